Background: an optimization exercise with open tools, aiming at small area. Do not read the settings as production practice. RTL that was checked went through simulation tests only; none was proved equivalent to the original. Order is by start time. A run may have started before the one above it ended, and the first run may already hold edits. Some runs may be left out. An edit can pass the tests and still lose a function that they never use. No functional check of the RTL was part of runs 4 to 8, 12 and 13.

==> design.v <==
module tw_prim (
    input  wire       clk,
    input  wire       rst,
    input  wire       start,
    input  wire [2:0] op,
    input  wire       in_tx,       
    input  wire [7:0] wdata,       
    input  wire       ack_out,     
    input  wire [1:0] scl_pin,
    input  wire [1:0] sda_pin,
    input  wire [7:0] s_delay,     
    input  wire [7:0] l_delay,     
    output reg        done,        
    output reg  [1:0] err,         
    output reg        ack_in,      
    output reg  [7:0] rdata,       
    output reg        ev_valid,
    input  wire       ev_ready,
    output reg  [2:0] ev_kind,
    output reg  [1:0] ev_pin,
    output reg  [7:0] ev_arg,
    input  wire       smp_level
);
    localparam OP_START = 3'd0, OP_STOP = 3'd1, OP_WBYTE = 3'd2, OP_RBYTE = 3'd3,
               OP_FF = 3'd4, OP_CFG = 3'd5;
    localparam EV_CFG = 3'd0, EV_LOW = 3'd1, EV_REL = 3'd2, EV_SMP = 3'd3, EV_WAIT = 3'd4;
    localparam [3:0] MAX_STRETCH = 4'd12;
    localparam ERR_OK = 2'd0, ERR_ARB = 2'd1, ERR_LCS = 2'd2;
    localparam R_START = 2'd0, R_STOP = 2'd1, R_TICK = 2'd2;
    localparam P_IDLE = 6'd0,
               SI0 = 6'd1,  SI1 = 6'd2,  SI2 = 6'd3,  SI3 = 6'd4,
               SR0 = 6'd5,  SR1 = 6'd6,  SR2 = 6'd7,
               SI4 = 6'd8,  SI5 = 6'd9,  SI6 = 6'd10, SI7 = 6'd11, SI8 = 6'd12, SI9 = 6'd13,
               SP0 = 6'd14, SP1 = 6'd15, SP2 = 6'd16, SP3 = 6'd17, SP4 = 6'd18, SP5 = 6'd19,
               SW  = 6'd20,
               B_SET = 6'd21,
               T0 = 6'd22, T1 = 6'd23, T2 = 6'd24, T4 = 6'd25, T5 = 6'd26, T6 = 6'd27, T7 = 6'd28,
               B_END = 6'd29,
               FF0 = 6'd30, FF1 = 6'd31,
               C0 = 6'd32, C1 = 6'd33,
               P_DONE = 6'd34;
    reg [5:0] state;
    reg [2:0] op_r;
    reg [7:0] wdata_r;
    reg       ack_out_r;
    reg [3:0] bitn;         
    reg [3:0] polls;
    reg [1:0] ret;          
    reg [1:0] err_next;     
    wire fire = ev_valid && ev_ready;
    wire is_write = (op_r == OP_WBYTE);
    wire set_low  = is_write ? (bitn != 4'd8 && !wdata_r[7 - bitn[2:0]])
                             : (bitn == 4'd8 && !ack_out_r);
    wire tick_smp = is_write ? (bitn == 4'd8) : (bitn != 4'd8);
    always @(*) begin
        ev_valid = 1'b1;
        ev_kind  = EV_WAIT;
        ev_pin   = sda_pin;
        ev_arg   = s_delay;
        case (state)
            SI0: ev_kind = EV_REL;
            SI1: begin ev_kind = EV_REL; ev_pin = scl_pin; end
            SI2: ;
            SI3: ev_kind = EV_SMP;
            SR0: ev_kind = EV_REL;
            SR1: ;
            SR2: begin ev_kind = EV_REL; ev_pin = scl_pin; end
            SI4: ;
            SI5: ev_kind = EV_LOW;
            SI6: ;
            SI7: begin ev_kind = EV_LOW; ev_pin = scl_pin; end
            SI8: ;
            SI9: ev_kind = EV_REL;
            SP0: ev_kind = EV_LOW;
            SP1: ;
            SP2: begin ev_kind = EV_REL; ev_pin = scl_pin; end
            SP3: ;
            SP4: ev_kind = EV_REL;
            SP5: ;
            SW:  begin ev_kind = EV_SMP; ev_pin = scl_pin; end
            B_SET: ev_kind = set_low ? EV_LOW : EV_REL;
            T0:  begin ev_kind = EV_LOW; ev_pin = scl_pin; end
            T1:  ;
            T2:  begin ev_kind = EV_REL; ev_pin = scl_pin; end
            T4:  ev_arg = l_delay;
            T5:  ev_kind = EV_SMP;
            T6:  begin ev_kind = EV_LOW; ev_pin = scl_pin; end
            T7:  ;
            B_END: ev_kind = EV_REL;
            FF0: begin ev_kind = EV_REL; ev_pin = scl_pin; end
            FF1: ev_kind = EV_REL;
            C0:  begin ev_kind = EV_CFG; ev_pin = scl_pin; end
            C1:  ev_kind = EV_CFG;
            default: ev_valid = 1'b0;
        endcase
    end
    always @(posedge clk) begin
        if (rst) begin
            state     <= P_IDLE;
            done      <= 1'b0;
            err       <= ERR_OK;
            ack_in    <= 1'b0;
            rdata     <= 8'd0;
            op_r      <= 3'd0;
            wdata_r   <= 8'd0;
            ack_out_r <= 1'b0;
            bitn      <= 4'd0;
            polls     <= 4'd0;
            ret       <= R_START;
            err_next  <= ERR_OK;
        end else begin
            done <= 1'b0;
            case (state)
                P_IDLE: begin
                    if (start) begin
                        op_r      <= op;
                        wdata_r   <= wdata;
                        ack_out_r <= ack_out;
                        bitn      <= 4'd0;
                        polls     <= 4'd0;
                        err       <= ERR_OK;
                        case (op)
                            OP_START: state <= in_tx ? SR0 : SI0;
                            OP_STOP:  state <= SP0;
                            OP_WBYTE: state <= B_SET;
                            OP_RBYTE: state <= B_SET;
                            OP_FF:    begin err_next <= ERR_OK; state <= FF0; end
                            default:  state <= C0;
                        endcase
                    end
                end
                SI0: if (fire) state <= SI1;
                SI1: if (fire) state <= SI2;
                SI2: if (fire) state <= SI3;
                SI3: begin
                    if (fire) begin
                        if (!smp_level) begin
                            err_next <= ERR_ARB;
                            state    <= FF0;
                        end else begin
                            ret   <= R_START;
                            polls <= 4'd0;
                            state <= SW;
                        end
                    end
                end
                SR0: if (fire) state <= SR1;
                SR1: if (fire) state <= SR2;
                SR2: begin
                    if (fire) begin
                        ret   <= R_START;
                        polls <= 4'd0;
                        state <= SW;
                    end
                end
                SI4: if (fire) state <= SI5;
                SI5: if (fire) state <= SI6;
                SI6: if (fire) state <= SI7;
                SI7: if (fire) state <= SI8;
                SI8: if (fire) state <= SI9;
                SI9: if (fire) state <= P_DONE;
                SP0: if (fire) state <= SP1;
                SP1: if (fire) state <= SP2;
                SP2: begin
                    if (fire) begin
                        ret   <= R_STOP;
                        polls <= 4'd0;
                        state <= SW;
                    end
                end
                SP3: if (fire) state <= SP4;
                SP4: if (fire) state <= SP5;
                SP5: if (fire) state <= P_DONE;
                SW: begin
                    if (fire) begin
                        if (smp_level) begin
                            case (ret)
                                R_START: state <= SI4;
                                R_STOP:  state <= SP3;
                                default: state <= T4;
                            endcase
                        end else if (polls + 4'd1 == MAX_STRETCH) begin
                            err_next <= ERR_LCS;
                            state    <= FF0;
                        end else begin
                            polls <= polls + 4'd1;
                        end
                    end
                end
                B_SET: if (fire) state <= T0;
                T0: if (fire) state <= T1;
                T1: if (fire) state <= T2;
                T2: begin
                    if (fire) begin
                        ret   <= R_TICK;
                        polls <= 4'd0;
                        state <= SW;
                    end
                end
                T4: if (fire) state <= tick_smp ? T5 : T6;
                T5: begin
                    if (fire) begin
                        if (is_write)
                            ack_in <= smp_level;
                        else
                            rdata[7 - bitn[2:0]] <= smp_level;
                        state <= T6;
                    end
                end
                T6: if (fire) state <= T7;
                T7: begin
                    if (fire) begin
                        bitn <= bitn + 4'd1;
                        if (bitn == 4'd8)
                            state <= is_write ? P_DONE : B_END;
                        else
                            state <= B_SET;
                    end
                end
                B_END: if (fire) state <= P_DONE;
                FF0: if (fire) state <= FF1;
                FF1: begin
                    if (fire) begin
                        err   <= err_next;
                        state <= P_DONE;
                    end
                end
                C0: if (fire) state <= C1;
                C1: if (fire) state <= P_DONE;
                P_DONE: begin
                    done  <= 1'b1;
                    state <= P_IDLE;
                end
                default: state <= P_IDLE;
            endcase
        end
    end
endmodule
module tw_master (
    input  wire        clk,
    input  wire        rst,
    input  wire        cmd_valid,
    output wire        cmd_ready,
    input  wire [31:0] cmd,
    output reg         done,
    output reg  [7:0]  status,
    output reg  [7:0]  result,
    output reg         faulted,
    output reg  [7:0]  fault_reason,
    input  wire        tx_we,
    input  wire [3:0]  tx_addr,
    input  wire [7:0]  tx_data,
    output wire        ev_valid,
    input  wire        ev_ready,
    output wire [2:0]  ev_kind,
    output wire [1:0]  ev_pin,
    output wire [7:0]  ev_arg,
    input  wire        smp_level,
    output reg         tw_init,
    output reg         tw_in_tx,
    output reg  [1:0]  tw_speed,
    input  wire [3:0]  rx_idx,
    output wire [7:0]  rx_data,
    output reg  [3:0]  dev_count,
    input  wire [2:0]  dl_idx,
    output wire [6:0]  dl_addr
);
    localparam NUM_PINS = 4;
    localparam BUF_SIZE = 16;
    localparam MAX_DEV  = 8;
    localparam [1:0] DEFAULT_SPEED = 2'd1;
    localparam [7:0] TW_INIT = 8'h10, TW_SET_SPEED = 8'h11, TW_START = 8'h12,
                     TW_STOP = 8'h13, TW_WRITE_BYTE = 8'h14, TW_READ_BYTE = 8'h15,
                     TW_WRITE_BYTES = 8'h16, TW_READ_BYTES = 8'h17, TW_START_RW = 8'h18,
                     TW_START_WRITE = 8'h19, TW_START_READ = 8'h1A, TW_SCAN = 8'h1B,
                     TW_FREE = 8'h1C;
    localparam [7:0] ST_OK = 8'h00, ST_INIT_CONFLICT = 8'h01, ST_ARB_LOST = 8'h03,
                     ST_LONG_STRETCH = 8'h04, ST_NO_ACK = 8'h05,
                     ST_STOP_OUTSIDE = 8'h09, ST_OUT_OF_MEMORY = 8'h0B;
    localparam [7:0] UF_ILLEGAL_OPCODE = 8'h01, UF_RESERVED_FIELD = 8'h02,
                     UF_TW_NOT_INIT = 8'h03, UF_TW_NOT_IN_TX = 8'h04,
                     UF_BAD_PIN = 8'h05, UF_SAME_PIN = 8'h06,
                     UF_LEN_TOO_BIG = 8'h09, UF_TX_UNWRITTEN = 8'h0A;
    localparam [2:0] OP_START = 3'd0, OP_STOP = 3'd1, OP_WBYTE = 3'd2, OP_RBYTE = 3'd3,
                     OP_FF = 3'd4, OP_CFG = 3'd5;
    localparam [1:0] ERR_OK = 2'd0, ERR_ARB = 2'd1, ERR_LCS = 2'd2;
    localparam X_IDLE      = 4'd0,
               X_CFG       = 4'd1,    
               X_START     = 4'd2,    
               X_STOP      = 4'd3,    
               X_WB        = 4'd4,    
               X_RB        = 4'd5,    
               X_WBS       = 4'd6,    
               X_RBS       = 4'd7,    
               X_FF_NOACK  = 4'd8,    
               X_SRW_START = 4'd9,    
               X_SRW_ADDR  = 4'd10,   
               X_SRW_STOP  = 4'd11,   
               X_SW_REG    = 4'd12,   
               X_SCAN_STOP = 4'd13,   
               X_FAULT     = 4'd14;
    function [7:0] short_delay;
        input [1:0] lvl;
        begin
            case (lvl)
                2'd0:    short_delay = 8'd40;
                2'd1:    short_delay = 8'd20;
                2'd2:    short_delay = 8'd10;
                default: short_delay = 8'd5;
            endcase
        end
    endfunction
    reg [3:0]  state;
    reg        issued;
    reg [7:0]  op;
    reg [7:0]  opa;
    reg [7:0]  opb;
    reg [1:0]  scl_pin;
    reg [1:0]  sda_pin;
    reg [7:0]  s_delay;
    reg [7:0]  l_delay;
    reg [7:0]  txbuf [0:BUF_SIZE-1];
    reg [BUF_SIZE-1:0] tx_written;
    reg [7:0]  rxbuf [0:BUF_SIZE-1];
    reg [6:0]  dlist [0:MAX_DEV-1];
    reg [7:0]  idx;           
    reg [7:0]  addr_byte;     
    reg        son;           
    reg        second_srw;    
    reg [6:0]  scan_addr;
    assign rx_data = rxbuf[rx_idx];
    assign dl_addr = dlist[dl_idx];
    assign cmd_ready = (state == X_IDLE) && !faulted;
    wire [7:0] c_op = cmd[31:24];
    wire [7:0] c_a  = cmd[23:16];
    wire [7:0] c_b  = cmd[15:8];
    wire [7:0] c_c  = cmd[7:0];
    reg c_legal;
    reg c_reserved;
    always @(*) begin
        c_legal    = 1'b1;
        c_reserved = 1'b0;
        case (c_op)
            TW_INIT:        c_reserved = (c_c != 8'd0);
            TW_SET_SPEED:   c_reserved = (cmd[23:18] != 6'd0) || (cmd[15:0] != 16'd0);
            TW_START, TW_STOP, TW_SCAN, TW_FREE:
                            c_reserved = (cmd[23:0] != 24'd0);
            TW_WRITE_BYTE, TW_WRITE_BYTES, TW_READ_BYTES:
                            c_reserved = (cmd[15:0] != 16'd0);
            TW_READ_BYTE:   c_reserved = (cmd[23:17] != 7'd0) || (cmd[15:0] != 16'd0);
            TW_START_RW:    c_reserved = (cmd[15:9] != 7'd0) || (c_c != 8'd0);
            TW_START_WRITE, TW_START_READ:
                            c_reserved = c_a[7] || (c_c != 8'd0);
            default:        c_legal = 1'b0;
        endcase
    end
    wire c_needs_init = !(c_op == TW_INIT || c_op == TW_SET_SPEED ||
                          c_op == TW_STOP || c_op == TW_FREE);
    wire c_byte_xfer  = (c_op == TW_WRITE_BYTE) || (c_op == TW_READ_BYTE) ||
                        (c_op == TW_WRITE_BYTES) || (c_op == TW_READ_BYTES);
    wire c_len_op     = (c_op == TW_WRITE_BYTES) || (c_op == TW_READ_BYTES);
    reg c_tx_ok;
    integer k;
    always @(*) begin
        c_tx_ok = 1'b1;
        for (k = 0; k < BUF_SIZE; k = k + 1)
            if (k < c_a && !tx_written[k])
                c_tx_ok = 1'b0;
    end
    reg        p_start;
    reg [2:0]  p_op;
    reg [7:0]  p_wdata;
    reg        p_ack_out;
    wire       p_done;
    wire [1:0] p_err;
    wire       p_ack_in;
    wire [7:0] p_rdata;
    always @(*) begin
        p_start   = 1'b0;
        p_op      = OP_START;
        p_wdata   = 8'd0;
        p_ack_out = 1'b0;
        case (state)
            X_CFG:       begin p_start = !issued; p_op = OP_CFG; end
            X_START:     begin p_start = !issued; p_op = OP_START; end
            X_STOP:      begin p_start = !issued; p_op = OP_STOP; end
            X_WB:        begin p_start = !issued; p_op = OP_WBYTE; p_wdata = opa; end
            X_RB:        begin p_start = !issued; p_op = OP_RBYTE; p_ack_out = opa[0]; end
            X_WBS:       begin p_start = !issued; p_op = OP_WBYTE; p_wdata = txbuf[idx[3:0]]; end
            X_RBS:       begin p_start = !issued; p_op = OP_RBYTE; p_ack_out = (idx + 8'd1 == opa); end
            X_FF_NOACK:  begin p_start = !issued; p_op = OP_FF; end
            X_SRW_START: begin p_start = !issued; p_op = OP_START; end
            X_SRW_ADDR:  begin p_start = !issued; p_op = OP_WBYTE; p_wdata = addr_byte; end
            X_SRW_STOP:  begin p_start = !issued; p_op = OP_STOP; end
            X_SW_REG:    begin p_start = !issued; p_op = OP_WBYTE; p_wdata = opb; end
            X_SCAN_STOP: begin p_start = !issued; p_op = OP_STOP; end
            default: ;
        endcase
    end
    tw_prim u_prim (
        .clk       (clk),
        .rst       (rst),
        .start     (p_start),
        .op        (p_op),
        .in_tx     (tw_in_tx),
        .wdata     (p_wdata),
        .ack_out   (p_ack_out),
        .scl_pin   (scl_pin),
        .sda_pin   (sda_pin),
        .s_delay   (s_delay),
        .l_delay   (l_delay),
        .done      (p_done),
        .err       (p_err),
        .ack_in    (p_ack_in),
        .rdata     (p_rdata),
        .ev_valid  (ev_valid),
        .ev_ready  (ev_ready),
        .ev_kind   (ev_kind),
        .ev_pin    (ev_pin),
        .ev_arg    (ev_arg),
        .smp_level (smp_level)
    );
    wire [7:0] err_status = (p_err == ERR_ARB) ? ST_ARB_LOST : ST_LONG_STRETCH;
    wire       scan_last = (scan_addr == 7'h77);
    integer i;
    always @(posedge clk) begin
        if (rst) begin
            state        <= X_IDLE;
            issued       <= 1'b0;
            done         <= 1'b0;
            status       <= ST_OK;
            result       <= 8'd0;
            faulted      <= 1'b0;
            fault_reason <= 8'd0;
            op           <= 8'd0;
            opa          <= 8'd0;
            opb          <= 8'd0;
            scl_pin      <= 2'd0;
            sda_pin      <= 2'd0;
            s_delay      <= 8'd0;
            l_delay      <= 8'd0;
            tw_init      <= 1'b0;
            tw_in_tx     <= 1'b0;
            tw_speed     <= 2'd0;
            tx_written   <= {BUF_SIZE{1'b0}};
            dev_count    <= 4'd0;
            idx          <= 8'd0;
            addr_byte    <= 8'd0;
            son          <= 1'b0;
            second_srw   <= 1'b0;
            scan_addr    <= 7'd0;
            for (i = 0; i < BUF_SIZE; i = i + 1)
                rxbuf[i] <= 8'd0;
        end else begin
            done <= 1'b0;
            if (p_start)
                issued <= 1'b1;
            if (p_done)
                issued <= 1'b0;
            if (tx_we && state == X_IDLE) begin
                txbuf[tx_addr]      <= tx_data;
                tx_written[tx_addr] <= 1'b1;
            end
            case (state)
            X_IDLE: begin
                if (cmd_valid && !faulted) begin
                    op  <= c_op;
                    opa <= c_a;
                    opb <= c_b;
                    if (!c_legal) begin
                        fault_reason <= UF_ILLEGAL_OPCODE;
                        faulted      <= 1'b1;
                        state        <= X_FAULT;
                    end else if (c_reserved) begin
                        fault_reason <= UF_RESERVED_FIELD;
                        faulted      <= 1'b1;
                        state        <= X_FAULT;
                    end else if (c_needs_init && !tw_init) begin
                        fault_reason <= UF_TW_NOT_INIT;
                        faulted      <= 1'b1;
                        state        <= X_FAULT;
                    end else if (c_byte_xfer && !tw_in_tx) begin
                        fault_reason <= UF_TW_NOT_IN_TX;
                        faulted      <= 1'b1;
                        state        <= X_FAULT;
                    end else if (c_len_op && c_a > BUF_SIZE) begin
                        fault_reason <= UF_LEN_TOO_BIG;
                        faulted      <= 1'b1;
                        state        <= X_FAULT;
                    end else if (c_op == TW_WRITE_BYTES && !c_tx_ok) begin
                        fault_reason <= UF_TX_UNWRITTEN;
                        faulted      <= 1'b1;
                        state        <= X_FAULT;
                    end else begin
                        case (c_op)
                            TW_INIT: begin
                                if (c_a >= NUM_PINS || c_b >= NUM_PINS) begin
                                    fault_reason <= UF_BAD_PIN;
                                    faulted      <= 1'b1;
                                    state        <= X_FAULT;
                                end else if (c_a == c_b) begin
                                    fault_reason <= UF_SAME_PIN;
                                    faulted      <= 1'b1;
                                    state        <= X_FAULT;
                                end else if (tw_init) begin
                                    status <= (c_a[1:0] == scl_pin && c_b[1:0] == sda_pin)
                                              ? ST_OK : ST_INIT_CONFLICT;
                                    done   <= 1'b1;
                                end else begin
                                    scl_pin <= c_a[1:0];
                                    sda_pin <= c_b[1:0];
                                    state   <= X_CFG;
                                end
                            end
                            TW_SET_SPEED: begin
                                tw_speed <= c_a[1:0];
                                s_delay  <= short_delay(c_a[1:0]);
                                l_delay  <= short_delay(c_a[1:0]) << 1;
                                status   <= ST_OK;
                                done     <= 1'b1;
                            end
                            TW_START: state <= X_START;
                            TW_STOP: begin
                                if (!tw_in_tx) begin
                                    status <= ST_STOP_OUTSIDE;
                                    done   <= 1'b1;
                                end else begin
                                    state <= X_STOP;
                                end
                            end
                            TW_WRITE_BYTE: state <= X_WB;
                            TW_READ_BYTE:  state <= X_RB;
                            TW_WRITE_BYTES, TW_READ_BYTES: begin
                                idx <= 8'd0;
                                if (c_a == 8'd0) begin
                                    status <= ST_OK;
                                    done   <= 1'b1;
                                end else begin
                                    state <= (c_op == TW_WRITE_BYTES) ? X_WBS : X_RBS;
                                end
                            end
                            TW_START_RW: begin
                                addr_byte  <= c_a;
                                son        <= c_b[0];
                                second_srw <= 1'b0;
                                state      <= X_SRW_START;
                            end
                            TW_START_WRITE, TW_START_READ: begin
                                addr_byte  <= {c_a[6:0], 1'b0};
                                son        <= 1'b1;
                                second_srw <= 1'b0;
                                state      <= X_SRW_START;
                            end
                            TW_SCAN: begin
                                dev_count  <= 4'd0;
                                scan_addr  <= 7'h08;
                                addr_byte  <= {7'h08, 1'b0};
                                son        <= 1'b1;
                                second_srw <= 1'b0;
                                state      <= X_SRW_START;
                            end
                            TW_FREE: begin
                                dev_count <= 4'd0;
                                status    <= ST_OK;
                                done      <= 1'b1;
                            end
                            default: ;
                        endcase
                    end
                end
            end
            X_CFG: begin
                if (p_done) begin
                    tw_speed <= DEFAULT_SPEED;
                    s_delay  <= short_delay(DEFAULT_SPEED);
                    l_delay  <= short_delay(DEFAULT_SPEED) << 1;
                    tw_in_tx <= 1'b0;
                    tw_init  <= 1'b1;
                    status   <= ST_OK;
                    done     <= 1'b1;
                    state    <= X_IDLE;
                end
            end
            X_START: begin
                if (p_done) begin
                    done  <= 1'b1;
                    state <= X_IDLE;
                    if (p_err == ERR_OK) begin
                        tw_in_tx <= 1'b1;
                        status   <= ST_OK;
                    end else begin
                        tw_in_tx <= 1'b0;
                        status   <= err_status;
                    end
                end
            end
            X_STOP: begin
                if (p_done) begin
                    tw_in_tx <= 1'b0;
                    status   <= (p_err == ERR_OK) ? ST_OK : ST_LONG_STRETCH;
                    done     <= 1'b1;
                    state    <= X_IDLE;
                end
            end
            X_WB: begin
                if (p_done) begin
                    done  <= 1'b1;
                    state <= X_IDLE;
                    if (p_err == ERR_OK) begin
                        result <= {7'd0, p_ack_in};
                        status <= ST_OK;
                    end else begin
                        tw_in_tx <= 1'b0;
                        status   <= ST_LONG_STRETCH;
                    end
                end
            end
            X_RB: begin
                if (p_done) begin
                    done  <= 1'b1;
                    state <= X_IDLE;
                    if (p_err == ERR_OK) begin
                        result <= p_rdata;
                        status <= ST_OK;
                    end else begin
                        tw_in_tx <= 1'b0;
                        status   <= ST_LONG_STRETCH;
                    end
                end
            end
            X_WBS: begin
                if (p_done) begin
                    if (p_err != ERR_OK) begin
                        tw_in_tx <= 1'b0;
                        status   <= ST_LONG_STRETCH;
                        done     <= 1'b1;
                        state    <= X_IDLE;
                    end else if (p_ack_in) begin
                        state <= X_FF_NOACK;
                    end else if (idx + 8'd1 == opa) begin
                        status <= ST_OK;
                        done   <= 1'b1;
                        state  <= X_IDLE;
                    end else begin
                        idx <= idx + 8'd1;
                    end
                end
            end
            X_RBS: begin
                if (p_done) begin
                    if (p_err != ERR_OK) begin
                        tw_in_tx <= 1'b0;
                        status   <= ST_LONG_STRETCH;
                        done     <= 1'b1;
                        state    <= X_IDLE;
                    end else begin
                        rxbuf[idx[3:0]] <= p_rdata;
                        if (idx + 8'd1 == opa) begin
                            status <= ST_OK;
                            done   <= 1'b1;
                            state  <= X_IDLE;
                        end else begin
                            idx <= idx + 8'd1;
                        end
                    end
                end
            end
            X_FF_NOACK: begin
                if (p_done) begin
                    tw_in_tx <= 1'b0;
                    status   <= ST_NO_ACK;
                    done     <= 1'b1;
                    state    <= X_IDLE;
                end
            end
            X_SRW_START: begin
                if (p_done) begin
                    if (p_err != ERR_OK) begin
                        tw_in_tx <= 1'b0;
                        if (op == TW_SCAN)
                            dev_count <= 4'd0;
                        status <= err_status;
                        done   <= 1'b1;
                        state  <= X_IDLE;
                    end else begin
                        tw_in_tx <= 1'b1;
                        state    <= X_SRW_ADDR;
                    end
                end
            end
            X_SRW_ADDR: begin
                if (p_done) begin
                    if (p_err != ERR_OK) begin
                        tw_in_tx <= 1'b0;
                        if (op == TW_SCAN)
                            dev_count <= 4'd0;
                        status <= ST_LONG_STRETCH;
                        done   <= 1'b1;
                        state  <= X_IDLE;
                    end else if (p_ack_in) begin
                        if (son) begin
                            state <= X_SRW_STOP;
                        end else begin
                            status <= ST_NO_ACK;
                            done   <= 1'b1;
                            state  <= X_IDLE;
                        end
                    end else begin
                        case (op)
                            TW_START_RW: begin
                                status <= ST_OK;
                                done   <= 1'b1;
                                state  <= X_IDLE;
                            end
                            TW_START_WRITE: state <= X_SW_REG;
                            TW_START_READ: begin
                                if (second_srw) begin
                                    status <= ST_OK;
                                    done   <= 1'b1;
                                    state  <= X_IDLE;
                                end else begin
                                    state <= X_SW_REG;
                                end
                            end
                            default: state <= X_SCAN_STOP;    
                        endcase
                    end
                end
            end
            X_SRW_STOP: begin
                if (p_done) begin
                    tw_in_tx <= 1'b0;
                    if (op == TW_SCAN) begin
                        if (scan_last) begin
                            result <= {4'd0, dev_count};
                            status <= ST_OK;
                            done   <= 1'b1;
                            state  <= X_IDLE;
                        end else begin
                            scan_addr <= scan_addr + 7'd1;
                            addr_byte <= {scan_addr + 7'd1, 1'b0};
                            state     <= X_SRW_START;
                        end
                    end else begin
                        status <= ST_NO_ACK;
                        done   <= 1'b1;
                        state  <= X_IDLE;
                    end
                end
            end
            X_SW_REG: begin
                if (p_done) begin
                    if (p_err != ERR_OK) begin
                        tw_in_tx <= 1'b0;
                        status   <= ST_LONG_STRETCH;
                        done     <= 1'b1;
                        state    <= X_IDLE;
                    end else if (p_ack_in) begin
                        state <= X_FF_NOACK;
                    end else if (op == TW_START_READ) begin
                        addr_byte  <= {opa[6:0], 1'b1};
                        second_srw <= 1'b1;
                        state      <= X_SRW_START;
                    end else begin
                        status <= ST_OK;
                        done   <= 1'b1;
                        state  <= X_IDLE;
                    end
                end
            end
            X_SCAN_STOP: begin
                if (p_done) begin
                    tw_in_tx <= 1'b0;
                    if (p_err != ERR_OK) begin
                        dev_count <= 4'd0;
                        status    <= ST_LONG_STRETCH;
                        done      <= 1'b1;
                        state     <= X_IDLE;
                    end else if (dev_count == MAX_DEV) begin
                        dev_count <= 4'd0;
                        status    <= ST_OUT_OF_MEMORY;
                        done      <= 1'b1;
                        state     <= X_IDLE;
                    end else begin
                        dlist[dev_count[2:0]] <= scan_addr;
                        dev_count <= dev_count + 4'd1;
                        if (scan_last) begin
                            result <= {4'd0, dev_count + 4'd1};
                            status <= ST_OK;
                            done   <= 1'b1;
                            state  <= X_IDLE;
                        end else begin
                            scan_addr <= scan_addr + 7'd1;
                            addr_byte <= {scan_addr + 7'd1, 1'b0};
                            state     <= X_SRW_START;
                        end
                    end
                end
            end
            X_FAULT: ;
            default: state <= X_IDLE;
            endcase
        end
    end
endmodule
==> run.sh <==
#!/bin/bash
# synth_recipe.tcl (not shown) runs the flow's synth.tcl, then flattens the netlist and writes it again
# the make line also repeats each setting of config.mk as NAME=value (left out here)
make -C /OpenROAD-flow-scripts/flow DESIGN_CONFIG=/design/flow/config.mk WORK_HOME=/design/flow/orfs CLKGATE_MAP_FILE= SYNTH_SCRIPT=/design/flow/synth_recipe.tcl finish
==> config.mk <==
export PLATFORM = sky130hd
export DESIGN_NAME = tw_master
export DESIGN_NICKNAME = tw_master
export VERILOG_FILES = /design/flow/design.v
export SDC_FILE = /design/flow/constraint.sdc
export NUM_CORES = 4
export LEC_CHECK = 0
export CAP_MARGIN = 20
export CORE_MARGIN = 2
export CORE_UTILIZATION = 40
export SLEW_MARGIN = 20
==> constraint.sdc <==
create_clock -name core_clock -period 10.0 [get_ports {clk}]
set_input_delay 2.0000 -clock core_clock [delete_from_list [all_inputs] [get_ports {clk}]]
set_output_delay 2.0000 -clock core_clock [all_outputs]
set_load 0.01 [all_outputs]
==> key figures, run 1 <==
Worst hold path
  • Hold depth: 2
  • Worst hold start: u_prim.op_r[0]
  • Worst Hold End: u_prim.op_r[0]
  • Worst Hold Class: flop to flop

Critical path
  • Worst R2R Path Depth: 9
  • Cell breakdown of the critical path: clkdlybuf4s50_1 > mux4_2 > mux2_2 > clkdlybuf4s50_1
  • Reg2reg end: idx[2]
  • Arr. time, crit path: around 4.4 ns
  • Setup crit start kind: input port
  • Slowest cell delay on critical path: about 1.1 ns
  • Worst reg2reg startpoint: idx[0]
  • CP max stage cell: clkdlybuf4s50_1
  • Setup CP Type: input port to primary output
  • Crit end category: primary output
  • Critical path data required time: about 8 ns
  • FF-to-FF setup slack: just over 6 ns
  • CP max FO: 14
  • Top cell by count, worst path: clkdlybuf4s50_1

Clock tree
  • Clk Latency, worst-skew pair: just over 0.6 ns
  • Clk root buf: clkbuf_16
  • Hold buffers post-CTS: 0
  • Clock transition at path regs: 0.07 ns
  • CTS sink cnt: around 470
  • CTS-repair resized insts: 0
  • CTS tree: built
  • H-tree levels: 2
  • Total CTS buffers: 51
  • Worst-case clock buffer depth: 3
  • Setup Buffers After CTS: 0

Timing
  • Tmin final: 6.42 ns
  • Final setup fails: 0
  • Final period utilization: 0.642
  • Layout Skew: 0.0581 ns
  • Setup Total Neg Slack: 0 ns
  • Final hold vios: 0
  • Fin. max-slew vios: 0
  • FMAX: ~160 MHz
  • Max_slew headroom: 0.267
  • Worst slew pin tran: 1.09 ns
  • RSZ-0062 raised after global routing: false
  • WHS: 0.461 ns

Detailed routing
  • 1st-pass router iterations: 5
  • WL final: 63.0 mm
  • DR WL/cell: approximately 22 um
  • Starting DRC count in detailed routing: about 1,700
  • Via Count: 16,605
  • Remaining DRCs: 0
  • ANT nets after route: 0
  • Vias per std cell: between 5 and 6

Synth
  • Yosys top cell by area: edfxtp_1
  • Mapped Cells: just under 2,000
  • Syn. warnings: 2
  • Main flop type after synthesis: edfxtp_1
  • EDFF count, synth: between 300 and 400
  • Ys async rst share: 0
  • Count leader, synth: edfxtp_1
  • Library cells used by synthesis: 93
  • Synthesized flop and latch total: roughly 470
  • Register area share after synthesis: 0.549
  • Top cell type's share of synthesized area: 0.412
  • Most common library cells after synthesis: 312 x edfxtp_1, 189 x nor2_1, 171 x nand2_1, 156 x dfxtp_1, 145 x a21oi_1
  • Netlist Area Pre-Place: around 23,000 sq um
  • Mean post-synth cell area: 11.5 sq um
  • Top post-synthesis cells by area: edfxtp_1 41%, dfxtp_1 14%, mux4_2 9.5%, and2_1 3.8%, a21oi_1 3.2%

Job
  • Number of max-cap violations: 0

Floorplanning
  • Die Span X: between 200 and 250 um
  • Die ar.: ~59,000 sq um
  • Ports: roughly 120
  • Core area: roughly 56,000 sq um
  • Rows: between 80 and 90
  • Die height: 243 um
  • Starting Density: 0.404

Global routing
  • Largest net degree at the start of global routing: 70
  • Total global routing track utilization: 0.212
  • Gr ovfl total: 0
  • Vias in the first global route: ~16,000
  • First-pass GRT wire length: 98.1 mm
  • Initial antenna violation count: 0

Layout
  • Synthesis-to-layout area growth: 15.8%
  • Final layout net count: 2,140
  • Final core occ: 0.468
  • Fraction of layout instances using a drive strength above 1: 0.128
  • Post-route insts no fill: between 2,000 and 3,000
  • Fillers: just over 5,000

Place
  • Port bufs: roughly 120
  • Post-detail-place hpwl: 45.3 mm
  • Gpl congestion: between 0.9 and 1
  • Placed instance count: 2,765

Status
  • Status: timing/DRC/antenna clean
## registers in the layout, indices dropped and copies added (netlist names), 16 cells and up, named ones only
| name | flops |
|---|---|
| rxbuf | 128 |
| txbuf | 128 |
| dlist | 56 |
| tx_written | 16 |
## critical path: cells and delay by family
kind | cells | cell delay, ns
buffers and inverters | 2 | 1.53
muxes | 2 | 0.89
## kinds of logic (layout without fill, tap and decap cells)
kind of cell | Yosys count | count (layout) | share of synthesized area
other | 1 | 6 | 0.000165
buffers and inverters | 162 | 282 | 0.0289
DFF | 468 | 468 | 0.549
and+or+nand+nor | 755 | 755 | 0.169
xor gates and xnor gates | 35 | 35 | 0.0135
AOI/OAI and AO/OA | 413 | 413 | 0.119
adders and majority gates | 22 | 22 | 0.0120
muxes | 125 | 125 | 0.109
## cell type report
type | instances | area [sq um] | share of cell area
diodes | 1 | 2.50 | 0.0000949
flip-flops and latches | 468 | 12500 | 0.474
repair buffers | 150 | 1410 | 0.0534
well taps | 756 | 946 | 0.0359
inverters | 36 | 135 | 0.00513
clock inverters | 32 | 374 | 0.0142
clock buffers | 64 | 1360 | 0.0515
multi-input cells | 1355 | 9650 | 0.366
## routing by layer
layer | share of wire | global-route usage | vias to the layer above
met5 | 0 | 0 | -
met4 | 0.028 | 0.0648 | 0
met3 | 0.064 | 0.0370 | 107
met2 | 0.48 | 0.347 | 627
met1 | 0.43 | 0.288 | 8245
li1 | - | - | 7626
## layout by cell type (no fill, tap or decap), types with 12 or more instances in the layout
master	count
and2_1	137
mux2i_1	15
nand3_1	37
inv_1	35
xnor2_1	16
dfxtp_1	155
clkdlybuf4s50_1	113
mux4_2	96
or2_2	17
nand2b_1	31
nor2b_1	16
mux2_2	14
a21oi_1	145
nor2_1	188
a222oi_1	12
a31oi_1	23
clkbuf_16	52
nand2_1	171
nand4_1	18
nor4_1	14
o21ai_0	72
o211ai_1	14
edfxtp_1	312
nor3_1	55
buf_4	36
ha_1	21
xor2_1	19
a211oi_1	23
## metrics by stage
| stage | instance area [sq um] | worst slack, ns |
|---|---|---|
| final | 26400 | 3.58 |
| after global routing | 26400 | 3.39 |
| after CTS | 26300 | 3.52 |
| after global placement | 24600 | 3.62 |
| after detailed placement | 24600 | 3.52 |
| after floorplan | 22800 | 4.18 |
## how the worst max path moves through the flow
stage               depth (start not counted)         end      start
floorplan                                   4  rx_data[0]  rx_idx[0]
global placement                            4  dl_addr[3]  dl_idx[0]
detailed placement                          4  rx_data[3]  rx_idx[0]
CTS                                         4  dl_addr[0]  dl_idx[0]
global route                                4  dl_addr[0]  dl_idx[0]
finish                                      4  dl_addr[0]  dl_idx[0]
Power of run 1 is not shown: the default activity estimate is doubtful for this run.
==> run 2: changes to the inputs <==
==> design.v (replaced) <==
module tw_ring #(
    parameter W     = 8,
    parameter NLANE = 16,
    parameter AW    = 4
) (
    input  wire          clk,
    input  wire          ins,        
    input  wire [W-1:0]  din,
    input  wire [AW-1:0] rsel,       
    output wire [W-1:0]  dout,
    output wire [W-1:0]  last        
);
    reg [W-1:0] lane [0:NLANE-1];
    integer p;
    always @(posedge clk) begin
        lane[0] <= ins ? din : lane[NLANE-1];
        for (p = 1; p < NLANE; p = p + 1)
            lane[p] <= lane[p-1];
    end
    assign dout = lane[rsel];
    assign last = lane[NLANE-1];
endmodule
module tw_master (
    input  wire        clk,
    input  wire        rst,
    input  wire        cmd_valid,
    output wire        cmd_ready,
    input  wire [31:0] cmd,
    output reg         done,
    output wire [7:0]  status,
    output reg  [7:0]  result,
    output wire        faulted,
    output wire [7:0]  fault_reason,
    input  wire        tx_we,
    input  wire [3:0]  tx_addr,
    input  wire [7:0]  tx_data,
    output wire        ev_valid,
    input  wire        ev_ready,
    output reg  [2:0]  ev_kind,
    output reg  [1:0]  ev_pin,
    output wire [7:0]  ev_arg,
    input  wire        smp_level,
    output reg         tw_init,
    output reg         tw_in_tx,
    output reg  [1:0]  tw_speed,
    input  wire [3:0]  rx_idx,
    output wire [7:0]  rx_data,
    output reg  [3:0]  dev_count,
    input  wire [2:0]  dl_idx,
    output wire [6:0]  dl_addr
);
    localparam [3:0] C_INIT = 4'h0, C_SPEED = 4'h1, C_START = 4'h2, C_STOP = 4'h3,
                     C_WB = 4'h4, C_RB = 4'h5, C_WBS = 4'h6, C_RBS = 4'h7,
                     C_SRW = 4'h8, C_SW = 4'h9, C_SR = 4'hA, C_SCAN = 4'hB, C_FREE = 4'hC;
    localparam [3:0] ST_OK = 4'h0, ST_CONFLICT = 4'h1, ST_ARB = 4'h3, ST_LCS = 4'h4,
                     ST_NOACK = 4'h5, ST_OUTSIDE = 4'h9, ST_OOM = 4'hB;
    localparam [2:0] EV_CFG = 3'd0, EV_LOW = 3'd1, EV_REL = 3'd2, EV_SMP = 3'd3, EV_WAIT = 3'd4;
    localparam [5:0]
        S_IDLE    = 6'd0,
        S_END     = 6'd1,    
        L_START   = 6'd2,    
        L_BYTE    = 6'd3,    
        SI_RELSDA = 6'd4,  SI_RELSCL = 6'd5,  SI_W = 6'd6,  SI_SMP = 6'd7,
        SR_RELSDA = 6'd8,  SR_W = 6'd9,  SR_RELSCL = 6'd10,
        ST_W1 = 6'd11, ST_LOWSDA = 6'd12, ST_W2 = 6'd13, ST_LOWSCL = 6'd14, ST_W3 = 6'd15,
        ST_RELSDA = 6'd16,
        SP_LOWSDA = 6'd17, SP_W1 = 6'd18, SP_RELSCL = 6'd19, SP_W2 = 6'd20, SP_RELSDA = 6'd21,
        SP_W3 = 6'd22,
        B_SDA = 6'd23, B_LOW1 = 6'd24, B_W1 = 6'd25, B_REL = 6'd26, B_WL = 6'd27, B_SMP = 6'd28,
        B_LOW2 = 6'd29, B_W2 = 6'd30, RB_REL = 6'd31,
        FF_SCL = 6'd32, FF_SDA = 6'd33,
        C_SCL = 6'd34, C_SDA = 6'd35;
    localparam [4:0]
        P_IDLE = 5'd0, P_CFG = 5'd1, P_START = 5'd2, P_STOP = 5'd3, P_WB = 5'd4, P_RB = 5'd5,
        P_CHK = 5'd6, P_WBS = 5'd7, P_RBS = 5'd8, P_FFNA = 5'd9, P_SRW_S = 5'd10,
        P_SRW_A = 5'd11, P_SRW_P = 5'd12, P_REG = 5'd13, P_SCAN_P = 5'd14;
    reg  [3:0] rot;           
    reg        init;          
    reg  [4:0] ph;
    reg  [5:0] ps;
    reg        sw;            
    reg  [3:0] polls;
    reg  [3:0] bitn;
    reg  [8:0] sh;            
    reg        err;           
    reg  [3:0] op;
    reg  [7:0] opa;
    reg  [7:0] opb;           
    reg  [1:0] scl_pin;
    reg  [1:0] sda_pin;
    reg  [3:0] st;
    reg  [3:0] fr;
    wire clr = rst | init;
    wire fire = ev_valid & ev_ready;
    assign status       = {4'd0, st};
    assign fault_reason = {4'd0, fr};
    assign faulted      = |fr;
    assign cmd_ready    = (ph == P_IDLE) & ~faulted & ~init;
    reg  [8:0] txl [0:15];
    wire [3:0] txq = tx_addr + rot;
    wire       txw = tx_we & cmd_ready;
    integer p;
    always @(posedge clk) begin
        for (p = 0; p < 16; p = p + 1) begin
            if (txw && txq == p)
                txl[p] <= {1'b1, tx_data};
            else if (p == 0)
                txl[p] <= {txl[15][8] & ~clr, txl[15][7:0]};
            else
                txl[p] <= txl[p-1];
        end
    end
    wire [3:0] l0   = 4'd1 - rot;                
    wire [3:0] irot = opb[3:0] + rot;
    wire       txslot = (irot == 4'd1);          
    wire       rxslot = (irot == 4'd15);         
    wire       rx_ins;
    wire [7:0] rx_out;
    tw_ring #(.W(8), .NLANE(16), .AW(4)) u_rx (
        .clk(clk), .ins(rx_ins | clr), .din(clr ? 8'd0 : sh[7:0]),
        .rsel(rx_idx + rot), .dout(rx_out), .last()
    );
    assign rx_data = init ? 8'd0 : rx_out;
    wire       dl_ins;
    wire [2:0] dcrot  = dev_count[2:0] + rot[2:0];
    wire       dlslot = (dcrot == 3'd7);
    tw_ring #(.W(7), .NLANE(8), .AW(3)) u_dl (
        .clk(clk), .ins(dl_ins), .din(opa[6:0]),
        .rsel(dl_idx + rot[2:0]), .dout(dl_addr), .last()
    );
    wire [7:0] c_a = cmd[23:16];
    wire [7:0] c_b = cmd[15:8];
    wire [7:0] c_c = cmd[7:0];
    wire [3:0] c_o = cmd[27:24];
    reg c_legal, c_reserved;
    always @(*) begin
        c_legal    = (cmd[31:28] == 4'h1) && (c_o <= C_FREE);
        c_reserved = 1'b0;
        case (c_o)
            C_INIT:             c_reserved = (c_c != 8'd0);
            C_SPEED:            c_reserved = (cmd[23:18] != 6'd0) || (cmd[15:0] != 16'd0);
            C_START, C_STOP, C_SCAN, C_FREE:
                                c_reserved = (cmd[23:0] != 24'd0);
            C_WB, C_WBS, C_RBS: c_reserved = (cmd[15:0] != 16'd0);
            C_RB:               c_reserved = (cmd[23:17] != 7'd0) || (cmd[15:0] != 16'd0);
            C_SRW:              c_reserved = (cmd[15:9] != 7'd0) || (c_c != 8'd0);
            C_SW, C_SR:         c_reserved = c_a[7] || (c_c != 8'd0);
            default:            c_reserved = 1'b0;
        endcase
    end
    wire c_needs_init = !(c_o == C_INIT || c_o == C_SPEED || c_o == C_STOP || c_o == C_FREE);
    wire c_byte_xfer  = (c_o[3:2] == 2'b01);
    wire c_len_op     = (c_o[3:1] == 3'b011);
    wire [7:0] s_delay = (tw_speed == 2'd0) ? 8'd40 : (tw_speed == 2'd1) ? 8'd20 :
                         (tw_speed == 2'd2) ? 8'd10 : 8'd5;
    assign ev_arg = (ps == B_WL) ? {s_delay[6:0], 1'b0} : s_delay;
    reg evv;
    always @(*) begin
        evv     = 1'b1;
        ev_kind = EV_WAIT;
        ev_pin  = sda_pin;
        case (ps)
            SI_RELSDA, SR_RELSDA, ST_RELSDA, SP_RELSDA, RB_REL, FF_SDA:
                ev_kind = EV_REL;
            SI_RELSCL, SR_RELSCL, SP_RELSCL, B_REL, FF_SCL:
                begin ev_kind = EV_REL; ev_pin = scl_pin; end
            SI_SMP, B_SMP:
                ev_kind = EV_SMP;
            ST_LOWSDA, SP_LOWSDA:
                ev_kind = EV_LOW;
            ST_LOWSCL, B_LOW1, B_LOW2:
                begin ev_kind = EV_LOW; ev_pin = scl_pin; end
            B_SDA:
                ev_kind = sh[8] ? EV_REL : EV_LOW;
            C_SCL:
                begin ev_kind = EV_CFG; ev_pin = scl_pin; end
            C_SDA:
                ev_kind = EV_CFG;
            SI_W, SR_W, ST_W1, ST_W2, ST_W3, SP_W1, SP_W2, SP_W3, B_W1, B_WL, B_W2: ;
            default: evv = 1'b0;
        endcase
        if (sw) begin
            ev_kind = EV_SMP;
            ev_pin  = scl_pin;
        end
    end
    assign ev_valid = evv | sw;
    wire rd     = (ph == P_RB) || (ph == P_RBS);
    wire bit8   = (bitn == 4'd8);
    wire smpbit = rd ^ bit8;                     
    wire last_i = ({1'b0, opb[3:0]} + 5'd1 == opa[4:0]);
    wire scan   = (op == C_SCAN);
    wire scan_last = (opa[6:0] == 7'h77);
    wire nack   = sh[0];
    wire at_end = (ps == S_END);
    assign rx_ins = at_end && (ph == P_RBS) && !err && rxslot;
    assign dl_ins = at_end && (ph == P_SCAN_P) && !err && !dev_count[3] && dlslot;
    always @(posedge clk) begin
        rot <= rot + 4'd1;
        if (rot == 4'd15)
            init <= 1'b0;
        done <= 1'b0;
        if (sw) begin
            if (fire) begin
                if (smp_level) begin
                    sw <= 1'b0;
                end else if (polls == 4'd11) begin
                    sw  <= 1'b0;
                    err <= 1'b1;
                    st  <= ST_LCS;
                    ps  <= FF_SCL;
                end else begin
                    polls <= polls + 4'd1;
                end
            end
        end else if (fire) begin
            case (ps)
                SI_RELSDA: ps <= SI_RELSCL;
                SI_RELSCL: ps <= SI_W;
                SI_W:      ps <= SI_SMP;
                SI_SMP: begin
                    if (smp_level) begin
                        ps <= ST_W1; sw <= 1'b1; polls <= 4'd0;
                    end else begin
                        ps <= FF_SCL; err <= 1'b1; st <= ST_ARB;
                    end
                end
                SR_RELSDA: ps <= SR_W;
                SR_W:      ps <= SR_RELSCL;
                SR_RELSCL: begin ps <= ST_W1; sw <= 1'b1; polls <= 4'd0; end
                ST_W1:     ps <= ST_LOWSDA;
                ST_LOWSDA: ps <= ST_W2;
                ST_W2:     ps <= ST_LOWSCL;
                ST_LOWSCL: ps <= ST_W3;
                ST_W3:     ps <= ST_RELSDA;
                ST_RELSDA: ps <= S_END;
                SP_LOWSDA: ps <= SP_W1;
                SP_W1:     ps <= SP_RELSCL;
                SP_RELSCL: begin ps <= SP_W2; sw <= 1'b1; polls <= 4'd0; end
                SP_W2:     ps <= SP_RELSDA;
                SP_RELSDA: ps <= SP_W3;
                SP_W3:     ps <= S_END;
                B_SDA:     ps <= B_LOW1;
                B_LOW1:    ps <= B_W1;
                B_W1:      ps <= B_REL;
                B_REL:     begin ps <= B_WL; sw <= 1'b1; polls <= 4'd0; end
                B_WL: begin
                    ps <= smpbit ? B_SMP : B_LOW2;
                    if (!smpbit && !bit8)
                        sh <= {sh[7:0], 1'b0};
                end
                B_SMP: begin
                    ps <= B_LOW2;
                    sh <= {sh[7:0], smp_level};
                end
                B_LOW2:    ps <= B_W2;
                B_W2: begin
                    bitn <= bitn + 4'd1;
                    if (bit8)
                        ps <= rd ? RB_REL : S_END;
                    else
                        ps <= B_SDA;
                end
                RB_REL:    ps <= S_END;
                FF_SCL:    ps <= FF_SDA;
                FF_SDA:    ps <= S_END;
                C_SCL:     ps <= C_SDA;
                C_SDA:     ps <= S_END;
                default: ;
            endcase
        end
        if (ps == L_START) begin
            err <= 1'b0;
            ps  <= tw_in_tx ? SR_RELSDA : SI_RELSDA;
        end
        if (ps == L_BYTE && (ph != P_WBS || txslot)) begin
            err  <= 1'b0;
            bitn <= 4'd0;
            ps   <= B_SDA;
            case (ph)
                P_WB:    sh <= {opa, 1'b1};
                P_RB:    sh <= {8'hFF, opa[0]};
                P_WBS:   sh <= {txl[0][7:0], 1'b1};
                P_RBS:   sh <= {8'hFF, last_i};
                P_SRW_A: sh <= (op == C_SRW) ? {opa, 1'b1} : {opa[6:0], opa[7], 1'b1};
                default: sh <= {opb, 1'b1};        
            endcase
        end
        if (ph == P_IDLE) begin
            if (cmd_valid && cmd_ready) begin
                op    <= c_o;
                opa   <= c_a;
                opb   <= c_b;
                polls <= 4'd0;
                err   <= 1'b0;
                if (!c_legal)
                    fr <= 4'h1;
                else if (c_reserved)
                    fr <= 4'h2;
                else if (c_needs_init && !tw_init)
                    fr <= 4'h3;
                else if (c_byte_xfer && !tw_in_tx)
                    fr <= 4'h4;
                else if (c_len_op && c_a > 8'd16)
                    fr <= 4'h9;
                else begin
                    case (c_o)
                        C_INIT: begin
                            if (c_a[7:2] != 6'd0 || c_b[7:2] != 6'd0)
                                fr <= 4'h5;
                            else if (c_a[1:0] == c_b[1:0])
                                fr <= 4'h6;
                            else if (tw_init) begin
                                st   <= (c_a[1:0] == scl_pin && c_b[1:0] == sda_pin)
                                        ? ST_OK : ST_CONFLICT;
                                done <= 1'b1;
                            end else begin
                                scl_pin <= c_a[1:0];
                                sda_pin <= c_b[1:0];
                                ph      <= P_CFG;
                                ps      <= C_SCL;
                            end
                        end
                        C_SPEED: begin
                            tw_speed <= c_a[1:0];
                            st       <= ST_OK;
                            done     <= 1'b1;
                        end
                        C_START: begin ph <= P_START; ps <= L_START; end
                        C_STOP: begin
                            if (!tw_in_tx) begin
                                st   <= ST_OUTSIDE;
                                done <= 1'b1;
                            end else begin
                                ph <= P_STOP; ps <= SP_LOWSDA;
                            end
                        end
                        C_WB: begin ph <= P_WB; ps <= L_BYTE; end
                        C_RB: begin ph <= P_RB; ps <= L_BYTE; end
                        C_WBS, C_RBS: begin
                            if (c_a == 8'd0) begin
                                st   <= ST_OK;
                                done <= 1'b1;
                            end else if (c_o == C_WBS) begin
                                ph <= P_CHK; ps <= S_END;
                            end else begin
                                ph <= P_RBS; ps <= L_BYTE;
                            end
                        end
                        C_SRW, C_SW, C_SR: begin ph <= P_SRW_S; ps <= L_START; end
                        C_SCAN: begin
                            dev_count <= 4'd0;
                            opa       <= 8'h08;
                            ph        <= P_SRW_S;
                            ps        <= L_START;
                        end
                        default: begin                   
                            dev_count <= 4'd0;
                            st        <= ST_OK;
                            done      <= 1'b1;
                        end
                    endcase
                end
            end
        end else if (at_end) begin
            case (ph)
                P_CFG: begin
                    tw_speed <= 2'd1;
                    tw_init  <= 1'b1;
                    st       <= ST_OK;
                    done     <= 1'b1;
                    ph       <= P_IDLE;
                    ps       <= S_IDLE;
                end
                P_START, P_STOP, P_WB, P_RB, P_FFNA: begin
                    tw_in_tx <= (ph == P_START) && !err ? 1'b1 :
                                (ph == P_WB || ph == P_RB) && !err ? tw_in_tx : 1'b0;
                    if (ph == P_FFNA)
                        st <= ST_NOACK;
                    else if (!err)
                        st <= ST_OK;
                    if ((ph == P_WB || ph == P_RB) && !err)
                        result <= sh[7:0];
                    done <= 1'b1;
                    ph   <= P_IDLE;
                    ps   <= S_IDLE;
                end
                P_CHK: begin
                    if ({1'b0, l0} < opa[4:0] && !txl[0][8]) begin
                        fr <= 4'hA;
                        ph <= P_IDLE;
                        ps <= S_IDLE;
                    end else begin
                        polls <= polls + 4'd1;
                        if (polls == 4'd15) begin
                            ph <= P_WBS;
                            ps <= L_BYTE;
                        end
                    end
                end
                P_WBS: begin
                    if (err) begin
                        tw_in_tx <= 1'b0;
                        done <= 1'b1; ph <= P_IDLE; ps <= S_IDLE;
                    end else if (nack) begin
                        ph <= P_FFNA; ps <= FF_SCL;
                    end else if (last_i) begin
                        st <= ST_OK;
                        done <= 1'b1; ph <= P_IDLE; ps <= S_IDLE;
                    end else begin
                        opb <= opb + 8'd1;
                        ps  <= L_BYTE;
                    end
                end
                P_RBS: begin
                    if (err) begin
                        tw_in_tx <= 1'b0;
                        done <= 1'b1; ph <= P_IDLE; ps <= S_IDLE;
                    end else if (rxslot) begin
                        if (last_i) begin
                            st <= ST_OK;
                            done <= 1'b1; ph <= P_IDLE; ps <= S_IDLE;
                        end else begin
                            opb <= opb + 8'd1;
                            ps  <= L_BYTE;
                        end
                    end
                end
                P_SRW_S: begin
                    if (err) begin
                        tw_in_tx <= 1'b0;
                        if (scan) dev_count <= 4'd0;
                        done <= 1'b1; ph <= P_IDLE; ps <= S_IDLE;
                    end else begin
                        tw_in_tx <= 1'b1;
                        ph <= P_SRW_A; ps <= L_BYTE;
                    end
                end
                P_SRW_A: begin
                    if (err) begin
                        tw_in_tx <= 1'b0;
                        if (scan) dev_count <= 4'd0;
                        done <= 1'b1; ph <= P_IDLE; ps <= S_IDLE;
                    end else if (nack) begin
                        if (op != C_SRW || opb[0]) begin
                            ph <= P_SRW_P; ps <= SP_LOWSDA;
                        end else begin
                            st <= ST_NOACK;
                            done <= 1'b1; ph <= P_IDLE; ps <= S_IDLE;
                        end
                    end else begin
                        case (op)
                            C_SW: begin ph <= P_REG; ps <= L_BYTE; end
                            C_SR: begin
                                if (opa[7]) begin
                                    st <= ST_OK;
                                    done <= 1'b1; ph <= P_IDLE; ps <= S_IDLE;
                                end else begin
                                    ph <= P_REG; ps <= L_BYTE;
                                end
                            end
                            C_SCAN: begin ph <= P_SCAN_P; ps <= SP_LOWSDA; end
                            default: begin
                                st <= ST_OK;
                                done <= 1'b1; ph <= P_IDLE; ps <= S_IDLE;
                            end
                        endcase
                    end
                end
                P_SRW_P: begin
                    tw_in_tx <= 1'b0;
                    if (scan) begin
                        if (scan_last) begin
                            result <= {4'd0, dev_count};
                            st <= ST_OK;
                            done <= 1'b1; ph <= P_IDLE; ps <= S_IDLE;
                        end else begin
                            opa <= opa + 8'd1;
                            ph <= P_SRW_S; ps <= L_START;
                        end
                    end else begin
                        st <= ST_NOACK;
                        done <= 1'b1; ph <= P_IDLE; ps <= S_IDLE;
                    end
                end
                P_REG: begin
                    if (err) begin
                        tw_in_tx <= 1'b0;
                        done <= 1'b1; ph <= P_IDLE; ps <= S_IDLE;
                    end else if (nack) begin
                        ph <= P_FFNA; ps <= FF_SCL;
                    end else if (op == C_SR) begin
                        opa[7] <= 1'b1;
                        ph <= P_SRW_S; ps <= L_START;
                    end else begin
                        st <= ST_OK;
                        done <= 1'b1; ph <= P_IDLE; ps <= S_IDLE;
                    end
                end
                P_SCAN_P: begin
                    tw_in_tx <= 1'b0;
                    if (err) begin
                        dev_count <= 4'd0;
                        done <= 1'b1; ph <= P_IDLE; ps <= S_IDLE;
                    end else if (dev_count[3]) begin
                        dev_count <= 4'd0;
                        st <= ST_OOM;
                        done <= 1'b1; ph <= P_IDLE; ps <= S_IDLE;
                    end else if (dlslot) begin
                        dev_count <= dev_count + 4'd1;
                        if (scan_last) begin
                            result <= {4'd0, dev_count + 4'd1};
                            st <= ST_OK;
                            done <= 1'b1; ph <= P_IDLE; ps <= S_IDLE;
                        end else begin
                            opa <= opa + 8'd1;
                            ph <= P_SRW_S; ps <= L_START;
                        end
                    end
                end
                default: begin ph <= P_IDLE; ps <= S_IDLE; end
            endcase
        end
        if (rst) begin
            rot       <= 4'd1;
            init      <= 1'b1;
            ph        <= P_IDLE;
            ps        <= S_IDLE;
            sw        <= 1'b0;
            done      <= 1'b0;
            st        <= ST_OK;
            fr        <= 4'd0;
            result    <= 8'd0;
            tw_init   <= 1'b0;
            tw_in_tx  <= 1'b0;
            tw_speed  <= 2'd0;
            dev_count <= 4'd0;
        end
    end
endmodule
==> key figures, run 2 <==
Timing
  • Final setup fails: 0 (unchanged)
  • Worst slew pin tran: 1.01 ns (-0.0831 ns)
  • Max_slew headroom: 0.323 (+0.0562)
  • Layout Skew: 0.0233 ns (-0.0348 ns)
  • Final period utilization: 0.786 (+0.144)
  • Tmin final: 7.86 ns (+1.44 ns)
  • Setup WS post-layout: 2.14 ns (-1.44 ns)
  • FMAX: 127 MHz (-18%)
  • Fin. max-slew vios: 0 (unchanged)
  • WHS: 0.344 ns (-0.117 ns)
  • Final hold vios: 0 (unchanged)
  • RSZ-0062 raised after global routing: false
  • Setup Total Neg Slack: 0 ns (unchanged)

Synth
  • Main flop type after synthesis: dfxtp_1
  • EDFF count, synth: 33 (-89%)
  • Mean post-synth cell area: 9.98 sq um (-13%)
  • Mapped Cells: 1,761 (-11%)
  • Netlist Area Pre-Place: 17,600 sq um (-23%)
  • Ys async rst share: 0 (unchanged)
  • Top post-synthesis cells by area: dfxtp_1 43%, mux2_2 8.8%, edfxtp_1 5.6%, nand2_1 3.1%, nor2_1 3.0%
  • Synthesized flop and latch total: 412 (-12%)
  • Count leader, synth: dfxtp_1
  • Register area share after synthesis: 0.488 (-0.0610)
  • Library cells used by synthesis: 101 (+8.6%)
  • Most common library cells after synthesis: 379 x dfxtp_1, 144 x nand2_1, 142 x nor2_1, 137 x mux2_2, 88 x a21oi_1
  • Top cell type's share of synthesized area: 0.432 (+0.0199)
  • Syn. warnings: 6 (+4)
  • Yosys top cell by area: dfxtp_1

Worst hold path
  • Worst Hold Class: flop to flop
  • Hold depth: 0 (-2)
  • Worst Hold End: u_dl.lane[7][4]
  • Worst hold start: u_dl.lane[6][4]

Job
  • Number of max-cap violations: 0 (unchanged)

Critical path
  • CP top delay family: simple AND/OR/NAND/NOR gates
  • Setup CP Type: input port to primary output
  • CP max stage cell: xnor2_1
  • Top cell by count, worst path: clkdlybuf4s50_1
  • CP bufs+invs: 2 (unchanged)
  • Cell breakdown of the critical path: clkdlybuf4s50_1 > ha_1 > a21o_1 > a21oi_1 > xnor2_1 > nand2_1 > nor2_1 > a22oi_1 > nand4_1 > o221a_2 > clkdlybuf4s50_1
  • FF-to-FF setup slack: 5.92 ns (-0.29 ns)
  • Worst R2R Path Depth: 11 (+2)
  • Slowest cell delay on critical path: 0.80 ns (-0.26 ns)
  • Critical path data required time: 8.00 ns (about the same)
  • Setup crit start kind: input port
  • Reg2reg end: ps[0]
  • CP max FO: 12 (-2)
  • Crit end category: primary output
  • Arr. time, crit path: 5.86 ns (+1.44 ns)
  • Worst reg2reg startpoint: ph[2]

Layout
  • Area occupied by registers: 8580 sq um (-31%)
  • Diodes inserted: 0 (-1)
  • Post-route insts no fill: 2,469 (-14%)
  • Commonest cells after routing, fill and taps aside: 379 x dfxtp_1, 144 x nand2_1, 141 x nor2_1
  • Most common cell after layout, fill and taps aside: dfxtp_1
  • Fillers: 4,031 (-20%)
  • Fraction of layout instances using a drive strength above 1: 0.161 (+0.0336)
  • Most flop-heavy register: txl
  • Multi-input gate area: 8510 sq um (-12%)
  • Final layout net count: 1,942 (-9.3%)
  • Largest register FFs: 144
  • Synthesis-to-layout area growth: 17.7%

Clock tree
  • Worst-case clock buffer depth: 3 (unchanged)
  • CTS-repair resized insts: 0 (unchanged)
  • Total CTS buffers: 44 (-14%)
  • Clk Latency, worst-skew pair: 0.57 ns (-0.05 ns)
  • Hold buffers post-CTS: 0 (unchanged)
  • Setup Buffers After CTS: 0 (unchanged)
  • Clock transition at path regs: 0.06 ns (about the same)
  • CTS sink cnt: 412 (-12%)
  • Clk root buf: clkbuf_16
  • CTS tree: built
  • H-tree levels: 2 (unchanged)

Floorplanning
  • Die ar.: 45,600 sq um (-22%)
  • Starting Density: 0.406 (+0.00194)
  • Die height: 214 um (-12%)
  • Core area: 43,300 sq um (-23%)
  • Rows: 76 (-13%)
  • Ports: 121 (unchanged)
  • Die Span X: 214 um (-12%)

Detailed routing
  • DR WL/cell: 20.4 um (-7.5%)
  • Starting DRC count in detailed routing: 1,239 (-29%)
  • WL final: 50.3 mm (-20%)
  • Via Count: 13,928 (-16%)
  • Vias per std cell: 5.64 (-2.8%)
  • Remaining DRCs: 0 (unchanged)
  • 1st-pass router iterations: 5 (unchanged)
  • ANT nets after route: 0 (unchanged)

Global routing
  • Initial antenna violation count: 0 (unchanged)
  • Largest net degree at the start of global routing: 42 (-40%)
  • Vias in the first global route: 13,643 (-15%)
  • Total global routing track utilization: 0.222 (+0.00979)
  • Gr ovfl total: 0 (unchanged)
  • First-pass GRT wire length: 78.9 mm (-20%)

Place
  • Gpl congestion: 0.962 (+4.4%)
  • Post-detail-place hpwl: 35.8 mm (-21%)
  • Placed instance count: 2,388 (-14%)
  • Port bufs: 111 (-3.5%)
  • Pre-CTS setup slack: 2.02 ns (-1.50 ns)

Status
  • Status: timing/DRC/antenna clean
-- run 2: changes by cell type after synthesis, sizes merged, moves of 18 or more --
cell    previous run  this run
nor3              62        40
and2             137         9
nand2            171       145
dfxtp            156       379
a21oi            146        88
mux4              96         7
edfxtp           312        33
mux2              14       137
clkbuf            92        74
a22oi              5        46
nor2             190       146
-- run 2: final cells by class --
class	instances	share of cell area
Timing Repair Buffer	129	0.0598
Multi-Input combinational cell	1218	0.411
Sequential cell	412	0.414
Tap cell	585	0.0354
Clock buffer	56	0.0603
Clock inverter	25	0.0112
Inverter	44	0.00798
-- run 2: kinds of logic (layout without fill, tap and decap cells) --
group | count (synthesis) | after routing | share of synthesized area
and+or+nand+nor | 550 | 550 | 0.157
adders and majority gates | 36 | 36 | 0.0278
other | 1 | 9 | 0.000213
xor gates and xnor gates | 54 | 54 | 0.0278
buffers and inverters | 139 | 254 | 0.0320
DFF | 412 | 412 | 0.488
AOI/OAI and AO/OA | 411 | 411 | 0.163
muxes | 158 | 158 | 0.105
-- run 2: stage by stage --
step	area [sq um]	util
after CTS	20700	0.478
after global placement	19200	0.443
final	20700	0.478
after global routing	20700	0.478
after detailed placement	19200	0.444
after floorplan	17600	-
-- run 2: worst max-delay path by stage --
stage	from	to	slack, ns	depth (start not counted)
final	rx_idx[1]	rx_data[1]	2.14	11
after CTS	rx_idx[0]	rx_data[6]	2.02	10
after detailed placement	rx_idx[0]	rx_data[6]	2.02	10
after global routing	rx_idx[1]	rx_data[6]	1.94	11
after floorplan	rx_idx[0]	rx_data[2]	3.60	9
after global placement	rx_idx[0]	rx_data[1]	2.28	11
-- run 2: layer usage --
layer / wire, um / vias to the layer above / global-route usage
li1: - / 6597 / -
met1: 23000 / 6710 / 0.308
met2: 22400 / 519 / 0.350
met4: 1360 / 0 / 0.0661
met5: 0 / - / 0
met3: 3540 / 102 / 0.0431
Power of run 2 is not shown: the default activity estimate is doubtful for this run.
==> run 3: changes to the inputs <==
--- a/config.mk
+++ b/config.mk
@@ -5,7 +5,9 @@
 export SDC_FILE = /design/flow/constraint.sdc
 export NUM_CORES = 4
 export LEC_CHECK = 0
+export ABC_AREA = 1
 export CAP_MARGIN = 20
 export CORE_MARGIN = 2
 export CORE_UTILIZATION = 40
+export CTS_BUF_LIST = sky130_fd_sc_hd__clkbuf_4
 export SLEW_MARGIN = 20
==> key figures, run 3 <==
Detailed routing
  • Remaining DRCs: 0 (unchanged)
  • DR WL met3: 3.65 mm (+3.2%)
  • ANT nets after route: 0 (unchanged)
  • Via Count: 15,573 (+12%)
  • Met2 WL: 22.6 mm (+0.68%)
  • Starting DRC count in detailed routing: 1,327 (+7.1%)
  • Post-Route M1 WL: 23.9 mm (+4.2%)
  • Vias per std cell: 5.20 (-7.7%)
  • 1st-pass router iterations: 6 (+1)
  • WL final: 51.5 mm (+2.4%)
  • Top Metal Used: met4
  • DR WL/cell: 17.2 um (-15%)

Critical path
  • Cell breakdown of the critical path: clkdlybuf4s50_1 > ha_1 > fa_1 > inv_1 > or2_2 > nand2_1 > inv_1 > nor3_1 > a221oi_1 > a41oi_1 > clkdlybuf4s50_1
  • Setup CP Type: input port to primary output
  • FF-to-FF setup slack: 6.08 ns (+0.16 ns)
  • Critical path data required time: 8.00 ns (about the same)
  • Arr. time, crit path: 5.88 ns (+0.02 ns)
  • Worst reg2reg startpoint: rot[0]
  • CP top delay family: simple AND/OR/NAND/NOR gates
  • Reg2reg end: sh[3]
  • Slowest cell delay on critical path: 0.88 ns (+0.08 ns)
  • Worst R2R Path Depth: 10 (-1)
  • CP bufs+invs: 4 (+2)
  • Crit end category: primary output
  • CP max FO: 24 (+12)
  • CP max stage cell: nor3_1
  • Setup crit start kind: input port

Layout
  • Fraction of layout instances using a drive strength above 1: 0.110 (-0.0516)
  • Final layout net count: 2,419 (+25%)
  • Most flop-heavy register: txl
  • Post-route insts no fill: 2,992 (+21%)
  • Synthesis-to-layout area growth: 17.2%
  • Largest register FFs: 144 (unchanged)
  • Fillers: 4,356 (+8.1%)
  • Most common cell after layout, fill and taps aside: nand2_1
  • Final core occ: 0.475 (-0.00298)
  • Commonest cells after routing, fill and taps aside: 417 x nand2_1, 379 x dfxtp_1, 246 x inv_1

Floorplanning
  • Starting Density: 0.406 (-0.000757)
  • Rows: 76 (unchanged)
  • Ports: 121 (unchanged)
  • Die height: 213 um (-0.20%)
  • Core area: 43,200 sq um (-0.22%)
  • Die ar.: 45,500 sq um (-0.40%)
  • Die Span X: 213 um (-0.20%)

Clock tree
  • CTS-repair resized insts: 0 (unchanged)
  • Clock transition at path regs: 0.07 ns (about the same)
  • Clk Latency, worst-skew pair: 0.84 ns (+0.27 ns)
  • CTS sink cnt: 412 (unchanged)
  • Total CTS buffers: 103 (+130%)
  • Clk root buf: clkbuf_4
  • Setup Buffers After CTS: 0 (unchanged)
  • Worst-case clock buffer depth: 3 (unchanged)
  • CTS tree: built
  • Hold buffers post-CTS: 0 (unchanged)
  • H-tree levels: 3 (+1)

Synth
  • Post-synthesis xor/xnor area fraction: 0.0155 (-0.0122)
  • Mapped Cells: 2,165 (+23%)
  • Count leader, synth: nand2_1
  • Main flop type after synthesis: dfxtp_1
  • Main combinational cell family by area after synthesis: simple AND/OR/NAND/NOR gates
  • Post-synthesis mux area share: 0.00129 (-0.103)
  • Compound-Gate Fraction of Synth Area: 0.164 (+0.00166)
  • Post-synthesis adder-cell area fraction: 0.0279 (+0.000113)
  • Top cell type's share of synthesized area: 0.433 (+0.00176)
  • Netlist Area Pre-Place: 17,500 sq um (-0.41%)
  • Mean post-synth cell area: 8.09 sq um (-19%)
  • Syn. warnings: 6 (unchanged)
  • Most common library cells after synthesis: 417 x nand2_1, 379 x dfxtp_1, 246 x inv_1, 218 x o21ai_0, 157 x nor2_1
  • Register area share after synthesis: 0.490 (+0.00199)
  • Ys async rst share: 0 (unchanged)
  • Library cells used by synthesis: 70 (-31%)
  • Yosys top cell by area: dfxtp_1
  • EDFF count, synth: 33 (unchanged)
  • Synthesized flop and latch total: 412 (unchanged)
  • Top post-synthesis cells by area: dfxtp_1 43%, nand2_1 8.9%, o21ai_0 6.2%, edfxtp_1 5.7%, inv_1 5.3%
  • Simple-Gate Fraction of Synth Area: 0.222 (+0.0652)

Place
  • Gpl congestion: 0.913 (-5.0%)
  • Placed instance count: 2,806 (+18%)
  • Post-detail-place hpwl: 38.1 mm (+6.4%)
  • Port bufs: 111 (unchanged)

Job
  • Number of max-cap violations: 0 (unchanged)

Global routing
  • Gr ovfl total: 0 (unchanged)
  • First-pass GRT wire length: 81.3 mm (+3.0%)
  • Vias in the first global route: 14,966 (+9.7%)
  • Total global routing track utilization: 0.230 (+0.00824)
  • Initial antenna violation count: 1 (+1)
  • Largest net degree at the start of global routing: 40 (-4.8%)

Timing
  • Layout Skew: 0.0623 ns (+0.0390 ns)
  • RSZ-0062 raised after global routing: false
  • Final period utilization: 0.788 (+0.00199)
  • Final hold vios: 0 (unchanged)
  • Tmin final: 7.88 ns (+0.0199 ns)
  • Max_slew headroom: 0.327 (+0.00392)
  • Final setup fails: 0 (unchanged)
  • Fin. max-slew vios: 0 (unchanged)
  • Worst slew pin tran: 1.00 ns (-0.00635 ns)
  • FMAX: 127 MHz (-0.25%)
  • Setup Total Neg Slack: 0 ns (unchanged)

Worst hold path
  • Worst Hold End: u_rx.lane[14][1]
  • Worst hold start: u_rx.lane[13][1]
  • Hold depth: 0 (unchanged)
  • Worst Hold Class: flop to flop

Status
  • Status: timing/DRC/antenna clean
==> run 3: final cells by class <==
cell class | instances | area [sq um] | area share
multi-input cells | 1411 | 7590 | 0.370
clock buffers | 144 | 1080 | 0.0527
diodes | 1 | 2.50 | 0.000122
repair buffers | 124 | 1210 | 0.0589
inverters | 274 | 1040 | 0.0509
flip-flops and latches | 412 | 8580 | 0.418
clock inverters | 41 | 284 | 0.0138
well taps | 585 | 732 | 0.0357
==> run 3: worst max-delay path by stage <==
stage,from,to,cells after the start
3_3_place_gp,rx_idx[2],rx_data[0],12
5_1_grt,dl_idx[0],dl_addr[3],11
6_report,dl_idx[0],dl_addr[3],11
4_1_cts,dl_idx[0],dl_addr[3],11
2_1_floorplan,rx_idx[0],rx_data[3],12
3_5_place_dp,dl_idx[0],dl_addr[3],11
==> run 3: cell families (layout without fill, tap and decap cells) <==
group / Yosys count / in the layout
AO/OA/AOI/OAI: 467 / 467
XOR/XNOR: 31 / 31
adder cells (fa/ha/maj): 36 / 36
buffers and inverters: 350 / 583
flip-flops: 412 / 412
multiplexers: 2 / 2
other: 1 / 10
AND/OR/NAND/NOR: 866 / 866
==> run 3: per-stage QoR <==
stage	hold slack, ns	area, sq um	setup WS [ns]
2_1_floorplan	0.326	17500	3.94
3_3_place_gp	0.334	19200	2.40
3_5_place_dp	0.335	19200	2.13
4_1_cts	0.314	20500	2.14
5_1_grt	0.333	20500	1.81
6_report	0.306	20500	2.12
==> run 3: worst register-to-register path: stages (launching register included) <==
cell,delay [ns]
dfxtp_1,0.65
ha_1,0.26
inv_1,0.06
fa_1,0.39
xor2_1,0.21
nand3_1,0.09
o21ai_0,0.35
nand3_1,0.54
inv_1,0.68
o221ai_1,0.38
o21ai_0,0.15
==> run 3: layer usage <==
layer / vias to the layer above / global-route usage
met3: 100 / 0.0560
li1: 7672 / -
met2: 551 / 0.355
met5: - / 0
met4: 0 / 0.0819
met1: 7250 / 0.312
Power of run 3 is not shown: the default activity estimate is doubtful for this run.
==> run 4: changes to the inputs <==
==> design.v (replaced) <==
module tw_prim (
    input  wire       clk,
    input  wire       rst,
    input  wire [2:0] go,          
    input  wire       rep,         
    input  wire       cfg,         
    input  wire       rd,          
    input  wire [8:0] ld,          
    input  wire       ldok,        
    input  wire [1:0] scl_pin,
    input  wire [1:0] sda_pin,
    input  wire [1:0] speed,
    output wire       idle,        
    output reg        err,         
    output reg        arb,         
    output reg  [8:0] sh,
    output wire       ev_valid,
    input  wire       ev_ready,
    output reg  [2:0] ev_kind,
    output reg  [1:0] ev_pin,
    output wire [7:0] ev_arg,
    input  wire       smp_level
);
    localparam [2:0] EV_CFG = 3'd0, EV_LOW = 3'd1, EV_REL = 3'd2, EV_SMP = 3'd3, EV_WAIT = 3'd4;
    localparam [4:0]
        S_IDLE    = 5'd0,
        SR_RELSDA = 5'd1,  SR_W = 5'd2,  SR_RELSCL = 5'd3,
        SI_RELSDA = 5'd4,  SI_RELSCL = 5'd5,  SI_W = 5'd6,  SI_SMP = 5'd7,
        ST_W1 = 5'd8, ST_LOWSDA = 5'd9, ST_W2 = 5'd10, ST_LOWSCL = 5'd11, ST_W3 = 5'd12,
        SP_LOWSDA = 5'd13, SP_W1 = 5'd14, SP_RELSCL = 5'd15, SP_W2 = 5'd16, SP_RELSDA = 5'd17,
        SP_W3 = 5'd18,
        B_SDA = 5'd19, B_LOW1 = 5'd20, B_W1 = 5'd21, B_REL = 5'd22, B_WL = 5'd23, B_SMP = 5'd24,
        B_LOW2 = 5'd25, B_W2 = 5'd26,
        X_SCL = 5'd27,    
        X_SDA = 5'd28,    
        L_BYTE = 5'd29;   
    reg  [4:0] ps;
    reg        sw;            
    reg  [3:0] polls;
    reg  [3:0] bitn;
    assign idle = (ps == S_IDLE);
    wire fire = ev_valid & ev_ready;
    wire [7:0] s_delay = (speed == 2'd0) ? 8'd40 : (speed == 2'd1) ? 8'd20 :
                         (speed == 2'd2) ? 8'd10 : 8'd5;
    assign ev_arg = (ps == B_WL) ? {s_delay[6:0], 1'b0} : s_delay;
    reg evv;
    always @(*) begin
        evv     = 1'b1;
        ev_kind = EV_WAIT;
        ev_pin  = sda_pin;
        case (ps)
            SR_RELSDA, SI_RELSDA, SP_RELSDA:
                ev_kind = EV_REL;
            X_SDA:
                ev_kind = cfg ? EV_CFG : EV_REL;
            SR_RELSCL, SI_RELSCL, SP_RELSCL, B_REL:
                begin ev_kind = EV_REL; ev_pin = scl_pin; end
            X_SCL:
                begin ev_kind = cfg ? EV_CFG : EV_REL; ev_pin = scl_pin; end
            SI_SMP, B_SMP:
                ev_kind = EV_SMP;
            ST_LOWSDA, SP_LOWSDA:
                ev_kind = EV_LOW;
            ST_LOWSCL, B_LOW1, B_LOW2:
                begin ev_kind = EV_LOW; ev_pin = scl_pin; end
            B_SDA:
                ev_kind = sh[8] ? EV_REL : EV_LOW;
            SR_W, SI_W, ST_W1, ST_W2, ST_W3, SP_W1, SP_W2, SP_W3, B_W1, B_WL, B_W2: ;
            default: evv = 1'b0;
        endcase
        if (sw) begin
            ev_kind = EV_SMP;
            ev_pin  = scl_pin;
        end
    end
    assign ev_valid = evv | sw;
    wire bit8   = (bitn == 4'd8);
    wire smpbit = rd ^ bit8;                     
    wire [4:0] ps1 = ps + 5'd1;
    always @(posedge clk) begin
        if (sw) begin
            if (fire) begin
                if (smp_level) begin
                    sw <= 1'b0;
                end else if (polls == 4'd11) begin
                    sw  <= 1'b0;
                    err <= 1'b1;
                    ps  <= X_SCL;
                end else begin
                    polls <= polls + 4'd1;
                end
            end
        end else if (fire) begin
            ps <= ps1;
            case (ps)
                SR_RELSCL: begin ps <= ST_W1; sw <= 1'b1; polls <= 4'd0; end
                SI_SMP: begin
                    if (smp_level) begin
                        sw <= 1'b1; polls <= 4'd0;
                    end else begin
                        ps <= X_SCL; err <= 1'b1; arb <= 1'b1;
                    end
                end
                ST_W3:     ps <= X_SDA;
                SP_RELSCL, B_REL: begin sw <= 1'b1; polls <= 4'd0; end
                B_WL: begin
                    if (!smpbit) begin
                        ps <= B_LOW2;
                        if (!bit8)
                            sh <= {sh[7:0], 1'b0};
                    end
                end
                B_SMP:     sh <= {sh[7:0], smp_level};
                B_W2: begin
                    bitn <= bitn + 4'd1;
                    if (bit8)
                        ps <= rd ? X_SDA : S_IDLE;
                    else
                        ps <= B_SDA;
                end
                SP_W3, X_SDA: ps <= S_IDLE;
                default: ;
            endcase
        end
        if (ps == L_BYTE && ldok) begin
            ps   <= B_SDA;
            bitn <= 4'd0;
            sh   <= ld;
        end
        if (go != 3'd0) begin
            err <= 1'b0;
            arb <= 1'b0;
            case (go)
                3'd1:    ps <= rep ? SR_RELSDA : SI_RELSDA;
                3'd2:    ps <= SP_LOWSDA;
                3'd3:    ps <= L_BYTE;
                default: ps <= X_SCL;
            endcase
        end
        if (rst) begin
            ps <= S_IDLE;
            sw <= 1'b0;
        end
    end
endmodule
module tw_ring #(
    parameter W     = 8,
    parameter NLANE = 16,
    parameter AW    = 4
) (
    input  wire          clk,
    input  wire          ins,        
    input  wire [W-1:0]  din,
    input  wire [AW-1:0] rsel,       
    output wire [W-1:0]  dout
);
    reg [W-1:0] lane [0:NLANE-1];
    integer p;
    always @(posedge clk) begin
        lane[0] <= ins ? din : lane[NLANE-1];
        for (p = 1; p < NLANE; p = p + 1)
            lane[p] <= lane[p-1];
    end
    assign dout = lane[rsel];
endmodule
module tw_txring (
    input  wire       clk,
    input  wire       clr,         
    input  wire       we,
    input  wire [3:0] wsel,
    input  wire [7:0] wdata,
    output wire [8:0] lane0
);
    reg  [8:0] lane [0:15];
    integer p;
    always @(posedge clk) begin
        for (p = 0; p < 16; p = p + 1) begin
            if (we && wsel == p)
                lane[p] <= {1'b1, wdata};
            else if (p == 0)
                lane[p] <= {lane[15][8] & ~clr, lane[15][7:0]};
            else
                lane[p] <= lane[p-1];
        end
    end
    assign lane0 = lane[0];
endmodule
module tw_master (
    input  wire        clk,
    input  wire        rst,
    input  wire        cmd_valid,
    output wire        cmd_ready,
    input  wire [31:0] cmd,
    output reg         done,
    output wire [7:0]  status,
    output reg  [7:0]  result,
    output wire        faulted,
    output wire [7:0]  fault_reason,
    input  wire        tx_we,
    input  wire [3:0]  tx_addr,
    input  wire [7:0]  tx_data,
    output wire        ev_valid,
    input  wire        ev_ready,
    output wire [2:0]  ev_kind,
    output wire [1:0]  ev_pin,
    output wire [7:0]  ev_arg,
    input  wire        smp_level,
    output reg         tw_init,
    output reg         tw_in_tx,
    output reg  [1:0]  tw_speed,
    input  wire [3:0]  rx_idx,
    output wire [7:0]  rx_data,
    output reg  [3:0]  dev_count,
    input  wire [2:0]  dl_idx,
    output wire [6:0]  dl_addr
);
    localparam [3:0] C_INIT = 4'h0, C_SPEED = 4'h1, C_START = 4'h2, C_STOP = 4'h3,
                     C_WB = 4'h4, C_RB = 4'h5, C_WBS = 4'h6, C_RBS = 4'h7,
                     C_SRW = 4'h8, C_SW = 4'h9, C_SR = 4'hA, C_SCAN = 4'hB, C_FREE = 4'hC;
    localparam [1:0] K_SRW = 2'd0, K_SW = 2'd1, K_SR = 2'd2, K_SCAN = 2'd3;
    localparam [3:0] ST_OK = 4'h0, ST_CONFLICT = 4'h1, ST_ARB = 4'h3, ST_LCS = 4'h4,
                     ST_NOACK = 4'h5, ST_OUTSIDE = 4'h9, ST_OOM = 4'hB;
    localparam [2:0] G_NONE = 3'd0, G_START = 3'd1, G_STOP = 3'd2, G_BYTE = 3'd3, G_FF = 3'd4;
    localparam [4:0]
        P_IDLE = 5'd0, P_CFG = 5'd1, P_START = 5'd2, P_STOP = 5'd3, P_WB = 5'd4, P_RB = 5'd5,
        P_CHK0 = 5'd6, P_CHK1 = 5'd7, P_WBS = 5'd8, P_RBS = 5'd9, P_FFNA = 5'd10,
        P_SRW_S = 5'd11, P_SRW_A = 5'd12, P_SRW_P = 5'd13, P_REG = 5'd14, P_SCAN_P = 5'd15,
        P_SCAN_E = 5'd16;
    reg  [3:0] rot;           
    reg        init;          
    reg  [4:0] ph;
    reg  [1:0] op;
    reg  [7:0] opa;
    reg  [7:0] opb;           
    reg  [1:0] scl_pin;
    reg  [1:0] sda_pin;
    reg  [3:0] st;
    reg  [3:0] fr;
    wire clr = rst | init;
    assign status       = {4'd0, st};
    assign fault_reason = {4'd0, fr};
    assign faulted      = |fr;
    assign cmd_ready    = (ph == P_IDLE) & ~faulted & ~init;
    wire [8:0] tx0;
    tw_txring u_tx (
        .clk(clk), .clr(clr), .we(tx_we & cmd_ready), .wsel(tx_addr + rot),
        .wdata(tx_data), .lane0(tx0)
    );
    wire [3:0] l0     = 4'd1 - rot;              
    wire [3:0] irot   = opb[3:0] + rot;
    wire       txslot = (irot == 4'd1);          
    wire       rxslot = (irot == 4'd15);         
    reg  [2:0] go;
    reg  [8:0] ld;
    wire       p_idle, p_err, p_arb;
    wire [8:0] sh;
    tw_prim u_prim (
        .clk(clk), .rst(rst), .go(go),
        .rep(tw_in_tx & (ph != P_SRW_P) & (ph != P_SCAN_P)),
        .cfg(ph == P_CFG), .rd((ph == P_RB) || (ph == P_RBS)), .ld(ld),
        .ldok((ph != P_WBS) || txslot),
        .scl_pin(scl_pin), .sda_pin(sda_pin), .speed(tw_speed),
        .idle(p_idle), .err(p_err), .arb(p_arb), .sh(sh),
        .ev_valid(ev_valid), .ev_ready(ev_ready), .ev_kind(ev_kind), .ev_pin(ev_pin),
        .ev_arg(ev_arg), .smp_level(smp_level)
    );
    wire       rx_ins;
    wire [7:0] rx_out;
    tw_ring #(.W(8), .NLANE(16), .AW(4)) u_rx (
        .clk(clk), .ins(rx_ins | clr), .din(clr ? 8'd0 : sh[7:0]),
        .rsel(rx_idx + rot), .dout(rx_out)
    );
    assign rx_data = init ? 8'd0 : rx_out;
    wire       dl_ins;
    wire       dlslot = (dev_count[2:0] + rot[2:0] == 3'd7);
    tw_ring #(.W(7), .NLANE(8), .AW(3)) u_dl (
        .clk(clk), .ins(dl_ins), .din(opa[6:0]),
        .rsel(dl_idx + rot[2:0]), .dout(dl_addr)
    );
    wire [7:0] c_a = cmd[23:16];
    wire [7:0] c_b = cmd[15:8];
    wire [7:0] c_c = cmd[7:0];
    wire [3:0] c_o = cmd[27:24];
    reg c_legal, c_reserved;
    always @(*) begin
        c_legal    = (cmd[31:28] == 4'h1) && (c_o <= C_FREE);
        c_reserved = 1'b0;
        case (c_o)
            C_INIT:             c_reserved = (c_c != 8'd0);
            C_SPEED:            c_reserved = (cmd[23:18] != 6'd0) || (cmd[15:0] != 16'd0);
            C_START, C_STOP, C_SCAN, C_FREE:
                                c_reserved = (cmd[23:0] != 24'd0);
            C_WB, C_WBS, C_RBS: c_reserved = (cmd[15:0] != 16'd0);
            C_RB:               c_reserved = (cmd[23:17] != 7'd0) || (cmd[15:0] != 16'd0);
            C_SRW:              c_reserved = (cmd[15:9] != 7'd0) || (c_c != 8'd0);
            C_SW, C_SR:         c_reserved = c_a[7] || (c_c != 8'd0);
            default:            c_reserved = 1'b0;
        endcase
    end
    wire c_needs_init = !(c_o == C_INIT || c_o == C_SPEED || c_o == C_STOP || c_o == C_FREE);
    wire c_byte_xfer  = (c_o[3:2] == 2'b01);
    wire c_len_op     = (c_o[3:1] == 3'b011);
    reg [3:0] c_fault;
    always @(*) begin
        if (!c_legal)                                  c_fault = 4'h1;
        else if (c_reserved)                           c_fault = 4'h2;
        else if (c_needs_init && !tw_init)             c_fault = 4'h3;
        else if (c_byte_xfer && !tw_in_tx)             c_fault = 4'h4;
        else if (c_len_op && c_a > 8'd16)              c_fault = 4'h9;
        else if (c_o == C_INIT && (c_a[7:2] != 6'd0 || c_b[7:2] != 6'd0))
                                                       c_fault = 4'h5;
        else if (c_o == C_INIT && c_a[1:0] == c_b[1:0]) c_fault = 4'h6;
        else                                           c_fault = 4'h0;
    end
    wire last_i    = ({1'b0, opb[3:0]} + 5'd1 == opa[4:0]);
    wire scan      = (op == K_SCAN);
    wire scan_last = (opa[6:0] == 7'h77);
    wire nack      = sh[0];
    wire accept    = cmd_valid & cmd_ready;
    wire at_end    = p_idle && (ph != P_IDLE);
    assign rx_ins = at_end && (ph == P_RBS) && !p_err && rxslot;
    assign dl_ins = at_end && (ph == P_SCAN_P) && !p_err && !dev_count[3] && dlslot;
    always @(*) begin
        case (ph)
            P_WB:    ld = {opa, 1'b1};
            P_RB:    ld = {8'hFF, opa[0]};
            P_WBS:   ld = {tx0[7:0], 1'b1};
            P_RBS:   ld = {8'hFF, last_i};
            P_SRW_A: ld = (op == K_SRW) ? {opa, 1'b1} : {opa[6:0], opa[7], 1'b1};
            default: ld = {opb, 1'b1};        
        endcase
    end
    reg [4:0] nph;       
    reg       fin;       
    always @(*) begin
        nph = ph;
        fin = 1'b0;
        go  = G_NONE;
        if (ph == P_IDLE) begin
            if (accept && c_fault == 4'h0) begin
                case (c_o)
                    C_INIT:  if (tw_init) fin = 1'b1;
                             else begin nph = P_CFG; go = G_FF; end
                    C_START: begin nph = P_START; go = G_START; end
                    C_STOP:  if (!tw_in_tx) fin = 1'b1;
                             else begin nph = P_STOP; go = G_STOP; end
                    C_WB:    begin nph = P_WB; go = G_BYTE; end
                    C_RB:    begin nph = P_RB; go = G_BYTE; end
                    C_WBS, C_RBS:
                             if (c_a == 8'd0) fin = 1'b1;
                             else if (c_o == C_WBS) nph = P_CHK0;
                             else begin nph = P_RBS; go = G_BYTE; end
                    C_SRW, C_SW, C_SR, C_SCAN:
                             begin nph = P_SRW_S; go = G_START; end
                    default: fin = 1'b1;         
                endcase
            end
        end else if (ph == P_CHK0 || ph == P_CHK1) begin
            if ({1'b0, l0} < opa[4:0] && !tx0[8])
                nph = P_IDLE;                    
            else if (ph == P_CHK0 && rot == 4'd0)
                nph = P_CHK1;
            else if (ph == P_CHK1 && rot == 4'd15) begin
                nph = P_WBS; go = G_BYTE;
            end
        end else if (at_end) begin
            case (ph)
                P_WBS:
                    if (p_err) fin = 1'b1;
                    else if (nack) begin nph = P_FFNA; go = G_FF; end
                    else if (last_i) fin = 1'b1;
                    else go = G_BYTE;
                P_RBS:
                    if (p_err || rxslot && last_i) fin = 1'b1;
                    else if (rxslot) go = G_BYTE;
                P_SRW_S:
                    if (p_err) fin = 1'b1;
                    else begin nph = P_SRW_A; go = G_BYTE; end
                P_SRW_A:
                    if (p_err) fin = 1'b1;
                    else if (nack) begin
                        if (op != K_SRW || opb[0]) begin nph = P_SRW_P; go = G_STOP; end
                        else fin = 1'b1;
                    end else begin
                        case (op)
                            K_SW:    begin nph = P_REG; go = G_BYTE; end
                            K_SR:    if (opa[7]) fin = 1'b1;
                                     else begin nph = P_REG; go = G_BYTE; end
                            K_SCAN:  begin nph = P_SCAN_P; go = G_STOP; end
                            default: fin = 1'b1;
                        endcase
                    end
                P_SRW_P:
                    if (!scan) fin = 1'b1;
                    else if (scan_last) nph = P_SCAN_E;
                    else begin nph = P_SRW_S; go = G_START; end
                P_REG:
                    if (p_err) fin = 1'b1;
                    else if (nack) begin nph = P_FFNA; go = G_FF; end
                    else if (op == K_SR) begin nph = P_SRW_S; go = G_START; end
                    else fin = 1'b1;
                P_SCAN_P:
                    if (p_err || dev_count[3]) fin = 1'b1;
                    else if (dlslot) begin
                        if (scan_last) nph = P_SCAN_E;
                        else begin nph = P_SRW_S; go = G_START; end
                    end
                default:
                    fin = 1'b1;      
            endcase
        end
        if (fin)
            nph = P_IDLE;
    end
    always @(posedge clk) begin
        rot <= rot + 4'd1;
        if (rot == 4'd15)
            init <= 1'b0;
        done <= fin;
        ph   <= nph;
        if (ph == P_IDLE) begin
            if (accept) begin
                op  <= c_o[1:0];
                opa <= (c_o == C_SCAN) ? 8'h08 : c_a;
                opb <= c_b;
                st  <= ST_OK;
                fr  <= c_fault;
                if (c_fault == 4'h0) begin
                    case (c_o)
                        C_INIT: begin
                            if (tw_init && !(c_a[1:0] == scl_pin && c_b[1:0] == sda_pin))
                                st <= ST_CONFLICT;
                            if (!tw_init) begin
                                scl_pin <= c_a[1:0];
                                sda_pin <= c_b[1:0];
                            end
                        end
                        C_SPEED: tw_speed <= c_a[1:0];
                        C_STOP:  if (!tw_in_tx) st <= ST_OUTSIDE;
                        C_SCAN, C_FREE: dev_count <= 4'd0;
                        default: ;
                    endcase
                end
            end
        end else if (ph == P_CHK0 || ph == P_CHK1) begin
            if (nph == P_IDLE)
                fr <= 4'hA;
        end else if (at_end) begin
            if (p_err && ph != P_SCAN_E)
                st <= p_arb ? ST_ARB : ST_LCS;
            if (go == G_BYTE && (ph == P_WBS || ph == P_RBS))
                opb <= opb + 8'd1;
            case (ph)
                P_CFG: begin
                    tw_speed <= 2'd1;
                    tw_init  <= 1'b1;
                end
                P_START, P_SRW_S: begin
                    tw_in_tx <= !p_err;
                    if (p_err && ph == P_SRW_S && scan) dev_count <= 4'd0;
                end
                P_WB, P_RB: begin
                    if (p_err) tw_in_tx <= 1'b0;
                    else result <= sh[7:0];
                end
                P_SRW_A: begin
                    if (p_err) begin
                        tw_in_tx <= 1'b0;
                        if (scan) dev_count <= 4'd0;
                    end else if (nack && !(op != K_SRW || opb[0]))
                        st <= ST_NOACK;
                end
                P_SRW_P: begin
                    tw_in_tx <= 1'b0;
                    st <= scan ? ST_OK : ST_NOACK;
                    if (nph == P_SRW_S) opa <= opa + 8'd1;
                end
                P_REG:
                    if (p_err) tw_in_tx <= 1'b0;
                    else if (!nack && op == K_SR) opa[7] <= 1'b1;
                P_SCAN_P: begin
                    tw_in_tx <= 1'b0;
                    if (p_err || dev_count[3])
                        dev_count <= 4'd0;
                    else if (dlslot) begin
                        dev_count <= dev_count + 4'd1;
                        opa <= opa + 8'd1;
                    end
                    if (!p_err && dev_count[3])
                        st <= ST_OOM;
                end
                P_SCAN_E:
                    result <= {4'd0, dev_count};
                default: begin   
                    if (ph != P_WBS && ph != P_RBS || p_err)
                        tw_in_tx <= 1'b0;
                    if (ph == P_FFNA)
                        st <= ST_NOACK;
                end
            endcase
        end
        if (rst) begin
            rot       <= 4'd1;
            init      <= 1'b1;
            ph        <= P_IDLE;
            done      <= 1'b0;
            st        <= ST_OK;
            fr        <= 4'd0;
            result    <= 8'd0;
            tw_init   <= 1'b0;
            tw_in_tx  <= 1'b0;
            tw_speed  <= 2'd0;
            dev_count <= 4'd0;
        end
    end
endmodule
--- a/config.mk
+++ b/config.mk
@@ -9,5 +9,6 @@
 export CAP_MARGIN = 20
 export CORE_MARGIN = 2
 export CORE_UTILIZATION = 40
-export CTS_BUF_LIST = sky130_fd_sc_hd__clkbuf_4
+export CTS_CLUSTER_DIAMETER = 60
+export CTS_CLUSTER_SIZE = 30
 export SLEW_MARGIN = 20
==> key figures, run 4 <==
Status
  • Status: timing/DRC/antenna clean

Clock tree
  • CTS tree: built
  • Clock transition at path regs: 0.09 ns (+0.02 ns)
  • Clk root buf: clkbuf_16
  • CTS-repair resized insts: 0 (unchanged)
  • H-tree levels: 1 (-2)
  • Worst-case clock buffer depth: 3 (unchanged)
  • Setup Buffers After CTS: 0 (unchanged)
  • Hold buffers post-CTS: 0 (unchanged)
  • Total CTS buffers: 30 (-71%)
  • CTS sink cnt: 410 (-0.49%)
  • Clk Latency, worst-skew pair: 0.60 ns (-0.24 ns)

Floorplanning
  • Die ar.: 44,500 sq um (-2.1%)
  • Starting Density: 0.407 (+0.00125)
  • Core area: 42,100 sq um (-2.4%)
  • Rows: 75 (-1.3%)
  • Die Span X: 211 um (-1.0%)
  • Ports: 121 (unchanged)
  • Die height: 211 um (-1.0%)

Timing
  • Layout Skew: 0.0181 ns (-0.0442 ns)
  • Worst slew pin tran: 1.01 ns (+0.0132 ns)
  • WHS: 0.344 ns (+0.0381 ns)
  • Final hold vios: 0 (unchanged)
  • Tmin final: 7.81 ns (-0.0660 ns)
  • Setup WS post-layout: 2.19 ns (+0.0660 ns)
  • Fin. max-slew vios: 0 (unchanged)
  • RSZ-0062 raised after global routing: false
  • Max_slew headroom: 0.321 (-0.00613)
  • Setup Total Neg Slack: 0 ns (unchanged)
  • Final setup fails: 0 (unchanged)
  • FMAX: 128 MHz (+0.84%)
  • Final period utilization: 0.781 (-0.00660)

Place
  • Placed cell areas: 18,700 sq um (-2.4%)
  • Pre-CTS setup slack: 2.25 ns (+0.115 ns)
  • Gpl congestion: 0.943 (+3.2%)
  • Post-detail-place hpwl: 36.3 mm (-4.6%)
  • Port bufs: 111 (unchanged)

Synth
  • Mean post-synth cell area: 8.09 sq um (about the same)
  • Main flop type after synthesis: dfxtp_1
  • Synthesized flop and latch total: 410 (-0.49%)
  • Yosys top cell by area: dfxtp_1
  • Register area share after synthesis: 0.499 (+0.00935)
  • Library cells used by synthesis: 70 (unchanged)
  • Count leader, synth: nand2_1
  • Most common library cells after synthesis: 435 x nand2_1, 375 x dfxtp_1, 256 x inv_1, 184 x o21ai_0, 182 x nor2_1
  • Netlist Area Pre-Place: 17,100 sq um (-2.1%)
  • Syn. warnings: 8 (+2)
  • Top post-synthesis cells by area: dfxtp_1 44%, nand2_1 9.5%, edfxtp_1 6.1%, inv_1 5.6%, o21ai_0 5.4%
  • Ys async rst share: 0 (unchanged)
  • Top cell type's share of synthesized area: 0.438 (+0.00463)
  • Mapped Cells: 2,119 (-2.1%)
  • EDFF count, synth: 35 (+6.1%)

Job
  • Number of max-cap violations: 0 (unchanged)

Detailed routing
  • Via Count: 14,599 (-6.3%)
  • Vias per std cell: 5.26 (+1.1%)
  • Remaining DRCs: 0 (unchanged)
  • DR WL/cell: 17.5 um (+1.9%)
  • ANT nets after route: 0 (unchanged)
  • WL final: 48.6 mm (-5.5%)
  • 1st-pass router iterations: 9 (+3)
  • Starting DRC count in detailed routing: 1,192 (-10%)

Critical path
  • Crit end category: primary output
  • Cell breakdown of the critical path: clkdlybuf4s50_1 > ha_1 > fa_1 > xnor2_1 > inv_1 > nor2_1 > nand2_1 > inv_1 > a211oi_1 > a41oi_1 > clkdlybuf4s50_1
  • CP max FO: 16 (-33%)
  • Setup crit start kind: input port
  • Critical path data required time: 8.00 ns (about the same)
  • CP max stage cell: nor2_1
  • FF-to-FF setup slack: 5.75 ns (-0.33 ns)
  • Setup CP Type: input port to primary output
  • Slowest cell delay on critical path: 0.79 ns (-0.09 ns)
  • Arr. time, crit path: 5.81 ns (-0.07 ns)

Layout
  • Most common cell after layout, fill and taps aside: nand2_1
  • Post-route cell area: 19,900 sq um (-3.1%)
  • Fraction of layout instances using a drive strength above 1: 0.0631 (-0.0466)
  • Synthesis-to-layout area growth: 16.0%
  • Commonest cells after routing, fill and taps aside: 435 x nand2_1, 375 x dfxtp_1, 256 x inv_1
  • Diodes inserted: 0 (-1)
  • Most flop-heavy register: u_tx.lane
  • Final layout net count: 2,309 (-4.5%)
  • Largest register FFs: 144 (unchanged)
  • Fillers: 4,128 (-5.2%)

Global routing
  • Gr ovfl total: 0 (unchanged)
  • Total global routing track utilization: 0.216 (-0.0141)
  • Largest net degree at the start of global routing: 30 (-25%)
  • Initial antenna violation count: 0 (-1)
  • Vias in the first global route: 13,888 (-7.2%)
  • First-pass GRT wire length: 76.1 mm (-6.4%)

Worst hold path
  • Worst Hold Class: flop to flop
## run 4: logic make-up (layout without fill, tap and decap cells)
kind of cell	Yosys count	count (layout)	synth area share
muxes	2	2	0.00131
buffers and inverters	342	450	0.0789
DFF	410	410	0.499
other	1	9	0.000219
xor gates and xnor gates	27	27	0.0138
and+or+nand+nor	861	861	0.224
AOI/OAI and AO/OA	435	435	0.151
adders and majority gates	41	41	0.0321
## run 4: final cells by class
class                      instances  area (sq um)  share of cell area
sequential                       410          8560               0.431
multi-input combinational       1375          7260               0.365
timing repair buffer             117          1160              0.0582
inverter                         277          1040              0.0524
clock buffer                      31           776              0.0390
tap                              539           674              0.0339
clock inverter                    25           413              0.0208
## run 4: worst paths after layout
path	start	endpoint	cells past startpoint
min reg2reg	u_rx.lane[6][4]	u_rx.lane[7][4]	0
max reg2reg	ph[0]	opa[0]	17
min	u_rx.lane[6][4]	u_rx.lane[7][4]	0
max	rx_idx[0]	rx_data[4]	11
## run 4: per-stage QoR
stage | utilization | instances
floorplan | - | 2127
global placement | 0.444 | 2718
detailed placement | 0.444 | 2718
CTS | 0.472 | 2774
global route | 0.472 | 2774
finish | 0.472 | 2774
## run 4: critical path: cells and delay by family
kind / cells / cell delay [ns]
and+or+nand+nor: 2 / 1.11
buffers and inverters: 4 / 1.45
AOI/OAI and AO/OA: 2 / 0.37
xor gates and xnor gates: 1 / 0.28
adders and majority gates: 2 / 0.60
## run 4: metal layers
metal / share of wire / GRT usage / vias up
li1: - / - / 7207
met1: 0.47 / 0.305 / 6771
met2: 0.44 / 0.337 / 514
met3: 0.063 / 0.0355 / 107
met4: 0.032 / 0.0678 / 0
met5: 0 / 0 / -
Power of run 4 is not shown: the default activity estimate is doubtful for this run.
==> run 5: changes to the inputs <==
==> flow/run.sh (new file) <==
#!/bin/bash
# Own layout flow: the standard ORFS flow, with two changes to how the
# layout is made:
#  - technology mapping in synthesis uses ABC's area-oriented mapper (amap)
#    instead of ORFS's default ABC script (flip-flop mapping is unchanged);
#  - port buffers use sky130_fd_sc_hd__buf_1.
# Each tool's full output goes to a log file in the work folder.
set -euo pipefail
W=$(pwd)
rm -rf "$W/scripts_local"
cp -r "$FLOW_HOME/scripts" "$W/scripts_local"
cp "$W/flow/abc_area.script" "$W/scripts_local/abc_area.script"
export SCRIPTS_DIR="$W/scripts_local"
export BUFFER_PORTS_ARGS="-buffer_cell sky130_fd_sc_hd__buf_1"
bash "$W/standard.sh" synth > "$W/synth.log" 2>&1
bash "$W/standard.sh" > "$W/layout.log" 2>&1
==> flow/abc_area.script (new file) <==
strash
dch -f
amap
topo
==> standard.sh (new file) <==
#!/bin/bash
# synth_recipe.tcl (not shown) runs the flow's synth.tcl, then flattens the netlist and writes it again
# the make line also repeats each setting of config.mk as NAME=value (left out here)
make -C /OpenROAD-flow-scripts/flow DESIGN_CONFIG=/design/flow/config.mk WORK_HOME=/design/flow/orfs CLKGATE_MAP_FILE= SYNTH_SCRIPT=/design/flow/synth_recipe.tcl "${@:-finish}"
--- a/config.mk
+++ b/config.mk
@@ -9,6 +9,4 @@
 export CAP_MARGIN = 20
 export CORE_MARGIN = 2
 export CORE_UTILIZATION = 40
-export CTS_CLUSTER_DIAMETER = 60
-export CTS_CLUSTER_SIZE = 30
 export SLEW_MARGIN = 20
removed: run.sh
==> key figures, run 5 <==
Critical path
  • Crit. Startpoint: rx_idx[2]
  • Reg2reg end: opa[6]
  • Crit path to: rx_data[1]
  • Setup CP Type: input port to primary output
  • Setup crit start kind: input port
  • Worst reg2reg startpoint: ph[3]
  • Arr. time, crit path: 5.52 ns (-0.29 ns)
  • Critical path data required time: 8.00 ns (about the same)
  • Crit end category: primary output
  • FF-to-FF setup slack: 4.56 ns (-1.19 ns)
  • Worst R2R Path Depth: 19 (+2)
  • CP max FO: 9 (-7)

Synth
  • Count leader, synth: dfxtp_1
  • EDFF count, synth: 35 (unchanged)
  • Library cells used by synthesis: 51 (-27%)
  • Most common library cells after synthesis: 375 x dfxtp_1, 220 x nor2_1, 187 x clkinv_1, 133 x o22a_1, 106 x nand2_1
  • Main flop type after synthesis: dfxtp_1
  • Top cell type's share of synthesized area: 0.473 (+0.0353)
  • Netlist Area Pre-Place: 15,900 sq um (-7.5%)
  • Mean post-synth cell area: 9.49 sq um (+17%)
  • Synthesized flop and latch total: 410 (unchanged)
  • Ys async rst share: 0 (unchanged)
  • Mapped Cells: 1,671 (-21%)
  • Top post-synthesis cells by area: dfxtp_1 47%, o22a_1 7.3%, edfxtp_1 6.6%, nor2_1 5.2%, clkinv_1 4.4%
  • Register area share after synthesis: 0.540 (+0.0402)
  • Syn. warnings: 8 (unchanged)
  • Yosys top cell by area: dfxtp_1

Timing
  • Final period utilization: 0.752 (-0.0295)
  • RSZ-0062 raised after global routing: false
  • Max_slew headroom: 0.242 (-0.0795)
  • Final setup fails: 0 (unchanged)
  • Final hold vios: 0 (unchanged)
  • Worst slew pin tran: 1.13 ns (+0.111 ns)
  • Setup WS post-layout: 2.48 ns (+0.295 ns)
  • FMAX: 133 MHz (+3.9%)
  • Layout Skew: 0.0308 ns (+0.0127 ns)
  • Setup Total Neg Slack: 0 ns (unchanged)
  • Fin. max-slew vios: 0 (unchanged)
  • WHS: 0.342 ns (-0.00214 ns)
  • Tmin final: 7.52 ns (-0.295 ns)

Global routing
  • Largest net degree at the start of global routing: 37 (+23%)
  • Met2 Use GR: 0.363 (+0.0260)
  • First-pass GRT wire length: 74.7 mm (-1.9%)
  • Met3 usage: 0.0508 (+0.0153)
  • Vias in the first global route: 13,144 (-5.4%)
  • Initial antenna violation count: 0 (unchanged)
  • GR peak layer: met2
  • Total global routing track utilization: 0.229 (+0.0137)
  • Met1 Usage GRT: 0.315 (+0.0100)
  • Gr ovfl total: 0 (unchanged)

Clock tree
  • H-tree levels: 2 (+1)
  • Hold buffers post-CTS: 0 (unchanged)
  • CTS tree: built
  • CTS sink cnt: 410 (unchanged)
  • Total CTS buffers: 44 (+47%)
  • Clk Latency, worst-skew pair: 0.57 ns (-0.03 ns)
  • Clock transition at path regs: 0.06 ns (-0.03 ns)
  • Setup Buffers After CTS: 0 (unchanged)
  • Clk root buf: clkbuf_16
  • Worst-case clock buffer depth: 3 (unchanged)
  • CTS-repair resized insts: 0 (unchanged)

Detailed routing
  • WL final: 48.0 mm (-1.2%)
  • Remaining DRCs: 0 (unchanged)
  • Vias per std cell: 5.62 (+6.8%)
  • Starting DRC count in detailed routing: 1,110 (-6.9%)
  • Via Count: 13,442 (-7.9%)
  • DR WL/cell: 20.1 um (+15%)
  • 1st-pass router iterations: 8 (-1)
  • ANT nets after route: 0 (unchanged)

Floorplanning
  • Die Span X: 203 um (-3.7%)
  • Starting Density: 0.408 (+0.000770)
  • Rows: 72 (-4.0%)
  • Die height: 203 um (-3.7%)
  • Die ar.: 41,300 sq um (-7.3%)
  • Ports: 121 (unchanged)
  • Core area: 38,900 sq um (-7.6%)

Job
  • Number of max-cap violations: 0 (unchanged)

Layout
  • Synthesis-to-layout area growth: 16.6%
  • Diodes inserted: 0 (unchanged)
  • Most common cell after layout, fill and taps aside: dfxtp_1
  • Most flop-heavy register: u_tx.lane
  • Commonest cells after routing, fill and taps aside: 375 x dfxtp_1, 219 x nor2_1, 188 x clkinv_1
  • Area occupied by registers: 8560 sq um (unchanged)
  • Fillers: 3,742 (-9.4%)
  • Largest register FFs: 144 (unchanged)
  • Final layout net count: 1,936 (-16%)
  • Multi-input gate area: 6600 sq um (-9.2%)
  • Fraction of layout instances using a drive strength above 1: 0.0470 (-0.0161)

Status
  • Status: timing/DRC/antenna clean

Place
  • Port bufs: 111 (unchanged)
  • Pre-CTS setup slack: 2.31 ns (+0.0652 ns)
  • Gpl congestion: 0.935 (-0.82%)
  • Post-detail-place hpwl: 35.1 mm (-3.3%)

Worst hold path
  • Worst Hold Class: flop to flop
-- run 5: layout make-up --
class | instances | area share
multi-input combinational | 1073 | 0.357
clock inverter | 21 | 0.0141
tap | 518 | 0.0351
sequential | 410 | 0.463
inverter | 187 | 0.0380
timing repair buffer | 122 | 0.0271
clock buffer | 61 | 0.0662
-- run 5: critical path, cell delays in order --
cell and delay, ns:
buf_1 0.08, ha_1 0.27, clkinv_1 0.08, nor2_1 0.11
nor2_1 0.06, o21ai_1 0.65, clkinv_1 0.41, nor3_1 0.86
a22o_1 0.27, a221o_1 0.11, a2111oi_0 0.07, a41oi_1 0.34
buf_1 0.19
-- run 5: logic make-up (layout without fill, tap and decap cells) --
kind of cell	count (synthesis)	count (layout)	synth area share
compound gates	483	483	0.224
buf+inv	196	391	0.0485
flops	410	410	0.540
simple gates	540	540	0.153
other cells	1	9	0.000236
fa+ha+maj	41	41	0.0347
-- run 5: through the flow --
| step | utilization | instance area (sq um) | std cells |
|---|---|---|---|
| floorplan | - | 15900 | 1679 |
| global placement | 0.437 | 17000 | 2310 |
| detailed placement | 0.437 | 17000 | 2310 |
| CTS | 0.475 | 18500 | 2392 |
| global route | 0.475 | 18500 | 2392 |
| finish | 0.475 | 18500 | 2392 |
-- run 5: how the worst min path moves through the flow --
stage                           startpoint          endpoint  slack (ns)  cells after the start
after floorplan            u_rx.lane[2][0]   u_rx.lane[3][0]        0.32                      0
after global placement     u_dl.lane[5][0]   u_dl.lane[6][0]        0.33                      0
after detailed placement   u_rx.lane[2][0]   u_rx.lane[3][0]        0.34                      0
after CTS                  u_rx.lane[2][7]   u_rx.lane[3][7]        0.34                      0
after global routing       u_rx.lane[2][7]   u_rx.lane[3][7]        0.34                      0
final                     u_rx.lane[12][3]  u_rx.lane[13][3]        0.34                      0
-- run 5: layer usage --
layer  vias to the layer above  routed length, um
met1                      6424              22100
met4                         0               1030
met2                       434              21600
li1                       6517                  -
met3                        67               3370
met5                         -                  0
Power of run 5 is not shown: the default activity estimate is doubtful for this run.
==> run 6: changes to the inputs <==
--- a/flow/run.sh
+++ b/flow/run.sh
@@ -12,5 +12,6 @@
 cp "$W/flow/abc_area.script" "$W/scripts_local/abc_area.script"
 export SCRIPTS_DIR="$W/scripts_local"
 export BUFFER_PORTS_ARGS="-buffer_cell sky130_fd_sc_hd__buf_1"
+export CTS_ARGS="-sink_clustering_enable -repair_clock_nets -sink_clustering_size 30 -sink_clustering_max_diameter 60 -dont_use_dummy_load"
 bash "$W/standard.sh" synth > "$W/synth.log" 2>&1
 bash "$W/standard.sh" > "$W/layout.log" 2>&1
==> key figures, run 6 <==
Status
  • Status: timing/DRC/antenna clean

Job
  • Number of max-cap violations: 0 (unchanged)

Floorplanning
  • Die ar.: 41,300 sq um (unchanged)
  • Ports: 121 (unchanged)
  • Starting Density: 0.408 (unchanged)
  • Core area: 38,900 sq um (unchanged)
  • Die height: 203 um (unchanged)
  • Rows: 72 (unchanged)
  • Die Span X: 203 um (unchanged)

Global routing
  • Vias in the first global route: 12,834 (-2.4%)
  • Initial antenna violation count: 0 (unchanged)
  • Total global routing track utilization: 0.224 (-0.00596)
  • First-pass GRT wire length: 73.3 mm (-1.8%)
  • Gr ovfl total: 0 (unchanged)
  • Largest net degree at the start of global routing: 37 (unchanged)

Layout
  • Commonest cells after routing, fill and taps aside: 375 x dfxtp_1, 219 x nor2_1, 187 x clkinv_1
  • Final layout net count: 1,921 (-0.77%)
  • Diodes inserted: 0 (unchanged)
  • Synthesis-to-layout area growth: 11.6%
  • Post-route insts no fill: 2,339 (-2.2%)
  • Most common cell after layout, fill and taps aside: dfxtp_1
  • Largest register FFs: 144 (unchanged)
  • Area occupied by registers: 8560 sq um (unchanged)
  • Fillers: 3,792 (+1.3%)
  • Multi-input gate area: 6590 sq um (-0.15%)
  • Most flop-heavy register: u_tx.lane
  • Fraction of layout instances using a drive strength above 1: 0.0247 (-0.0222)

Synth
  • Top cell type's share of synthesized area: 0.473 (unchanged)
  • Netlist Area Pre-Place: 15,900 sq um (unchanged)
  • Main flop type after synthesis: dfxtp_1
  • Syn. warnings: 8 (unchanged)
  • Synthesized flop and latch total: 410 (unchanged)
  • Mean post-synth cell area: 9.49 sq um (unchanged)
  • Count leader, synth: dfxtp_1
  • Library cells used by synthesis: 51 (unchanged)
  • Mapped Cells: 1,671 (unchanged)
  • Ys async rst share: 0 (unchanged)
  • Yosys top cell by area: dfxtp_1
  • Register area share after synthesis: 0.540 (unchanged)
  • EDFF count, synth: 35 (unchanged)
  • Top post-synthesis cells by area: dfxtp_1 47%, o22a_1 7.3%, edfxtp_1 6.6%, nor2_1 5.2%, clkinv_1 4.4%
  • Most common library cells after synthesis: 375 x dfxtp_1, 220 x nor2_1, 187 x clkinv_1, 133 x o22a_1, 106 x nand2_1

Critical path
  • Cell breakdown of the critical path: buf_1 > ha_1 > clkinv_1 > nor2_1 > nor2_1 > o21ai_1 > clkinv_1 > nor3_1 > a22o_1 > a221o_1 > a2111oi_0 > a41oi_1 > buf_1
  • Slowest cell delay on critical path: 0.87 ns (about the same)
  • CP max FO: 9 (unchanged)
  • Crit end category: primary output
  • CP bufs+invs: 4 (unchanged)
  • Critical path data required time: 8.00 ns (about the same)
  • FF-to-FF setup slack: 4.55 ns (about the same)
  • Setup crit start kind: input port
  • CP max stage cell: nor3_1
  • CP top delay family: compound AO/OA/AOI/OAI gates
  • Arr. time, crit path: 5.42 ns (-0.10 ns)
  • Setup CP Type: input port to primary output

Clock tree
  • H-tree levels: 1 (-1)
  • Total CTS buffers: 28 (-36%)
  • Clk root buf: clkbuf_16
  • Clock transition at path regs: 0.10 ns (+0.04 ns)
  • CTS tree: built
  • CTS-repair resized insts: 0 (unchanged)
  • Clk Latency, worst-skew pair: 0.60 ns (+0.03 ns)
  • Setup Buffers After CTS: 0 (unchanged)
  • Worst-case clock buffer depth: 3 (unchanged)
  • Hold buffers post-CTS: 0 (unchanged)
  • CTS sink cnt: 410 (unchanged)

Detailed routing
  • Remaining DRCs: 0 (unchanged)
  • Via Count: 13,370 (-0.54%)
  • Starting DRC count in detailed routing: 1,154 (+4.0%)
  • ANT nets after route: 0 (unchanged)
  • Vias per std cell: 5.72 (+1.7%)
  • 1st-pass router iterations: 5 (-3)
  • DR WL/cell: 20.1 um (+0.26%)
  • WL final: 47.1 mm (-2.0%)

Timing
  • FMAX: 135 MHz (+1.3%)
  • RSZ-0062 raised after global routing: false
  • Final setup fails: 0 (unchanged)
  • Max_slew headroom: 0.259 (+0.0174)
  • Setup Total Neg Slack: 0 ns (unchanged)
  • Layout Skew: 0.0667 ns (+0.0359 ns)
  • Fin. max-slew vios: 0 (unchanged)
  • Final hold vios: 0 (unchanged)
  • Tmin final: 7.42 ns (-0.0948 ns)
  • Worst slew pin tran: 1.10 ns (-0.0258 ns)
  • Final period utilization: 0.742 (-0.00948)

Place
  • Port bufs: 111 (unchanged)
  • Gpl congestion: 0.935 (unchanged)
  • Placed instance count: 2,310 (unchanged)
  • Post-detail-place hpwl: 35.1 mm (unchanged)

Worst hold path
  • Worst Hold Class: flop to flop
## run 6: cell types whose count changed in the layout (fill, tap and decap cells not counted), moves of 2 or more
cell	previous run	this run
clkinv_2	6	0
clkbuf_8	6	0
inv_6	3	0
nor3_2	3	1
inv_8	2	0
clkbuf_16	44	28
inv_4	2	0
clkbuf_1	11	0
nor3_1	80	82
bufinv_16	4	0
## run 6: kinds of logic after synthesis
family                     count (synthesis)  share of synthesized area
other                                      1                   0.000236
DFF                                      410                      0.540
and+or+nand+nor                          540                      0.153
buffers and inverters                    196                     0.0485
AOI/OAI and AO/OA                        483                      0.224
adders and majority gates                 41                     0.0347
## run 6: metrics by stage
step | setup WS, ns | area [sq um] | hold slack (ns) | util
after floorplan | 3.22 | 15900 | 0.324 | -
after global placement | 2.42 | 17000 | 0.333 | 0.437
after detailed placement | 2.31 | 17000 | 0.336 | 0.437
after CTS | 2.32 | 17700 | 0.315 | 0.455
after global routing | 2.21 | 17700 | 0.315 | 0.455
final | 2.58 | 17700 | 0.314 | 0.455
## run 6: layout make-up
class | instances | area share
sequential | 410 | 0.483
multi-input combinational | 1073 | 0.372
inverter | 187 | 0.0397
clock buffer | 28 | 0.0396
tap | 518 | 0.0366
timing repair buffer | 123 | 0.0286
## run 6: layer usage
| metal | GRT usage | share of wire |
|---|---|---|
| met5 | 0 | 0 |
| met1 | 0.317 | 0.47 |
| met3 | 0.0334 | 0.061 |
| met4 | 0.0511 | 0.020 |
| met2 | 0.360 | 0.45 |
## run 6: final timing paths
kind / from / to / cells after the start
worst min-delay path: u_dl.lane[3][5] / u_dl.lane[4][5] / 0
worst max register to register: ph[3] / opa[6] / 19
worst min register to register: u_dl.lane[3][5] / u_dl.lane[4][5] / 0
worst max-delay path: rx_idx[2] / rx_data[1] / 13
Power of run 6 is not shown: the default activity estimate is doubtful for this run.
==> run 7: changes to the inputs <==
--- a/flow/run.sh
+++ b/flow/run.sh
@@ -12,6 +12,6 @@
 cp "$W/flow/abc_area.script" "$W/scripts_local/abc_area.script"
 export SCRIPTS_DIR="$W/scripts_local"
 export BUFFER_PORTS_ARGS="-buffer_cell sky130_fd_sc_hd__buf_1"
-export CTS_ARGS="-sink_clustering_enable -repair_clock_nets -sink_clustering_size 30 -sink_clustering_max_diameter 60 -dont_use_dummy_load"
+export CTS_ARGS="-sink_clustering_enable -repair_clock_nets -sink_clustering_size 30 -sink_clustering_max_diameter 60"
 bash "$W/standard.sh" synth > "$W/synth.log" 2>&1
 bash "$W/standard.sh" > "$W/layout.log" 2>&1
--- a/config.mk
+++ b/config.mk
@@ -8,5 +8,5 @@
 export ABC_AREA = 1
 export CAP_MARGIN = 20
 export CORE_MARGIN = 2
-export CORE_UTILIZATION = 40
+export CORE_UTILIZATION = 55
 export SLEW_MARGIN = 20
==> key figures, run 7 <==
Synth
  • Mean post-synth cell area: 9.49 sq um (unchanged)
  • EDFF count, synth: 35 (unchanged)
  • Synthesized flop and latch total: 410 (unchanged)
  • Count leader, synth: dfxtp_1
  • Top post-synthesis cells by area: dfxtp_1 47%, o22a_1 7.3%, edfxtp_1 6.6%, nor2_1 5.2%, clkinv_1 4.4%
  • Netlist Area Pre-Place: 15,900 sq um (unchanged)
  • Most common library cells after synthesis: 375 x dfxtp_1, 220 x nor2_1, 187 x clkinv_1, 133 x o22a_1, 106 x nand2_1
  • Main flop type after synthesis: dfxtp_1
  • Library cells used by synthesis: 51 (unchanged)
  • Syn. warnings: 8 (unchanged)
  • Mapped Cells: 1,671 (unchanged)
  • Register area share after synthesis: 0.540 (unchanged)
  • Top cell type's share of synthesized area: 0.473 (unchanged)
  • Yosys top cell by area: dfxtp_1
  • Ys async rst share: 0 (unchanged)

Critical path
  • FF-to-FF setup slack: 4.67 ns (+0.12 ns)
  • Setup crit start kind: input port
  • Arr. time, crit path: 5.71 ns (+0.29 ns)
  • Setup CP Type: input port to primary output
  • Crit. Startpoint: rx_idx[1]
  • Crit end category: primary output
  • Worst R2R Path Depth: 15 (-4)
  • CP max FO: 9 (unchanged)
  • Slowest cell delay on critical path: 0.97 ns (+0.10 ns)
  • CP max stage cell: nor3_1
  • Cell breakdown of the critical path: buf_1 > ha_1 > a21oi_1 > nor2_1 > nor2_1 > o21ai_0 > clkinv_1 > nor3_1 > a22o_1 > a221o_1 > a2111oi_0 > a41oi_1 > buf_1
  • Critical path data required time: 8.00 ns (about the same)
  • Worst reg2reg startpoint: ph[1]

Timing
  • Max_slew headroom: 0.264 (+0.00466)
  • Setup Total Neg Slack: 0 ns (unchanged)
  • Worst slew pin tran: 1.10 ns (-0.00380 ns)
  • Final period utilization: 0.771 (+0.0289)
  • Tmin final: 7.71 ns (+0.289 ns)
  • Final hold vios: 0 (unchanged)
  • FMAX: 130 MHz (-3.7%)
  • RSZ-0062 raised after global routing: false
  • Layout Skew: 0.0447 ns (-0.0220 ns)
  • WHS: 0.350 ns (+0.0352 ns)
  • Fin. max-slew vios: 0 (unchanged)
  • Final setup fails: 0 (unchanged)

Detailed routing
  • WL final: 43.9 mm (-6.8%)
  • 1st-pass router iterations: 6 (+1)
  • Starting DRC count in detailed routing: 1,332 (+15%)
  • Remaining DRCs: 0 (unchanged)
  • Vias per std cell: 5.97 (+4.4%)
  • ANT nets after route: 0 (unchanged)
  • Via Count: 13,289 (-0.61%)
  • DR WL/cell: 19.7 um (-2.1%)

Clock tree
  • Clock transition at path regs: 0.10 ns (about the same)
  • CTS tree: built
  • Clk Latency, worst-skew pair: 0.59 ns (about the same)
  • CTS-repair resized insts: 0 (unchanged)
  • Hold buffers post-CTS: 0 (unchanged)
  • Worst-case clock buffer depth: 3 (unchanged)
  • H-tree levels: 1 (unchanged)
  • Total CTS buffers: 28 (unchanged)
  • CTS sink cnt: 410 (unchanged)
  • Clk root buf: clkbuf_16
  • Setup Buffers After CTS: 0 (unchanged)

Floorplanning
  • Core area: 28,500 sq um (-27%)
  • Die height: 174 um (-14%)
  • Ports: 121 (unchanged)
  • Die ar.: 30,200 sq um (-27%)
  • Die Span X: 174 um (-14%)
  • Rows: 62 (-14%)
  • Starting Density: 0.556 (+0.148)

Job
  • Number of max-cap violations: 0 (unchanged)

Layout
  • Most common cell after layout, fill and taps aside: dfxtp_1
  • Fraction of layout instances using a drive strength above 1: 0.0347 (+0.0100)
  • Commonest cells after routing, fill and taps aside: 375 x dfxtp_1, 219 x nor2_1, 188 x clkinv_1
  • Diodes inserted: 0 (unchanged)
  • Largest register FFs: 144 (unchanged)
  • Most flop-heavy register: u_tx.lane
  • Final core occ: 0.624 (+0.169)
  • Final layout net count: 1,919 (-0.10%)
  • Synthesis-to-layout area growth: 12.3%

Global routing
  • Largest net degree at the start of global routing: 37 (unchanged)
  • Vias in the first global route: 12,511 (-2.5%)
  • Initial antenna violation count: 0 (unchanged)
  • Total global routing track utilization: 0.286 (+0.0629)
  • Gr ovfl total: 0 (unchanged)
  • First-pass GRT wire length: 69.5 mm (-5.2%)

Place
  • Gpl congestion: 0.957 (+2.3%)
  • Post-detail-place hpwl: 32.7 mm (-6.9%)
  • Port bufs: 111 (unchanged)

Worst hold path
  • Worst hold start: u_rx.lane[13][1]
  • Hold depth: 0 (unchanged)
  • Worst Hold Class: flop to flop

Status
  • Status: timing/DRC/antenna clean
## run 7: layout make-up
class	instances	area, sq um
clock buffers	30	718
well taps	384	480
repair buffers	121	490
clock inverters	22	274
flip-flops and latches	410	8560
inverters	187	702
fillers	2519	10700
multi-input cells	1073	6590
## run 7: logic make-up (layout without fill, tap and decap cells)
kind of cell	Yosys count	after routing	share of synthesized area
other cells	1	9	0.000236
buf+inv	196	360	0.0485
compound gates	483	483	0.224
fa+ha+maj	41	41	0.0347
flops	410	410	0.540
simple gates	540	540	0.153
## run 7: worst paths after layout
kind / end
hold / removal: u_rx.lane[14][1]
setup reg to reg: opa[2]
hold reg to reg: u_rx.lane[14][1]
setup / recovery: rx_data[1]
## run 7: metrics by stage
| step | area, sq um | instances | setup slack, ns |
|---|---|---|---|
| 2_1_floorplan | 15900 | 1679 | 3.22 |
| 3_3_place_gp | 16800 | 2174 | 2.42 |
| 3_5_place_dp | 16800 | 2174 | 2.31 |
| 4_1_cts | 17800 | 2226 | 2.24 |
| 5_1_grt | 17800 | 2227 | 1.98 |
| 6_report | 17800 | 2227 | 2.29 |
## run 7: critical path: cells and delay by family
kind                     cells  cell delay (ns)
AO/OA/AOI/OAI                6             1.57
AND/OR/NAND/NOR              3             1.10
buffers and inverters        3             0.73
adder cells (fa/ha/maj)      1             0.30
## run 7: metal layers
layer | vias up | GRT usage | wire length [um] | share of wire
li1 | 6489 | - | - | -
met1 | 6182 | 0.420 | 20100 | 0.46
met3 | 74 | 0.0423 | 3270 | 0.074
met5 | - | 0 | 0 | 0
met2 | 544 | 0.443 | 19300 | 0.44
met4 | 0 | 0.0784 | 1140 | 0.026
Power of run 7 is not shown: the default activity estimate is doubtful for this run.
==> run 8: changes to the inputs <==
--- a/design.v
+++ b/design.v
@@ -223,7 +223,7 @@
     localparam [2:0] G_NONE = 3'd0, G_START = 3'd1, G_STOP = 3'd2, G_BYTE = 3'd3, G_FF = 3'd4;
     localparam [4:0]
         P_IDLE = 5'd0, P_CFG = 5'd1, P_START = 5'd2, P_STOP = 5'd3, P_WB = 5'd4, P_RB = 5'd5,
-        P_CHK0 = 5'd6, P_CHK1 = 5'd7, P_WBS = 5'd8, P_RBS = 5'd9, P_FFNA = 5'd10,
+        P_CHK = 5'd6, P_WBS = 5'd8, P_RBS = 5'd9, P_FFNA = 5'd10,
         P_SRW_S = 5'd11, P_SRW_A = 5'd12, P_SRW_P = 5'd13, P_REG = 5'd14, P_SCAN_P = 5'd15,
         P_SCAN_E = 5'd16;
     reg  [3:0] rot;           
@@ -243,13 +243,13 @@
     assign cmd_ready    = (ph == P_IDLE) & ~faulted & ~init;
     wire [8:0] tx0;
     tw_txring u_tx (
-        .clk(clk), .clr(clr), .we(tx_we & cmd_ready), .wsel(tx_addr + rot),
+        .clk(clk), .clr(clr), .we(tx_we & cmd_ready), .wsel(rot + 4'd1 - tx_addr),
         .wdata(tx_data), .lane0(tx0)
     );
-    wire [3:0] l0     = 4'd1 - rot;              
-    wire [3:0] irot   = opb[3:0] + rot;
-    wire       txslot = (irot == 4'd1);          
+    wire [3:0] irot   = rot - opb[3:0];
+    wire       txslot = (irot == 4'd0);          
     wire       rxslot = (irot == 4'd15);         
+    wire       dlslot = (irot[2:0] == 3'd7);     
     reg  [2:0] go;
     reg  [8:0] ld;
     wire       p_idle, p_err, p_arb;
@@ -268,14 +268,13 @@
     wire [7:0] rx_out;
     tw_ring #(.W(8), .NLANE(16), .AW(4)) u_rx (
         .clk(clk), .ins(rx_ins | clr), .din(clr ? 8'd0 : sh[7:0]),
-        .rsel(rx_idx + rot), .dout(rx_out)
+        .rsel(rot - rx_idx), .dout(rx_out)
     );
     assign rx_data = init ? 8'd0 : rx_out;
     wire       dl_ins;
-    wire       dlslot = (dev_count[2:0] + rot[2:0] == 3'd7);
     tw_ring #(.W(7), .NLANE(8), .AW(3)) u_dl (
         .clk(clk), .ins(dl_ins), .din(opa[6:0]),
-        .rsel(dl_idx + rot[2:0]), .dout(dl_addr)
+        .rsel(rot[2:0] - dl_idx), .dout(dl_addr)
     );
     wire [7:0] c_a = cmd[23:16];
     wire [7:0] c_b = cmd[15:8];
@@ -348,20 +347,20 @@
                     C_RB:    begin nph = P_RB; go = G_BYTE; end
                     C_WBS, C_RBS:
                              if (c_a == 8'd0) fin = 1'b1;
-                             else if (c_o == C_WBS) nph = P_CHK0;
+                             else if (c_o == C_WBS) nph = P_CHK;
                              else begin nph = P_RBS; go = G_BYTE; end
                     C_SRW, C_SW, C_SR, C_SCAN:
                              begin nph = P_SRW_S; go = G_START; end
                     default: fin = 1'b1;         
                 endcase
             end
-        end else if (ph == P_CHK0 || ph == P_CHK1) begin
-            if ({1'b0, l0} < opa[4:0] && !tx0[8])
-                nph = P_IDLE;                    
-            else if (ph == P_CHK0 && rot == 4'd0)
-                nph = P_CHK1;
-            else if (ph == P_CHK1 && rot == 4'd15) begin
-                nph = P_WBS; go = G_BYTE;
+        end else if (ph == P_CHK) begin
+            if (txslot) begin
+                if (!tx0[8])
+                    nph = P_IDLE;                
+                else if (last_i) begin
+                    nph = P_WBS; go = G_BYTE;
+                end
             end
         end else if (at_end) begin
             case (ph)
@@ -442,14 +441,16 @@
                     endcase
                 end
             end
-        end else if (ph == P_CHK0 || ph == P_CHK1) begin
+        end else if (ph == P_CHK) begin
             if (nph == P_IDLE)
                 fr <= 4'hA;
+            if (txslot)
+                opb[3:0] <= last_i ? 4'd0 : opb[3:0] + 4'd1;
         end else if (at_end) begin
             if (p_err && ph != P_SCAN_E)
                 st <= p_arb ? ST_ARB : ST_LCS;
             if (go == G_BYTE && (ph == P_WBS || ph == P_RBS))
-                opb <= opb + 8'd1;
+                opb[3:0] <= opb[3:0] + 4'd1;
             case (ph)
                 P_CFG: begin
                     tw_speed <= 2'd1;
@@ -473,7 +474,7 @@
                 P_SRW_P: begin
                     tw_in_tx <= 1'b0;
                     st <= scan ? ST_OK : ST_NOACK;
-                    if (nph == P_SRW_S) opa <= opa + 8'd1;
+                    if (nph == P_SRW_S) opa[6:0] <= opa[6:0] + 7'd1;
                 end
                 P_REG:
                     if (p_err) tw_in_tx <= 1'b0;
@@ -484,7 +485,8 @@
                         dev_count <= 4'd0;
                     else if (dlslot) begin
                         dev_count <= dev_count + 4'd1;
-                        opa <= opa + 8'd1;
+                        opb[3:0]  <= opb[3:0] + 4'd1;
+                        opa[6:0]  <= opa[6:0] + 7'd1;
                     end
                     if (!p_err && dev_count[3])
                         st <= ST_OOM;
--- a/flow/run.sh
+++ b/flow/run.sh
@@ -12,6 +12,6 @@
 cp "$W/flow/abc_area.script" "$W/scripts_local/abc_area.script"
 export SCRIPTS_DIR="$W/scripts_local"
 export BUFFER_PORTS_ARGS="-buffer_cell sky130_fd_sc_hd__buf_1"
-export CTS_ARGS="-sink_clustering_enable -repair_clock_nets -sink_clustering_size 30 -sink_clustering_max_diameter 60"
+export CTS_ARGS="-sink_clustering_enable -repair_clock_nets -sink_clustering_size 30 -sink_clustering_max_diameter 60 -dont_use_dummy_load"
 bash "$W/standard.sh" synth > "$W/synth.log" 2>&1
 bash "$W/standard.sh" > "$W/layout.log" 2>&1
--- a/config.mk
+++ b/config.mk
@@ -8,5 +8,5 @@
 export ABC_AREA = 1
 export CAP_MARGIN = 20
 export CORE_MARGIN = 2
-export CORE_UTILIZATION = 55
+export CORE_UTILIZATION = 40
 export SLEW_MARGIN = 20
==> key figures, run 8 <==
Job
  • Number of max-cap violations: 0 (unchanged)

Layout
  • Most flop-heavy register: u_tx.lane
  • Area occupied by registers: 8560 sq um (unchanged)
  • Commonest cells after routing, fill and taps aside: 375 x dfxtp_1, 206 x nor2_1, 200 x clkinv_1
  • Fraction of layout instances using a drive strength above 1: 0.0314 (-0.00329)
  • Most common cell after layout, fill and taps aside: dfxtp_1
  • Post-route insts no fill: 2,331 (+4.7%)
  • Synthesis-to-layout area growth: 12.3% (about the same)
  • Multi-input gate area: 6440 sq um (-2.2%)
  • Fillers: 3,766 (+50%)
  • Largest register FFs: 144 (unchanged)
  • Diodes inserted: 0 (unchanged)
  • Final layout net count: 1,905 (-0.73%)
  • Post-route cell area: 17,700 sq um (-0.65%)

Detailed routing
  • Vias per std cell: 5.69 (-4.6%)
  • Remaining DRCs: 0 (unchanged)
  • DR WL/cell: 19.1 um (-2.8%)
  • 1st-pass router iterations: 5 (-1)
  • Starting DRC count in detailed routing: 1,088 (-18%)
  • Via Count: 13,264 (-0.19%)
  • ANT nets after route: 0 (unchanged)
  • WL final: 44.6 mm (+1.7%)

Timing
  • RSZ-0062 raised after global routing: false
  • Final period utilization: 0.712 (-0.0591)
  • Tmin final: 7.12 ns (-0.591 ns)
  • Fin. max-slew vios: 0 (unchanged)
  • Setup Total Neg Slack: 0 ns (unchanged)
  • Final setup fails: 0 (unchanged)
  • Layout Skew: 0.0640 ns (+0.0192 ns)
  • FMAX: 140 MHz (+8.3%)
  • Worst slew pin tran: 1.06 ns (-0.0402 ns)
  • Max_slew headroom: 0.291 (+0.0270)
  • Final hold vios: 0 (unchanged)

Floorplanning
  • Rows: 72 (+16%)
  • Die ar.: 41,000 sq um (+36%)
  • Die Span X: 202 um (+16%)
  • Ports: 121 (unchanged)
  • Core area: 38,700 sq um (+36%)
  • Starting Density: 0.407 (-0.149)
  • Die height: 202 um (+16%)

Synth
  • Most common library cells after synthesis: 375 x dfxtp_1, 206 x nor2_1, 200 x clkinv_1, 129 x o22a_1, 88 x nand2_1
  • Ys async rst share: 0 (unchanged)
  • EDFF count, synth: 35 (unchanged)
  • Yosys top cell by area: dfxtp_1
  • Main flop type after synthesis: dfxtp_1
  • Top cell type's share of synthesized area: 0.476 (+0.00308)
  • Register area share after synthesis: 0.543 (+0.00351)
  • Mapped Cells: 1,651 (-1.2%)
  • Top post-synthesis cells by area: dfxtp_1 48%, o22a_1 7.2%, edfxtp_1 6.7%, nor2_1 4.9%, clkinv_1 4.8%
  • Library cells used by synthesis: 52 (+2.0%)
  • Syn. warnings: 8 (unchanged)
  • Mean post-synth cell area: 9.55 sq um (+0.56%)
  • Count leader, synth: dfxtp_1
  • Netlist Area Pre-Place: 15,800 sq um (-0.65%)
  • Synthesized flop and latch total: 410 (unchanged)

Critical path
  • Arr. time, crit path: 5.12 ns (-0.59 ns)
  • FF-to-FF setup slack: 5.01 ns (+0.34 ns)
  • Critical path data required time: 8.00 ns (about the same)
  • Setup CP Type: input port to primary output
  • Crit end category: primary output
  • Crit. Startpoint: rx_idx[1]
  • Reg2reg end: fr[1]
  • Worst R2R Path Depth: 15 (unchanged)
  • Setup crit start kind: input port
  • CP max FO: 9 (unchanged)
  • Worst reg2reg startpoint: ph[1]
  • Crit path to: rx_data[0]

Clock tree
  • CTS-repair resized insts: 0 (unchanged)
  • CTS sink cnt: 410 (unchanged)
  • Clk root buf: clkbuf_16
  • CTS tree: built
  • Hold buffers post-CTS: 0 (unchanged)
  • Clk Latency, worst-skew pair: 0.59 ns (about the same)
  • H-tree levels: 1 (unchanged)
  • Total CTS buffers: 28 (unchanged)
  • Setup Buffers After CTS: 0 (unchanged)
  • Worst-case clock buffer depth: 3 (unchanged)
  • Clock transition at path regs: 0.10 ns (about the same)

Place
  • Placed instance count: 2,303 (+5.9%)
  • Gpl congestion: 0.923 (-3.6%)
  • Placed cell areas: 17,000 sq um (+1.1%)
  • Port bufs: 111 (unchanged)
  • Post-detail-place hpwl: 33.4 mm (+2.1%)

Global routing
  • Initial antenna violation count: 0 (unchanged)
  • Gr ovfl total: 0 (unchanged)
  • First-pass GRT wire length: 69.9 mm (+0.57%)
  • Largest net degree at the start of global routing: 36 (-2.7%)
  • Vias in the first global route: 12,548 (+0.30%)
  • Total global routing track utilization: 0.212 (-0.0740)

Status
  • Status: timing/DRC/antenna clean

Worst hold path
  • Worst Hold Class: flop to flop
-- run 8: cell types whose count changed after synthesis, sizes merged, moves of 5 or more --
cell,change
nor3,-21
nand2,-18
nor2,-14
clkinv,+13
nor4,+13
a22oi,-9
o221ai,+9
o311ai,-9
o21ai,+8
a21oi,+7
ha,-7
a221o,+5
a22o,+5
-- run 8: worst min-delay path by stage --
| stage | start | depth (start not counted) | slack [ns] | endpoint |
|---|---|---|---|---|
| floorplan | u_rx.lane[13][4] | 0 | 0.32 | u_rx.lane[14][4] |
| global placement | u_rx.lane[2][5] | 0 | 0.33 | u_rx.lane[3][5] |
| detailed placement | u_rx.lane[3][0] | 0 | 0.33 | u_rx.lane[4][0] |
| CTS | u_rx.lane[1][6] | 0 | 0.32 | u_rx.lane[2][6] |
| global route | u_rx.lane[1][6] | 0 | 0.31 | u_rx.lane[2][6] |
| finish | u_rx.lane[1][6] | 0 | 0.31 | u_rx.lane[2][6] |
-- run 8: layer usage --
metal / routed length (um) / part of all wire / track usage
met4: 1220 / 0.027 / 0.0628
met3: 2880 / 0.064 / 0.0347
met2: 19900 / 0.44 / 0.334
met5: 0 / 0 / 0
met1: 20700 / 0.46 / 0.301
-- run 8: per-stage QoR --
step,worst slack [ns],hold slack (ns),utilization
5_1_grt,2.48,0.312,0.457
4_1_cts,2.83,0.316,0.457
2_1_floorplan,2.98,0.324,-
6_report,2.88,0.313,0.457
3_5_place_dp,2.84,0.331,0.439
3_3_place_gp,2.55,0.331,0.438
-- run 8: cell families (layout without fill, tap and decap cells) --
family / Yosys count / in the layout / share of synthesized area
AO/OA/AOI/OAI: 495 / 495 / 0.230
adder cells (fa/ha/maj): 33 / 33 / 0.0281
buffers and inverters: 209 / 363 / 0.0519
flip-flops: 410 / 410 / 0.543
other: 1 / 9 / 0.000238
AND/OR/NAND/NOR: 503 / 503 / 0.147
-- run 8: area by class of cell --
type	instances	share of cell area
Sequential cell	410	0.484
Multi-Input combinational cell	1040	0.364
Inverter	200	0.0424
Clock buffer	28	0.0396
Tap cell	518	0.0366
Timing Repair Buffer	135	0.0338
-- run 8: critical path: stages --
cell and delay, ns:
buf_1 0.08, clkinv_1 0.11, ha_1 0.31, a21oi_1 0.14, nor2_1 0.05, nor2_1 0.12, nand2_1 0.06, o21ai_0 0.07
buf_4 0.19, clkinv_1 0.23, nor4_2 0.84, clkinv_1 0.23, nor2b_1 0.15, a2111oi_0 0.08, a41oi_1 0.28, buf_1 0.19
Power of run 8 is not shown: the default activity estimate is doubtful for this run.
==> run 9: changes to the inputs <==
--- a/design.v
+++ b/design.v
@@ -169,18 +169,25 @@
     input  wire       we,
     input  wire [3:0] wsel,
     input  wire [7:0] wdata,
-    output wire [8:0] lane0
+    output wire [8:0] lane0        
 );
-    reg  [8:0] lane [0:15];
+    reg  [8:0]  lane [0:15];
+    wire [8:0]  wd = {1'b1, wdata};
+    wire [15:0] sel;
+    genvar g;
+    for (g = 0; g < 16; g = g + 1) begin : gs
+        assign sel[g] = we && (wsel == g);
+    end
     integer p;
     always @(posedge clk) begin
         for (p = 0; p < 16; p = p + 1) begin
-            if (we && wsel == p)
-                lane[p] <= {1'b1, wdata};
+            if (p % 2 == 1)
+                lane[p] <= ~(({9{sel[p]}} & wd) | ({9{~sel[p]}} & lane[p-1]));
             else if (p == 0)
-                lane[p] <= {lane[15][8] & ~clr, lane[15][7:0]};
+                lane[p] <= ~(({9{sel[0]}} & ~wd) |
+                             ({9{~sel[0]}} & {lane[15][8] | clr, lane[15][7:0]}));
             else
-                lane[p] <= lane[p-1];
+                lane[p] <= ~(({9{sel[p]}} & ~wd) | ({9{~sel[p]}} & lane[p-1]));
         end
     end
     assign lane0 = lane[0];
@@ -237,13 +244,14 @@
     reg  [3:0] st;
     reg  [3:0] fr;
     wire clr = rst | init;
+    wire [3:0] rot1 = rot + 4'd1;
     assign status       = {4'd0, st};
     assign fault_reason = {4'd0, fr};
     assign faulted      = |fr;
     assign cmd_ready    = (ph == P_IDLE) & ~faulted & ~init;
     wire [8:0] tx0;
     tw_txring u_tx (
-        .clk(clk), .clr(clr), .we(tx_we & cmd_ready), .wsel(rot + 4'd1 - tx_addr),
+        .clk(clk), .clr(clr), .we(tx_we & cmd_ready), .wsel(rot1 - tx_addr),
         .wdata(tx_data), .lane0(tx0)
     );
     wire [3:0] irot   = rot - opb[3:0];
@@ -311,7 +319,8 @@
         else if (c_o == C_INIT && c_a[1:0] == c_b[1:0]) c_fault = 4'h6;
         else                                           c_fault = 4'h0;
     end
-    wire last_i    = ({1'b0, opb[3:0]} + 5'd1 == opa[4:0]);
+    wire [4:0] opb1 = {1'b0, opb[3:0]} + 5'd1;
+    wire last_i    = (opb1 == opa[4:0]);
     wire scan      = (op == K_SCAN);
     wire scan_last = (opa[6:0] == 7'h77);
     wire nack      = sh[0];
@@ -412,7 +421,7 @@
             nph = P_IDLE;
     end
     always @(posedge clk) begin
-        rot <= rot + 4'd1;
+        rot <= rot1;
         if (rot == 4'd15)
             init <= 1'b0;
         done <= fin;
@@ -445,12 +454,12 @@
             if (nph == P_IDLE)
                 fr <= 4'hA;
             if (txslot)
-                opb[3:0] <= last_i ? 4'd0 : opb[3:0] + 4'd1;
+                opb[3:0] <= last_i ? 4'd0 : opb1[3:0];
         end else if (at_end) begin
             if (p_err && ph != P_SCAN_E)
                 st <= p_arb ? ST_ARB : ST_LCS;
             if (go == G_BYTE && (ph == P_WBS || ph == P_RBS))
-                opb[3:0] <= opb[3:0] + 4'd1;
+                opb[3:0] <= opb1[3:0];
             case (ph)
                 P_CFG: begin
                     tw_speed <= 2'd1;
@@ -484,8 +493,8 @@
                     if (p_err || dev_count[3])
                         dev_count <= 4'd0;
                     else if (dlslot) begin
-                        dev_count <= dev_count + 4'd1;
-                        opb[3:0]  <= opb[3:0] + 4'd1;
+                        dev_count <= opb1[3:0];      
+                        opb[3:0]  <= opb1[3:0];
                         opa[6:0]  <= opa[6:0] + 7'd1;
                     end
                     if (!p_err && dev_count[3])
--- a/flow/run.sh
+++ b/flow/run.sh
@@ -12,6 +12,6 @@
 cp "$W/flow/abc_area.script" "$W/scripts_local/abc_area.script"
 export SCRIPTS_DIR="$W/scripts_local"
 export BUFFER_PORTS_ARGS="-buffer_cell sky130_fd_sc_hd__buf_1"
-export CTS_ARGS="-sink_clustering_enable -repair_clock_nets -sink_clustering_size 30 -sink_clustering_max_diameter 60 -dont_use_dummy_load"
+export CTS_ARGS="-sink_clustering_enable -repair_clock_nets -sink_clustering_size 35 -sink_clustering_max_diameter 60 -dont_use_dummy_load"
 bash "$W/standard.sh" synth > "$W/synth.log" 2>&1
 bash "$W/standard.sh" > "$W/layout.log" 2>&1
==> flow/abc_area.script (replaced) <==
strash
dc2
dch -f
amap -F 10 -A 30
topo
==> key figures, run 9 <==
Place
  • Post-detail-place hpwl: 33.9 mm (+1.6%)
  • Gpl congestion: 0.966 (+4.6%)
  • Port bufs: 111 (unchanged)

Clock tree
  • Clk Latency, worst-skew pair: 0.59 ns (about the same)
  • CTS-repair resized insts: 0 (unchanged)
  • Total CTS buffers: 25 (-11%)
  • H-tree levels: 1 (unchanged)
  • Setup Buffers After CTS: 0 (unchanged)
  • Hold buffers post-CTS: 0 (unchanged)
  • Clk root buf: clkbuf_16
  • Worst-case clock buffer depth: 3 (unchanged)
  • Clock transition at path regs: 0.12 ns (+0.02 ns)
  • CTS sink cnt: 410 (unchanged)
  • CTS tree: built

Worst hold path
  • Hold depth: 0 (unchanged)
  • Worst Hold Class: flop to flop

Detailed routing
  • WL final: 45.7 mm (+2.5%)
  • Vias per std cell: 5.72 (+0.50%)
  • DR WL/cell: 20.3 um (+6.1%)
  • Starting DRC count in detailed routing: 1,523 (+40%)
  • ANT nets after route: 0 (unchanged)
  • Via Count: 12,879 (-2.9%)
  • 1st-pass router iterations: 8 (+3)
  • Remaining DRCs: 0 (unchanged)

Critical path
  • CP top delay family: compound AO/OA/AOI/OAI gates
  • CP max FO: 8 (-1)
  • Cell breakdown of the critical path: buf_1 > clkinv_1 > ha_1 > a21o_1 > a21oi_1 > o21ai_0 > or2_0 > nor2_1 > a22o_1 > a221oi_1 > nand3_1 > a221oi_1 > a41oi_1 > buf_1
  • Setup CP Type: input port to primary output
  • Arr. time, crit path: 4.88 ns (-0.24 ns)
  • Critical Path Stages: 14 (-2)
  • Critical path data required time: 8.00 ns (about the same)
  • CP max stage cell: nor2_1
  • Crit end category: primary output
  • Worst R2R Path Depth: 19 (+4)
  • Slowest cell delay on critical path: 0.63 ns (-0.21 ns)
  • Setup crit start kind: input port
  • CP bufs+invs: 3 (-3)

Floorplanning
  • Rows: 71 (-1.4%)
  • Die ar.: 39,500 sq um (-3.8%)
  • Ports: 121 (unchanged)
  • Starting Density: 0.404 (-0.00260)
  • Die height: 199 um (-1.9%)
  • Core area: 37,500 sq um (-3.2%)
  • Die Span X: 199 um (-1.9%)

Synth
  • Mean post-synth cell area: 9.51 sq um (-0.40%)
  • EDFF count, synth: 35 (unchanged)
  • Top post-synthesis cells by area: dfxtp_1 50%, edfxtp_1 6.9%, o22ai_1 6.7%, clkinv_1 4.9%, nor2_1 4.8%
  • Register area share after synthesis: 0.565 (+0.0217)
  • Top cell type's share of synthesized area: 0.495 (+0.0190)
  • Synthesized flop and latch total: 410 (unchanged)
  • Library cells used by synthesis: 57 (+9.6%)
  • Syn. warnings: 8 (unchanged)
  • Netlist Area Pre-Place: 15,200 sq um (-3.8%)
  • Count leader, synth: dfxtp_1
  • Most common library cells after synthesis: 375 x dfxtp_1, 198 x clkinv_1, 193 x nor2_1, 163 x o22ai_1, 85 x nand2_1
  • Yosys top cell by area: dfxtp_1
  • Ys async rst share: 0 (unchanged)
  • Main flop type after synthesis: dfxtp_1
  • Mapped Cells: 1,594 (-3.5%)

Timing
  • Fin. max-slew vios: 0 (unchanged)
  • Final setup fails: 0 (unchanged)
  • Final hold vios: 0 (unchanged)
  • Final period utilization: 0.688 (-0.0242)
  • Setup Total Neg Slack: 0 ns (unchanged)
  • Tmin final: 6.88 ns (-0.242 ns)
  • FMAX: 145 MHz (+3.5%)
  • Layout Skew: 0.0755 ns (+0.0115 ns)
  • Max_slew headroom: 0.292 (+0.00125)
  • RSZ-0062 raised after global routing: false
  • Worst slew pin tran: 1.05 ns (-0.00186 ns)

Global routing
  • Largest net degree at the start of global routing: 37 (+2.8%)
  • Total global routing track utilization: 0.229 (+0.0167)
  • Gr ovfl total: 0 (unchanged)
  • Vias in the first global route: 12,261 (-2.3%)
  • Initial antenna violation count: 0 (unchanged)
  • First-pass GRT wire length: 70.5 mm (+0.85%)

Layout
  • Most flop-heavy register: u_tx.lane
  • Final layout net count: 1,832 (-3.8%)
  • Diodes inserted: 0 (unchanged)
  • Largest register FFs: 144 (unchanged)
  • Synthesis-to-layout area growth: 11.5%
  • Fraction of layout instances using a drive strength above 1: 0.0218 (-0.00961)
  • Most common cell after layout, fill and taps aside: dfxtp_1
  • Fillers: 3,723 (-1.1%)
  • Commonest cells after routing, fill and taps aside: 375 x dfxtp_1, 198 x clkinv_1, 193 x nor2_1

Job
  • Number of max-cap violations: 0 (unchanged)

Status
  • Status: timing/DRC/antenna clean
[run 9: worst paths after layout]
check                                      from         endpoint  slack (ns)
worst max-delay path                  rx_idx[1]       rx_data[4]        3.12
worst max register to register           opb[0]     u_prim.ps[3]        4.41
worst min-delay path            u_rx.lane[8][7]  u_rx.lane[9][7]        0.30
worst min register to register  u_rx.lane[8][7]  u_rx.lane[9][7]        0.30
[run 9: cell families after synthesis]
family,after synthesis,share of synthesized area
buffers and inverters,207,0.0535
and+or+nand+nor,438,0.130
adders and majority gates,32,0.0284
AOI/OAI and AO/OA,506,0.223
DFF,410,0.565
other,1,0.000247
[run 9: area by class of cell]
| class | instances | area [sq um] | share of cell area |
|---|---|---|---|
| Sequential cell | 410 | 8560 | 0.507 |
| Inverter | 198 | 743 | 0.0440 |
| Tap cell | 511 | 639 | 0.0379 |
| Timing Repair Buffer | 123 | 508 | 0.0301 |
| Clock buffer | 25 | 626 | 0.0370 |
| Multi-Input combinational cell | 985 | 5820 | 0.344 |
[run 9: per-layer routing]
metal  vias to the layer above  global-route usage  routed length (um)
li1                       6201                   -                   -
met2                       509               0.365               20300
met4                         0              0.0608                1120
met3                        81              0.0322                2990
met1                      6088               0.326               21300
met5                         -                   0                   0
[run 9: through the flow]
stage               area (sq um)  utilization  instances  hold slack, ns  setup WS, ns
floorplan                  15200            -       1602           0.326          3.85
global placement           16300        0.434       2227           0.335          3.21
detailed placement         16300        0.434       2227           0.336          3.13
CTS                        16900        0.451       2252           0.305          3.12
global route               16900        0.451       2252           0.307          2.82
finish                     16900        0.451       2252           0.304          3.12
Power of run 9 is not shown: the default activity estimate is doubtful for this run.
==> run 10: changes to the inputs <==
--- a/flow/run.sh
+++ b/flow/run.sh
@@ -12,6 +12,6 @@
 cp "$W/flow/abc_area.script" "$W/scripts_local/abc_area.script"
 export SCRIPTS_DIR="$W/scripts_local"
 export BUFFER_PORTS_ARGS="-buffer_cell sky130_fd_sc_hd__buf_1"
-export CTS_ARGS="-sink_clustering_enable -repair_clock_nets -sink_clustering_size 35 -sink_clustering_max_diameter 60 -dont_use_dummy_load"
+export CTS_ARGS="-sink_clustering_enable -repair_clock_nets -sink_clustering_size 30 -sink_clustering_max_diameter 60 -dont_use_dummy_load"
 bash "$W/standard.sh" synth > "$W/synth.log" 2>&1
 bash "$W/standard.sh" > "$W/layout.log" 2>&1
==> key figures, run 10 <==
Layout
  • Synthesis-to-layout area growth: 11.8%
  • Most common cell after layout, fill and taps aside: dfxtp_1
  • Commonest cells after routing, fill and taps aside: 375 x dfxtp_1, 198 x clkinv_1, 193 x nor2_1
  • Area occupied by registers: 8560 sq um (unchanged)
  • Fraction of layout instances using a drive strength above 1: 0.0229 (+0.00112)
  • Final layout net count: 1,834 (+0.11%)
  • Final core occ: 0.452 (+0.00133)
  • Fillers: 3,719 (-0.11%)
  • Most flop-heavy register: u_tx.lane
  • Post-route cell area: 16,900 sq um (+0.30%)
  • Diodes inserted: 0 (unchanged)
  • Largest register FFs: 144 (unchanged)
  • Multi-input gate area: 5820 sq um (unchanged)

Critical path
  • Setup CP Type: input port to primary output
  • Slowest cell delay on critical path: 0.64 ns (about the same)
  • CP bufs+invs: 3 (unchanged)
  • Arr. time, crit path: 4.93 ns (+0.05 ns)
  • Crit end category: primary output
  • CP max FO: 8 (unchanged)
  • CP top delay family: compound AO/OA/AOI/OAI gates
  • Setup crit start kind: input port
  • FF-to-FF setup slack: 4.40 ns (about the same)
  • Cell breakdown of the critical path: buf_1 > clkinv_1 > ha_1 > a21o_1 > a21oi_1 > o21ai_0 > or2_0 > nor2_1 > a22o_1 > a221oi_1 > nand3_1 > a221oi_1 > a41oi_1 > buf_1
  • CP max stage cell: nor2_1
  • Critical path data required time: 8.00 ns (about the same)

Floorplanning
  • Rows: 71 (unchanged)
  • Die Span X: 199 um (unchanged)
  • Die ar.: 39,500 sq um (unchanged)
  • Core area: 37,500 sq um (unchanged)
  • Die height: 199 um (unchanged)
  • Starting Density: 0.404 (unchanged)
  • Ports: 121 (unchanged)

Synth
  • Ys async rst share: 0 (unchanged)
  • Count leader, synth: dfxtp_1
  • Top cell type's share of synthesized area: 0.495 (unchanged)
  • Synthesized flop and latch total: 410 (unchanged)
  • Mean post-synth cell area: 9.51 sq um (unchanged)
  • Yosys top cell by area: dfxtp_1
  • Register area share after synthesis: 0.565 (unchanged)
  • Library cells used by synthesis: 57 (unchanged)
  • Most common library cells after synthesis: 375 x dfxtp_1, 198 x clkinv_1, 193 x nor2_1, 163 x o22ai_1, 85 x nand2_1
  • Netlist Area Pre-Place: 15,200 sq um (unchanged)
  • Main flop type after synthesis: dfxtp_1
  • Mapped Cells: 1,594 (unchanged)
  • Top post-synthesis cells by area: dfxtp_1 50%, edfxtp_1 6.9%, o22ai_1 6.7%, clkinv_1 4.9%, nor2_1 4.8%
  • Syn. warnings: 8 (unchanged)
  • EDFF count, synth: 35 (unchanged)

Clock tree
  • CTS-repair resized insts: 0 (unchanged)
  • Clk Latency, worst-skew pair: 0.57 ns (-0.02 ns)
  • Setup Buffers After CTS: 0 (unchanged)
  • CTS tree: built
  • Hold buffers post-CTS: 0 (unchanged)
  • Clk root buf: clkbuf_16
  • Total CTS buffers: 27 (+8.0%)
  • Clock transition at path regs: 0.10 ns (-0.02 ns)
  • CTS sink cnt: 410 (unchanged)
  • Worst-case clock buffer depth: 3 (unchanged)
  • H-tree levels: 1 (unchanged)

Place
  • Placed cell areas: 16,300 sq um (unchanged)
  • Gpl congestion: 0.966 (unchanged)
  • Port bufs: 111 (unchanged)
  • Post-detail-place hpwl: 33.9 mm (unchanged)
  • Pre-CTS setup slack: 3.13 ns (unchanged)

Timing
  • Setup Total Neg Slack: 0 ns (unchanged)
  • Final setup fails: 0 (unchanged)
  • Final hold vios: 0 (unchanged)
  • Layout Skew: 0.0561 ns (-0.0193 ns)
  • FMAX: 144 MHz (-0.66%)
  • Worst slew pin tran: 1.08 ns (+0.0262 ns)
  • Tmin final: 6.93 ns (+0.0460 ns)
  • Fin. max-slew vios: 0 (unchanged)
  • Max_slew headroom: 0.274 (-0.0176)
  • Setup WS post-layout: 3.07 ns (-0.0460 ns)
  • Final period utilization: 0.693 (+0.00460)
  • RSZ-0062 raised after global routing: false

Detailed routing
  • Starting DRC count in detailed routing: 1,438 (-5.6%)
  • DR WL/cell: 20.3 um (+0.14%)
  • Vias per std cell: 5.73 (+0.22%)
  • 1st-pass router iterations: 6 (-2)
  • WL final: 45.8 mm (+0.23%)
  • ANT nets after route: 0 (unchanged)
  • Via Count: 12,919 (+0.31%)
  • Remaining DRCs: 0 (unchanged)

Job
  • Number of max-cap violations: 0 (unchanged)

Global routing
  • Largest net degree at the start of global routing: 37 (unchanged)
  • Vias in the first global route: 12,279 (+0.15%)
  • First-pass GRT wire length: 70.6 mm (+0.17%)
  • Total global routing track utilization: 0.229 (about the same)
  • Initial antenna violation count: 0 (unchanged)
  • Gr ovfl total: 0 (unchanged)

Worst hold path
  • Worst Hold Class: flop to flop

Status
  • Status: timing/DRC/antenna clean
-- run 10: routing by layer --
| metal | track usage | share of wire | vias to the layer above |
|---|---|---|---|
| met4 | 0.0578 | 0.024 | 0 |
| met2 | 0.367 | 0.44 | 520 |
| li1 | - | - | 6213 |
| met1 | 0.328 | 0.47 | 6102 |
| met3 | 0.0280 | 0.066 | 84 |
| met5 | 0 | 0 | - |
-- run 10: path summary, 6_finish.rpt --
kind	start	to	cells past startpoint
worst min register to register	u_tx.lane[9][8]	u_tx.lane[10][8]	1
worst max-delay path	rx_idx[1]	rx_data[4]	14
worst min-delay path	u_tx.lane[9][8]	u_tx.lane[10][8]	1
worst max register to register	opb[0]	opa[5]	19
-- run 10: layout make-up --
cell class | count | share of cell area
multi-input combinational | 985 | 0.343
timing repair buffer | 123 | 0.0300
clock buffer | 27 | 0.0399
sequential | 410 | 0.505
inverter | 198 | 0.0439
tap | 511 | 0.0377
-- run 10: metrics by stage --
stage,instances,hold slack (ns)
floorplan,1602,0.326
global placement,2227,0.335
detailed placement,2227,0.336
CTS,2254,0.323
global route,2254,0.325
finish,2254,0.318
-- run 10: kinds of logic (layout without fill, tap and decap cells) --
family	after synthesis	after routing	synth area share
other	1	9	0.000247
AND/OR/NAND/NOR	438	438	0.130
adder cells (fa/ha/maj)	32	32	0.0284
buffers and inverters	207	348	0.0535
AO/OA/AOI/OAI	506	506	0.223
flip-flops	410	410	0.565
Power of run 10 is not shown: the default activity estimate is doubtful for this run.
==> run 11: changes to the inputs <==
--- a/config.mk
+++ b/config.mk
@@ -8,5 +8,5 @@
 export ABC_AREA = 1
 export CAP_MARGIN = 20
 export CORE_MARGIN = 2
-export CORE_UTILIZATION = 40
+export CORE_UTILIZATION = 60
 export SLEW_MARGIN = 20
==> key figures, run 11 <==
Status
  • Status: timing/DRC/antenna clean

Critical path
  • Reg2reg end: opa[1]
  • CP max FO: 12 (+4)
  • Worst reg2reg startpoint: opb[0]
  • Crit end category: primary output
  • Crit path to: rx_data[7]
  • FF-to-FF setup slack: 4.63 ns (+0.23 ns)
  • Setup CP Type: input port to primary output
  • Worst R2R Path Depth: 19 (unchanged)
  • Setup crit start kind: input port
  • Crit. Startpoint: rx_idx[1]
  • Critical path data required time: 8.00 ns (about the same)
  • Arr. time, crit path: 4.99 ns (+0.06 ns)

Place
  • Gpl congestion: 1.04 (+8.1%)
  • Post-detail-place hpwl: 32.3 mm (-4.7%)
  • Port bufs: 111 (unchanged)
  • Placed cell areas: 16,000 sq um (-1.5%)

Clock tree
  • Clk Latency, worst-skew pair: 0.56 ns (about the same)
  • CTS tree: built
  • Clk root buf: clkbuf_16
  • CTS-repair resized insts: 0 (unchanged)
  • Hold buffers post-CTS: 0 (unchanged)
  • Total CTS buffers: 26 (-3.7%)
  • H-tree levels: 1 (unchanged)
  • CTS sink cnt: 410 (unchanged)
  • Worst-case clock buffer depth: 3 (unchanged)
  • Setup Buffers After CTS: 0 (unchanged)
  • Clock transition at path regs: 0.09 ns (about the same)

Synth
  • Register area share after synthesis: 0.565 (unchanged)
  • Count leader, synth: dfxtp_1
  • Yosys top cell by area: dfxtp_1
  • Ys async rst share: 0 (unchanged)
  • Most common library cells after synthesis: 375 x dfxtp_1, 198 x clkinv_1, 193 x nor2_1, 163 x o22ai_1, 85 x nand2_1
  • EDFF count, synth: 35 (unchanged)
  • Netlist Area Pre-Place: 15,200 sq um (unchanged)
  • Top cell type's share of synthesized area: 0.495 (unchanged)
  • Top post-synthesis cells by area: dfxtp_1 50%, edfxtp_1 6.9%, o22ai_1 6.7%, clkinv_1 4.9%, nor2_1 4.8%
  • Synthesized flop and latch total: 410 (unchanged)
  • Mapped Cells: 1,594 (unchanged)
  • Mean post-synth cell area: 9.51 sq um (unchanged)
  • Syn. warnings: 8 (unchanged)
  • Library cells used by synthesis: 57 (unchanged)
  • Main flop type after synthesis: dfxtp_1

Layout
  • Fraction of layout instances using a drive strength above 1: 0.0224 (-0.000535)
  • Commonest cells after routing, fill and taps aside: 375 x dfxtp_1, 198 x clkinv_1, 193 x nor2_1
  • Final layout net count: 1,831 (-0.16%)
  • Most flop-heavy register: u_tx.lane
  • Largest register FFs: 144 (unchanged)
  • Most common cell after layout, fill and taps aside: dfxtp_1
  • Post-route cell area: 16,700 sq um (-1.5%)
  • Synthesis-to-layout area growth: 10.1%

Floorplanning
  • Die Span X: 163 um (-18%)
  • Core area: 25,000 sq um (-33%)
  • Rows: 58 (-18%)
  • Die height: 163 um (-18%)
  • Starting Density: 0.607 (+0.203)
  • Ports: 121 (unchanged)
  • Die ar.: 26,500 sq um (-33%)

Timing
  • Worst slew pin tran: 1.07 ns (-0.00996 ns)
  • Setup Total Neg Slack: 0 ns (unchanged)
  • Layout Skew: 0.0719 ns (+0.0158 ns)
  • Max_slew headroom: 0.280 (+0.00561)
  • Final setup fails: 0 (unchanged)
  • RSZ-0062 raised after global routing: false
  • Tmin final: 6.99 ns (+0.0652 ns)
  • Fin. max-slew vios: 0 (unchanged)
  • FMAX: 143 MHz (-0.93%)
  • Final period utilization: 0.699 (+0.00653)
  • Final hold vios: 0 (unchanged)

Detailed routing
  • Starting DRC count in detailed routing: 1,764 (+23%)
  • WL final: 44.1 mm (-3.8%)
  • Remaining DRCs: 0 (unchanged)
  • ANT nets after route: 0 (unchanged)
  • DR WL/cell: 21.3 um (+4.7%)
  • Vias per std cell: 6.38 (+11%)
  • 1st-pass router iterations: 8 (+2)
  • Via Count: 13,215 (+2.3%)

Job
  • Number of max-cap violations: 0 (unchanged)

Global routing
  • Gr ovfl total: 0 (unchanged)
  • Met1 Usage GRT: 0.465 (+0.136)
  • GR peak layer: met2
  • Met3 usage: 0.0517 (+0.0237)
  • Largest net degree at the start of global routing: 37 (unchanged)
  • Met2 Use GR: 0.519 (+0.152)
  • First-pass GRT wire length: 68.5 mm (-3.0%)
  • Initial antenna violation count: 0 (unchanged)
  • Total global routing track utilization: 0.328 (+0.0989)
  • Vias in the first global route: 12,496 (+1.8%)

Worst hold path
  • Worst Hold Class: flop to flop
[run 11: worst max-delay path, stage by stage]
cell      delay (ns)
buf_1           0.08
clkinv_1        0.12
ha_1            0.34
a21o_1          0.18
a21oi_1         0.17
nand2_1         0.06
o21ai_0         0.15
nand2_1         0.19
nor2_1          0.50
clkinv_1        0.52
o21ai_0         0.22
nor4bb_1        0.08
a41oi_1         0.21
buf_1           0.17
[run 11: cell type report]
| cell class | instances | area (sq um) |
|---|---|---|
| antenna | 1 | 2.50 |
| multi-input combinational | 985 | 5830 |
| tap | 330 | 413 |
| inverter | 198 | 743 |
| timing repair buffer | 121 | 493 |
| clock buffer | 26 | 651 |
| sequential | 410 | 8560 |
| fill | 2081 | 8280 |
[run 11: layer usage]
layer	vias to the layer above	share of wire	wire length (um)
met5	-	0	0
met4	0	0.029	1260
met3	106	0.089	3930
met2	712	0.45	19800
met1	6226	0.43	19100
li1	6171	-	-
[run 11: worst min-delay path by stage]
stage / start / end / slack, ns / cells past startpoint
3_5_place_dp: u_rx.lane[0][3] / u_rx.lane[1][3] / 0.33 / 0
5_1_grt: u_rx.lane[6][2] / u_rx.lane[7][2] / 0.34 / 0
3_3_place_gp: u_rx.lane[0][2] / u_rx.lane[1][2] / 0.33 / 0
2_1_floorplan: u_rx.lane[0][0] / u_rx.lane[1][0] / 0.33 / 0
4_1_cts: u_rx.lane[11][2] / u_rx.lane[12][2] / 0.33 / 0
6_report: u_rx.lane[11][2] / u_rx.lane[12][2] / 0.33 / 0
[run 11: cells by family (layout without fill, tap and decap cells)]
kind of cell / Yosys count / in the layout / share of synthesized area
AOI/OAI and AO/OA: 506 / 506 / 0.223
and+or+nand+nor: 438 / 438 / 0.130
DFF: 410 / 410 / 0.565
buffers and inverters: 207 / 345 / 0.0535
adders and majority gates: 32 / 32 / 0.0284
other: 1 / 10 / 0.000247
[run 11: through the flow]
step	cells	setup WS (ns)	hold WS [ns]	utilization
floorplan	1602	3.85	0.326	-
global placement	2044	3.19	0.330	0.642
detailed placement	2044	3.09	0.331	0.642
CTS	2070	3.07	0.334	0.668
global route	2070	2.78	0.336	0.668
finish	2071	3.01	0.333	0.668
Power of run 11 is not shown: the default activity estimate is doubtful for this run.
==> run 12: changes to the inputs <==
--- a/design.v
+++ b/design.v
@@ -229,10 +229,12 @@
                      ST_NOACK = 4'h5, ST_OUTSIDE = 4'h9, ST_OOM = 4'hB;
     localparam [2:0] G_NONE = 3'd0, G_START = 3'd1, G_STOP = 3'd2, G_BYTE = 3'd3, G_FF = 3'd4;
     localparam [4:0]
-        P_IDLE = 5'd0, P_CFG = 5'd1, P_START = 5'd2, P_STOP = 5'd3, P_WB = 5'd4, P_RB = 5'd5,
-        P_CHK = 5'd6, P_WBS = 5'd8, P_RBS = 5'd9, P_FFNA = 5'd10,
-        P_SRW_S = 5'd11, P_SRW_A = 5'd12, P_SRW_P = 5'd13, P_REG = 5'd14, P_SCAN_P = 5'd15,
-        P_SCAN_E = 5'd16;
+        P_START = 5'b00000, P_SRW_S = 5'b00001,
+        P_IDLE  = 5'b00100, P_CHK   = 5'b00101, P_SCAN_E = 5'b00110,
+        P_STOP  = 5'b01000, P_SRW_P = 5'b01001, P_SCAN_P = 5'b01010,
+        P_WB    = 5'b10000, P_RB    = 5'b10001, P_WBS    = 5'b10010, P_RBS = 5'b10011,
+        P_SRW_A = 5'b10100, P_REG   = 5'b10101,
+        P_CFG   = 5'b11000, P_FFNA  = 5'b11001;
     reg  [3:0] rot;           
     reg        init;          
     reg  [4:0] ph;
@@ -326,6 +328,9 @@
     wire nack      = sh[0];
     wire accept    = cmd_valid & cmd_ready;
     wire at_end    = p_idle && (ph != P_IDLE);
+    wire start_ph  = (ph[4:2] == 3'b000);
+    wire stop_ph   = (ph[4:3] == 2'b01) || (ph == P_FFNA);
+    wire son       = (op != K_SRW) || opb[0];    
     assign rx_ins = at_end && (ph == P_RBS) && !p_err && rxslot;
     assign dl_ins = at_end && (ph == P_SCAN_P) && !p_err && !dev_count[3] && dlslot;
     always @(*) begin
@@ -387,7 +392,7 @@
                 P_SRW_A:
                     if (p_err) fin = 1'b1;
                     else if (nack) begin
-                        if (op != K_SRW || opb[0]) begin nph = P_SRW_P; go = G_STOP; end
+                        if (son) begin nph = P_SRW_P; go = G_STOP; end
                         else fin = 1'b1;
                     end else begin
                         case (op)
@@ -428,11 +433,12 @@
         ph   <= nph;
         if (ph == P_IDLE) begin
             if (accept) begin
-                op  <= c_o[1:0];
+                op  <= {c_o[1], c_o[0] & c_o[3]};    
                 opa <= (c_o == C_SCAN) ? 8'h08 : c_a;
                 opb <= c_b;
-                st  <= ST_OK;
                 fr  <= c_fault;
+                if (c_fault == 4'h0 && nph != P_CHK)
+                    st <= ST_OK;
                 if (c_fault == 4'h0) begin
                     case (c_o)
                         C_INIT: begin
@@ -453,62 +459,38 @@
         end else if (ph == P_CHK) begin
             if (nph == P_IDLE)
                 fr <= 4'hA;
+            if (go == G_BYTE)
+                st <= ST_OK;
             if (txslot)
                 opb[3:0] <= last_i ? 4'd0 : opb1[3:0];
         end else if (at_end) begin
-            if (p_err && ph != P_SCAN_E)
+            tw_in_tx <= start_ph ? ~p_err : tw_in_tx & ~p_err & ~stop_ph;
+            if (p_err && ph != P_SRW_P && ph != P_SCAN_E)
                 st <= p_arb ? ST_ARB : ST_LCS;
-            if (go == G_BYTE && (ph == P_WBS || ph == P_RBS))
+            if (ph == P_FFNA || ph == P_SRW_P && !scan ||
+                ph == P_SRW_A && !p_err && nack && !son)
+                st <= ST_NOACK;
+            if (ph == P_SCAN_P && !p_err && dev_count[3])
+                st <= ST_OOM;
+            if (scan && p_err && ph != P_SRW_P && ph != P_SCAN_E ||
+                ph == P_SCAN_P && dev_count[3])
+                dev_count <= 4'd0;
+            else if (dl_ins)
+                dev_count <= opb1[3:0];          
+            if (go == G_BYTE && (ph == P_WBS || ph == P_RBS) || dl_ins)
                 opb[3:0] <= opb1[3:0];
-            case (ph)
-                P_CFG: begin
-                    tw_speed <= 2'd1;
-                    tw_init  <= 1'b1;
-                end
-                P_START, P_SRW_S: begin
-                    tw_in_tx <= !p_err;
-                    if (p_err && ph == P_SRW_S && scan) dev_count <= 4'd0;
-                end
-                P_WB, P_RB: begin
-                    if (p_err) tw_in_tx <= 1'b0;
-                    else result <= sh[7:0];
-                end
-                P_SRW_A: begin
-                    if (p_err) begin
-                        tw_in_tx <= 1'b0;
-                        if (scan) dev_count <= 4'd0;
-                    end else if (nack && !(op != K_SRW || opb[0]))
-                        st <= ST_NOACK;
-                end
-                P_SRW_P: begin
-                    tw_in_tx <= 1'b0;
-                    st <= scan ? ST_OK : ST_NOACK;
-                    if (nph == P_SRW_S) opa[6:0] <= opa[6:0] + 7'd1;
-                end
-                P_REG:
-                    if (p_err) tw_in_tx <= 1'b0;
-                    else if (!nack && op == K_SR) opa[7] <= 1'b1;
-                P_SCAN_P: begin
-                    tw_in_tx <= 1'b0;
-                    if (p_err || dev_count[3])
-                        dev_count <= 4'd0;
-                    else if (dlslot) begin
-                        dev_count <= opb1[3:0];      
-                        opb[3:0]  <= opb1[3:0];
-                        opa[6:0]  <= opa[6:0] + 7'd1;
-                    end
-                    if (!p_err && dev_count[3])
-                        st <= ST_OOM;
-                end
-                P_SCAN_E:
-                    result <= {4'd0, dev_count};
-                default: begin   
-                    if (ph != P_WBS && ph != P_RBS || p_err)
-                        tw_in_tx <= 1'b0;
-                    if (ph == P_FFNA)
-                        st <= ST_NOACK;
-                end
-            endcase
+            if (go == G_START && stop_ph)
+                opa[6:0] <= opa[6:0] + 7'd1;     
+            if (go == G_START && ph == P_REG)
+                opa[7] <= 1'b1;                  
+            if ((ph == P_WB || ph == P_RB) && !p_err)
+                result <= sh[7:0];
+            if (ph == P_SCAN_E)
+                result <= {4'd0, dev_count};
+            if (ph == P_CFG) begin
+                tw_speed <= 2'd1;
+                tw_init  <= 1'b1;
+            end
         end
         if (rst) begin
             rot       <= 4'd1;
--- a/flow/run.sh
+++ b/flow/run.sh
@@ -12,6 +12,6 @@
 cp "$W/flow/abc_area.script" "$W/scripts_local/abc_area.script"
 export SCRIPTS_DIR="$W/scripts_local"
 export BUFFER_PORTS_ARGS="-buffer_cell sky130_fd_sc_hd__buf_1"
-export CTS_ARGS="-sink_clustering_enable -repair_clock_nets -sink_clustering_size 30 -sink_clustering_max_diameter 60 -dont_use_dummy_load"
+export CTS_ARGS="-sink_clustering_enable -repair_clock_nets -sink_clustering_size 16 -sink_clustering_max_diameter 50 -dont_use_dummy_load -buf_list sky130_fd_sc_hd__clkbuf_8"
 bash "$W/standard.sh" synth > "$W/synth.log" 2>&1
 bash "$W/standard.sh" > "$W/layout.log" 2>&1
--- a/config.mk
+++ b/config.mk
@@ -8,5 +8,5 @@
 export ABC_AREA = 1
 export CAP_MARGIN = 20
 export CORE_MARGIN = 2
-export CORE_UTILIZATION = 60
+export CORE_UTILIZATION = 40
 export SLEW_MARGIN = 20
==> key figures, run 12 <==
Status
  • Status: timing/DRC/antenna clean

Synth
  • Simple-Gate Fraction of Synth Area: 0.125 (-0.00469)
  • Top post-synthesis cells by area: dfxtp_1 50%, edfxtp_1 7.0%, o22ai_1 6.9%, nor2_1 5.5%, clkinv_1 5.0%
  • Count leader, synth: dfxtp_1
  • Post-synthesis mux area share: 0 (unchanged)
  • Mean post-synth cell area: 9.46 sq um (-0.54%)
  • Post-synthesis adder-cell area fraction: 0.0277 (-0.000658)
  • Syn. warnings: 8 (unchanged)
  • Ys async rst share: 0 (unchanged)
  • Netlist Area Pre-Place: 15,100 sq um (-0.60%)
  • Compound-Gate Fraction of Synth Area: 0.223 (about the same)
  • Post-synthesis xor/xnor area fraction: 0.000581 (+0.000581)
  • Library cells used by synthesis: 51 (-11%)
  • Most common library cells after synthesis: 375 x dfxtp_1, 219 x nor2_1, 202 x clkinv_1, 167 x o22ai_1, 82 x o21ai_0
  • Yosys top cell by area: dfxtp_1
  • Main flop type after synthesis: dfxtp_1
  • Synthesized flop and latch total: 410 (unchanged)
  • Mapped Cells: 1,593 (-0.063%)
  • Top cell type's share of synthesized area: 0.498 (+0.00300)
  • EDFF count, synth: 35 (unchanged)
  • Main combinational cell family by area after synthesis: compound AO/OA/AOI/OAI gates
  • Register area share after synthesis: 0.568 (+0.00342)

Layout
  • Synthesis-to-layout area growth: 11.1%
  • Largest register FFs: 144 (unchanged)
  • Diodes inserted: 0 (-1)
  • Most flop-heavy register: u_tx.lane
  • Fraction of layout instances using a drive strength above 1: 0.0297 (+0.00725)
  • Most common cell after layout, fill and taps aside: dfxtp_1
  • Fillers: 3,722 (+79%)
  • Commonest cells after routing, fill and taps aside: 375 x dfxtp_1, 219 x nor2_1, 202 x clkinv_1
  • Post-route cell area: 16,700 sq um (+0.27%)
  • Final layout net count: 1,843 (+0.66%)
  • Post-route insts no fill: 2,264 (+9.3%)

Timing
  • Worst slew pin tran: 1.10 ns (+0.0290 ns)
  • Final hold vios: 0 (unchanged)
  • Setup WS post-layout: 2.97 ns (-0.0381 ns)
  • Tmin final: 7.03 ns (+0.0381 ns)
  • Final period utilization: 0.703 (+0.00381)
  • FMAX: 142 MHz (-0.54%)
  • Fin. max-slew vios: 0 (unchanged)
  • Final setup fails: 0 (unchanged)
  • Setup Total Neg Slack: 0 ns (unchanged)
  • Layout Skew: 0.106 ns (+0.0345 ns)
  • Max_slew headroom: 0.262 (-0.0184)
  • RSZ-0062 raised after global routing: false

Job
  • Number of max-cap violations: 0 (unchanged)

Floorplanning
  • Rows: 71 (+22%)
  • Starting Density: 0.403 (-0.204)
  • Core area: 37,400 sq um (+50%)
  • Ports: 121 (unchanged)
  • Die ar.: 39,200 sq um (+48%)
  • Die Span X: 198 um (+22%)
  • Die height: 198 um (+22%)

Clock tree
  • Clk Latency, worst-skew pair: 0.65 ns (+0.09 ns)
  • Clock transition at path regs: 0.09 ns (about the same)
  • CTS-repair resized insts: 0 (unchanged)
  • Setup Buffers After CTS: 0 (unchanged)
  • Hold buffers post-CTS: 0 (unchanged)
  • Worst-case clock buffer depth: 3 (unchanged)
  • CTS sink cnt: 410 (unchanged)
  • Clk root buf: clkbuf_8
  • Total CTS buffers: 43 (+65%)
  • CTS tree: built
  • H-tree levels: 2 (+1)

Critical path
  • Setup crit start kind: input port
  • Setup CP Type: input port to primary output
  • CP max FO: 7 (-5)
  • Crit end category: primary output
  • Critical path data required time: 8.00 ns (about the same)
  • Arr. time, crit path: 5.03 ns (+0.04 ns)

Detailed routing
  • Starting DRC count in detailed routing: 1,183 (-33%)
  • Vias per std cell: 5.72 (-10%)
  • WL final: 46.8 mm (+6.0%)
  • Remaining DRCs: 0 (unchanged)
  • 1st-pass router iterations: 6 (-2)
  • Via Count: 12,960 (-1.9%)
  • DR WL/cell: 20.7 um (-3.0%)
  • ANT nets after route: 0 (unchanged)

Worst hold path
  • Worst Hold Class: flop to flop

Place
  • Post-detail-place hpwl: 33.8 mm (+4.5%)
  • Port bufs: 111 (unchanged)
  • Placed cell areas: 16,100 sq um (+0.70%)
  • Placed instance count: 2,221 (+8.7%)
  • Pre-CTS setup slack: 3.02 ns (-0.0734 ns)
  • Gpl congestion: 0.968 (-7.3%)

Global routing
  • Initial antenna violation count: 0 (unchanged)
  • Largest net degree at the start of global routing: 37 (unchanged)
  • Gr ovfl total: 0 (unchanged)
  • Vias in the first global route: 12,328 (-1.3%)
  • Total global routing track utilization: 0.239 (-0.0894)
  • First-pass GRT wire length: 71.7 mm (+4.8%)
==> run 12: changes by cell type after synthesis, moves of 6 or more <==
cell,delta
a21oi_1,-10
a22oi_1,-6
nand2_1,-9
nand3_1,+6
nand4_1,-6
nor2_1,+26
nor4_1,-11
o2111ai_1,+8
o221ai_1,-12
o32ai_1,+6
==> run 12: path summary, 6_finish.rpt <==
path                         from         endpoint  slack [ns]  depth (start not counted)
setup / recovery        dl_idx[0]       dl_addr[3]        2.97                         12
hold / removal    u_rx.lane[3][3]  u_rx.lane[4][3]        0.30                          0
setup reg to reg            ph[2]            fr[2]        3.82                         19
hold reg to reg   u_rx.lane[3][3]  u_rx.lane[4][3]        0.30                          0
==> run 12: worst max-delay path, stage by stage <==
cell	delay (ns)
buf_1	0.07
ha_1	0.14
clkinv_1	0.07
fa_1	0.37
xnor2_1	0.22
nor2_1	0.06
a21oi_1	0.42
clkinv_1	0.21
nor3_1	0.87
a222oi_1	0.27
o2111ai_1	0.14
buf_1	0.18
==> run 12: area by class of cell <==
class | instances | area [sq um] | area share
tap | 511 | 639 | 0.0382
inverter | 202 | 758 | 0.0453
multi-input combinational | 980 | 5710 | 0.342
clock buffer | 43 | 592 | 0.0354
timing repair buffer | 118 | 470 | 0.0281
sequential | 410 | 8560 | 0.511
==> run 12: kinds of logic (layout without fill, tap and decap cells) <==
group                      Yosys count  in the layout
AOI/OAI and AO/OA                  503            503
and+or+nand+nor                    436            436
DFF                                410            410
buffers and inverters              211            363
adders and majority gates           31             31
other                                1              9
xor gates and xnor gates             1              1
==> run 12: through the flow <==
| step | hold slack, ns | utilization |
|---|---|---|
| floorplan | 0.326 | - |
| global placement | 0.331 | 0.431 |
| global route | 0.309 | 0.447 |
| finish | 0.297 | 0.447 |
| detailed placement | 0.336 | 0.431 |
| CTS | 0.308 | 0.447 |
==> run 12: routing by layer <==
| metal | vias to the layer above | GRT usage | routed length [um] |
|---|---|---|---|
| met5 | - | 0 | 0 |
| met4 | 0 | 0.0827 | 1380 |
| met3 | 101 | 0.0501 | 3730 |
| met2 | 545 | 0.362 | 20400 |
| met1 | 6161 | 0.336 | 21200 |
| li1 | 6153 | - | - |
Power of run 12 is not shown: the default activity estimate is doubtful for this run.
==> run 13: changes to the inputs <==
--- a/flow/run.sh
+++ b/flow/run.sh
@@ -12,6 +12,6 @@
 cp "$W/flow/abc_area.script" "$W/scripts_local/abc_area.script"
 export SCRIPTS_DIR="$W/scripts_local"
 export BUFFER_PORTS_ARGS="-buffer_cell sky130_fd_sc_hd__buf_1"
-export CTS_ARGS="-sink_clustering_enable -repair_clock_nets -sink_clustering_size 16 -sink_clustering_max_diameter 50 -dont_use_dummy_load -buf_list sky130_fd_sc_hd__clkbuf_8"
+export CTS_ARGS="-sink_clustering_enable -repair_clock_nets -sink_clustering_size 30 -sink_clustering_max_diameter 60 -dont_use_dummy_load -buf_list {sky130_fd_sc_hd__clkbuf_8 sky130_fd_sc_hd__clkbuf_16}"
 bash "$W/standard.sh" synth > "$W/synth.log" 2>&1
 bash "$W/standard.sh" > "$W/layout.log" 2>&1
==> key figures, run 13 <==
Clock tree
  • CTS tree: built
  • Worst-case clock buffer depth: 3 (unchanged)
  • Hold buffers post-CTS: 0 (unchanged)
  • Clock transition at path regs: 0.11 ns (+0.02 ns)
  • CTS-repair resized insts: 0 (unchanged)
  • Setup Buffers After CTS: 0 (unchanged)
  • H-tree levels: 1 (-1)
  • Clk root buf: clkbuf_16
  • Clk Latency, worst-skew pair: 0.58 ns (-0.07 ns)
  • CTS sink cnt: 410 (unchanged)
  • Total CTS buffers: 29 (-33%)

Floorplanning
  • Die Span X: 198 um (unchanged)
  • Starting Density: 0.403 (unchanged)
  • Core area: 37,400 sq um (unchanged)
  • Die ar.: 39,200 sq um (unchanged)
  • Die height: 198 um (unchanged)
  • Rows: 71 (unchanged)
  • Ports: 121 (unchanged)

Job
  • Number of max-cap violations: 0 (unchanged)

Layout
  • Final layout net count: 1,829 (-0.76%)
  • Diodes inserted: 0 (unchanged)
  • Fillers: 3,688 (-0.91%)
  • Post-route insts no fill: 2,250 (-0.62%)
  • Most flop-heavy register: u_tx.lane
  • Synthesis-to-layout area growth: 12.0%
  • Fraction of layout instances using a drive strength above 1: 0.0219 (-0.00781)
  • Multi-input gate area: 5710 sq um (unchanged)
  • Area occupied by registers: 8560 sq um (unchanged)
  • Most common cell after layout, fill and taps aside: dfxtp_1
  • Largest register FFs: 144 (unchanged)
  • Commonest cells after routing, fill and taps aside: 375 x dfxtp_1, 219 x nor2_1, 202 x clkinv_1

Worst hold path
  • Worst Hold Class: flop to flop

Timing
  • Final hold vios: 0 (unchanged)
  • WHS: 0.297 ns (+0.000708 ns)
  • Setup WS post-layout: 2.94 ns (-0.0313 ns)
  • Final setup fails: 0 (unchanged)
  • Max_slew headroom: 0.230 (-0.0318)
  • Tmin final: 7.06 ns (+0.0313 ns)
  • Setup Total Neg Slack: 0 ns (unchanged)
  • RSZ-0062 raised after global routing: false
  • FMAX: 142 MHz (-0.44%)
  • Fin. max-slew vios: 0 (unchanged)
  • Worst slew pin tran: 1.15 ns (+0.0474 ns)
  • Layout Skew: 0.0485 ns (-0.0580 ns)
  • Final period utilization: 0.706 (+0.00313)

Synth
  • Ys async rst share: 0 (unchanged)
  • Register area share after synthesis: 0.568 (unchanged)
  • Count leader, synth: dfxtp_1
  • Top post-synthesis cells by area: dfxtp_1 50%, edfxtp_1 7.0%, o22ai_1 6.9%, nor2_1 5.5%, clkinv_1 5.0%
  • Yosys top cell by area: dfxtp_1
  • EDFF count, synth: 35 (unchanged)
  • Top cell type's share of synthesized area: 0.498 (unchanged)
  • Library cells used by synthesis: 51 (unchanged)
  • Mean post-synth cell area: 9.46 sq um (unchanged)
  • Synthesized flop and latch total: 410 (unchanged)
  • Syn. warnings: 8 (unchanged)
  • Main flop type after synthesis: dfxtp_1
  • Most common library cells after synthesis: 375 x dfxtp_1, 219 x nor2_1, 202 x clkinv_1, 167 x o22ai_1, 82 x o21ai_0
  • Mapped Cells: 1,593 (unchanged)
  • Netlist Area Pre-Place: 15,100 sq um (unchanged)

Detailed routing
  • 1st-pass router iterations: 8 (+2)
  • Starting DRC count in detailed routing: 1,193 (+0.85%)
  • DR WL/cell: 20.5 um (-0.68%)
  • Remaining DRCs: 0 (unchanged)
  • ANT nets after route: 0 (unchanged)
  • Vias per std cell: 5.73 (about the same)
  • WL final: 46.1 mm (-1.3%)
  • Via Count: 12,885 (-0.58%)

Critical path
  • Crit end category: primary output
  • Critical path data required time: 8.00 ns (about the same)
  • Setup crit start kind: input port
  • CP max FO: 7 (unchanged)
  • Arr. time, crit path: 5.06 ns (+0.03 ns)
  • Setup CP Type: input port to primary output

Place
  • Gpl congestion: 0.968 (unchanged)
  • Pre-CTS setup slack: 3.02 ns (unchanged)
  • Port bufs: 111 (unchanged)
  • Post-detail-place hpwl: 33.8 mm (unchanged)
  • Placed instance count: 2,221 (unchanged)

Status
  • Status: timing/DRC/antenna clean

Global routing
  • Initial antenna violation count: 0 (unchanged)
  • Largest net degree at the start of global routing: 37 (unchanged)
  • Total global routing track utilization: 0.233 (-0.00567)
  • First-pass GRT wire length: 70.7 mm (-1.4%)
  • Gr ovfl total: 0 (unchanged)
  • Vias in the first global route: 12,248 (-0.65%)
==> run 13: cell counts after synthesis <==
No cell type changed its count.
==> run 13: path summary, 6_finish.rpt <==
| check | cells after the start | slack (ns) | start | endpoint |
|---|---|---|---|---|
| setup / recovery | 12 | 2.94 | dl_idx[0] | dl_addr[3] |
| hold / removal | 0 | 0.30 | u_rx.lane[4][7] | u_rx.lane[5][7] |
| setup reg to reg | 19 | 3.70 | ph[2] | fr[2] |
| hold reg to reg | 0 | 0.30 | u_rx.lane[4][7] | u_rx.lane[5][7] |
==> run 13: metal layers <==
layer,wire [um],up-vias,part of all wire,track usage
li1,-,6134,-,-
met1,21400,6132,0.46,0.335
met2,20200,530,0.44,0.360
met3,3220,89,0.070,0.0353
met4,1400,0,0.030,0.0727
met5,0,-,0,0
==> run 13: final cells by class <==
class / instances / area share
Sequential cell: 410 / 0.507
Multi-Input combinational cell: 980 / 0.339
Inverter: 202 / 0.0450
Clock buffer: 29 / 0.0430
Tap cell: 511 / 0.0379
Timing Repair Buffer: 118 / 0.0279
==> run 13: critical path, cell delays in order <==
cell and delay [ns]:
buf_1 0.07, ha_1 0.14, clkinv_1 0.07, fa_1 0.37, xnor2_1 0.22, nor2_1 0.06, a21oi_1 0.41, clkinv_1 0.20
nor3_1 0.90, a222oi_1 0.28, o2111ai_1 0.14, buf_1 0.18
==> run 13: metrics by stage <==
| step | util | cell area [sq um] |
|---|---|---|
| after CTS | 0.451 | 16900 |
| after detailed placement | 0.431 | 16100 |
| after global placement | 0.431 | 16100 |
| final | 0.451 | 16900 |
| after global routing | 0.451 | 16900 |
| after floorplan | - | 15100 |
==> run 13: logic make-up after synthesis <==
group	synth area share
AOI/OAI and AO/OA	0.223
and+or+nand+nor	0.125
DFF	0.568
buffers and inverters	0.0548
adders and majority gates	0.0277
xor gates and xnor gates	0.000582
other	0.000249
Power of run 13 is not shown: the default activity estimate is doubtful for this run.
==> run 14: changes to the inputs <==
--- a/design.v
+++ b/design.v
@@ -36,8 +36,8 @@
         L_BYTE = 5'd29;   
     reg  [4:0] ps;
     reg        sw;            
-    reg  [3:0] polls;
-    reg  [3:0] bitn;
+    reg  [3:0] polls;         
+    reg  [3:0] bitn;          
     assign idle = (ps == S_IDLE);
     wire fire = ev_valid & ev_ready;
     wire [7:0] s_delay = (speed == 2'd0) ? 8'd40 : (speed == 2'd1) ? 8'd20 :
@@ -74,7 +74,7 @@
         end
     end
     assign ev_valid = evv | sw;
-    wire bit8   = (bitn == 4'd8);
+    wire bit8   = (bitn == 4'd5);               
     wire smpbit = rd ^ bit8;                     
     wire [4:0] ps1 = ps + 5'd1;
     always @(posedge clk) begin
@@ -82,27 +82,27 @@
             if (fire) begin
                 if (smp_level) begin
                     sw <= 1'b0;
-                end else if (polls == 4'd11) begin
+                end else if (polls == 4'd15) begin       
                     sw  <= 1'b0;
                     err <= 1'b1;
                     ps  <= X_SCL;
                 end else begin
-                    polls <= polls + 4'd1;
+                    polls <= {polls[2:0], polls[3] ^ polls[2]};
                 end
             end
         end else if (fire) begin
             ps <= ps1;
             case (ps)
-                SR_RELSCL: begin ps <= ST_W1; sw <= 1'b1; polls <= 4'd0; end
+                SR_RELSCL: begin ps <= ST_W1; sw <= 1'b1; polls <= 4'd1; end
                 SI_SMP: begin
                     if (smp_level) begin
-                        sw <= 1'b1; polls <= 4'd0;
+                        sw <= 1'b1; polls <= 4'd1;
                     end else begin
                         ps <= X_SCL; err <= 1'b1; arb <= 1'b1;
                     end
                 end
                 ST_W3:     ps <= X_SDA;
-                SP_RELSCL, B_REL: begin sw <= 1'b1; polls <= 4'd0; end
+                SP_RELSCL, B_REL: begin sw <= 1'b1; polls <= 4'd1; end
                 B_WL: begin
                     if (!smpbit) begin
                         ps <= B_LOW2;
@@ -112,7 +112,7 @@
                 end
                 B_SMP:     sh <= {sh[7:0], smp_level};
                 B_W2: begin
-                    bitn <= bitn + 4'd1;
+                    bitn <= {bitn[2:0], bitn[3] ^ bitn[2]};
                     if (bit8)
                         ps <= rd ? X_SDA : S_IDLE;
                     else
@@ -124,7 +124,7 @@
         end
         if (ps == L_BYTE && ldok) begin
             ps   <= B_SDA;
-            bitn <= 4'd0;
+            bitn <= 4'd1;
             sh   <= ld;
         end
         if (go != 3'd0) begin
--- a/flow/run.sh
+++ b/flow/run.sh
@@ -12,6 +12,6 @@
 cp "$W/flow/abc_area.script" "$W/scripts_local/abc_area.script"
 export SCRIPTS_DIR="$W/scripts_local"
 export BUFFER_PORTS_ARGS="-buffer_cell sky130_fd_sc_hd__buf_1"
-export CTS_ARGS="-sink_clustering_enable -repair_clock_nets -sink_clustering_size 30 -sink_clustering_max_diameter 60 -dont_use_dummy_load -buf_list {sky130_fd_sc_hd__clkbuf_8 sky130_fd_sc_hd__clkbuf_16}"
+export CTS_ARGS="-sink_clustering_enable -repair_clock_nets -sink_clustering_size 10 -sink_clustering_max_diameter 40 -dont_use_dummy_load -buf_list sky130_fd_sc_hd__clkbuf_4"
 bash "$W/standard.sh" synth > "$W/synth.log" 2>&1
 bash "$W/standard.sh" > "$W/layout.log" 2>&1
==> key figures, run 14 <==
Critical path
  • CP max FO: 7 (unchanged)
  • Critical path data required time: 8.00 ns (about the same)
  • Slowest cell delay on critical path: 0.77 ns (-0.13 ns)
  • Cell breakdown of the critical path: buf_1 > ha_1 > clkinv_1 > fa_1 > xnor2_1 > nor2_1 > a21oi_1 > clkinv_1 > nor3_1 > a222oi_1 > o2111ai_1 > o21a_1 > buf_1
  • CP bufs+invs: 4 (unchanged)
  • Setup crit start kind: input port
  • Setup CP Type: input port to primary output
  • CP top delay family: compound AO/OA/AOI/OAI gates
  • Crit end category: primary output
  • CP max stage cell: nor3_1
  • Arr. time, crit path: 5.04 ns (-0.02 ns)

Timing
  • Max_slew headroom: 0.309 (+0.0790)
  • Final hold vios: 0 (unchanged)
  • Final setup fails: 0 (unchanged)
  • Worst slew pin tran: 1.03 ns (-0.118 ns)
  • Setup Total Neg Slack: 0 ns (unchanged)
  • Fin. max-slew vios: 0 (unchanged)
  • Final period utilization: 0.704 (-0.00176)
  • Layout Skew: 0.114 ns (+0.0658 ns)
  • RSZ-0062 raised after global routing: false
  • Tmin final: 7.04 ns (-0.0176 ns)
  • FMAX: 142 MHz (+0.25%)

Clock tree
  • CTS-repair resized insts: 0 (unchanged)
  • Total CTS buffers: 54 (+86%)
  • Setup Buffers After CTS: 0 (unchanged)
  • Clk Latency, worst-skew pair: 0.76 ns (+0.18 ns)
  • CTS sink cnt: 410 (unchanged)
  • CTS tree: built
  • H-tree levels: 2 (+1)
  • Worst-case clock buffer depth: 3 (unchanged)
  • Clock transition at path regs: 0.10 ns (about the same)
  • Hold buffers post-CTS: 0 (unchanged)
  • Clk root buf: clkbuf_4

Layout
  • Final layout net count: 1,865 (+2.0%)
  • Largest register FFs: 144 (unchanged)
  • Most common cell after layout, fill and taps aside: dfxtp_1
  • Fraction of layout instances using a drive strength above 1: 0.0383 (+0.0164)
  • Synthesis-to-layout area growth: 9.83%
  • Commonest cells after routing, fill and taps aside: 375 x dfxtp_1, 223 x nor2_1, 204 x clkinv_1
  • Most flop-heavy register: u_tx.lane

Global routing
  • Total global routing track utilization: 0.229 (-0.00361)
  • Largest net degree at the start of global routing: 37 (unchanged)
  • First-pass GRT wire length: 69.5 mm (-1.6%)
  • Vias in the first global route: 12,319 (+0.58%)
  • Gr ovfl total: 0 (unchanged)
  • Initial antenna violation count: 1 (+1)

Synth
  • Main flop type after synthesis: dfxtp_1
  • Netlist Area Pre-Place: 15,000 sq um (-0.12%)
  • Library cells used by synthesis: 55 (+7.8%)
  • Top post-synthesis cells by area: dfxtp_1 50%, o22ai_1 7.1%, edfxtp_1 7.0%, nor2_1 5.6%, clkinv_1 5.1%
  • Register area share after synthesis: 0.569 (+0.000709)
  • Mapped Cells: 1,599 (+0.38%)
  • Top cell type's share of synthesized area: 0.499 (+0.000622)
  • Yosys top cell by area: dfxtp_1
  • Most common library cells after synthesis: 375 x dfxtp_1, 223 x nor2_1, 204 x clkinv_1, 171 x o22ai_1, 103 x nand2_1
  • EDFF count, synth: 35 (unchanged)
  • Synthesized flop and latch total: 410 (unchanged)
  • Count leader, synth: dfxtp_1
  • Syn. warnings: 8 (unchanged)
  • Ys async rst share: 0 (unchanged)
  • Mean post-synth cell area: 9.41 sq um (-0.50%)

Detailed routing
  • WL final: 45.2 mm (-2.1%)
  • Starting DRC count in detailed routing: 1,246 (+4.4%)
  • DR WL/cell: 20.1 um (-2.1%)
  • Remaining DRCs: 0 (unchanged)
  • Via Count: 12,829 (-0.43%)
  • Vias per std cell: 5.70 (-0.48%)
  • ANT nets after route: 0 (unchanged)
  • 1st-pass router iterations: 6 (-2)

Place
  • Post-detail-place hpwl: 33.2 mm (-1.7%)
  • Port bufs: 111 (unchanged)
  • Gpl congestion: 0.903 (-6.7%)

Status
  • Status: timing/DRC/antenna clean

Worst hold path
  • Worst Hold Class: flop to flop

Floorplanning
  • Ports: 121 (unchanged)
  • Core area: 37,300 sq um (-0.24%)
  • Die ar.: 39,200 sq um (-0.12%)
  • Rows: 71 (unchanged)
  • Starting Density: 0.403 (+0.000456)
  • Die Span X: 198 um (about the same)
  • Die height: 198 um (about the same)

Job
  • Number of max-cap violations: 0 (unchanged)
-- run 14: kinds of logic after synthesis --
logic type	Yosys count	synth area share
XOR/XNOR	1	0.000582
buffers and inverters	213	0.0554
adder cells (fa/ha/maj)	30	0.0269
AO/OA/AOI/OAI	484	0.216
flip-flops	410	0.569
AND/OR/NAND/NOR	460	0.132
other	1	0.000249
-- run 14: worst paths after layout --
path                            cells past startpoint         endpoint            start  slack (ns)
worst max register to register                     14           opb[0]            ph[2]        4.21
worst min register to register                      0  u_dl.lane[6][4]  u_dl.lane[5][4]        0.29
worst max-delay path                               13       dl_addr[2]        dl_idx[0]        2.96
worst min-delay path                                0  u_dl.lane[6][4]  u_dl.lane[5][4]        0.29
-- run 14: final cells by class --
type,count,area [sq um]
inverters,204,766
multi-input cells,984,5680
flip-flops and latches,410,8560
diodes,1,2.50
clock buffers,54,405
well taps,474,593
fillers,3718,20800
repair buffers,124,515
-- run 14: routing by layer --
layer / GRT usage / vias to the layer above / share of wire
met5: 0 / - / 0
met1: 0.326 / 6062 / 0.46
met4: 0.0752 / 0 / 0.025
met2: 0.352 / 491 / 0.44
li1: - / 6190 / -
met3: 0.0416 / 86 / 0.074
-- run 14: through the flow --
step / setup slack [ns] / cell area, sq um / std cells / utilization / hold slack [ns]
after global routing: 2.52 / 16500 / 2251 / 0.443 / 0.294
after global placement: 3.04 / 16100 / 2196 / 0.432 / 0.333
after CTS: 2.84 / 16500 / 2250 / 0.443 / 0.295
final: 2.96 / 16500 / 2251 / 0.443 / 0.294
after floorplan: 3.82 / 15100 / 1607 / - / 0.326
after detailed placement: 2.83 / 16100 / 2196 / 0.432 / 0.338
-- run 14: worst register-to-register path: stages, from the launching register on --
cell and delay [ns]:
dfxtp_1 0.49, nand2_1 0.17, nor3_1 0.68, clkinv_1 0.53
nor2_1 0.26, clkinv_1 0.41, nor3_1 0.33, and2_0 0.47
nand2_1 0.26, nor2_1 0.18, o21ai_0 0.12, o21ai_0 0.26
nand2_1 0.16, or3_1 0.43, a311oi_1 0.64
Power of run 14 is not shown: the default activity estimate is doubtful for this run.
==> run 15: changes to the inputs <==
--- a/flow/run.sh
+++ b/flow/run.sh
@@ -3,7 +3,8 @@
 # layout is made:
 #  - technology mapping in synthesis uses ABC's area-oriented mapper (amap)
 #    instead of ORFS's default ABC script (flip-flop mapping is unchanged);
-#  - port buffers use sky130_fd_sc_hd__buf_1.
+#  - port buffers use sky130_fd_sc_hd__buf_1;
+#  - clock tree: small clusters of clkbuf_4 leaves, no dummy loads.
 # Each tool's full output goes to a log file in the work folder.
 set -euo pipefail
 W=$(pwd)
==> key figures, run 15 <==
Status
  • Status: timing/DRC/antenna clean

Synth
  • Post-synthesis adder-cell area fraction: 0.0269 (unchanged)
  • Synthesized flop and latch total: 410 (unchanged)
  • Simple-Gate Fraction of Synth Area: 0.132 (unchanged)
  • Mapped Cells: 1,599 (unchanged)
  • Ys async rst share: 0 (unchanged)
  • Mean post-synth cell area: 9.41 sq um (unchanged)
  • Post-synthesis xor/xnor area fraction: 0.000582 (unchanged)
  • Top post-synthesis cells by area: dfxtp_1 50%, o22ai_1 7.1%, edfxtp_1 7.0%, nor2_1 5.6%, clkinv_1 5.1%
  • Count leader, synth: dfxtp_1
  • Main flop type after synthesis: dfxtp_1
  • Syn. warnings: 8 (unchanged)
  • Library cells used by synthesis: 55 (unchanged)
  • Yosys top cell by area: dfxtp_1
  • Register area share after synthesis: 0.569 (unchanged)
  • Top cell type's share of synthesized area: 0.499 (unchanged)
  • Post-synthesis mux area share: 0 (unchanged)
  • Compound-Gate Fraction of Synth Area: 0.216 (unchanged)
  • Most common library cells after synthesis: 375 x dfxtp_1, 223 x nor2_1, 204 x clkinv_1, 171 x o22ai_1, 103 x nand2_1
  • EDFF count, synth: 35 (unchanged)
  • Main combinational cell family by area after synthesis: compound AO/OA/AOI/OAI gates
  • Netlist Area Pre-Place: 15,000 sq um (unchanged)

Clock tree
  • Clk Latency, worst-skew pair: 0.76 ns (about the same)
  • Clock transition at path regs: 0.10 ns (about the same)
  • CTS tree: built
  • Total CTS buffers: 54 (unchanged)
  • Worst-case clock buffer depth: 3 (unchanged)
  • Hold buffers post-CTS: 0 (unchanged)
  • Setup Buffers After CTS: 0 (unchanged)
  • CTS-repair resized insts: 0 (unchanged)
  • Clk root buf: clkbuf_4
  • CTS sink cnt: 410 (unchanged)
  • H-tree levels: 2 (unchanged)

Detailed routing
  • DR WL met3: 3.33 mm (unchanged)
  • WL final: 45.2 mm (unchanged)
  • Vias per std cell: 5.70 (unchanged)
  • 1st-pass router iterations: 6 (unchanged)
  • Met2 WL: 19.7 mm (unchanged)
  • ANT nets after route: 0 (unchanged)
  • DR WL/cell: 20.1 um (unchanged)
  • Via Count: 12,829 (unchanged)
  • Top Metal Used: met4
  • Post-Route M1 WL: 21.0 mm (unchanged)
  • Remaining DRCs: 0 (unchanged)
  • Starting DRC count in detailed routing: 1,246 (unchanged)

Layout
  • Final layout net count: 1,865 (unchanged)
  • Commonest cells after routing, fill and taps aside: 375 x dfxtp_1, 223 x nor2_1, 204 x clkinv_1
  • Most flop-heavy register: u_tx.lane
  • Most common cell after layout, fill and taps aside: dfxtp_1
  • Area occupied by registers: 8560 sq um (unchanged)
  • Fillers: 3,718 (unchanged)
  • Fraction of layout instances using a drive strength above 1: 0.0383 (unchanged)
  • Synthesis-to-layout area growth: 9.83% (unchanged)
  • Multi-input gate area: 5680 sq um (unchanged)
  • Largest register FFs: 144 (unchanged)

Timing
  • Tmin final: 7.04 ns (unchanged)
  • Max_slew headroom: 0.309 (unchanged)
  • Layout Skew: 0.114 ns (unchanged)
  • Final hold vios: 0 (unchanged)
  • Worst slew pin tran: 1.03 ns (unchanged)
  • FMAX: 142 MHz (unchanged)
  • Setup Total Neg Slack: 0 ns (unchanged)
  • Final period utilization: 0.704 (unchanged)
  • Fin. max-slew vios: 0 (unchanged)
  • RSZ-0062 raised after global routing: false
  • Final setup fails: 0 (unchanged)

Worst hold path
  • Worst Hold Class: flop to flop
  • Worst hold start: u_dl.lane[5][4]
  • Hold depth: 0 (unchanged)
  • Worst Hold End: u_dl.lane[6][4]

Global routing
  • Gr ovfl total: 0 (unchanged)
  • Total global routing track utilization: 0.229 (unchanged)
  • First-pass GRT wire length: 69.5 mm (unchanged)
  • Vias in the first global route: 12,319 (unchanged)
  • Initial antenna violation count: 1 (unchanged)
  • Largest net degree at the start of global routing: 37 (unchanged)

Floorplanning
  • Die Span X: 198 um (unchanged)
  • Ports: 121 (unchanged)
  • Rows: 71 (unchanged)
  • Die ar.: 39,200 sq um (unchanged)
  • Starting Density: 0.403 (unchanged)
  • Core area: 37,300 sq um (unchanged)
  • Die height: 198 um (unchanged)

Critical path
  • Crit end category: primary output
  • Critical path data required time: 8.00 ns (about the same)
  • Reg2reg end: opb[0]
  • CP bufs+invs: 4 (unchanged)
  • Slowest cell delay on critical path: 0.77 ns (about the same)
  • CP max stage cell: nor3_1
  • CP top delay family: compound AO/OA/AOI/OAI gates
  • FF-to-FF setup slack: 4.21 ns (about the same)
  • Setup CP Type: input port to primary output
  • CP max FO: 7 (unchanged)
  • Worst R2R Path Depth: 14 (unchanged)
  • Crit. Startpoint: dl_idx[0]
  • Setup crit start kind: input port
  • Worst reg2reg startpoint: ph[2]
  • Cell breakdown of the critical path: buf_1 > ha_1 > clkinv_1 > fa_1 > xnor2_1 > nor2_1 > a21oi_1 > clkinv_1 > nor3_1 > a222oi_1 > o2111ai_1 > o21a_1 > buf_1
  • Arr. time, crit path: 5.04 ns (about the same)

Place
  • Post-detail-place hpwl: 33.2 mm (unchanged)
  • Port bufs: 111 (unchanged)
  • Gpl congestion: 0.903 (unchanged)

Job
  • Number of max-cap violations: 0 (unchanged)
[run 15: cell counts in the layout (fill, tap and decap cells not counted)]
Identical to the previous run, type by type.
[run 15: worst max path at each step]
stage                             to  cells past startpoint  slack [ns]
after floorplan           dl_addr[2]                     11        3.82
after global placement    dl_addr[2]                     13        3.04
after detailed placement  dl_addr[2]                     13        2.83
after CTS                 dl_addr[2]                     13        2.84
after global routing      dl_addr[3]                     13        2.52
final                     dl_addr[2]                     13        2.96
[run 15: final cells by class]
type                       count  area share
tap                          474      0.0359
multi-input combinational    984       0.344
timing repair buffer         124      0.0312
sequential                   410       0.518
antenna                        1    0.000151
clock buffer                  54      0.0245
inverter                     204      0.0463
[run 15: kinds of logic (layout without fill, tap and decap cells)]
logic type,count (synthesis),count (layout)
buffers and inverters,213,382
adder cells (fa/ha/maj),30,30
XOR/XNOR,1,1
AND/OR/NAND/NOR,460,460
other,1,10
flip-flops,410,410
AO/OA/AOI/OAI,484,484
[run 15: per-stage QoR]
stage	std cells	utilization	setup slack (ns)	hold WS, ns	cell area (sq um)
finish	2251	0.443	2.96	0.294	16500
global route	2251	0.443	2.52	0.294	16500
CTS	2250	0.443	2.84	0.295	16500
detailed placement	2196	0.432	2.83	0.338	16100
global placement	2196	0.432	3.04	0.333	16100
floorplan	1607	-	3.82	0.326	15100
[run 15: metal layers]
layer  up-vias  GRT usage
met5         -          0
met3        86     0.0416
met4         0     0.0752
met2       491      0.352
met1      6062      0.326
li1       6190          -
Power of run 15 is not shown: the default activity estimate is doubtful for this run.
==> run 16: changes to the inputs <==
--- a/config.mk
+++ b/config.mk
@@ -8,5 +8,5 @@
 export ABC_AREA = 1
 export CAP_MARGIN = 20
 export CORE_MARGIN = 2
-export CORE_UTILIZATION = 40
+export CORE_UTILIZATION = 60
 export SLEW_MARGIN = 20
==> key figures, run 16 <==
Global routing
  • Vias in the first global route: 12,299 (-0.16%)
  • Initial antenna violation count: 1 (unchanged)
  • Gr ovfl total: 0 (unchanged)
  • Total global routing track utilization: 0.321 (+0.0912)
  • First-pass GRT wire length: 66.4 mm (-4.5%)
  • Largest net degree at the start of global routing: 37 (unchanged)

Critical path
  • Worst R2R Path Depth: 16 (+2)
  • CP max FO: 7 (unchanged)
  • Setup crit start kind: input port
  • FF-to-FF setup slack: 4.36 ns (+0.15 ns)
  • Arr. time, crit path: 4.89 ns (-0.15 ns)
  • Setup CP Type: input port to primary output
  • Critical path data required time: 8.00 ns (about the same)
  • Crit end category: primary output

Clock tree
  • CTS-repair resized insts: 0 (unchanged)
  • Clk Latency, worst-skew pair: 0.70 ns (-0.06 ns)
  • Setup Buffers After CTS: 0 (unchanged)
  • Worst-case clock buffer depth: 3 (unchanged)
  • H-tree levels: 2 (unchanged)
  • Total CTS buffers: 51 (-5.6%)
  • Hold buffers post-CTS: 0 (unchanged)
  • CTS sink cnt: 410 (unchanged)
  • Clock transition at path regs: 0.10 ns (about the same)
  • CTS tree: built
  • Clk root buf: clkbuf_4

Timing
  • Tmin final: 6.89 ns (-0.152 ns)
  • Setup Total Neg Slack: 0 ns (unchanged)
  • Fin. max-slew vios: 0 (unchanged)
  • FMAX: 145 MHz (+2.2%)
  • Max_slew headroom: 0.199 (-0.109)
  • Final period utilization: 0.689 (-0.0152)
  • Final setup fails: 0 (unchanged)
  • Layout Skew: 0.0998 ns (-0.0144 ns)
  • Worst slew pin tran: 1.17 ns (+0.142 ns)
  • Final hold vios: 0 (unchanged)
  • RSZ-0062 raised after global routing: false

Detailed routing
  • ANT nets after route: 0 (unchanged)
  • 1st-pass router iterations: 25 (+19)
  • Via Count: 13,225 (+3.1%)
  • Starting DRC count in detailed routing: 1,380 (+11%)
  • Vias per std cell: 6.30 (+11%)
  • DR WL/cell: 20.5 um (+2.3%)
  • Remaining DRCs: 0 (unchanged)
  • WL final: 43.1 mm (-4.6%)

Synth
  • Main flop type after synthesis: dfxtp_1
  • Mean post-synth cell area: 9.41 sq um (unchanged)
  • Netlist Area Pre-Place: 15,000 sq um (unchanged)
  • Library cells used by synthesis: 55 (unchanged)
  • EDFF count, synth: 35 (unchanged)
  • Top cell type's share of synthesized area: 0.499 (unchanged)
  • Most common library cells after synthesis: 375 x dfxtp_1, 223 x nor2_1, 204 x clkinv_1, 171 x o22ai_1, 103 x nand2_1
  • Count leader, synth: dfxtp_1
  • Syn. warnings: 8 (unchanged)
  • Yosys top cell by area: dfxtp_1
  • Synthesized flop and latch total: 410 (unchanged)
  • Mapped Cells: 1,599 (unchanged)
  • Register area share after synthesis: 0.569 (unchanged)
  • Top post-synthesis cells by area: dfxtp_1 50%, o22ai_1 7.1%, edfxtp_1 7.0%, nor2_1 5.6%, clkinv_1 5.1%
  • Ys async rst share: 0 (unchanged)

Floorplanning
  • Die height: 162 um (-18%)
  • Die Span X: 162 um (-18%)
  • Starting Density: 0.615 (+0.212)
  • Die ar.: 26,400 sq um (-33%)
  • Core area: 24,500 sq um (-34%)
  • Ports: 121 (unchanged)
  • Rows: 57 (-20%)

Place
  • Gpl congestion: 0.965 (+6.9%)
  • Post-detail-place hpwl: 31.3 mm (-5.6%)
  • Placed instance count: 2,046 (-6.8%)
  • Port bufs: 111 (unchanged)

Layout
  • Final layout net count: 1,862 (-0.16%)
  • Area occupied by registers: 8560 sq um (unchanged)
  • Synthesis-to-layout area growth: 8.49%
  • Post-route insts no fill: 2,099 (-6.8%)
  • Commonest cells after routing, fill and taps aside: 375 x dfxtp_1, 223 x nor2_1, 204 x clkinv_1
  • Multi-input gate area: 5690 sq um (+0.11%)
  • Fillers: 2,033 (-45%)
  • Largest register FFs: 144 (unchanged)
  • Fraction of layout instances using a drive strength above 1: 0.0372 (-0.00106)
  • Most flop-heavy register: u_tx.lane
  • Most common cell after layout, fill and taps aside: dfxtp_1

Worst hold path
  • Worst Hold Class: flop to flop
  • Hold depth: 0 (unchanged)

Status
  • Status: timing/DRC/antenna clean

Job
  • Number of max-cap violations: 0 (unchanged)
run 16: cell counts after synthesis:
No cell type changed its count.
run 16: worst paths after layout:
| kind | startpoint | to |
|---|---|---|
| setup / recovery | dl_idx[0] | dl_addr[2] |
| hold / removal | u_rx.lane[11][6] | u_rx.lane[12][6] |
| setup reg to reg | ph[2] | opb[0] |
| hold reg to reg | u_rx.lane[11][6] | u_rx.lane[12][6] |
run 16: cells by family (layout without fill, tap and decap cells):
group | Yosys count | in the layout | share of synthesized area
compound gates | 484 | 484 | 0.216
xor+xnor | 1 | 1 | 0.000582
simple gates | 460 | 460 | 0.132
fa+ha+maj | 30 | 30 | 0.0269
flops | 410 | 410 | 0.569
other cells | 1 | 11 | 0.000249
buf+inv | 213 | 379 | 0.0554
run 16: final cells by class:
class,count,share of cell area
tap,324,0.0248
timing repair buffer,124,0.0316
inverter,204,0.0469
sequential,410,0.524
antenna,2,0.000307
multi-input combinational,984,0.349
clock buffer,51,0.0235
run 16: worst max-delay path: stages:
cell	delay, ns
buf_1	0.07
ha_1	0.15
clkinv_1	0.07
fa_1	0.38
xnor2_1	0.21
nor2_1	0.06
a21oi_1	0.35
clkinv_1	0.19
nor3_1	0.71
a222oi_1	0.25
o2111ai_1	0.15
o21a_1	0.15
buf_1	0.14
run 16: per-stage QoR:
| step | hold slack (ns) | worst slack, ns | area (sq um) | utilization |
|---|---|---|---|---|
| after floorplan | 0.326 | 3.82 | 15100 | - |
| after global placement | 0.330 | 3.23 | 15900 | 0.651 |
| after detailed placement | 0.332 | 3.14 | 15900 | 0.651 |
| after CTS | 0.343 | 3.14 | 16300 | 0.667 |
| after global routing | 0.341 | 2.78 | 16300 | 0.667 |
| final | 0.344 | 3.11 | 16300 | 0.667 |
run 16: metal layers:
layer / global-route usage / vias to the layer above / wire (um)
met1: 0.471 / 6123 / 19100
met4: 0.112 / 0 / 1290
li1: - / 6196 / -
met2: 0.482 / 797 / 18600
met5: 0 / - / 0
met3: 0.0514 / 109 / 4110
Power of run 16 is not shown: the default activity estimate is doubtful for this run.
==> run 17: changes to the inputs <==
--- a/flow/run.sh
+++ b/flow/run.sh
@@ -13,6 +13,6 @@
 cp "$W/flow/abc_area.script" "$W/scripts_local/abc_area.script"
 export SCRIPTS_DIR="$W/scripts_local"
 export BUFFER_PORTS_ARGS="-buffer_cell sky130_fd_sc_hd__buf_1"
-export CTS_ARGS="-sink_clustering_enable -repair_clock_nets -sink_clustering_size 10 -sink_clustering_max_diameter 40 -dont_use_dummy_load -buf_list sky130_fd_sc_hd__clkbuf_4"
+export CTS_ARGS="-sink_clustering_enable -repair_clock_nets -sink_clustering_size 18 -sink_clustering_max_diameter 45 -dont_use_dummy_load -buf_list sky130_fd_sc_hd__clkbuf_8"
 bash "$W/standard.sh" synth > "$W/synth.log" 2>&1
 bash "$W/standard.sh" > "$W/layout.log" 2>&1
==> key figures, run 17 <==
Place
  • Gpl congestion: 0.965 (unchanged)
  • Post-detail-place hpwl: 31.3 mm (unchanged)
  • Placed cell areas: 15,900 sq um (unchanged)
  • Port bufs: 111 (unchanged)
  • Pre-CTS setup slack: 3.14 ns (unchanged)

Synth
  • Top cell type's share of synthesized area: 0.499 (unchanged)
  • Synthesized flop and latch total: 410 (unchanged)
  • Top post-synthesis cells by area: dfxtp_1 50%, o22ai_1 7.1%, edfxtp_1 7.0%, nor2_1 5.6%, clkinv_1 5.1%
  • EDFF count, synth: 35 (unchanged)
  • Mean post-synth cell area: 9.41 sq um (unchanged)
  • Library cells used by synthesis: 55 (unchanged)
  • Count leader, synth: dfxtp_1
  • Yosys top cell by area: dfxtp_1
  • Main flop type after synthesis: dfxtp_1
  • Mapped Cells: 1,599 (unchanged)
  • Most common library cells after synthesis: 375 x dfxtp_1, 223 x nor2_1, 204 x clkinv_1, 171 x o22ai_1, 103 x nand2_1
  • Syn. warnings: 8 (unchanged)
  • Ys async rst share: 0 (unchanged)
  • Netlist Area Pre-Place: 15,000 sq um (unchanged)
  • Register area share after synthesis: 0.569 (unchanged)

Layout
  • Final layout net count: 1,847 (-0.81%)
  • Post-route cell area: 16,400 sq um (+0.67%)
  • Commonest cells after routing, fill and taps aside: 375 x dfxtp_1, 223 x nor2_1, 204 x clkinv_1
  • Most common cell after layout, fill and taps aside: dfxtp_1
  • Fraction of layout instances using a drive strength above 1: 0.0290 (-0.00821)
  • Most flop-heavy register: u_tx.lane
  • Synthesis-to-layout area growth: 9.22%
  • Largest register FFs: 144 (unchanged)

Timing
  • Max_slew headroom: 0.230 (+0.0307)
  • WHS: 0.325 ns (-0.0190 ns)
  • Final setup fails: 0 (unchanged)
  • RSZ-0062 raised after global routing: false
  • Fin. max-slew vios: 0 (unchanged)
  • Final period utilization: 0.691 (+0.00195)
  • Tmin final: 6.91 ns (+0.0195 ns)
  • Setup Total Neg Slack: 0 ns (unchanged)
  • Final hold vios: 0 (unchanged)
  • Layout Skew: 0.0810 ns (-0.0188 ns)
  • FMAX: 145 MHz (-0.28%)
  • Worst slew pin tran: 1.13 ns (-0.0449 ns)
  • Setup WS post-layout: 3.09 ns (-0.0195 ns)

Critical path
  • CP max FO: 7 (unchanged)
  • Slowest cell delay on critical path: 0.73 ns (+0.02 ns)
  • Cell breakdown of the critical path: buf_1 > ha_1 > clkinv_1 > fa_1 > xnor2_1 > nor2_1 > a21oi_1 > clkinv_1 > nor3_1 > a222oi_1 > o2111ai_1 > o21a_1 > buf_1
  • CP max stage cell: nor3_1
  • Setup crit start kind: input port
  • Critical path data required time: 8.00 ns (about the same)
  • Arr. time, crit path: 4.91 ns (+0.02 ns)
  • CP bufs+invs: 4 (unchanged)
  • Setup CP Type: input port to primary output
  • Crit end category: primary output
  • CP top delay family: compound AO/OA/AOI/OAI gates

Floorplanning
  • Core area: 24,500 sq um (unchanged)
  • Ports: 121 (unchanged)
  • Starting Density: 0.615 (unchanged)
  • Rows: 57 (unchanged)
  • Die ar.: 26,400 sq um (unchanged)
  • Die height: 162 um (unchanged)
  • Die Span X: 162 um (unchanged)

Clock tree
  • Worst-case clock buffer depth: 3 (unchanged)
  • Clk Latency, worst-skew pair: 0.57 ns (-0.13 ns)
  • CTS-repair resized insts: 0 (unchanged)
  • H-tree levels: 2 (unchanged)
  • CTS tree: built
  • Clk root buf: clkbuf_8
  • Clock transition at path regs: 0.10 ns (about the same)
  • Hold buffers post-CTS: 0 (unchanged)
  • Total CTS buffers: 36 (-29%)
  • CTS sink cnt: 410 (unchanged)
  • Setup Buffers After CTS: 0 (unchanged)

Detailed routing
  • 1st-pass router iterations: 6 (-76%)
  • Remaining DRCs: 0 (unchanged)
  • ANT nets after route: 0 (unchanged)
  • Starting DRC count in detailed routing: 1,615 (+17%)
  • WL final: 43.0 mm (-0.36%)
  • DR WL/cell: 20.6 um (+0.40%)
  • Via Count: 13,093 (-1.0%)
  • Vias per std cell: 6.29 (-0.24%)

Global routing
  • First-pass GRT wire length: 66.2 mm (-0.31%)
  • Gr ovfl total: 0 (unchanged)
  • Initial antenna violation count: 0 (-1)
  • Largest net degree at the start of global routing: 37 (unchanged)
  • Total global routing track utilization: 0.320 (-0.000972)
  • Vias in the first global route: 12,176 (-1.0%)

Status
  • Status: timing/DRC/antenna clean

Worst hold path
  • Worst Hold Class: flop to flop

Job
  • Number of max-cap violations: 0 (unchanged)
run 17: cell count changes in the layout (fill, tap and decap cells not counted):
cell	before	now
clkbuf_4	51	0
clkbuf_8	0	36
diode_2	2	1
run 17: final timing paths:
kind	startpoint	end	slack, ns	depth (start not counted)
hold reg to reg	u_dl.lane[0][3]	u_dl.lane[1][3]	0.33	0
hold / removal	u_dl.lane[0][3]	u_dl.lane[1][3]	0.33	0
setup / recovery	dl_idx[0]	dl_addr[2]	3.09	13
setup reg to reg	ph[2]	opb[3]	4.31	16
run 17: cells by family after synthesis:
family | count (synthesis) | share of synthesized area
AOI/OAI and AO/OA | 484 | 0.216
and+or+nand+nor | 460 | 0.132
DFF | 410 | 0.569
buffers and inverters | 213 | 0.0554
adders and majority gates | 30 | 0.0269
xor gates and xnor gates | 1 | 0.000582
other | 1 | 0.000249
run 17: final cells by class:
cell class                      instances  area [sq um]
Antenna cell                            1          2.50
Sequential cell                       410          8560
Inverter                              204           766
Clock buffer                           36           495
Tap cell                              324           405
Multi-Input combinational cell        984          5690
Timing Repair Buffer                  124           515
Fill cell                            2015          8030
run 17: metrics by stage:
stage | utilization | cells
4_1_cts | 0.671 | 2082
3_3_place_gp | 0.651 | 2046
2_1_floorplan | - | 1607
6_report | 0.672 | 2083
5_1_grt | 0.672 | 2082
3_5_place_dp | 0.651 | 2046
run 17: layer usage:
metal,GRT usage,routed length [um],share of wire,up-vias
met2,0.484,18800,0.44,705
met5,0,0,0,-
met3,0.0499,3770,0.088,93
met4,0.102,1140,0.027,0
li1,-,-,-,6156
met1,0.472,19200,0.45,6139
Power of run 17 is not shown: the default activity estimate is doubtful for this run.
==> run 18: changes to the inputs <==
==> flow/run.sh (replaced) <==
#!/bin/bash
# Own layout flow: the standard ORFS flow, with these changes to how the
# layout is made:
#  - technology mapping in synthesis uses ABC's deepsyn restructuring and
#    area-oriented mapper (amap) instead of ORFS's default ABC script
#    (flip-flop mapping is unchanged);
#  - port buffers use sky130_fd_sc_hd__buf_1;
#  - clock tree: small clusters of clkbuf_4 leaves, no dummy loads.
# Each tool's full output goes to a log file in the work folder.
set -euo pipefail
W=$(pwd)
rm -rf "$W/scripts_local"
cp -r "$FLOW_HOME/scripts" "$W/scripts_local"
cp "$W/flow/abc_area.script" "$W/scripts_local/abc_area.script"
export SCRIPTS_DIR="$W/scripts_local"
export BUFFER_PORTS_ARGS="-buffer_cell sky130_fd_sc_hd__buf_1"
export CTS_ARGS="-sink_clustering_enable -repair_clock_nets -sink_clustering_size 10 -sink_clustering_max_diameter 40 -dont_use_dummy_load -buf_list sky130_fd_sc_hd__clkbuf_4"
bash "$W/standard.sh" synth > "$W/synth.log" 2>&1
bash "$W/standard.sh" > "$W/layout.log" 2>&1
==> flow/abc_area.script (replaced) <==
strash
&get -n
&deepsyn -T 120
&put
dch -f
amap -F 10 -A 30
topo
==> key figures, run 18 <==
Critical path
  • Crit end category: primary output
  • CP max stage cell: o21ai_0
  • Slowest cell delay on critical path: 0.66 ns (-0.07 ns)
  • Cell breakdown of the critical path: buf_1 > clkinv_1 > ha_1 > a21oi_1 > nor2_1 > nor2_1 > o21ai_0 > clkinv_1 > or2_0 > nor3_2 > a222oi_1 > and4_1 > a31oi_1 > buf_1
  • Worst R2R Path Depth: 26 (+10)
  • CP max FO: 11 (+4)
  • Arr. time, crit path: 5.74 ns (+0.83 ns)
  • Setup CP Type: input port to primary output
  • Critical Path Stages: 14 (+1)
  • FF-to-FF setup slack: 3.03 ns (-1.28 ns)
  • CP top delay family: simple AND/OR/NAND/NOR gates
  • Setup crit start kind: input port
  • Critical path data required time: 8.00 ns (about the same)
  • CP bufs+invs: 4 (unchanged)

Place
  • Post-detail-place hpwl: 29.4 mm (-6.1%)
  • Port bufs: 111 (unchanged)
  • Gpl congestion: 0.962 (-0.32%)
  • Placed cell areas: 15,300 sq um (-3.8%)
  • Pre-CTS setup slack: 1.97 ns (-1.17 ns)

Detailed routing
  • WL final: 40.6 mm (-5.4%)
  • 1st-pass router iterations: 8 (+2)
  • DR WL/cell: 20.7 um (+0.39%)
  • Via Count: 12,290 (-6.1%)
  • ANT nets after route: 0 (unchanged)
  • Starting DRC count in detailed routing: 1,418 (-12%)
  • Remaining DRCs: 0 (unchanged)
  • Vias per std cell: 6.26 (-0.39%)

Clock tree
  • Setup Buffers After CTS: 0 (unchanged)
  • CTS-repair resized insts: 0 (unchanged)
  • H-tree levels: 2 (unchanged)
  • Hold buffers post-CTS: 0 (unchanged)
  • Total CTS buffers: 51 (+42%)
  • Worst-case clock buffer depth: 3 (unchanged)
  • CTS sink cnt: 410 (unchanged)
  • Clk Latency, worst-skew pair: 0.73 ns (+0.16 ns)
  • Clk root buf: clkbuf_4
  • CTS tree: built
  • Clock transition at path regs: 0.11 ns (about the same)

Synth
  • Top cell type's share of synthesized area: 0.519 (+0.0202)
  • Mean post-synth cell area: 9.82 sq um (+4.3%)
  • EDFF count, synth: 35 (unchanged)
  • Syn. warnings: 8 (unchanged)
  • Most common library cells after synthesis: 375 x dfxtp_1, 200 x clkinv_1, 183 x o22ai_1, 156 x nor2_1, 86 x o21ai_0
  • Yosys top cell by area: dfxtp_1
  • Main flop type after synthesis: dfxtp_1
  • Ys async rst share: 0 (unchanged)
  • Library cells used by synthesis: 53 (-3.6%)
  • Mapped Cells: 1,473 (-7.9%)
  • Top post-synthesis cells by area: dfxtp_1 52%, o22ai_1 7.9%, edfxtp_1 7.3%, clkinv_1 5.2%, nor2_1 4.0%
  • Synthesized flop and latch total: 410 (unchanged)
  • Register area share after synthesis: 0.592 (+0.0230)
  • Count leader, synth: dfxtp_1
  • Netlist Area Pre-Place: 14,500 sq um (-3.9%)

Layout
  • Most flop-heavy register: u_tx.lane
  • Most common cell after layout, fill and taps aside: dfxtp_1
  • Post-route cell area: 15,700 sq um (-4.4%)
  • Synthesis-to-layout area growth: 8.66%
  • Final layout net count: 1,732 (-6.2%)
  • Commonest cells after routing, fill and taps aside: 375 x dfxtp_1, 200 x clkinv_1, 183 x o22ai_1
  • Largest register FFs: 144 (unchanged)
  • Fraction of layout instances using a drive strength above 1: 0.0390 (+0.00994)
  • Fillers: 1,995 (-0.99%)

Job
  • Number of max-cap violations: 0 (unchanged)

Timing
  • Worst slew pin tran: 0.973 ns (-0.153 ns)
  • Final hold vios: 0 (unchanged)
  • WHS: 0.297 ns (-0.0282 ns)
  • Setup WS post-layout: 2.26 ns (-0.827 ns)
  • Layout Skew: 0.121 ns (+0.0403 ns)
  • Tmin final: 7.74 ns (+0.827 ns)
  • FMAX: 129 MHz (-11%)
  • Final period utilization: 0.774 (+0.0827)
  • Setup Total Neg Slack: 0 ns (unchanged)
  • Final setup fails: 0 (unchanged)
  • Fin. max-slew vios: 0 (unchanged)
  • Max_slew headroom: 0.347 (+0.117)
  • RSZ-0062 raised after global routing: false

Global routing
  • Total global routing track utilization: 0.313 (-0.00620)
  • Gr ovfl total: 0 (unchanged)
  • Largest net degree at the start of global routing: 26 (-30%)
  • Vias in the first global route: 11,797 (-3.1%)
  • First-pass GRT wire length: 63.3 mm (-4.3%)
  • Initial antenna violation count: 1 (+1)

Floorplanning
  • Core area: 23,500 sq um (-3.8%)
  • Die height: 159 um (-1.9%)
  • Starting Density: 0.614 (-0.000796)
  • Rows: 56 (-1.8%)
  • Die Span X: 159 um (-1.9%)
  • Ports: 121 (unchanged)
  • Die ar.: 25,400 sq um (-3.8%)

Worst hold path
  • Hold depth: 0 (unchanged)
  • Worst Hold Class: flop to flop

Status
  • Status: timing/DRC/antenna clean
run 18: cell count changes after synthesis, sizes merged, moves of 12 or more:
| cell | delta |
|---|---|
| nor2 | -67 |
| nand2 | -34 |
| a22oi | -14 |
| nor3 | -13 |
| o21ai | +12 |
| o22ai | +12 |
run 18: routing by layer:
metal,wire length [um],track usage
met4,1080,0.111
met5,0,0
met1,18200,0.444
met2,18000,0.488
met3,3400,0.0542
run 18: stage by stage:
stage,instances,util
after detailed placement,1911,0.651
final,1963,0.667
after global routing,1963,0.667
after floorplan,1481,-
after CTS,1962,0.667
after global placement,1911,0.650
run 18: logic make-up (layout without fill, tap and decap cells):
kind of cell,Yosys count,count (layout),synth area share
adder cells (fa/ha/maj),30,30,0.0280
other,1,10,0.000259
buffers and inverters,209,371,0.0566
AO/OA/AOI/OAI,473,473,0.215
AND/OR/NAND/NOR,350,350,0.108
flip-flops,410,410,0.592
run 18: path summary, 6_finish.rpt:
check | endpoint | startpoint
setup / recovery | rx_data[7] | rx_idx[1]
setup reg to reg | u_prim.ps[0] | ph[2]
hold / removal | u_rx.lane[2][2] | u_rx.lane[1][2]
hold reg to reg | u_rx.lane[2][2] | u_rx.lane[1][2]
run 18: cell type report:
| type | count | area [sq um] | area share |
|---|---|---|---|
| sequential | 410 | 8560 | 0.545 |
| multi-input combinational | 862 | 5130 | 0.327 |
| inverter | 200 | 751 | 0.0478 |
| timing repair buffer | 120 | 484 | 0.0308 |
| tap | 319 | 399 | 0.0254 |
| clock buffer | 51 | 383 | 0.0244 |
| antenna | 1 | 2.50 | 0.000159 |
run 18: worst reg2reg max path, stage by stage (launching register included):
cell      delay, ns
dfxtp_1        0.49
clkinv_1       0.23
nor3_1         0.31
clkinv_1       0.21
nor2_1         0.28
clkinv_1       0.30
nor2_1         0.60
clkinv_1       0.51
nor3_1         0.73
nand2_1        0.32
clkinv_1       0.27
o211ai_1       0.18
nor2_1         0.21
nand3_1        0.17
clkinv_1       0.12
nand2_1        0.07
nor3_1         0.62
clkinv_1       0.16
o31ai_1        0.14
nor2b_1        0.11
clkinv_1       0.09
nor2_1         0.07
clkinv_1       0.11
nor3_1         0.11
a31oi_1        0.27
a22oi_1        0.10
nor2_1         0.11
Power of run 18 is not shown: the default activity estimate is doubtful for this run.
==> run 19: changes to the inputs <==
--- a/design.v
+++ b/design.v
@@ -24,22 +24,26 @@
     localparam [2:0] EV_CFG = 3'd0, EV_LOW = 3'd1, EV_REL = 3'd2, EV_SMP = 3'd3, EV_WAIT = 3'd4;
     localparam [4:0]
         S_IDLE    = 5'd0,
-        SR_RELSDA = 5'd1,  SR_W = 5'd2,  SR_RELSCL = 5'd3,
-        SI_RELSDA = 5'd4,  SI_RELSCL = 5'd5,  SI_W = 5'd6,  SI_SMP = 5'd7,
-        ST_W1 = 5'd8, ST_LOWSDA = 5'd9, ST_W2 = 5'd10, ST_LOWSCL = 5'd11, ST_W3 = 5'd12,
-        SP_LOWSDA = 5'd13, SP_W1 = 5'd14, SP_RELSCL = 5'd15, SP_W2 = 5'd16, SP_RELSDA = 5'd17,
-        SP_W3 = 5'd18,
-        B_SDA = 5'd19, B_LOW1 = 5'd20, B_W1 = 5'd21, B_REL = 5'd22, B_WL = 5'd23, B_SMP = 5'd24,
-        B_LOW2 = 5'd25, B_W2 = 5'd26,
-        X_SCL = 5'd27,    
-        X_SDA = 5'd28,    
-        L_BYTE = 5'd29;   
+        L_BYTE    = 5'd1,     
+        S_RELSDA  = 5'd2,     
+        SR_W = 5'd3,  SR_RELSCL = 5'd4,
+        SI_RELSCL = 5'd5,  SI_W = 5'd6,  SI_SMP = 5'd7,
+        P_ST      = 5'd8,     
+        ST_W1 = 5'd9, ST_LOWSDA = 5'd10, ST_W2 = 5'd11, ST_LOWSCL = 5'd12, ST_W3 = 5'd13,
+        SP_LOWSDA = 5'd14, SP_W1 = 5'd15, SP_RELSCL = 5'd16,
+        P_SP      = 5'd17,    
+        SP_W2 = 5'd18, SP_RELSDA = 5'd19, SP_W3 = 5'd20,
+        B_SDA = 5'd21, B_LOW1 = 5'd22, B_W1 = 5'd23, B_REL = 5'd24,
+        P_B       = 5'd25,    
+        B_WL = 5'd26, B_SMP = 5'd27, B_LOW2 = 5'd28, B_W2 = 5'd29,
+        X_SCL = 5'd30,    
+        X_SDA = 5'd31;    
     reg  [4:0] ps;
-    reg        sw;            
     reg  [3:0] polls;         
     reg  [3:0] bitn;          
     assign idle = (ps == S_IDLE);
     wire fire = ev_valid & ev_ready;
+    wire poll = (ps == P_ST) || (ps == P_SP) || (ps == P_B);
     wire [7:0] s_delay = (speed == 2'd0) ? 8'd40 : (speed == 2'd1) ? 8'd20 :
                          (speed == 2'd2) ? 8'd10 : 8'd5;
     assign ev_arg = (ps == B_WL) ? {s_delay[6:0], 1'b0} : s_delay;
@@ -49,7 +53,7 @@
         ev_kind = EV_WAIT;
         ev_pin  = sda_pin;
         case (ps)
-            SR_RELSDA, SI_RELSDA, SP_RELSDA:
+            S_RELSDA, SP_RELSDA:
                 ev_kind = EV_REL;
             X_SDA:
                 ev_kind = cfg ? EV_CFG : EV_REL;
@@ -59,6 +63,8 @@
                 begin ev_kind = cfg ? EV_CFG : EV_REL; ev_pin = scl_pin; end
             SI_SMP, B_SMP:
                 ev_kind = EV_SMP;
+            P_ST, P_SP, P_B:
+                begin ev_kind = EV_SMP; ev_pin = scl_pin; end
             ST_LOWSDA, SP_LOWSDA:
                 ev_kind = EV_LOW;
             ST_LOWSCL, B_LOW1, B_LOW2:
@@ -68,41 +74,34 @@
             SR_W, SI_W, ST_W1, ST_W2, ST_W3, SP_W1, SP_W2, SP_W3, B_W1, B_WL, B_W2: ;
             default: evv = 1'b0;
         endcase
-        if (sw) begin
-            ev_kind = EV_SMP;
-            ev_pin  = scl_pin;
-        end
     end
-    assign ev_valid = evv | sw;
-    wire bit8   = (bitn == 4'd5);               
+    assign ev_valid = evv;
+    wire bit8   = (bitn == 4'd5);                
     wire smpbit = rd ^ bit8;                     
-    wire [4:0] ps1 = ps + 5'd1;
     always @(posedge clk) begin
-        if (sw) begin
-            if (fire) begin
-                if (smp_level) begin
-                    sw <= 1'b0;
-                end else if (polls == 4'd15) begin       
-                    sw  <= 1'b0;
-                    err <= 1'b1;
-                    ps  <= X_SCL;
-                end else begin
-                    polls <= {polls[2:0], polls[3] ^ polls[2]};
-                end
-            end
-        end else if (fire) begin
-            ps <= ps1;
+        if (fire) begin
+            ps <= ps + 5'd1;
             case (ps)
-                SR_RELSCL: begin ps <= ST_W1; sw <= 1'b1; polls <= 4'd1; end
+                S_RELSDA:  if (!rep) ps <= SI_RELSCL;
+                SR_RELSCL: begin ps <= P_ST; polls <= 4'd1; end
                 SI_SMP: begin
-                    if (smp_level) begin
-                        sw <= 1'b1; polls <= 4'd1;
-                    end else begin
+                    polls <= 4'd1;
+                    if (!smp_level) begin
                         ps <= X_SCL; err <= 1'b1; arb <= 1'b1;
                     end
                 end
+                SP_RELSCL, B_REL: polls <= 4'd1;
+                P_ST, P_SP, P_B: begin
+                    if (!smp_level) begin
+                        ps    <= ps;
+                        polls <= {polls[2:0], polls[3] ^ polls[2]};
+                        if (polls == 4'd15) begin        
+                            ps  <= X_SCL;
+                            err <= 1'b1;
+                        end
+                    end
+                end
                 ST_W3:     ps <= X_SDA;
-                SP_RELSCL, B_REL: begin sw <= 1'b1; polls <= 4'd1; end
                 B_WL: begin
                     if (!smpbit) begin
                         ps <= B_LOW2;
@@ -118,8 +117,8 @@
                     else
                         ps <= B_SDA;
                 end
-                SP_W3, X_SDA: ps <= S_IDLE;
-                default: ;
+                SP_W3:     ps <= S_IDLE;
+                default: ;       
             endcase
         end
         if (ps == L_BYTE && ldok) begin
@@ -131,16 +130,14 @@
             err <= 1'b0;
             arb <= 1'b0;
             case (go)
-                3'd1:    ps <= rep ? SR_RELSDA : SI_RELSDA;
+                3'd1:    ps <= S_RELSDA;
                 3'd2:    ps <= SP_LOWSDA;
                 3'd3:    ps <= L_BYTE;
                 default: ps <= X_SCL;
             endcase
         end
-        if (rst) begin
+        if (rst)
             ps <= S_IDLE;
-            sw <= 1'b0;
-        end
     end
 endmodule
 module tw_ring #(
@@ -266,7 +263,7 @@
     wire [8:0] sh;
     tw_prim u_prim (
         .clk(clk), .rst(rst), .go(go),
-        .rep(tw_in_tx & (ph != P_SRW_P) & (ph != P_SCAN_P)),
+        .rep(tw_in_tx),
         .cfg(ph == P_CFG), .rd((ph == P_RB) || (ph == P_RBS)), .ld(ld),
         .ldok((ph != P_WBS) || txslot),
         .scl_pin(scl_pin), .sda_pin(sda_pin), .speed(tw_speed),
--- a/config.mk
+++ b/config.mk
@@ -6,7 +6,7 @@
 export NUM_CORES = 4
 export LEC_CHECK = 0
 export ABC_AREA = 1
-export CAP_MARGIN = 20
+export CAP_MARGIN = 5
 export CORE_MARGIN = 2
 export CORE_UTILIZATION = 60
-export SLEW_MARGIN = 20
+export SLEW_MARGIN = 5
==> key figures, run 19 <==
Status
  • Status: timing/DRC/antenna clean

Synth
  • Synthesized flop and latch total: 409 (-0.24%)
  • Most common library cells after synthesis: 374 x dfxtp_1, 188 x clkinv_1, 177 x o22ai_1, 169 x nor2_1, 70 x nand2_1
  • Simple-Gate Fraction of Synth Area: 0.108 (about the same)
  • Top post-synthesis cells by area: dfxtp_1 52%, o22ai_1 7.7%, edfxtp_1 7.3%, clkinv_1 4.9%, nor2_1 4.4%
  • Post-synthesis adder-cell area fraction: 0.0283 (+0.000247)
  • Post-synthesis xor/xnor area fraction: 0 (unchanged)
  • Compound-Gate Fraction of Synth Area: 0.214 (-0.00151)
  • Syn. warnings: 8 (unchanged)
  • Ys async rst share: 0 (unchanged)
  • Count leader, synth: dfxtp_1
  • Netlist Area Pre-Place: 14,300 sq um (-0.87%)
  • Library cells used by synthesis: 49 (-7.5%)
  • Mapped Cells: 1,444 (-2.0%)
  • Register area share after synthesis: 0.596 (+0.00382)
  • Yosys top cell by area: dfxtp_1
  • Post-synthesis mux area share: 0 (unchanged)
  • Top cell type's share of synthesized area: 0.522 (+0.00318)
  • Mean post-synth cell area: 9.93 sq um (+1.1%)
  • EDFF count, synth: 35 (unchanged)
  • Main flop type after synthesis: dfxtp_1
  • Main combinational cell family by area after synthesis: compound AO/OA/AOI/OAI gates

Layout
  • Final layout net count: 1,703 (-1.7%)
  • Largest register FFs: 144 (unchanged)
  • Most common cell after layout, fill and taps aside: dfxtp_1
  • Most flop-heavy register: u_tx.lane
  • Post-route cell area: 15,600 sq um (-0.91%)
  • Fraction of layout instances using a drive strength above 1: 0.0378 (-0.00116)
  • Commonest cells after routing, fill and taps aside: 374 x dfxtp_1, 188 x clkinv_1, 177 x o22ai_1
  • Fillers: 1,967 (-1.4%)
  • Synthesis-to-layout area growth: 8.62% (about the same)

Detailed routing
  • DR WL/cell: 20.4 um (-1.6%)
  • 1st-pass router iterations: 9 (+1)
  • Via Count: 12,139 (-1.2%)
  • Remaining DRCs: 0 (unchanged)
  • WL final: 39.4 mm (-3.0%)
  • ANT nets after route: 0 (unchanged)
  • Starting DRC count in detailed routing: 1,300 (-8.3%)
  • Vias per std cell: 6.27 (+0.20%)

Timing
  • Final setup fails: 0 (unchanged)
  • Setup Total Neg Slack: 0 ns (unchanged)
  • Worst slew pin tran: 1.16 ns (+0.190 ns)
  • Final hold vios: 0 (unchanged)
  • Fin. max-slew vios: 0 (unchanged)
  • Layout Skew: 0.165 ns (+0.0435 ns)
  • Final period utilization: 0.685 (-0.0884)
  • Tmin final: 6.85 ns (-0.884 ns)
  • Max_slew headroom: 0.217 (-0.130)
  • FMAX: 146 MHz (+13%)
  • RSZ-0062 raised after global routing: false

Critical path
  • CP bufs+invs: 4 (unchanged)
  • Slowest cell delay on critical path: 0.68 ns (+0.02 ns)
  • Worst reg2reg startpoint: ph[2]
  • Crit path to: rx_data[2]
  • Critical path data required time: 8.00 ns (about the same)
  • Setup crit start kind: input port
  • Arr. time, crit path: 4.85 ns (-0.89 ns)
  • Setup CP Type: input port to primary output
  • FF-to-FF setup slack: 3.98 ns (+0.95 ns)
  • CP max stage cell: nor2_1
  • CP max FO: 8 (-3)
  • Crit end category: primary output
  • CP top delay family: simple AND/OR/NAND/NOR gates
  • Worst R2R Path Depth: 17 (-35%)
  • Cell breakdown of the critical path: buf_1 > clkinv_1 > ha_1 > a21oi_1 > nor2_1 > nor2_1 > o21ai_0 > clkinv_1 > nand2_1 > nor2_1 > a222oi_1 > and4_1 > a31oi_1 > buf_1
  • Critical Path Stages: 14 (unchanged)
  • Crit. Startpoint: rx_idx[1]
  • Reg2reg end: opb[1]
  • Top cell by count, worst path: nor2_1

Clock tree
  • Hold buffers post-CTS: 0 (unchanged)
  • Worst-case clock buffer depth: 3 (unchanged)
  • H-tree levels: 2 (unchanged)
  • CTS tree: built
  • Clk root buf: clkbuf_4
  • Setup Buffers After CTS: 0 (unchanged)
  • CTS-repair resized insts: 0 (unchanged)
  • Clk Latency, worst-skew pair: 0.74 ns (about the same)
  • CTS sink cnt: 409 (-0.24%)
  • Total CTS buffers: 52 (+2.0%)
  • Clock transition at path regs: 0.10 ns (about the same)

Place
  • Port bufs: 111 (unchanged)
  • Post-detail-place hpwl: 28.5 mm (-3.0%)
  • Placed cell areas: 15,200 sq um (-0.93%)
  • Gpl congestion: 0.997 (+3.6%)

Floorplanning
  • Rows: 56 (unchanged)
  • Starting Density: 0.611 (-0.00355)
  • Die Span X: 159 um (-0.43%)
  • Ports: 121 (unchanged)
  • Die ar.: 25,100 sq um (-0.85%)
  • Die height: 159 um (-0.43%)
  • Core area: 23,500 sq um (-0.30%)

Global routing
  • Initial antenna violation count: 1 (unchanged)
  • First-pass GRT wire length: 60.9 mm (-3.9%)
  • Largest net degree at the start of global routing: 24 (-7.7%)
  • Gr ovfl total: 0 (unchanged)
  • Vias in the first global route: 11,290 (-4.3%)
  • Total global routing track utilization: 0.313 (about the same)

Job
  • Number of max-cap violations: 0 (unchanged)

Worst hold path
  • Worst Hold Class: flop to flop
==> run 19: changes by cell type after synthesis, moves of 6 or more <==
cell / previous run / this run
nor4_1: 11 / 18
nor3_1: 46 / 26
nor2_1: 156 / 169
o21ai_0: 86 / 63
clkinv_1: 200 / 188
nand3_1: 20 / 27
o22ai_1: 183 / 177
a22oi_1: 24 / 30
nand4_1: 10 / 4
==> run 19: per-stage QoR <==
stage | std cells | setup slack (ns) | hold slack [ns] | utilization
finish | 1935 | 3.15 | 0.299 | 0.663
global route | 1935 | 2.87 | 0.303 | 0.663
global placement | 1881 | 3.25 | 0.331 | 0.646
floorplan | 1452 | 3.93 | 0.326 | -
CTS | 1933 | 3.19 | 0.305 | 0.663
detailed placement | 1881 | 3.16 | 0.335 | 0.646
==> run 19: cells by family after synthesis <==
logic type	count (synthesis)
DFF	409
adders and majority gates	30
and+or+nand+nor	352
buffers and inverters	197
other	1
AOI/OAI and AO/OA	455
==> run 19: layer usage <==
metal  track usage  vias to the layer above  share of wire
met5             0                        -              0
met4         0.114                        0          0.031
met3        0.0474                      101          0.096
met2         0.463                      679           0.43
met1         0.466                     5684           0.45
li1              -                     5675              -
==> run 19: area by class of cell <==
type | count | area [sq um] | area share
tap | 319 | 399 | 0.0256
timing repair buffer | 119 | 477 | 0.0306
multi-input combinational | 846 | 5050 | 0.325
sequential | 409 | 8540 | 0.548
antenna | 2 | 5.00 | 0.000321
inverter | 188 | 706 | 0.0453
clock buffer | 52 | 390 | 0.0251
==> run 19: how the worst min path moves through the flow <==
stage / start / end / cells past startpoint
5_1_grt: u_rx.lane[12][5] / u_rx.lane[13][5] / 0
3_3_place_gp: u_dl.lane[4][0] / u_dl.lane[5][0] / 0
6_report: u_rx.lane[12][5] / u_rx.lane[13][5] / 0
3_5_place_dp: u_dl.lane[4][0] / u_dl.lane[5][0] / 0
4_1_cts: u_rx.lane[12][5] / u_rx.lane[13][5] / 0
2_1_floorplan: u_dl.lane[1][1] / u_dl.lane[2][1] / 0
Power of run 19 is not shown: the default activity estimate is doubtful for this run.
==> run 20: changes to the inputs <==
--- a/config.mk
+++ b/config.mk
@@ -6,7 +6,7 @@
 export NUM_CORES = 4
 export LEC_CHECK = 0
 export ABC_AREA = 1
-export CAP_MARGIN = 5
+export CAP_MARGIN = 20
 export CORE_MARGIN = 2
 export CORE_UTILIZATION = 60
-export SLEW_MARGIN = 5
+export SLEW_MARGIN = 20
==> key figures, run 20 <==
Synth
  • Most common library cells after synthesis: 374 x dfxtp_1, 188 x clkinv_1, 177 x o22ai_1, 169 x nor2_1, 70 x nand2_1
  • Top cell type's share of synthesized area: 0.522 (unchanged)
  • Register area share after synthesis: 0.596 (unchanged)
  • Post-synthesis xor/xnor area fraction: 0 (unchanged)
  • Syn. warnings: 8 (unchanged)
  • EDFF count, synth: 35 (unchanged)
  • Main flop type after synthesis: dfxtp_1
  • Compound-Gate Fraction of Synth Area: 0.214 (unchanged)
  • Library cells used by synthesis: 49 (unchanged)
  • Netlist Area Pre-Place: 14,300 sq um (unchanged)
  • Simple-Gate Fraction of Synth Area: 0.108 (unchanged)
  • Post-synthesis adder-cell area fraction: 0.0283 (unchanged)
  • Main combinational cell family by area after synthesis: compound AO/OA/AOI/OAI gates
  • Synthesized flop and latch total: 409 (unchanged)
  • Mapped Cells: 1,444 (unchanged)
  • Post-synthesis mux area share: 0 (unchanged)
  • Ys async rst share: 0 (unchanged)
  • Count leader, synth: dfxtp_1
  • Top post-synthesis cells by area: dfxtp_1 52%, o22ai_1 7.7%, edfxtp_1 7.3%, clkinv_1 4.9%, nor2_1 4.4%
  • Mean post-synth cell area: 9.93 sq um (unchanged)
  • Yosys top cell by area: dfxtp_1

Timing
  • Fin. max-slew vios: 0 (unchanged)
  • Worst slew pin tran: 1.16 ns (unchanged)
  • RSZ-0062 raised after global routing: false
  • Setup Total Neg Slack: 0 ns (unchanged)
  • Final setup fails: 0 (unchanged)
  • Final period utilization: 0.685 (unchanged)
  • Tmin final: 6.85 ns (unchanged)
  • FMAX: 146 MHz (unchanged)
  • Max_slew headroom: 0.217 (unchanged)
  • Layout Skew: 0.165 ns (unchanged)
  • Final hold vios: 0 (unchanged)

Critical path
  • FF-to-FF setup slack: 3.98 ns (about the same)
  • Worst reg2reg startpoint: ph[2]
  • Setup crit start kind: input port
  • Worst R2R Path Depth: 17 (unchanged)
  • Critical path data required time: 8.00 ns (about the same)
  • Setup CP Type: input port to primary output
  • Crit end category: primary output
  • Arr. time, crit path: 4.85 ns (about the same)
  • Reg2reg end: opb[1]
  • CP max FO: 8 (unchanged)

Global routing
  • First-pass GRT wire length: 60.9 mm (unchanged)
  • Vias in the first global route: 11,290 (unchanged)
  • Gr ovfl total: 0 (unchanged)
  • Largest net degree at the start of global routing: 24 (unchanged)
  • Initial antenna violation count: 1 (unchanged)
  • Total global routing track utilization: 0.313 (unchanged)

Layout
  • Largest register FFs: 144 (unchanged)
  • Fraction of layout instances using a drive strength above 1: 0.0378 (unchanged)
  • Synthesis-to-layout area growth: 8.62% (unchanged)
  • Multi-input gate area: 5050 sq um (unchanged)
  • Fillers: 1,967 (unchanged)
  • Final layout net count: 1,703 (unchanged)
  • Most common cell after layout, fill and taps aside: dfxtp_1
  • Most flop-heavy register: u_tx.lane
  • Area occupied by registers: 8540 sq um (unchanged)
  • Commonest cells after routing, fill and taps aside: 374 x dfxtp_1, 188 x clkinv_1, 177 x o22ai_1

Clock tree
  • Setup Buffers After CTS: 0 (unchanged)
  • Hold buffers post-CTS: 0 (unchanged)
  • Worst-case clock buffer depth: 3 (unchanged)
  • CTS sink cnt: 409 (unchanged)
  • H-tree levels: 2 (unchanged)
  • Total CTS buffers: 52 (unchanged)
  • Clock transition at path regs: 0.10 ns (about the same)
  • CTS-repair resized insts: 0 (unchanged)
  • CTS tree: built
  • Clk Latency, worst-skew pair: 0.74 ns (about the same)
  • Clk root buf: clkbuf_4

Detailed routing
  • ANT nets after route: 0 (unchanged)
  • WL final: 39.4 mm (unchanged)
  • DR WL/cell: 20.4 um (unchanged)
  • Remaining DRCs: 0 (unchanged)
  • Starting DRC count in detailed routing: 1,300 (unchanged)
  • Vias per std cell: 6.27 (unchanged)
  • 1st-pass router iterations: 9 (unchanged)
  • Via Count: 12,139 (unchanged)

Place
  • Post-detail-place hpwl: 28.5 mm (unchanged)
  • Port bufs: 111 (unchanged)
  • Gpl congestion: 0.997 (unchanged)

Worst hold path
  • Worst Hold Class: flop to flop
  • Hold depth: 0 (unchanged)
  • Worst Hold End: u_rx.lane[13][5]
  • Worst hold start: u_rx.lane[12][5]

Floorplanning
  • Starting Density: 0.611 (unchanged)
  • Core area: 23,500 sq um (unchanged)
  • Rows: 56 (unchanged)
  • Die height: 159 um (unchanged)
  • Die Span X: 159 um (unchanged)
  • Die ar.: 25,100 sq um (unchanged)
  • Ports: 121 (unchanged)

Status
  • Status: timing/DRC/antenna clean

Job
  • Number of max-cap violations: 0 (unchanged)
[run 20: cell counts after synthesis]
No cell type changed its count.
[run 20: critical path: stages]
cell	delay, ns
buf_1	0.07
clkinv_1	0.10
ha_1	0.30
a21oi_1	0.12
nor2_1	0.05
nor2_1	0.11
o21ai_0	0.23
clkinv_1	0.21
nand2_1	0.12
nor2_1	0.68
a222oi_1	0.20
and4_1	0.25
a31oi_1	0.22
buf_1	0.18
[run 20: worst max-delay path by stage]
stage                    from         end  slack, ns  cells after the start
CTS                 rx_idx[2]  rx_data[2]       3.19                     13
global route        dl_idx[0]  dl_addr[1]       2.87                     14
detailed placement    cmd[26]      opb[1]       3.16                     21
finish              rx_idx[1]  rx_data[2]       3.15                     14
global placement    rx_idx[1]  rx_data[7]       3.25                     14
floorplan           dl_idx[0]  dl_addr[1]       3.93                     12
[run 20: cell type report]
| type | count | share of cell area |
|---|---|---|
| inverters | 188 | 0.0453 |
| well taps | 319 | 0.0256 |
| flip-flops and latches | 409 | 0.548 |
| diodes | 2 | 0.000321 |
| multi-input cells | 846 | 0.325 |
| clock buffers | 52 | 0.0251 |
| repair buffers | 119 | 0.0306 |
[run 20: logic make-up (layout without fill, tap and decap cells)]
group	after synthesis	count (layout)
buf+inv	197	359
fa+ha+maj	30	30
flops	409	409
simple gates	352	352
compound gates	455	455
other cells	1	11
[run 20: metrics by stage]
| stage | std cells | hold slack (ns) | util | area, sq um | setup WS [ns] |
|---|---|---|---|---|---|
| global placement | 1881 | 0.331 | 0.646 | 15200 | 3.25 |
| finish | 1935 | 0.299 | 0.663 | 15600 | 3.15 |
| CTS | 1933 | 0.305 | 0.663 | 15600 | 3.19 |
| global route | 1935 | 0.303 | 0.663 | 15600 | 2.87 |
| floorplan | 1452 | 0.326 | - | 14400 | 3.93 |
| detailed placement | 1881 | 0.335 | 0.646 | 15200 | 3.16 |
[run 20: layer usage]
| metal | wire, um | track usage | part of all wire |
|---|---|---|---|
| met2 | 16800 | 0.463 | 0.43 |
| met5 | 0 | 0 | 0 |
| met4 | 1230 | 0.114 | 0.031 |
| met3 | 3790 | 0.0474 | 0.096 |
| met1 | 17600 | 0.466 | 0.45 |
Power of run 20 is not shown: the default activity estimate is doubtful for this run.
==> run 21: changes to the inputs <==
==> flow/abc_area.script (replaced) <==
strash
&get -n
&deepsyn -T 300
&put
dch -f
amap -F 10 -A 30
topo
==> key figures, run 21 <==
Detailed routing
  • Starting DRC count in detailed routing: 1,300 (unchanged)
  • Remaining DRCs: 0 (unchanged)
  • 1st-pass router iterations: 9 (unchanged)
  • Vias per std cell: 6.27 (unchanged)
  • DR WL/cell: 20.4 um (unchanged)
  • Via Count: 12,139 (unchanged)
  • ANT nets after route: 0 (unchanged)
  • WL final: 39.4 mm (unchanged)

Layout
  • Largest register FFs: 144 (unchanged)
  • Fraction of layout instances using a drive strength above 1: 0.0378 (unchanged)
  • Area occupied by registers: 8540 sq um (unchanged)
  • Final core occ: 0.663 (unchanged)
  • Fillers: 1,967 (unchanged)
  • Commonest cells after routing, fill and taps aside: 374 x dfxtp_1, 188 x clkinv_1, 177 x o22ai_1
  • Most common cell after layout, fill and taps aside: dfxtp_1
  • Post-route insts no fill: 1,935 (unchanged)
  • Final layout net count: 1,703 (unchanged)
  • Synthesis-to-layout area growth: 8.62% (unchanged)
  • Most flop-heavy register: u_tx.lane
  • Multi-input gate area: 5050 sq um (unchanged)

Global routing
  • Largest net degree at the start of global routing: 24 (unchanged)
  • Gr ovfl total: 0 (unchanged)
  • Total global routing track utilization: 0.313 (unchanged)
  • Vias in the first global route: 11,290 (unchanged)
  • First-pass GRT wire length: 60.9 mm (unchanged)
  • Initial antenna violation count: 1 (unchanged)

Critical path
  • Setup crit start kind: input port
  • CP max FO: 8 (unchanged)
  • Crit path to: rx_data[2]
  • Arr. time, crit path: 4.85 ns (about the same)
  • Critical path data required time: 8.00 ns (about the same)
  • Reg2reg end: opb[1]
  • Setup CP Type: input port to primary output
  • Crit end category: primary output
  • Crit. Startpoint: rx_idx[1]
  • Worst R2R Path Depth: 17 (unchanged)
  • Worst reg2reg startpoint: ph[2]
  • FF-to-FF setup slack: 3.98 ns (about the same)

Synth
  • Count leader, synth: dfxtp_1
  • Netlist Area Pre-Place: 14,300 sq um (unchanged)
  • Syn. warnings: 8 (unchanged)
  • Mapped Cells: 1,444 (unchanged)
  • Main flop type after synthesis: dfxtp_1
  • Mean post-synth cell area: 9.93 sq um (unchanged)
  • Top post-synthesis cells by area: dfxtp_1 52%, o22ai_1 7.7%, edfxtp_1 7.3%, clkinv_1 4.9%, nor2_1 4.4%
  • Register area share after synthesis: 0.596 (unchanged)
  • EDFF count, synth: 35 (unchanged)
  • Most common library cells after synthesis: 374 x dfxtp_1, 188 x clkinv_1, 177 x o22ai_1, 169 x nor2_1, 70 x nand2_1
  • Top cell type's share of synthesized area: 0.522 (unchanged)
  • Yosys top cell by area: dfxtp_1
  • Synthesized flop and latch total: 409 (unchanged)
  • Ys async rst share: 0 (unchanged)
  • Library cells used by synthesis: 49 (unchanged)

Timing
  • Tmin final: 6.85 ns (unchanged)
  • Layout Skew: 0.165 ns (unchanged)
  • RSZ-0062 raised after global routing: false
  • Max_slew headroom: 0.217 (unchanged)
  • Worst slew pin tran: 1.16 ns (unchanged)
  • Setup Total Neg Slack: 0 ns (unchanged)
  • Final hold vios: 0 (unchanged)
  • FMAX: 146 MHz (unchanged)
  • Final setup fails: 0 (unchanged)
  • Fin. max-slew vios: 0 (unchanged)
  • Final period utilization: 0.685 (unchanged)

Place
  • Post-detail-place hpwl: 28.5 mm (unchanged)
  • Placed instance count: 1,881 (unchanged)
  • Port bufs: 111 (unchanged)
  • Gpl congestion: 0.997 (unchanged)

Clock tree
  • H-tree levels: 2 (unchanged)
  • Clk Latency, worst-skew pair: 0.74 ns (about the same)
  • Worst-case clock buffer depth: 3 (unchanged)
  • Clk root buf: clkbuf_4
  • Hold buffers post-CTS: 0 (unchanged)
  • Total CTS buffers: 52 (unchanged)
  • Clock transition at path regs: 0.10 ns (about the same)
  • CTS tree: built
  • CTS-repair resized insts: 0 (unchanged)
  • Setup Buffers After CTS: 0 (unchanged)
  • CTS sink cnt: 409 (unchanged)

Floorplanning
  • Ports: 121 (unchanged)
  • Die Span X: 159 um (unchanged)
  • Die height: 159 um (unchanged)
  • Core area: 23,500 sq um (unchanged)
  • Die ar.: 25,100 sq um (unchanged)
  • Rows: 56 (unchanged)
  • Starting Density: 0.611 (unchanged)

Worst hold path
  • Worst Hold Class: flop to flop

Status
  • Status: timing/DRC/antenna clean

Job
  • Number of max-cap violations: 0 (unchanged)
==> run 21: cell counts in the layout (fill, tap and decap cells not counted) <==
No cell type changed its count.
==> run 21: worst min path at each step <==
stage | start | end | cells after the start | slack, ns
6_report | u_rx.lane[12][5] | u_rx.lane[13][5] | 0 | 0.30
5_1_grt | u_rx.lane[12][5] | u_rx.lane[13][5] | 0 | 0.30
4_1_cts | u_rx.lane[12][5] | u_rx.lane[13][5] | 0 | 0.30
3_5_place_dp | u_dl.lane[4][0] | u_dl.lane[5][0] | 0 | 0.34
3_3_place_gp | u_dl.lane[4][0] | u_dl.lane[5][0] | 0 | 0.33
2_1_floorplan | u_dl.lane[1][1] | u_dl.lane[2][1] | 0 | 0.33
==> run 21: kinds of logic (layout without fill, tap and decap cells) <==
group	count (synthesis)	in the layout	share of synthesized area
flip-flops	409	409	0.596
adder cells (fa/ha/maj)	30	30	0.0283
other	1	11	0.000262
AO/OA/AOI/OAI	455	455	0.214
AND/OR/NAND/NOR	352	352	0.108
buffers and inverters	197	359	0.0539
==> run 21: through the flow <==
step                area [sq um]  hold WS (ns)  setup slack (ns)
floorplan                  14400         0.326              3.93
global placement           15200         0.331              3.25
detailed placement         15200         0.335              3.16
CTS                        15600         0.305              3.19
global route               15600         0.303              2.87
finish                     15600         0.299              3.15
==> run 21: final cells by class <==
| cell class | count | area share |
|---|---|---|
| clock buffers | 52 | 0.0251 |
| diodes | 2 | 0.000321 |
| well taps | 319 | 0.0256 |
| inverters | 188 | 0.0453 |
| multi-input cells | 846 | 0.325 |
| repair buffers | 119 | 0.0306 |
| flip-flops and latches | 409 | 0.548 |
==> run 21: per-layer routing <==
metal / up-vias / wire (um) / global-route usage
met5: - / 0 / 0
li1: 5675 / - / -
met1: 5684 / 17600 / 0.466
met3: 101 / 3790 / 0.0474
met4: 0 / 1230 / 0.114
met2: 679 / 16800 / 0.463
==> run 21: worst max-delay path, stage by stage <==
cell,delay [ns]
buf_1,0.07
clkinv_1,0.10
ha_1,0.30
a21oi_1,0.12
nor2_1,0.05
nor2_1,0.11
o21ai_0,0.23
clkinv_1,0.21
nand2_1,0.12
nor2_1,0.68
a222oi_1,0.20
and4_1,0.25
a31oi_1,0.22
buf_1,0.18
Power of run 21 is not shown: the default activity estimate is doubtful for this run.
==> run 22: changes to the inputs <==
==> flow/abc_area.script (replaced) <==
strash
&get -n
&deepsyn -T 120
&put
dch -f
amap -F 10 -A 30
strash
dch -f
amap -F 10 -A 30
topo
==> key figures, run 22 <==
Critical path
  • Worst reg2reg startpoint: ph[3]
  • Critical path data required time: 8.00 ns (about the same)
  • Cell breakdown of the critical path: buf_1 > clkinv_1 > ha_1 > a21o_1 > a21oi_1 > o21ai_0 > clkinv_1 > nand2_1 > nor2_1 > a222oi_1 > o2111ai_1 > a21oi_1 > a41oi_1 > buf_1
  • Worst R2R Path Depth: 19 (+2)
  • CP top delay family: compound AO/OA/AOI/OAI gates
  • Arr. time, crit path: 5.30 ns (+0.45 ns)
  • Setup crit start kind: input port
  • CP max stage cell: o21ai_0
  • FF-to-FF setup slack: 4.94 ns (+0.96 ns)
  • Slowest cell delay on critical path: 0.74 ns (+0.06 ns)
  • Crit end category: primary output
  • Reg2reg end: u_prim.ps[0]
  • Setup CP Type: input port to primary output
  • CP bufs+invs: 4 (unchanged)
  • CP max FO: 8 (unchanged)

Synth
  • Top post-synthesis cells by area: dfxtp_1 52%, o22ai_1 7.9%, edfxtp_1 7.4%, clkinv_1 4.8%, nor2_1 3.8%
  • Most common library cells after synthesis: 374 x dfxtp_1, 183 x clkinv_1, 181 x o22ai_1, 146 x nor2_1, 84 x nand2_1
  • Register area share after synthesis: 0.597 (+0.00172)
  • Library cells used by synthesis: 49 (unchanged)
  • Count leader, synth: dfxtp_1
  • Mapped Cells: 1,428 (-1.1%)
  • Netlist Area Pre-Place: 14,300 sq um (-0.29%)
  • Syn. warnings: 8 (unchanged)
  • Top cell type's share of synthesized area: 0.524 (+0.00151)
  • Mean post-synth cell area: 10.0 sq um (+0.83%)
  • Synthesized flop and latch total: 409 (unchanged)
  • Yosys top cell by area: dfxtp_1
  • EDFF count, synth: 35 (unchanged)
  • Main flop type after synthesis: dfxtp_1
  • Ys async rst share: 0 (unchanged)

Floorplanning
  • Die ar.: 25,100 sq um (-0.28%)
  • Die Span X: 158 um (-0.14%)
  • Rows: 56 (unchanged)
  • Die height: 158 um (-0.14%)
  • Core area: 23,400 sq um (-0.30%)
  • Starting Density: 0.611 (about the same)
  • Ports: 121 (unchanged)

Global routing
  • Total global routing track utilization: 0.305 (-0.00852)
  • Vias in the first global route: 10,927 (-3.2%)
  • Gr ovfl total: 0 (unchanged)
  • Largest net degree at the start of global routing: 25 (+4.2%)
  • First-pass GRT wire length: 59.6 mm (-2.1%)
  • Initial antenna violation count: 1 (unchanged)

Job
  • Number of max-cap violations: 0 (unchanged)

Timing
  • Tmin final: 7.30 ns (+0.446 ns)
  • Final setup fails: 0 (unchanged)
  • Worst slew pin tran: 1.01 ns (-0.152 ns)
  • Max_slew headroom: 0.319 (+0.102)
  • Fin. max-slew vios: 0 (unchanged)
  • Setup Total Neg Slack: 0 ns (unchanged)
  • WHS: 0.311 ns (+0.0120 ns)
  • FMAX: 137 MHz (-6.1%)
  • RSZ-0062 raised after global routing: false
  • Final period utilization: 0.730 (+0.0446)
  • Final hold vios: 0 (unchanged)
  • Layout Skew: 0.130 ns (-0.0344 ns)

Detailed routing
  • 1st-pass router iterations: 19 (+10)
  • WL final: 39.0 mm (-0.97%)
  • Via Count: 11,984 (-1.3%)
  • Starting DRC count in detailed routing: 1,312 (+0.92%)
  • ANT nets after route: 0 (unchanged)
  • Vias per std cell: 6.25 (-0.30%)
  • DR WL/cell: 20.4 um (about the same)
  • Remaining DRCs: 0 (unchanged)

Clock tree
  • H-tree levels: 2 (unchanged)
  • Clock transition at path regs: 0.10 ns (about the same)
  • CTS tree: built
  • Clk Latency, worst-skew pair: 0.71 ns (-0.03 ns)
  • Setup Buffers After CTS: 0 (unchanged)
  • Worst-case clock buffer depth: 3 (unchanged)
  • CTS sink cnt: 409 (unchanged)
  • Total CTS buffers: 51 (-1.9%)
  • CTS-repair resized insts: 0 (unchanged)
  • Hold buffers post-CTS: 0 (unchanged)
  • Clk root buf: clkbuf_4

Layout
  • Largest register FFs: 144 (unchanged)
  • Most common cell after layout, fill and taps aside: dfxtp_1
  • Commonest cells after routing, fill and taps aside: 374 x dfxtp_1, 183 x clkinv_1, 181 x o22ai_1
  • Most flop-heavy register: u_tx.lane
  • Final layout net count: 1,685 (-1.1%)
  • Synthesis-to-layout area growth: 8.51%
  • Fraction of layout instances using a drive strength above 1: 0.0363 (-0.00145)

Status
  • Status: timing/DRC/antenna clean

Place
  • Gpl congestion: 1.02 (+2.3%)
  • Port bufs: 111 (unchanged)
  • Post-detail-place hpwl: 28.3 mm (-1.0%)

Worst hold path
  • Hold depth: 0 (unchanged)
  • Worst Hold End: u_dl.lane[3][6]
  • Worst Hold Class: flop to flop
  • Worst hold start: u_dl.lane[2][6]
[run 22: cell count changes in the layout (fill, tap and decap cells not counted), sizes merged, moves of 6 or more]
cell and change:
nand2 +14, nor2 -23, nor3 +6, o21ai +9, a21oi -16, a22oi -9
[run 22: cells by family (layout without fill, tap and decap cells)]
| family | count (synthesis) | count (layout) | synth area share |
|---|---|---|---|
| fa+ha+maj | 30 | 30 | 0.0284 |
| other cells | 1 | 10 | 0.000262 |
| compound gates | 458 | 458 | 0.217 |
| flops | 409 | 409 | 0.597 |
| simple gates | 338 | 338 | 0.104 |
| buf+inv | 192 | 352 | 0.0528 |
[run 22: worst max path at each step]
stage / start / end / slack, ns / cells after the start
after CTS: rx_idx[1] / rx_data[0] / 2.79 / 14
after detailed placement: rx_idx[1] / rx_data[0] / 2.82 / 14
after global placement: rx_idx[1] / rx_data[0] / 2.97 / 14
final: rx_idx[1] / rx_data[0] / 2.70 / 14
after floorplan: rx_idx[1] / rx_data[0] / 3.74 / 12
after global routing: rx_idx[1] / rx_data[0] / 2.46 / 14
[run 22: final cells by class]
cell class,count,area [sq um]
inverter,183,687
clock buffer,51,383
multi-input combinational,835,5030
antenna,1,2.50
timing repair buffer,118,469
sequential,409,8540
fill,1965,7890
tap,319,399
[run 22: worst register-to-register path, cell delays in order, from the launching register on]
cell	delay [ns]
dfxtp_1	0.38
clkinv_1	0.23
nand3_1	0.13
nor2_1	0.21
clkinv_1	0.12
nor2_1	0.10
buf_4	0.23
clkinv_1	0.35
nor3_1	0.70
nand2_1	0.41
nor2_1	0.33
clkinv_1	0.18
nor4_1	0.46
a31oi_1	0.20
clkinv_1	0.12
nor2_1	0.04
nand2_1	0.18
nor4b_1	0.37
o22a_1	0.19
nor2_1	0.04
[run 22: per-stage QoR]
| stage | cells | utilization | cell area [sq um] | worst slack [ns] |
|---|---|---|---|---|
| floorplan | 1436 | - | 14300 | 3.74 |
| global placement | 1864 | 0.646 | 15100 | 2.97 |
| detailed placement | 1864 | 0.646 | 15100 | 2.82 |
| CTS | 1915 | 0.663 | 15500 | 2.79 |
| global route | 1916 | 0.663 | 15500 | 2.46 |
| finish | 1916 | 0.663 | 15500 | 2.70 |
[run 22: routing by layer]
| layer | vias to the layer above | GRT usage | wire length [um] |
|---|---|---|---|
| met5 | - | 0 | 0 |
| met4 | 0 | 0.100 | 967 |
| met3 | 92 | 0.0533 | 3800 |
| met2 | 700 | 0.451 | 16700 |
| met1 | 5552 | 0.453 | 17600 |
| li1 | 5640 | - | - |
Power of run 22 is not shown: the default activity estimate is doubtful for this run.

## static timing again, ports no longer ideal
The results above use ideal ports. As a check the final layouts listed here were re-extracted and re-timed, cells and wires unchanged.
Step 1 (the two cells are an assumption about what drives the block):
set clk [get_ports {clk}]
set_driving_cell -lib_cell sky130_fd_sc_hd__clkbuf_16 $clk
set_driving_cell -lib_cell sky130_fd_sc_hd__buf_2 [delete_from_list [all_inputs] $clk]
Step 2 adds t to the input delays and takes it off the output delays; t is the mean of the earliest and latest rising clock arrival at the registers after step 1. Input paths then give back, and output paths get back, about the clock's delay inside the block.
Slacks: ideal ports / drivers / drivers and shift; pairs: ideal ports / drivers.
run	t (ns)	slack for setup (ns)	hold WS [ns]	worst register clock-pin slew, ns
run 1	0.646	3.579 / 3.554 / 3.554	0.461 / 0.461 / 0.461	0.07 / 0.07
run 2	0.611	2.139 / 2.114 / 2.114	0.344 / 0.344 / 0.344	0.06 / 0.06
run 3	0.865	2.119 / 2.094 / 2.094	0.306 / 0.306 / 0.306	0.08 / 0.08
run 4	0.649	2.186 / 2.157 / 2.157	0.344 / 0.344 / 0.344	0.10 / 0.10
run 5	0.609	2.480 / 2.460 / 2.430	0.342 / 0.342 / 0.342	0.06 / 0.06
run 6	0.620	2.575 / 2.554 / 2.370	0.314 / 0.314 / 0.314	0.10 / 0.10
run 7	0.623	2.286 / 2.265 / 2.265	0.350 / 0.350 / 0.350	0.11 / 0.11
run 8	0.603	2.877 / 2.853 / 2.853	0.313 / 0.313 / 0.313	0.10 / 0.10
run 9	0.611	3.119 / 3.097 / 3.097	0.304 / 0.304 / 0.304	0.12 / 0.12
run 10	0.599	3.073 / 3.051 / 3.051	0.318 / 0.318 / 0.318	0.10 / 0.10
run 11	0.573	3.008 / 2.983 / 2.983	0.333 / 0.333 / 0.333	0.10 / 0.10
run 12	0.647	2.970 / 2.946 / 2.946	0.297 / 0.297 / 0.297	0.10 / 0.10
run 13	0.625	2.939 / 2.914 / 2.914	0.297 / 0.297 / 0.297	0.11 / 0.11
run 14	0.744	2.956 / 2.929 / 2.929	0.294 / 0.294 / 0.294	0.12 / 0.12
run 15	0.744	2.956 / 2.929 / 2.929	0.294 / 0.294 / 0.294	0.12 / 0.12
run 16	0.692	3.108 / 3.086 / 3.086	0.344 / 0.344 / 0.344	0.11 / 0.11
run 17	0.571	3.089 / 3.067 / 3.067	0.325 / 0.325 / 0.325	0.10 / 0.10
run 18	0.714	2.262 / 2.240 / 2.240	0.297 / 0.297 / 0.297	0.11 / 0.11
run 19	0.711	3.146 / 3.121 / 2.965	0.299 / 0.299 / 0.299	0.11 / 0.11
run 20	0.711	3.146 / 3.121 / 2.965	0.299 / 0.299 / 0.299	0.11 / 0.11
run 21	0.711	3.146 / 3.121 / 2.965	0.299 / 0.299 / 0.299	0.11 / 0.11
run 22	0.690	2.700 / 2.677 / 2.677	0.311 / 0.311 / 0.311	0.11 / 0.11
After both steps every run listed still meets setup and hold. For run 6, which loses most, drivers alone change the setup slack by -0.021 ns; drivers and shift together by -0.205 ns.
